What follows belongs to an exercise in optimizing a design on an open flow for small area, a short achievable clock period and few clock cycles; a production flow would make more cautious choices. In this exercise RTL edits were held to simulation tests only and were not proved equivalent to the original. Order is by start time. A run may have started before the one above it ended, and the first run may already hold edits. Not every run is shown, and edits may drop behaviour that the tests do not exercise. Power is estimated from default activity; no workload was simulated.

[flow/constraint.sdc]
create_clock -name core_clock -period 11.0 [get_ports {clk}]
set_input_delay 2.2000 -clock core_clock [delete_from_list [all_inputs] [get_ports {clk}]]
set_output_delay 2.2000 -clock core_clock [all_outputs]
set_load 0.01 [all_outputs]
[flow/design.v]
module dfa_fe (
    input  wire        clk,
    input  wire        rst,           
    input  wire        bus_en,
    input  wire        bus_we,
    input  wire [3:0]  bus_addr,      
    input  wire [31:0] bus_wdata,
    output reg  [31:0] bus_rdata,
    output wire        out_valid,
    input  wire        out_ready,
    output reg  [7:0]  out_data,
    output wire [31:0] out_msg_id,
    output wire [31:0] out_frag_id,
    output wire        out_sof,
    output wire        out_eof
);
    localparam [3:0] A_CMD        = 4'h0,
                     A_STATUS     = 4'h1,
                     A_CFG_N      = 4'h2,
                     A_CFG_P      = 4'h3,
                     A_CFG_C      = 4'h4,
                     A_MSG_ID     = 4'h5,
                     A_ACT_N      = 4'h6,
                     A_ACT_P      = 4'h7,
                     A_ACT_C      = 4'h8,
                     A_CUR_MSG    = 4'h9,
                     A_CUR_FRAG   = 4'hA,
                     A_FRAG_TOTAL = 4'hB;
    localparam [3:0] E_NONE      = 4'h0,
                     E_MSG_COUNT = 4'h1,
                     E_PAY_NEG   = 4'h2,
                     E_CW_NONPOS = 4'h3,
                     E_CW_SMALL  = 4'h4,
                     E_NO_ROOM   = 4'h5,
                     E_NOT_CFG   = 4'h8,
                     E_BAD_ID    = 4'h9,
                     E_ILLEGAL   = 4'hF;
    reg [31:0] cfg_n, cfg_p, cfg_c, msg_id;
    reg [31:0] act_n, act_p, act_c;
    reg [31:0] cur_msg, cur_frag, frag_total, last_msg, byte_idx;
    reg [31:0] pay_left;              
    reg        busy, done, cfg_valid, dropped;
    reg [3:0]  err;
    reg        div_active;
    reg [5:0]  div_cnt;
    reg [31:0] div_quo;               
    reg [31:0] div_rem;
    reg [31:0] div_dsr;
    wire [32:0] div_trial = {1'b0, div_rem[30:0], div_quo[31]} - {1'b0, div_dsr};
    wire [31:0] status_word = {24'd0, err, dropped, cfg_valid, done, busy};
    always @(*) begin
        case (bus_addr)
            A_STATUS:     bus_rdata = status_word;
            A_CFG_N:      bus_rdata = cfg_n;
            A_CFG_P:      bus_rdata = cfg_p;
            A_CFG_C:      bus_rdata = cfg_c;
            A_MSG_ID:     bus_rdata = msg_id;
            A_ACT_N:      bus_rdata = act_n;
            A_ACT_P:      bus_rdata = act_p;
            A_ACT_C:      bus_rdata = act_c;
            A_CUR_MSG:    bus_rdata = cur_msg;
            A_CUR_FRAG:   bus_rdata = cur_frag;
            A_FRAG_TOTAL: bus_rdata = frag_total;
            default:      bus_rdata = 32'd0;
        endcase
    end
    wire        cmd_wr   = bus_en && bus_we && (bus_addr == A_CMD);
    wire [31:0] cmd      = bus_wdata;
    wire        cmd_legal = (cmd[31:4] == 28'd0) && (cmd[3:0] < 4'h4);
    wire signed [31:0] vn = cfg_n;
    wire signed [31:0] vp = cfg_p;
    wire signed [31:0] vc = cfg_c;
    reg  [3:0]  cfg_err;
    always @(*) begin
        if (vn <= 0)                 cfg_err = E_MSG_COUNT;
        else if (vp < 0)             cfg_err = E_PAY_NEG;
        else if (vc <= 0)            cfg_err = E_CW_NONPOS;
        else if (vc < 12)            cfg_err = E_CW_SMALL;
        else if (vc == 12 && vp > 0) cfg_err = E_NO_ROOM;
        else                         cfg_err = E_NONE;
    end
    wire [31:0] ppf        = act_c - 32'd12;
    wire [32:0] total_len  = {1'b0, act_p} + 33'd12;
    wire        fragmented = total_len > {1'b0, act_c};
    wire [31:0] frag_size = !fragmented       ? act_p :
                            (pay_left > ppf)  ? ppf   : pay_left;
    wire [32:0] pay_end   = {1'b0, frag_size} + 33'd8;    
    wire [32:0] foot_end  = {1'b0, frag_size} + 33'd12;   
    wire [32:0] foot_k    = {1'b0, byte_idx} - pay_end;
    wire        last_frag = (cur_frag == frag_total);
    wire [31:0] msg_m1    = cur_msg - 32'd1;
    wire [31:0] frag_m2   = cur_frag - 32'd2;
    reg  [7:0]  foot_byte;
    always @(*) begin
        if (last_frag) begin
            case (foot_k[1:0])              
                2'd0: foot_byte = 8'hAA;
                2'd1: foot_byte = 8'hBB;
                2'd2: foot_byte = 8'hCC;
                default: foot_byte = 8'hDD;
            endcase
        end else begin
            case (foot_k[1:0])              
                2'd0: foot_byte = 8'h11;
                2'd1: foot_byte = 8'h22;
                2'd2: foot_byte = 8'h33;
                default: foot_byte = 8'h44;
            endcase
        end
    end
    always @(*) begin
        if (byte_idx < 32'd6)
            out_data = 8'h07;
        else if (byte_idx == 32'd6)
            out_data = {6'd0, msg_m1[1:0]};
        else if (byte_idx == 32'd7)
            out_data = (cur_frag == 32'd1) ? 8'hD5 : {6'd0, frag_m2[1:0]};
        else if ({1'b0, byte_idx} < pay_end)
            out_data = 8'hFF;
        else if ({1'b0, byte_idx} < foot_end)
            out_data = foot_byte;
        else
            out_data = 8'h00;
    end
    assign out_valid   = busy && !div_active;
    assign out_msg_id  = cur_msg;
    assign out_frag_id = cur_frag;
    assign out_sof     = (byte_idx == 32'd0);
    assign out_eof     = (byte_idx == act_c - 32'd1);
    wire xfer       = out_valid && out_ready;
    wire frame_end  = byte_idx == act_c - 32'd1;
    always @(posedge clk) begin
        if (rst) begin
            cfg_n      <= 32'd0;
            cfg_p      <= 32'd0;
            cfg_c      <= 32'd0;
            msg_id     <= 32'd0;
            act_n      <= 32'd0;
            act_p      <= 32'd0;
            act_c      <= 32'd0;
            cur_msg    <= 32'd0;
            cur_frag   <= 32'd0;
            frag_total <= 32'd0;
            last_msg   <= 32'd0;
            byte_idx   <= 32'd0;
            pay_left   <= 32'd0;
            busy       <= 1'b0;
            done       <= 1'b0;
            cfg_valid  <= 1'b0;
            dropped    <= 1'b0;
            err        <= E_NONE;
            div_active <= 1'b0;
            div_cnt    <= 6'd0;
            div_quo    <= 32'd0;
            div_rem    <= 32'd0;
            div_dsr    <= 32'd0;
        end else begin
            if (bus_en && bus_we) begin
                case (bus_addr)
                    A_CFG_N:  cfg_n  <= bus_wdata;
                    A_CFG_P:  cfg_p  <= bus_wdata;
                    A_CFG_C:  cfg_c  <= bus_wdata;
                    A_MSG_ID: msg_id <= bus_wdata;
                    default: ;
                endcase
            end
            if (cmd_wr) begin
                if (busy) begin
                    if (cmd != 32'd0)
                        dropped <= 1'b1;
                end else if (cmd != 32'd0) begin
                    done    <= 1'b0;
                    err     <= E_NONE;
                    dropped <= 1'b0;
                    if (!cmd_legal) begin
                        err <= E_ILLEGAL;
                    end else begin
                        case (cmd[1:0])
                            2'd1: begin  
                                if (cfg_err != E_NONE) begin
                                    cfg_valid <= 1'b0;
                                    err       <= cfg_err;
                                end else begin
                                    act_n     <= cfg_n;
                                    act_p     <= cfg_p;
                                    act_c     <= cfg_c;
                                    cfg_valid <= 1'b1;
                                    done      <= 1'b1;
                                end
                            end
                            2'd2, 2'd3: begin  
                                if (!cfg_valid) begin
                                    err <= E_NOT_CFG;
                                end else if (cmd[1:0] == 2'd3 && $signed(msg_id) <= 0) begin
                                    err <= E_BAD_ID;
                                end else begin
                                    cur_msg  <= (cmd[1:0] == 2'd2) ? 32'd1 : msg_id;
                                    last_msg <= (cmd[1:0] == 2'd2) ? act_n : msg_id;
                                    cur_frag <= 32'd1;
                                    byte_idx <= 32'd0;
                                    pay_left <= act_p;
                                    busy     <= 1'b1;
                                    if (fragmented) begin
                                        div_active <= 1'b1;
                                        div_cnt    <= 6'd0;
                                        div_quo    <= act_p + ppf - 32'd1;
                                        div_rem    <= 32'd0;
                                        div_dsr    <= ppf;
                                    end else begin
                                        frag_total <= 32'd1;
                                    end
                                end
                            end
                            default: ;
                        endcase
                    end
                end
            end
            if (div_active) begin
                if (!div_trial[32]) begin
                    div_rem <= div_trial[31:0];
                    div_quo <= {div_quo[30:0], 1'b1};
                end else begin
                    div_rem <= {div_rem[30:0], div_quo[31]};
                    div_quo <= {div_quo[30:0], 1'b0};
                end
                div_cnt <= div_cnt + 6'd1;
                if (div_cnt == 6'd31) begin
                    div_active <= 1'b0;
                    frag_total <= {div_quo[30:0], !div_trial[32]};
                end
            end
            if (xfer) begin
                if (!frame_end) begin
                    byte_idx <= byte_idx + 32'd1;
                end else begin
                    byte_idx <= 32'd0;
                    if (cur_frag < frag_total) begin
                        cur_frag <= cur_frag + 32'd1;
                        pay_left <= pay_left - ppf;
                    end else if (cur_msg < last_msg) begin
                        cur_msg  <= cur_msg + 32'd1;
                        cur_frag <= 32'd1;
                        pay_left <= act_p;
                    end else begin
                        busy <= 1'b0;
                        done <= 1'b1;
                    end
                end
            end
        end
    end
endmodule
[flow/run.sh]
#!/bin/bash
# synth_recipe.tcl (not shown) runs the flow's synth.tcl, then flattens the netlist and writes it again
# the make line also repeats each setting of config.mk as NAME=value (left out here)
make -C /OpenROAD-flow-scripts/flow DESIGN_CONFIG=/design/flow/config.mk WORK_HOME=/design/flow/orfs CLKGATE_MAP_FILE= SYNTH_SCRIPT=/design/flow/synth_recipe.tcl finish
[flow/config.mk]
export PLATFORM = sky130hd
export DESIGN_NAME = dfa_fe
export DESIGN_NICKNAME = dfa_fe
export VERILOG_FILES = /design/flow/design.v
export SDC_FILE = /design/flow/constraint.sdc
export NUM_CORES = 4
export LEC_CHECK = 0
export CAP_MARGIN = 20
export CORE_MARGIN = 2
export CORE_UTILIZATION = 40
export SLEW_MARGIN = 20
==> flow_summary.toml, run 1 <==
[synth]
ys_seq_area_frac = 0.283
synth_seq_cells = 526
synth_cell_type_count = 100
syn-mean-instance-area_um2 = 7.57
ys_warn_count = 1
synth_cells = 4916
synth_edf_count = 0
syn-cell-area_um2 = 37200
synth_ff_type = "dfxtp_1"
synthArstFlopShare = 0

[hold_path]
hp-class = "register to register"

[placed_design]
placed_area_um2 = 40300
routabilityCongestion = 1.04
portBuffers = 147
dpl.hpwl_um = 128000

[sta]
period_share = 0.969
relSlewSlack = 0.162
finClkSkew_ns = 0.0537
timing.fmax_mhz = 93.8
tns_ns = 0
fin_crit_ns = 10.66
maxSlewViolCount = 0
setup_viol = 0
hold_viol = 0
worstMarginPinSlew_ns = 1.25

[power]
cellPowerDensity_nw_per_um2 = 102
leakage_nw = 16.9
finalPower_mw = 4.38
ir_drop_mv = 0.0943

[worst_setup_path]
slowest_stage = "or4_4"
worst_setup_path_end_kind = "output pin"
critPathLaunchType = "register"
critPathKind = "register to output pin"
critPathMaxFanout = 5
critPathArrivalTime_ns = 8.46
cpPeakStageDelay_ns = 0.57
crit_required_ns = 8.80

[clock_tree]
root_buffer = "clkbuf_16"
clk_pin_slew_ns = 0.07
postCtsHoldBufs = 0
cts.sinks = 526
clockBufferDepth = 3
cts_tree = "done"
cts-htree-levels = 3
clock_latency_ns = 0.65
cts-buffers-inserted = 67

[final_layout]
stdcell_area_um2 = 43100
fin_nets = 5325
areaGrowthSynthToFinish_pct = 15.8
layout_commonest_cell = "nand2_1"
multi_input_area_um2 = 24900
drive_gt1_frac = 0.0833
fill_cells = 9396
seq_area_um2 = 10500
utilization = 0.468
layout_common_cells = "nand2_1, dfxtp_1, nor2_1"

[global_route]
grt_max_degree = 167
grt-ovfl-total = 0
track_usage = 0.353
grt_pass1_wl_um = 249000
antenna_found_initial = 11
grt_pass1_vias = 35700

[route]
routed_wl_um = 172000
drtIter0Drc = 5153
drcViolationCount = 0
vias = 38900
avgRoutedWirePerCell_um = 27.4
via_per_inst = 6.19
ant_nets = 0
dr.pass1.iters = 9

[floorplanning]
die-area_um2 = 95400
num_rows = 111
die_h_um = 309
fp.dieW_um = 309
core-area_um2 = 91900
io_pins = 148
initial_core_util = 0.405

[flow_run]
drv_cap = 0

[run_status]
status = "complete, no violations"
[power breakdown]
part	switching (mW)	internal (mW)	total, mW
combinational	0.103	0.0308	0.134
sequential	0.00648	1.91	1.92
clock	0.956	1.37	2.33
[kinds of logic after synthesis]
family | after synthesis | share of synthesized area
multiplexers | 114 | 0.0309
AND/OR/NAND/NOR | 1792 | 0.228
adder cells (fa/ha/maj) | 298 | 0.100
buffers and inverters | 578 | 0.0597
XOR/XNOR | 252 | 0.0612
AO/OA/AOI/OAI | 1356 | 0.237
flip-flops | 526 | 0.283
[critical path: cells and delay by family (launching register included)]
family                   cells  cell delay [ns]
AO/OA/AOI/OAI                9             2.04
AND/OR/NAND/NOR             17             3.50
flip-flops                   1             0.31
buffers and inverters        3             0.80
adder cells (fa/ha/maj)      3             0.92
XOR/XNOR                     2             0.24
[through the flow]
step	hold WS [ns]	worst slack, ns	cells
after detailed placement	0.447	0.165	6151
final	0.464	0.343	6287
after global routing	0.496	-0.0191	6284
after CTS	0.462	0.00562	6272
after global placement	0.442	0.379	6150
after floorplan	0.432	0.594	4916
[metal layers]
layer | vias to the layer above | track usage | wire length, um
met5 | - | 0 | 73
met4 | 12 | 0.255 | 14700
met3 | 552 | 0.0789 | 17400
met2 | 2223 | 0.533 | 72600
met1 | 18400 | 0.444 | 67500
li1 | 17700 | - | -
[synthesized netlist by cell type (9+ instances only)]
master       n  area [um2]
a2111oi_0    9        78.8
a211o_1     10        87.6
a211oi_1    72         541
a21o_1      90         676
a21oi_1    485        2430
a221oi_1    63         552
a22o_1      52         455
a22oi_1    100         751
a311oi_1    44         385
a31oi_1     51         319
a41oi_1     14         123
and2_1      37         231
and3_1      75         469
buf_1       31         116
buf_2       13        65.1
clkbuf_1   268        1010
dfxtp_1    526       10500
ha_1       289        3620
inv_1      259         972
mux2i_1    107        1070
nand2_1    608        2280
nand2b_1    43         269
nand3_1     96         480
nand3b_1    30         225
nand4_1     71         444
nor2_1     500        1880
nor2b_1     36         225
nor3_1      83         415
nor3b_1     25         188
nor4_1      82         513
o211ai_1    10        75.1
o21a_1      32         240
o21ai_0    212        1060
o21bai_1    11        82.6
o31a_1       9        78.8
o31ai_1     17         128
or2_2       16         100
or3_1       33         206
or4_1       10        75.1
xnor2_1    166        1450
xor2_1      81         709
[layout make-up]
class	instances	share of cell area
repair buffers	325	0.0664
clock inverters	23	0.00744
inverters	260	0.0227
diodes	4	0.000232
clock buffers	94	0.0448
flip-flops and latches	526	0.245
multi-input cells	3812	0.578
well taps	1243	0.0361
[repair_timing]
action | 4_1_cts | 5_1_grt
gates resized for setup | 10 | 65
setup buffers | 4 | 11
endpoints found under the setup margin | 8 | 8
pin swaps | 3 | 17
hold endpoints to repair | 0 | 0
[final timing paths]
kind	end	slack, ns	cells after the start	from
setup / recovery	out_data[2]	0.34	34	act_c[13]
setup reg to reg	div_quo[31]	5.07	22	act_c[3]
hold / removal	last_msg[31]	0.46	2	last_msg[31]
hold reg to reg	last_msg[31]	0.46	2	last_msg[31]
Testbench counts, summed over its fixed seeds: cycles 65,691.
==> inputs of run 2 (changes only) <==
==> flow/design.v (replaced) <==
module dfa_fe (
    input  wire        clk,
    input  wire        rst,           
    input  wire        bus_en,
    input  wire        bus_we,
    input  wire [3:0]  bus_addr,      
    input  wire [31:0] bus_wdata,
    output reg  [31:0] bus_rdata,
    output wire        out_valid,
    input  wire        out_ready,
    output reg  [7:0]  out_data,
    output wire [31:0] out_msg_id,
    output wire [31:0] out_frag_id,
    output wire        out_sof,
    output wire        out_eof
);
    localparam [3:0] A_CMD        = 4'h0,
                     A_STATUS     = 4'h1,
                     A_CFG_N      = 4'h2,
                     A_CFG_P      = 4'h3,
                     A_CFG_C      = 4'h4,
                     A_MSG_ID     = 4'h5,
                     A_ACT_N      = 4'h6,
                     A_ACT_P      = 4'h7,
                     A_ACT_C      = 4'h8,
                     A_CUR_MSG    = 4'h9,
                     A_CUR_FRAG   = 4'hA,
                     A_FRAG_TOTAL = 4'hB;
    localparam [3:0] E_NONE      = 4'h0,
                     E_MSG_COUNT = 4'h1,
                     E_PAY_NEG   = 4'h2,
                     E_CW_NONPOS = 4'h3,
                     E_CW_SMALL  = 4'h4,
                     E_NO_ROOM   = 4'h5,
                     E_NOT_CFG   = 4'h8,
                     E_BAD_ID    = 4'h9,
                     E_ILLEGAL   = 4'hF;
    localparam [1:0] S_HDR = 2'd0,      
                     S_PAY = 2'd1,      
                     S_FTR = 2'd2,      
                     S_PAD = 2'd3;      
    reg [31:0] cfg_n, cfg_p, cfg_c, msg_id;
    reg [30:0] act_n, act_p, act_c;
    reg        act_ok;
    reg [30:0] cur_msg, cur_frag;
    reg        cur_ok;
    reg        single;                
    reg [30:0] pay_left;              
    reg [30:0] blk_left;              
    reg [1:0]  sect;
    reg [2:0]  sidx;                  
    reg        busy, done, cfg_valid, dropped;
    reg [3:0]  err;
    wire [31:0] status_word = {24'd0, err, dropped, cfg_valid, done, busy};
    always @(*) begin
        case (bus_addr)
            A_STATUS:     bus_rdata = status_word;
            A_CFG_N:      bus_rdata = cfg_n;
            A_CFG_P:      bus_rdata = cfg_p;
            A_CFG_C:      bus_rdata = cfg_c;
            A_MSG_ID:     bus_rdata = msg_id;
            A_ACT_N:      bus_rdata = act_ok ? {1'b0, act_n} : 32'd0;
            A_ACT_P:      bus_rdata = act_ok ? {1'b0, act_p} : 32'd0;
            A_ACT_C:      bus_rdata = act_ok ? {1'b0, act_c} : 32'd0;
            A_CUR_MSG:    bus_rdata = cur_ok ? {1'b0, cur_msg} : 32'd0;
            A_CUR_FRAG,
            A_FRAG_TOTAL: bus_rdata = cur_ok ? {1'b0, cur_frag} : 32'd0;
            default:      bus_rdata = 32'd0;
        endcase
    end
    wire        wr       = bus_en && bus_we;
    wire        cmd_wr   = wr && (bus_addr == A_CMD);
    wire [31:0] cmd      = bus_wdata;
    wire        cmd_nz   = (cmd != 32'd0);
    wire        cmd_legal = (cmd[31:4] == 28'd0) && (cmd[3:0] < 4'h4);
    wire        accept   = cmd_wr && cmd_nz && !busy;
    wire signed [31:0] vn = cfg_n;
    wire signed [31:0] vp = cfg_p;
    wire signed [31:0] vc = cfg_c;
    reg  [3:0]  cfg_err;
    always @(*) begin
        if (vn <= 0)                 cfg_err = E_MSG_COUNT;
        else if (vp < 0)             cfg_err = E_PAY_NEG;
        else if (vc <= 0)            cfg_err = E_CW_NONPOS;
        else if (vc < 12)            cfg_err = E_CW_SMALL;
        else if (vc == 12 && vp > 0) cfg_err = E_NO_ROOM;
        else                         cfg_err = E_NONE;
    end
    wire do_config = accept && cmd_legal && cmd[1:0] == 2'd1 && cfg_err == E_NONE;
    wire do_start  = accept && cmd_legal && cmd[1] && cfg_valid &&
                     !(cmd[0] && $signed(msg_id) <= 0);
    wire [31:0] wd = rst ? 32'd0 : bus_wdata;
    always @(posedge clk) begin
        if (rst || (wr && bus_addr == A_CFG_N))  cfg_n  <= wd;
        if (rst || (wr && bus_addr == A_CFG_P))  cfg_p  <= wd;
        if (rst || (wr && bus_addr == A_CFG_C))  cfg_c  <= wd;
        if (rst || (wr && bus_addr == A_MSG_ID)) msg_id <= wd;
    end
    always @(posedge clk) begin
        if (do_config) begin
            act_n <= cfg_n[30:0];
            act_p <= cfg_p[30:0];
            act_c <= cfg_c[30:0];
        end
    end
    wire pay_zero = (pay_left == 31'd0);
    wire pay_one  = (pay_left == 31'd1);
    wire blk_hi0  = (blk_left[30:3] == 28'd0);
    wire blk_one  = blk_hi0 && blk_left[2:0] == 3'd1;
    wire blk_five = blk_hi0 && blk_left[2:0] == 3'd5;
    wire frag_one = (cur_frag == 31'd1);
    wire last_msg = single || (cur_msg == act_n);
    wire [1:0] msg_m1  = cur_msg[1:0] - 2'd1;
    wire [1:0] frag_m2 = cur_frag[1:0] - 2'd2;
    always @(*) begin
        case (sect)
            S_HDR:
                if (sidx == 3'd6)      out_data = {6'd0, msg_m1};
                else if (sidx == 3'd7) out_data = frag_one ? 8'hD5 : {6'd0, frag_m2};
                else                   out_data = 8'h07;
            S_PAY: out_data = 8'hFF;
            S_FTR:
                if (pay_zero)           
                    case (sidx[1:0])
                        2'd0: out_data = 8'hAA;
                        2'd1: out_data = 8'hBB;
                        2'd2: out_data = 8'hCC;
                        default: out_data = 8'hDD;
                    endcase
                else                    
                    case (sidx[1:0])
                        2'd0: out_data = 8'h11;
                        2'd1: out_data = 8'h22;
                        2'd2: out_data = 8'h33;
                        default: out_data = 8'h44;
                    endcase
            default: out_data = 8'h00;
        endcase
    end
    assign out_valid   = busy;
    assign out_msg_id  = {1'b0, cur_msg};
    assign out_frag_id = {1'b0, cur_frag};
    assign out_sof     = (sect == S_HDR) && (sidx == 3'd0);
    assign out_eof     = blk_one;
    wire xfer = busy && out_ready;
    always @(posedge clk) begin
        if (do_start) begin
            blk_left <= act_c;
            pay_left <= act_p;
            sect     <= S_HDR;
            sidx     <= 3'd0;
        end else if (xfer) begin
            blk_left <= blk_one ? act_c : blk_left - 31'd1;
            case (sect)
                S_HDR: begin
                    sidx <= sidx + 3'd1;
                    if (sidx == 3'd7) sect <= pay_zero ? S_FTR : S_PAY;
                end
                S_PAY: begin
                    pay_left <= pay_left - 31'd1;
                    if (pay_one || blk_five) sect <= S_FTR;
                end
                S_FTR: begin
                    sidx <= sidx + 3'd1;
                    if (sidx[1:0] == 2'd3) sect <= S_PAD;
                end
                default: ;
            endcase
            if (blk_one) begin
                sect <= S_HDR;
                sidx <= 3'd0;
                if (pay_zero && !last_msg) pay_left <= act_p;
            end
        end
    end
    always @(posedge clk) begin
        if (do_start) begin
            cur_msg  <= cmd[0] ? msg_id[30:0] : 31'd1;
            single   <= cmd[0];
            cur_frag <= 31'd1;
        end else if (xfer && blk_one) begin
            if (!pay_zero) begin
                cur_frag <= cur_frag + 31'd1;
            end else if (!last_msg) begin
                cur_msg  <= cur_msg + 31'd1;
                cur_frag <= 31'd1;
            end
        end
    end
    always @(posedge clk) begin
        if (rst) begin
            busy      <= 1'b0;
            done      <= 1'b0;
            cfg_valid <= 1'b0;
            dropped   <= 1'b0;
            err       <= E_NONE;
            act_ok    <= 1'b0;
            cur_ok    <= 1'b0;
        end else begin
            if (cmd_wr && cmd_nz) begin
                if (busy) begin
                    dropped <= 1'b1;
                end else begin
                    done    <= 1'b0;
                    err     <= E_NONE;
                    dropped <= 1'b0;
                    if (!cmd_legal) begin
                        err <= E_ILLEGAL;
                    end else begin
                        case (cmd[1:0])
                            2'd1: begin  
                                if (cfg_err != E_NONE) begin
                                    cfg_valid <= 1'b0;
                                    err       <= cfg_err;
                                end else begin
                                    cfg_valid <= 1'b1;
                                    act_ok    <= 1'b1;
                                    done      <= 1'b1;
                                end
                            end
                            2'd2, 2'd3: begin  
                                if (!cfg_valid)
                                    err <= E_NOT_CFG;
                                else if (cmd[0] && $signed(msg_id) <= 0)
                                    err <= E_BAD_ID;
                                else begin
                                    busy   <= 1'b1;
                                    cur_ok <= 1'b1;
                                end
                            end
                            default: ;
                        endcase
                    end
                end
            end
            if (xfer && blk_one && pay_zero && last_msg) begin
                busy <= 1'b0;
                done <= 1'b1;
            end
        end
    end
endmodule
==> flow_summary.toml, run 2 <==
[run_status]
status = "complete, no violations"

[sta]
hold_viol = 0
worstMarginPinSlew_ns = 1.18
finClkSkew_ns = 0.0261
fin_crit_ns = 7.34
maxSlewViolCount = 0
setup_slack_ns = 3.66
timing.fmax_mhz = 136
relSlewSlack = 0.207
tns_ns = 0
rsz0062_at_grt = "false"
setup_viol = 0
period_share = 0.667

[synth]
ys_seq_area_frac = 0.571
synth-xor-area-share = 0.0698
synthArstFlopShare = 0
ys_top_cells_by_count = "edfxtp_1, nand2_1, nor2_1"
synthMuxAreaShare = 0.0300
synth_ff_type = "edfxtp_1"
synth_seq_cells = 361
synth_top_area_frac = 0.520
synth.area.top_cells = "edfxtp_1, dfxtp_1, xnor2_1"
synthSimpleGateAreaFrac = 0.154
synth_cell_type_count = 80
synth_comb_area_leader = "simple AND/OR/NAND/NOR gates"
ys_warn_count = 1
synth_edf_count = 315
synth_cells = 1532
syn-cell-area_um2 = 18200
yosysMostFrequentCell = "edfxtp_1"
syn-mean-instance-area_um2 = 11.9
synth_fa_ha_area_frac = 0.0110
synth_compound_area_frac = 0.136
synth_top_area_cell = "edfxtp_1"

[worst_setup_path]
critPathKind = "input port to output pin"
r2r_cells = 7
rr_endpoint = "pay_left[27]"
critPathArrivalTime_ns = 5.14
worst_setup_path_end_kind = "output pin"
critPathMaxFanout = 8
crit_end = "bus_rdata[0]"
crit_required_ns = 8.80
startpoint = "bus_addr[0]"
r2r-start = "pay_left[12]"
reg2reg_slack_ns = 6.88
critPathLaunchType = "input port"

[clock_tree]
root_buffer = "clkbuf_16"
clk_pin_slew_ns = 0.07
cts_setup_buffers = 0
cts_resized = 0
cts.sinks = 361
cts_tree = "done"
cts-buffers-inserted = 39
cts-htree-levels = 2
clock_latency_ns = 0.56
postCtsHoldBufs = 0
clockBufferDepth = 3

[global_route]
grt_max_degree = 83
grt_pass1_wl_um = 94300
track_usage = 0.274
grt_pass1_vias = 13500
antenna_found_initial = 2
grt-ovfl-total = 0

[route]
avgRoutedWirePerCell_um = 28.8
via_per_inst = 6.23
routed_wl_um = 65700
drcViolationCount = 0
drtIter0Drc = 2270
vias = 14200
ant_nets = 0
dr.pass1.iters = 7

[placed_design]
portBuffers = 145
post-place-cells = 2214
preCtsSetupSlack_ns = 3.83
dpl.hpwl_um = 49000
routabilityCongestion = 1.03

[power]
finalPower_mw = 3.06
power_frac_comb = 0.038
switching_share = 0.232
seqPwrFrac = 0.527
switching_power_uw = 710
power.internal_mw = 2.35
ir_drop_mv = 0.117
clock_power_share = 0.435
cellPowerDensity_nw_per_um2 = 143
leakage_nw = 6.61

[floorplanning]
fp.dieW_um = 217
num_rows = 78
die_h_um = 217
core-area_um2 = 45100
io_pins = 148
die-area_um2 = 47200
initial_core_util = 0.403

[flow_run]
drv_cap = 0

[final_layout]
n_antenna_cell = 0
areaGrowthSynthToFinish_pct = 17.9
utilization = 0.475
drive_gt1_frac = 0.107
fin_nets = 1712
layout_commonest_cell = "edfxtp_1"
seq_area_um2 = 10400
layout_common_cells = "edfxtp_1, nand2_1, clkdlybuf4s50_1"
fill_cells = 4086
stdcell_count = 2283
multi_input_area_um2 = 7340

[hold_path]
hp-class = "register to register"
## run 2: cells by family after synthesis
kind of cell	count (synthesis)
adders and majority gates	16
buffers and inverters	108
and+or+nand+nor	545
muxes	39
xor gates and xnor gates	145
DFF	361
AOI/OAI and AO/OA	317
other	1
## run 2: power groups by stage
stage	clock network [mW]	registers [mW]	logic [mW]
2_1_floorplan	0	1.58	0.0570
3_3_place_gp	0	1.64	0.115
3_5_place_dp	0	1.63	0.116
4_1_cts	1.34	1.60	0.116
5_1_grt	1.39	1.61	0.125
6_report	1.33	1.61	0.117
## run 2: worst min-delay path by stage
stage,from,end,slack (ns),cells past startpoint
after detailed placement,cfg_c[19],act_c[19],0.47,0
final,cfg_c[19],act_c[19],0.50,0
after floorplan,cfg_c[7],act_c[7],0.45,0
after global placement,cfg_p[8],act_p[8],0.47,0
after CTS,cfg_c[19],act_c[19],0.49,0
after global routing,cfg_p[8],act_p[8],0.51,0
## run 2: per-layer routing
metal,up-vias,GRT usage,routed length (um)
li1,6158,-,-
met1,6961,0.373,25800
met2,920,0.423,29500
met3,179,0.0492,6610
met4,4,0.136,3790
met5,-,0,17
## run 2: critical path, stage by stage
cell and delay, ns:
clkdlybuf4s50_1 0.68, nand2_1 0.21, nor3_1 0.93, a222oi_1 0.31
nand3_1 0.23, clkdlybuf4s50_1 0.57
## run 2: layout make-up
class / instances / area share
flip-flops and latches: 361 / 0.484
well taps: 600 / 0.0350
inverters: 24 / 0.00450
clock buffers: 49 / 0.0482
clock inverters: 20 / 0.0110
multi-input cells: 1064 / 0.342
repair buffers: 165 / 0.0745
## run 2: metrics by stage
| stage | hold slack, ns | cell area, um2 |
|---|---|---|
| detailed placement | 0.474 | 20200 |
| global route | 0.512 | 21400 |
| floorplan | 0.450 | 18200 |
| finish | 0.497 | 21400 |
| CTS | 0.490 | 21400 |
| global placement | 0.471 | 20200 |
Testbench counts for the RTL of run 2, summed over its fixed seeds: cycles 59,163.
==> inputs of run 3 (changes only) <==
--- a/flow/config.mk
+++ b/flow/config.mk
@@ -8,4 +8,5 @@
 export CAP_MARGIN = 20
 export CORE_MARGIN = 2
 export CORE_UTILIZATION = 40
+export SETUP_SLACK_MARGIN = 5
 export SLEW_MARGIN = 20
==> flow_summary.toml, run 3 <==
[run_status]
status = "complete, no violations"

[synth]
synth_cell_type_count = 80
syn-mean-instance-area_um2 = 11.9
synth_top_area_frac = 0.520
synth_comb_area_leader = "simple AND/OR/NAND/NOR gates"
synth_cells = 1532
synth_compound_area_frac = 0.136
yosysMostFrequentCell = "edfxtp_1"
synth_seq_cells = 361
synthArstFlopShare = 0
ys_warn_count = 1
synthMuxAreaShare = 0.0300
synth_fa_ha_area_frac = 0.0110
ys_seq_area_frac = 0.571
synth.area.top_cells = "edfxtp_1, dfxtp_1, xnor2_1"
ys_top_cells_by_count = "edfxtp_1, nand2_1, nor2_1"
synth_ff_type = "edfxtp_1"
synth_top_area_cell = "edfxtp_1"
syn-cell-area_um2 = 18200
synth-xor-area-share = 0.0698
synth_edf_count = 315
synthSimpleGateAreaFrac = 0.154

[worst_setup_path]
critPathLaunchType = "input port"
crit_chain = "buf_12, nand2b_4, buf_6, buf_4, nor3_4, buf_6, buf_4, a222oi_1, nand3_2, buf_6"
critPathArrivalTime_ns = 3.82
crit_top_cell = "buf_6"
worst_setup_path_end_kind = "output pin"
crit_required_ns = 8.80
cpPeakStageDelay_ns = 0.39
critPathKind = "input port to output pin"
slowest_stage = "a222oi_1"
critPathMaxFanout = 6

[hold_path]
hp-class = "register to register"

[floorplanning]
io_pins = 148
num_rows = 78
die_h_um = 217
core-area_um2 = 45100
fp.dieW_um = 217
die-area_um2 = 47200
initial_core_util = 0.403

[final_layout]
fin_nets = 1749
stdcell_count = 2320
fill_cells = 4009
layout_common_cells = "edfxtp_1, nand2_1, clkdlybuf4s50_1"
areaGrowthSynthToFinish_pct = 22.1
drive_gt1_frac = 0.165
layout_commonest_cell = "edfxtp_1"
multi_input_area_um2 = 7620
n_antenna_cell = 0
seq_area_um2 = 10400

[sta]
hold_viol = 0
period_share = 0.547
worstMarginPinSlew_ns = 1.09
fin_crit_ns = 6.02
finClkSkew_ns = 0.0287
relSlewSlack = 0.272
maxSlewViolCount = 0
tns_ns = 0
rsz0062_at_grt = "true"
setup_viol = 0
timing.fmax_mhz = 166
holdWs_ns = 0.494

[global_route]
track_usage = 0.287
grt_max_degree = 83
grt_pass1_wl_um = 98000
grt_pass1_vias = 13900
antenna_found_initial = 3
grt-ovfl-total = 0

[clock_tree]
clk_pin_slew_ns = 0.07
cts-buffers-inserted = 39
cts-htree-levels = 2
cts_tree = "done"
postCtsHoldBufs = 0
root_buffer = "clkbuf_16"
cts.sinks = 361
clockBufferDepth = 3
clock_latency_ns = 0.56

[power]
ir_drop_mv = 0.118
switching_share = 0.234
seqPwrFrac = 0.523
clock_power_share = 0.433
cellPowerDensity_nw_per_um2 = 139
leakage_nw = 7.13
power.internal_mw = 2.36
power_frac_comb = 0.044
switching_power_uw = 722

[route]
vias = 14500
ant_nets = 0
drcViolationCount = 0
via_per_inst = 6.25
avgRoutedWirePerCell_um = 29.5
dr.pass1.iters = 10
routed_wl_um = 68500
drtIter0Drc = 2211

[placed_design]
dpl.hpwl_um = 49000
portBuffers = 145
routabilityCongestion = 1.03
post-place-cells = 2214

[flow_run]
drv_cap = 0
run 3: layout make-up:
cell class,instances,area share
Clock buffer,49,0.0466
Clock inverter,20,0.0106
Inverter,24,0.00434
Multi-Input combinational cell,1066,0.343
Sequential cell,361,0.468
Tap cell,600,0.0338
Timing Repair Buffer,200,0.0937
run 3: final timing paths:
check / from / endpoint / slack (ns) / depth (start not counted)
worst min register to register: cfg_c[19] / act_c[19] / 0.49 / 0
worst max-delay path: bus_addr[3] / bus_rdata[6] / 4.98 / 10
worst max register to register: cur_msg[19] / pay_left[30] / 7.16 / 7
worst min-delay path: cfg_c[19] / act_c[19] / 0.49 / 0
run 3: kinds of logic after synthesis:
kind of cell / after synthesis
simple gates: 545
buf+inv: 108
xor+xnor: 145
mux: 39
fa+ha+maj: 16
flops: 361
other cells: 1
compound gates: 317
run 3: layer usage:
layer | wire length (um) | track usage
met5 | 40 | 0
met4 | 4010 | 0.142
met3 | 7330 | 0.0637
met2 | 30700 | 0.442
met1 | 26400 | 0.382
run 3: worst max-delay path: cells and delay by family:
family,cells,cell delay [ns]
buffers and inverters,6,0.80
AND/OR/NAND/NOR,3,0.42
AO/OA/AOI/OAI,1,0.39
run 3: metrics by stage:
stage	setup WS (ns)	power, mW	utilization	instance area (um2)
3_5_place_dp	3.83	1.75	0.447	20200
3_3_place_gp	3.80	1.75	0.447	20200
2_1_floorplan	5.33	1.64	-	18200
4_1_cts	4.94	3.07	0.490	22100
6_report	4.98	3.08	0.492	22200
5_1_grt	4.96	3.14	0.492	22200
run 3: what timing repair did:
action | in CTS | in global routing
gates resized for setup | 168 | 44
pin swaps | 36 | 30
endpoints found under the setup margin | 38 | 114
cloned | 9 | 0
setup buffers | 20 | 8
run 3: power by group through the flow:
stage          registers, mW  logic [mW]  clock network [mW]
2_1_floorplan           1.58      0.0570                   0
3_5_place_dp            1.63       0.116                   0
5_1_grt                 1.61       0.143                1.39
6_report                1.61       0.136                1.33
3_3_place_gp            1.64       0.115                   0
4_1_cts                 1.60       0.131                1.34
==> inputs of run 4 (changes only) <==
--- a/flow/config.mk
+++ b/flow/config.mk
@@ -5,8 +5,9 @@
 export SDC_FILE = /design/flow/constraint.sdc
 export NUM_CORES = 4
 export LEC_CHECK = 0
+export ABC_CLOCK_PERIOD_IN_PS = 5000
 export CAP_MARGIN = 20
 export CORE_MARGIN = 2
-export CORE_UTILIZATION = 40
+export CORE_UTILIZATION = 60
 export SETUP_SLACK_MARGIN = 5
 export SLEW_MARGIN = 20
==> flow_summary.toml, run 4 <==
[clock_tree]
cts.sinks = 361
cts_tree = "done"
clockBufferDepth = 3
clk_pin_slew_ns = 0.07
clock_latency_ns = 0.54
cts-htree-levels = 2
root_buffer = "clkbuf_16"
postCtsHoldBufs = 0
cts-buffers-inserted = 38

[synth]
synth_cell_type_count = 80
ys_seq_area_frac = 0.571
synth_top_area_cell = "edfxtp_1"
syn-cell-area_um2 = 18200
synth_edf_count = 315
synth_cells = 1532
ys_top_cells_by_count = "edfxtp_1, nand2_1, nor2_1"
yosysMostFrequentCell = "edfxtp_1"
ys_warn_count = 1
synthArstFlopShare = 0
synth.area.top_cells = "edfxtp_1, dfxtp_1, xnor2_1"
synth_top_area_frac = 0.520
syn-mean-instance-area_um2 = 11.9
synth_ff_type = "edfxtp_1"
synth_seq_cells = 361

[floorplanning]
num_rows = 63
fp.dieW_um = 178
io_pins = 148
initial_core_util = 0.612
die-area_um2 = 31700
die_h_um = 178
core-area_um2 = 29700

[placed_design]
portBuffers = 145
dpl.hpwl_um = 47800
routabilityCongestion = 1.03

[hold_path]
worstHoldStart = "cfg_p[13]"
whs_endpoint = "act_p[13]"
hp-class = "register to register"
min_path_cells = 0

[sta]
period_share = 0.551
setup_viol = 0
fin_crit_ns = 6.06
hold_viol = 0
worstMarginPinSlew_ns = 1.16
rsz0062_at_grt = "true"
maxSlewViolCount = 0
finClkSkew_ns = 0.0195
relSlewSlack = 0.226
timing.fmax_mhz = 165
tns_ns = 0

[worst_setup_path]
critPathMaxFanout = 33
crit_buf_inv = 3
worst_setup_path_end_kind = "output pin"
r2r-start = "cfg_p[4]"
cpPeakStageDelay_ns = 0.55
r2r_cells = 8
crit_required_ns = 8.80
reg2reg_slack_ns = 7.04
critPathArrivalTime_ns = 3.86
critical_path.top_delay_family = "buffers and inverters"
critPathKind = "input port to output pin"
critPathLaunchType = "input port"
crit_chain = "clkbuf_4, nand2_4, nor3_2, buf_12, a221o_1, clkdlybuf4s50_1"
rr_endpoint = "act_p[28]"
slowest_stage = "clkdlybuf4s50_1"

[global_route]
antenna_found_initial = 2
grt_max_degree = 87
grt-ovfl-total = 0
track_usage = 0.429
grt_pass1_wl_um = 96600
grt_pass1_vias = 14100

[route]
routed_wl_um = 68100
drcViolationCount = 0
vias = 15000
ant_nets = 0
drtIter0Drc = 3183
dr.pass1.iters = 10
avgRoutedWirePerCell_um = 32.3
via_per_inst = 7.11

[final_layout]
areaGrowthSynthToFinish_pct = 19.3
layout_common_cells = "edfxtp_1, nand2_1, clkdlybuf4s50_1"
drive_gt1_frac = 0.149
fin_nets = 1743
layout_commonest_cell = "edfxtp_1"

[power]
leakage_nw = 6.95
ir_drop_mv = 0.169
cellPowerDensity_nw_per_um2 = 141
finalPower_mw = 3.06

[run_status]
status = "complete, no violations"

[flow_run]
drv_cap = 0
-- run 4: cell counts after synthesis --
No cell type changed its count.
-- run 4: power by group --
group          switching [mW]  total (mW)  internal, mW
logic                  0.0798       0.132        0.0521
registers              0.0744        1.61          1.53
clock network           0.560        1.32         0.758
total                   0.714        3.06          2.34
-- run 4: logic make-up (layout without fill, tap and decap cells) --
family | count (synthesis) | after routing | share of synthesized area
flip-flops | 361 | 361 | 0.571
multiplexers | 39 | 39 | 0.0300
AND/OR/NAND/NOR | 545 | 550 | 0.154
XOR/XNOR | 145 | 145 | 0.0698
adder cells (fa/ha/maj) | 16 | 16 | 0.0110
buffers and inverters | 108 | 286 | 0.0283
other | 1 | 3 | 0.000206
AO/OA/AOI/OAI | 317 | 317 | 0.136
-- run 4: what timing repair did --
action / in CTS / in global routing
cloned: 7 / 2
hold endpoints to repair: 0 / 0
resized for setup: 122 / 44
setup buffers: 20 / 6
setup endpoints to repair: 34 / 34
pin swaps: 39 / 20
-- run 4: worst max path at each step --
stage / start / endpoint / slack (ns) / cells after the start
2_1_floorplan: bus_addr[1] / act_c[0] / 5.33 / 6
3_3_place_gp: bus_addr[1] / bus_rdata[13] / 3.57 / 8
3_5_place_dp: bus_addr[3] / bus_rdata[20] / 3.75 / 6
4_1_cts: bus_addr[3] / bus_rdata[31] / 4.95 / 7
5_1_grt: bus_addr[3] / bus_rdata[31] / 4.92 / 7
6_report: bus_addr[1] / bus_rdata[31] / 4.94 / 6
-- run 4: routing by layer --
layer / track usage / vias up / routed length (um)
met5: 0 / - / 49
met4: 0.263 / 4 / 5590
met3: 0.123 / 309 / 9320
met2: 0.630 / 1259 / 29000
met1: 0.566 / 7161 / 24100
li1: - / 6251 / -
-- run 4: final cells by class --
type	instances	area, um2
fillers	2019	8030
multi-input cells	1069	7560
diodes	1	2.50
inverters	24	98.8
flip-flops and latches	361	10400
clock inverters	26	275
repair buffers	192	1910
well taps	390	488
clock buffers	44	973
-- run 4: worst register-to-register path, delay by kind of cell, from the launching register on --
kind	cells	cell delay [ns]
buffers and inverters	2	1.16
AO/OA/AOI/OAI	3	0.92
AND/OR/NAND/NOR	3	0.91
flip-flops	1	0.51
-- run 4: stage by stage --
| step | cell area, um2 | hold WS [ns] | utilization | setup slack [ns] | cells |
|---|---|---|---|---|---|
| finish | 21700 | 0.489 | 0.730 | 4.94 | 2107 |
| global route | 21700 | 0.499 | 0.730 | 4.92 | 2106 |
| CTS | 21600 | 0.487 | 0.727 | 4.95 | 2098 |
| detailed placement | 19900 | 0.471 | 0.669 | 3.75 | 2001 |
| global placement | 19900 | 0.473 | 0.669 | 3.57 | 2001 |
| floorplan | 18200 | 0.450 | - | 5.33 | 1533 |
==> inputs of run 5 (changes only) <==
==> flow/flow/run.sh (new file) <==
#!/bin/bash
# Own layout flow: the standard ORFS flow (standard.sh, unchanged synthesis)
# with a few knobs changed:
#  - ports are buffered with the smallest buffer (buf_1) instead of the
#    default pick; timing repair may then resize them,
#  - timing repair may change cell footprints and aims beyond the plain
#    clock period (setup margin),
#  - the clock tree uses smaller clock buffers.
# The make output goes to flow_make.log in the work folder; every ORFS step
# also keeps its own log under orfs/logs.
set -euo pipefail
bash standard.sh \
  MATCH_CELL_FOOTPRINT=0 \
  SETUP_SLACK_MARGIN=6.5 \
  "BUFFER_PORTS_ARGS=-buffer_cell sky130_fd_sc_hd__buf_1" \
  "CTS_BUF_LIST=sky130_fd_sc_hd__clkbuf_4 sky130_fd_sc_hd__clkbuf_8" \
  finish > flow_make.log 2>&1
==> flow/standard.sh (new file) <==
#!/bin/bash
# synth_recipe.tcl (not shown) runs the flow's synth.tcl, then flattens the netlist and writes it again
# the make line also repeats each setting of config.mk as NAME=value (left out here)
make -C /OpenROAD-flow-scripts/flow DESIGN_CONFIG=/design/flow/config.mk WORK_HOME=/design/flow/orfs CLKGATE_MAP_FILE= SYNTH_SCRIPT=/design/flow/synth_recipe.tcl "${@:-finish}"
==> flow/config.mk (replaced) <==
export PLATFORM = sky130hd
export DESIGN_NAME = dfa_fe
export DESIGN_NICKNAME = dfa_fe
export VERILOG_FILES = /design/flow/design.v
export SDC_FILE = /design/flow/constraint.sdc
export NUM_CORES = 4
export LEC_CHECK = 0
export CAP_MARGIN = 20
export CORE_MARGIN = 2
export CORE_UTILIZATION = 40
export SLEW_MARGIN = 20
removed: flow/run.sh
==> flow_summary.toml, run 5 <==
[final_layout]
drive_gt1_frac = 0.204
areaGrowthSynthToFinish_pct = 19.7
layout_common_cells = "edfxtp_1, nand2_1, buf_1"
fill_cells = 4048
fin_nets = 1783
utilization = 0.483
layout_commonest_cell = "edfxtp_1"

[clock_tree]
root_buffer = "clkbuf_8"
clk_pin_slew_ns = 0.06
cts-htree-levels = 2
cts_tree = "done"
postCtsHoldBufs = 0
cts.sinks = 361
cts-buffers-inserted = 58
clockBufferDepth = 3
clock_latency_ns = 0.67

[worst_setup_path]
crit_buf_inv = 4
critical_path.top_delay_family = "buffers and inverters"
startpoint = "bus_addr[3]"
critPathArrivalTime_ns = 3.63
crit_end = "bus_rdata[24]"
crit_required_ns = 8.80
slowest_stage = "a222oi_1"
crit_top_cell = "buf_4"
critPathMaxFanout = 7
reg2reg_slack_ns = 7.13
critPathLaunchType = "input port"
r2r-start = "msg_id[28]"
crit_cells = 8
critPathKind = "input port to output pin"
crit_chain = "buf_12, nand2b_4, buf_4, nor2_4, buf_4, a222oi_1, o2111ai_1, buf_1"
cpPeakStageDelay_ns = 0.37
rr_endpoint = "pay_left[30]"
worst_setup_path_end_kind = "output pin"
r2r_cells = 8

[route]
routed_wl_um = 69500
drtIter0Drc = 2208
drcViolationCount = 0
dr.pass1.iters = 8
ant_nets = 0
avgRoutedWirePerCell_um = 29.3
via_per_inst = 6.21
vias = 14800

[run_status]
status = "complete, no violations"

[sta]
finClkSkew_ns = 0.0301
hold_viol = 0
tns_ns = 0
rsz0062_at_grt = "true"
setup_slack_ns = 5.17
worstMarginPinSlew_ns = 1.08
setup_viol = 0
maxSlewViolCount = 0
period_share = 0.530
fin_crit_ns = 5.83
relSlewSlack = 0.273
timing.fmax_mhz = 171

[placed_design]
dpl.hpwl_um = 49800
preCtsSetupSlack_ns = 4.51
portBuffers = 145
routabilityCongestion = 1.01

[synth]
ys_seq_area_frac = 0.571
synth_cell_type_count = 80
synth_seq_cells = 361
yosysMostFrequentCell = "edfxtp_1"
syn-mean-instance-area_um2 = 11.9
synth_cells = 1532
synthArstFlopShare = 0
synth_top_area_frac = 0.520
synth_ff_type = "edfxtp_1"
syn-cell-area_um2 = 18200
synth.area.top_cells = "edfxtp_1, dfxtp_1, xnor2_1"
synth_top_area_cell = "edfxtp_1"
ys_top_cells_by_count = "edfxtp_1, nand2_1, nor2_1"
synth_edf_count = 315
ys_warn_count = 1

[global_route]
antenna_found_initial = 1
grt_max_degree = 63
grt_pass1_vias = 14300
grt-ovfl-total = 0
grt_pass1_wl_um = 99700
track_usage = 0.292

[floorplanning]
core-area_um2 = 45100
initial_core_util = 0.403
die_h_um = 217
num_rows = 78
io_pins = 148
fp.dieW_um = 217
die-area_um2 = 47200

[power]
cellPowerDensity_nw_per_um2 = 135
finalPower_mw = 2.94
leakage_nw = 6.95
ir_drop_mv = 0.0894

[hold_path]
hp-class = "register to register"

[flow_run]
drv_cap = 0
run 5: cell counts after synthesis:
No cell type changed its count.
run 5: what timing repair did:
| item | 4_1_cts | 5_1_grt |
|---|---|---|
| setup endpoints to repair | 313 | 320 |
| setup buffers | 40 | 4 |
| pin swaps | 45 | 20 |
| cloned | 10 | 1 |
| gates resized for setup | 158 | 6 |
run 5: stage by stage:
stage / cell area, um2 / std cells / hold slack, ns
2_1_floorplan: 18500 / 1533 / 0.450
3_3_place_gp: 19400 / 2210 / 0.480
3_5_place_dp: 19400 / 2211 / 0.484
4_1_cts: 21700 / 2369 / 0.496
5_1_grt: 21800 / 2374 / 0.514
6_report: 21800 / 2375 / 0.495
run 5: per-layer routing:
layer | vias up | share of wire | track usage
li1 | 6308 | - | -
met1 | 7179 | 0.38 | 0.387
met2 | 1030 | 0.44 | 0.438
met3 | 236 | 0.11 | 0.0595
met4 | 0 | 0.073 | 0.183
met5 | - | 0 | 0
run 5: area by class of cell:
type | instances | area, um2 | area share
tap | 600 | 751 | 0.0345
multi-input combinational | 1067 | 7880 | 0.362
antenna | 1 | 2.50 | 0.000115
timing repair buffer | 214 | 1440 | 0.0662
sequential | 361 | 10400 | 0.477
clock buffer | 85 | 1040 | 0.0480
clock inverter | 23 | 163 | 0.00747
inverter | 24 | 98.8 | 0.00454
run 5: how the worst min path moves through the flow:
stage / end / start / cells past startpoint / slack [ns]
after global placement: act_n[29] / cfg_n[29] / 0 / 0.48
after floorplan: act_p[1] / cfg_p[1] / 0 / 0.45
after global routing: act_n[21] / cfg_n[21] / 0 / 0.51
after detailed placement: act_n[22] / cfg_n[22] / 0 / 0.48
final: act_n[22] / cfg_n[22] / 0 / 0.49
after CTS: act_n[22] / cfg_n[22] / 0 / 0.50
run 5: logic make-up after synthesis:
logic type               share of synthesized area
flip-flops                                   0.571
AO/OA/AOI/OAI                                0.136
XOR/XNOR                                    0.0698
multiplexers                                0.0300
other                                     0.000206
buffers and inverters                       0.0283
AND/OR/NAND/NOR                              0.154
adder cells (fa/ha/maj)                     0.0110
run 5: report_power, final:
| group | switching [mW] | total, mW | internal (mW) |
|---|---|---|---|
| Sequential | 0.0755 | 1.61 | 1.53 |
| Clock | 0.568 | 1.21 | 0.640 |
| Combinational | 0.0801 | 0.125 | 0.0447 |
==> inputs of run 6 (changes only) <==
--- a/flow/design.v
+++ b/flow/design.v
@@ -46,27 +46,34 @@
     reg        cur_ok;
     reg        single;                
     reg [30:0] pay_left;              
+    reg        pay_zero;              
     reg [30:0] blk_left;              
     reg [1:0]  sect;
     reg [2:0]  sidx;                  
     reg        busy, done, cfg_valid, dropped;
     reg [3:0]  err;
     wire [31:0] status_word = {24'd0, err, dropped, cfg_valid, done, busy};
+    wire rs_status = (bus_addr == A_STATUS);
+    wire rs_cfg_n  = (bus_addr == A_CFG_N);
+    wire rs_cfg_p  = (bus_addr == A_CFG_P);
+    wire rs_cfg_c  = (bus_addr == A_CFG_C);
+    wire rs_msg_id = (bus_addr == A_MSG_ID);
+    wire rs_act_n  = (bus_addr == A_ACT_N) && act_ok;
+    wire rs_act_p  = (bus_addr == A_ACT_P) && act_ok;
+    wire rs_act_c  = (bus_addr == A_ACT_C) && act_ok;
+    wire rs_cur_m  = (bus_addr == A_CUR_MSG) && cur_ok;
+    wire rs_cur_f  = (bus_addr == A_CUR_FRAG || bus_addr == A_FRAG_TOTAL) && cur_ok;
     always @(*) begin
-        case (bus_addr)
-            A_STATUS:     bus_rdata = status_word;
-            A_CFG_N:      bus_rdata = cfg_n;
-            A_CFG_P:      bus_rdata = cfg_p;
-            A_CFG_C:      bus_rdata = cfg_c;
-            A_MSG_ID:     bus_rdata = msg_id;
-            A_ACT_N:      bus_rdata = act_ok ? {1'b0, act_n} : 32'd0;
-            A_ACT_P:      bus_rdata = act_ok ? {1'b0, act_p} : 32'd0;
-            A_ACT_C:      bus_rdata = act_ok ? {1'b0, act_c} : 32'd0;
-            A_CUR_MSG:    bus_rdata = cur_ok ? {1'b0, cur_msg} : 32'd0;
-            A_CUR_FRAG,
-            A_FRAG_TOTAL: bus_rdata = cur_ok ? {1'b0, cur_frag} : 32'd0;
-            default:      bus_rdata = 32'd0;
-        endcase
+        bus_rdata = ({32{rs_status}} & status_word)
+                  | ({32{rs_cfg_n}}  & cfg_n)
+                  | ({32{rs_cfg_p}}  & cfg_p)
+                  | ({32{rs_cfg_c}}  & cfg_c)
+                  | ({32{rs_msg_id}} & msg_id)
+                  | ({32{rs_act_n}}  & {1'b0, act_n})
+                  | ({32{rs_act_p}}  & {1'b0, act_p})
+                  | ({32{rs_act_c}}  & {1'b0, act_c})
+                  | ({32{rs_cur_m}}  & {1'b0, cur_msg})
+                  | ({32{rs_cur_f}}  & {1'b0, cur_frag});
     end
     wire        wr       = bus_en && bus_we;
     wire        cmd_wr   = wr && (bus_addr == A_CMD);
@@ -103,7 +110,7 @@
             act_c <= cfg_c[30:0];
         end
     end
-    wire pay_zero = (pay_left == 31'd0);
+    wire actp_zero = (act_p == 31'd0);
     wire pay_one  = (pay_left == 31'd1);
     wire blk_hi0  = (blk_left[30:3] == 28'd0);
     wire blk_one  = blk_hi0 && blk_left[2:0] == 3'd1;
@@ -147,6 +154,7 @@
         if (do_start) begin
             blk_left <= act_c;
             pay_left <= act_p;
+            pay_zero <= actp_zero;
             sect     <= S_HDR;
             sidx     <= 3'd0;
         end else if (xfer) begin
@@ -158,6 +166,7 @@
                 end
                 S_PAY: begin
                     pay_left <= pay_left - 31'd1;
+                    pay_zero <= pay_one;
                     if (pay_one || blk_five) sect <= S_FTR;
                 end
                 S_FTR: begin
@@ -169,7 +178,10 @@
             if (blk_one) begin
                 sect <= S_HDR;
                 sidx <= 3'd0;
-                if (pay_zero && !last_msg) pay_left <= act_p;
+                if (pay_zero && !last_msg) begin
+                    pay_left <= act_p;
+                    pay_zero <= actp_zero;
+                end
             end
         end
     end
==> flow/flow/run.sh (replaced) <==
#!/bin/bash
# Own layout flow: the standard ORFS flow (standard.sh, unchanged synthesis)
# with a few knobs changed:
#  - ports are buffered with the smallest buffer (buf_1) instead of the
#    default pick; timing repair may then resize them,
#  - timing repair may change cell footprints and aims beyond the plain
#    clock period (setup margin),
#  - the clock tree uses clkbuf_8 buffers, larger sink clusters and no
#    dummy loads.
# The make output goes to flow_make.log in the work folder; every ORFS step
# also keeps its own log under orfs/logs.
set -euo pipefail
MARGIN=$(cat "$(dirname "$0")/margin.txt")
bash standard.sh \
  MATCH_CELL_FOOTPRINT=0 \
  SETUP_SLACK_MARGIN=$MARGIN \
  "BUFFER_PORTS_ARGS=-buffer_cell sky130_fd_sc_hd__buf_1" \
  "CTS_ARGS=-sink_clustering_enable -repair_clock_nets -dont_use_dummy_load -buf_list sky130_fd_sc_hd__clkbuf_8 -sink_clustering_size 16 -sink_clustering_max_diameter 50" \
  finish > flow_make.log 2>&1
==> flow/flow/margin.txt (new file) <==
6.5
==> flow_summary.toml, run 6 <==
[route]
avgRoutedWirePerCell_um = 30.3
routed_wl_um = 70100
drcViolationCount = 0
vias = 15100
drtIter0Drc = 2624
via_per_inst = 6.52
dr.pass1.iters = 12
ant_nets = 0

[worst_setup_path]
critPathMaxFanout = 8
critical_path.top_delay_family = "buffers and inverters"
worst_setup_path_end_kind = "output pin"
crit_required_ns = 8.80
cpPeakStageDelay_ns = 0.37
critPathKind = "input port to output pin"
crit_chain = "buf_12, nor3b_4, nor3b_4, buf_6, clkbuf_16, a222oi_1, nand3_1, buf_1"
slowest_stage = "a222oi_1"
critPathLaunchType = "input port"
crit_buf_inv = 4
crit_cells = 8
crit_top_cell = "nor3b_4"
critPathArrivalTime_ns = 3.65
r2r_cells = 9

[power]
leakage_nw = 6.59
seqPwrFrac = 0.629
switching_power_uw = 612
cellPowerDensity_nw_per_um2 = 119
power.internal_mw = 1.91
switching_share = 0.243
ir_drop_mv = 0.0603
power_frac_comb = 0.047
clock_power_share = 0.323

[synth]
synth_top_area_frac = 0.539
synth_top_area_cell = "edfxtp_1"
yosysMostFrequentCell = "edfxtp_1"
synth.area.top_cells = "edfxtp_1, dfxtp_1, xnor2_1"
syn-cell-area_um2 = 17600
synthArstFlopShare = 0
synth_edf_count = 316
ys_warn_count = 1
synth_seq_cells = 362
synth_ff_type = "edfxtp_1"
ys_seq_area_frac = 0.591
synth_cells = 1527
ys_top_cells_by_count = "edfxtp_1, nand2_1, o21ai_0"
syn-mean-instance-area_um2 = 11.5
synth_cell_type_count = 64

[floorplanning]
initial_core_util = 0.407
fp.dieW_um = 214
die_h_um = 214
num_rows = 76
die-area_um2 = 45700
io_pins = 148
core-area_um2 = 43300

[clock_tree]
clk_pin_slew_ns = 0.08
clockBufferDepth = 3
cts_tree = "done"
cts-buffers-inserted = 41
clock_latency_ns = 0.66
postCtsHoldBufs = 0
root_buffer = "clkbuf_8"
cts-htree-levels = 2
cts.sinks = 362

[placed_design]
portBuffers = 145
dpl.hpwl_um = 44700
routabilityCongestion = 0.919

[sta]
maxSlewViolCount = 0
relSlewSlack = 0.272
tns_ns = 0
worstMarginPinSlew_ns = 1.09
timing.fmax_mhz = 171
finClkSkew_ns = 0.122
setup_viol = 0
holdWs_ns = 0.487
hold_viol = 0
fin_crit_ns = 5.85
period_share = 0.532
rsz0062_at_grt = "true"

[global_route]
busiest_layer = "met2"
grt_pass1_wl_um = 95900
grt-ovfl-total = 0
grtUsageMet3 = 0.0690
grtUsageMet1 = 0.398
grt_max_degree = 61
grtUsageMet2 = 0.438
track_usage = 0.295
antenna_found_initial = 2
grt_pass1_vias = 13800

[hold_path]
hp-class = "register to register"
min_path_cells = 0

[final_layout]
layout_common_cells = "edfxtp_1, nand2_1, buf_1"
layout_commonest_cell = "edfxtp_1"
areaGrowthSynthToFinish_pct = 20.0
n_antenna_cell = 0
drive_gt1_frac = 0.181
fin_nets = 1792

[flow_run]
drv_cap = 0

[run_status]
status = "complete, no violations"
-- run 6: power groups by stage --
stage	clock network (mW)	registers, mW	logic, mW
global placement	0	1.61	0.0963
CTS	0.814	1.58	0.109
finish	0.814	1.59	0.119
floorplan	0	1.59	0.0572
detailed placement	0	1.61	0.0974
global route	0.857	1.59	0.124
-- run 6: repair_timing --
| item | 4_1_cts | 5_1_grt |
|---|---|---|
| gates resized for setup | 181 | 66 |
| setup endpoints to repair | 348 | 119 |
| gates cloned | 14 | 5 |
| pin swaps | 49 | 33 |
| setup buffers | 36 | 25 |
-- run 6: path summary, 6_finish.rpt --
kind,from,end,slack (ns)
worst max-delay path,bus_addr[3],bus_rdata[4],5.15
worst min-delay path,cfg_n[10],act_n[10],0.49
worst max register to register,blk_left[17],cur_frag[28],6.93
worst min register to register,cfg_n[10],act_n[10],0.49
-- run 6: layout make-up --
| cell class | instances | area [um2] |
|---|---|---|
| flip-flops and latches | 362 | 10500 |
| repair buffers | 241 | 1810 |
| well taps | 585 | 732 |
| fillers | 3879 | 22100 |
| multi-input cells | 1069 | 7470 |
| clock buffers | 41 | 564 |
| inverters | 20 | 81.3 |
-- run 6: routing by layer --
metal	vias up	wire, um
li1	6324	-
met4	4	4390
met3	242	9150
met2	1188	30700
met1	7347	25800
met5	-	80
-- run 6: per-stage QoR --
| stage | cell area [um2] | instances | utilization | worst slack [ns] | total power, mW |
|---|---|---|---|---|---|
| 2_1_floorplan | 18000 | 1528 | - | 5.45 | 1.64 |
| 3_3_place_gp | 18900 | 2196 | 0.438 | 4.53 | 1.71 |
| 3_5_place_dp | 18900 | 2197 | 0.438 | 4.45 | 1.71 |
| 4_1_cts | 20600 | 2288 | 0.476 | 5.16 | 2.50 |
| 5_1_grt | 21100 | 2318 | 0.488 | 5.14 | 2.57 |
| 6_report | 21100 | 2318 | 0.488 | 5.15 | 2.52 |
-- run 6: worst register-to-register path: stages, from the launching register on --
cell,delay (ns)
edfxtp_1,0.41
or4_4,0.56
or4_4,0.58
buf_4,0.24
or4_4,0.72
a2111oi_4,0.38
buf_4,0.31
o211ai_2,0.28
or4_1,0.48
a21oi_1,0.15
-- run 6: kinds of logic after synthesis --
kind of cell	Yosys count	share of synthesized area
muxes	23	0.0141
and+or+nand+nor	581	0.170
AOI/OAI and AO/OA	307	0.124
xor gates and xnor gates	135	0.0671
buffers and inverters	102	0.0228
other	1	0.000213
adders and majority gates	16	0.0114
DFF	362	0.591
Testbench counts for the RTL of run 6, summed over its fixed seeds: cycles 59,163.
==> inputs of run 7 (changes only) <==
==> flow/flow/margin.txt (replaced) <==
6.0
==> flow_summary.toml, run 7 <==
[run_status]
status = "complete, no violations"

[final_layout]
fill_cells = 3858
n_antenna_cell = 0
stdcell_area_um2 = 20900
layout_commonest_cell = "edfxtp_1"
utilization = 0.482
fin_nets = 1776
areaGrowthSynthToFinish_pct = 18.5
layout_common_cells = "edfxtp_1, nand2_1, buf_1"
drive_gt1_frac = 0.156

[synth]
synth_top_area_frac = 0.539
synthArstFlopShare = 0
ys_warn_count = 1
syn-cell-area_um2 = 17600
syn-mean-instance-area_um2 = 11.5
synth_ff_type = "edfxtp_1"
synth_seq_cells = 362
ys_seq_area_frac = 0.591
ys_top_cells_by_count = "edfxtp_1, nand2_1, o21ai_0"
synth.area.top_cells = "edfxtp_1, dfxtp_1, xnor2_1"
synth_top_area_cell = "edfxtp_1"
yosysMostFrequentCell = "edfxtp_1"
synth_cells = 1527
synth_edf_count = 316
synth_cell_type_count = 64

[floorplanning]
fp.dieW_um = 214
initial_core_util = 0.407
core-area_um2 = 43300
num_rows = 76
io_pins = 148
die_h_um = 214
die-area_um2 = 45700

[worst_setup_path]
critPathLaunchType = "input port"
critPathMaxFanout = 6
cpPeakStageDelay_ns = 0.51
r2r_cells = 8
crit_top_cell = "buf_6"
critPathArrivalTime_ns = 3.97
crit_required_ns = 8.80
critPathKind = "input port to output pin"
worst_setup_path_end_kind = "output pin"
crit_chain = "buf_12, buf_6, buf_8, buf_6, and4b_4, buf_4, a222oi_1, nand3_1, buf_1"
slowest_stage = "a222oi_1"

[global_route]
grt_max_degree = 70
grt_pass1_vias = 13900
grt_pass1_wl_um = 97600
antenna_found_initial = 2
track_usage = 0.298
grt-ovfl-total = 0

[sta]
rsz0062_at_grt = "true"
finClkSkew_ns = 0.0723
period_share = 0.561
hold_viol = 0
fin_crit_ns = 6.17
maxSlewViolCount = 0
setup_viol = 0
relSlewSlack = 0.227
worstMarginPinSlew_ns = 1.16
timing.fmax_mhz = 162
tns_ns = 0

[clock_tree]
clock_latency_ns = 0.61
root_buffer = "clkbuf_8"
clockBufferDepth = 3
cts-htree-levels = 2
cts.sinks = 362
clk_pin_slew_ns = 0.09
cts-buffers-inserted = 38
cts_tree = "done"

[route]
drtIter0Drc = 2469
dr.pass1.iters = 9
drcViolationCount = 0
routed_wl_um = 68500
avgRoutedWirePerCell_um = 29.8
ant_nets = 0
via_per_inst = 6.47
vias = 14900

[placed_design]
routabilityCongestion = 0.920
dpl.hpwl_um = 45900
portBuffers = 145
placed_area_um2 = 18900

[power]
leakage_nw = 6.52
cellPowerDensity_nw_per_um2 = 119
ir_drop_mv = 0.0780

[hold_path]
hp-class = "register to register"
min_path_cells = 0

[flow_run]
drv_cap = 0
## run 7: cell counts after synthesis
No cell type changed its count.
## run 7: power breakdown
| part | internal, mW | leakage, nW | switching, mW |
|---|---|---|---|
| registers | 1.54 | 2.98 | 0.0538 |
| logic | 0.0473 | 3.26 | 0.0807 |
| clock network | 0.309 | 0.273 | 0.458 |
## run 7: final timing paths
path                start             to  slack (ns)
min             cfg_p[18]      act_p[18]        0.49
max           bus_addr[3]  bus_rdata[22]        4.83
min reg2reg     cfg_p[18]      act_p[18]        0.49
max reg2reg  blk_left[16]   cur_frag[22]        6.47
## run 7: kinds of logic after synthesis
group,count (synthesis),share of synthesized area
AOI/OAI and AO/OA,307,0.124
other,1,0.000213
adders and majority gates,16,0.0114
buffers and inverters,102,0.0228
and+or+nand+nor,581,0.170
xor gates and xnor gates,135,0.0671
DFF,362,0.591
muxes,23,0.0141
## run 7: layer usage
layer	global-route usage	share of wire	vias to the layer above
met4	0.101	0.040	2
met1	0.413	0.38	7280
met5	0	0.00019	-
met2	0.460	0.44	1157
met3	0.0700	0.14	174
li1	-	-	6282
## run 7: final cells by class
type | instances | area, um2 | share of cell area
sequential | 362 | 10400 | 0.499
multi-input combinational | 1068 | 7380 | 0.354
tap | 585 | 732 | 0.0351
clock buffer | 38 | 523 | 0.0251
timing repair buffer | 229 | 1740 | 0.0836
inverter | 20 | 78.8 | 0.00378
## run 7: worst max-delay path, delay by kind of cell
family	cells	cell delay, ns
simple gates	2	0.47
buf+inv	6	0.78
compound gates	1	0.51
## run 7: timing repair
action	4_1_cts	5_1_grt
hold buffers	0	0
pin swaps	58	31
hold endpoints to repair	0	0
setup buffers	36	17
cloned	15	1
gates resized for setup	158	43
endpoints found under the setup margin	275	49
## run 7: per-stage QoR
stage | total power, mW | hold slack, ns | setup slack, ns | instances
3_5_place_dp | 1.71 | 0.464 | 4.55 | 2195
6_report | 2.49 | 0.492 | 4.83 | 2302
2_1_floorplan | 1.64 | 0.441 | 5.45 | 1528
5_1_grt | 2.54 | 0.514 | 4.91 | 2302
3_3_place_gp | 1.71 | 0.469 | 4.57 | 2195
4_1_cts | 2.47 | 0.483 | 4.96 | 2284
==> inputs of run 8 (changes only) <==
==> flow/flow/margin.txt (replaced) <==
6.5
--- a/flow/config.mk
+++ b/flow/config.mk
@@ -7,5 +7,6 @@
 export LEC_CHECK = 0
 export CAP_MARGIN = 20
 export CORE_MARGIN = 2
-export CORE_UTILIZATION = 40
+export CORE_UTILIZATION = 65
+export PLACE_DENSITY = 0.75
 export SLEW_MARGIN = 20
==> flow_summary.toml, run 8 <==
[power]
seqPwrFrac = 0.654
switching_power_uw = 573
cellPowerDensity_nw_per_um2 = 113
leakage_nw = 7.03
switching_share = 0.235
clock_power_share = 0.294
power.internal_mw = 1.86
ir_drop_mv = 0.101
power_frac_comb = 0.053

[clock_tree]
clockBufferDepth = 3
cts-buffers-inserted = 34
cts-htree-levels = 2
cts_tree = "done"
postCtsHoldBufs = 0
clock_latency_ns = 0.57
cts.sinks = 362
clk_pin_slew_ns = 0.09
root_buffer = "clkbuf_8"

[synth]
ys_top_cells_by_count = "edfxtp_1, nand2_1, o21ai_0"
synth_cells = 1527
synth.area.top_cells = "edfxtp_1, dfxtp_1, xnor2_1"
ys_seq_area_frac = 0.591
yosysMostFrequentCell = "edfxtp_1"
synth_ff_type = "edfxtp_1"
synth_seq_cells = 362
syn-cell-area_um2 = 17600
synth_cell_type_count = 64
ys_warn_count = 1
synth_top_area_frac = 0.539
synthArstFlopShare = 0
synth_top_area_cell = "edfxtp_1"
syn-mean-instance-area_um2 = 11.5
synth_edf_count = 316

[floorplanning]
num_rows = 60
initial_core_util = 0.657
core-area_um2 = 26800
io_pins = 148
fp.dieW_um = 169
die-area_um2 = 28400
die_h_um = 169

[worst_setup_path]
cpPeakStageDelay_ns = 0.74
crit_top_cell = "buf_12"
critPathKind = "input port to output pin"
critPathLaunchType = "input port"
critPathMaxFanout = 4
crit_required_ns = 8.80
rr_endpoint = "cur_frag[28]"
r2r_cells = 9
startpoint = "bus_addr[0]"
slowest_stage = "a222oi_1"
crit_end = "bus_rdata[30]"
crit_chain = "buf_8, buf_12, nand2b_4, nor2_4, buf_12, a222oi_1, nand3_1, buf_2"
worst_setup_path_end_kind = "output pin"
critPathArrivalTime_ns = 3.89
r2r-start = "blk_left[14]"
reg2reg_slack_ns = 6.76

[flow_run]
drv_cap = 0

[global_route]
grt-ovfl-total = 0
grt_pass1_wl_um = 92600
antenna_found_initial = 2
track_usage = 0.448
grt_pass1_vias = 14200
grt_max_degree = 61

[hold_path]
min_path_cells = 0
hp-class = "register to register"

[placed_design]
dpl.hpwl_um = 42600
portBuffers = 145
post-place-cells = 1952
routabilityCongestion = 1.05

[sta]
relSlewSlack = 0.203
maxSlewViolCount = 0
hold_viol = 0
period_share = 0.554
worstMarginPinSlew_ns = 1.20
setup_viol = 0
fin_crit_ns = 6.09
tns_ns = 0
finClkSkew_ns = 0.0537
timing.fmax_mhz = 164
rsz0062_at_grt = "true"

[final_layout]
drive_gt1_frac = 0.212
fin_nets = 1830
layout_common_cells = "edfxtp_1, nand2_1, buf_1"
layout_commonest_cell = "edfxtp_1"
stdcell_count = 2114
areaGrowthSynthToFinish_pct = 22.3

[route]
routed_wl_um = 70500
drtIter0Drc = 3665
ant_nets = 0
drcViolationCount = 0
vias = 16100
via_per_inst = 7.62
avgRoutedWirePerCell_um = 33.3
dr.pass1.iters = 11

[run_status]
status = "complete, no violations"
run 8: cell count changes in the layout (fill, tap and decap cells not counted), moves of 6 or more:
cell	before	now
o21ai_1	3	15
o21ai_2	2	19
nand2_8	2	14
buf_8	2	8
buf_4	43	66
o21ai_0	100	70
nand2_1	154	140
clkbuf_16	8	17
dfxtp_1	44	37
buf_1	110	103
nand2_2	1	13
buf_6	20	26
run 8: per-stage QoR:
step | hold slack, ns | worst slack [ns] | util | total power, mW | cell area (um2)
floorplan | 0.441 | 5.45 | - | 1.64 | 18000
global placement | 0.461 | 4.72 | 0.695 | 1.71 | 18600
detailed placement | 0.464 | 4.72 | 0.695 | 1.71 | 18600
CTS | 0.465 | 5.14 | 0.761 | 2.39 | 20400
global route | 0.477 | 4.95 | 0.804 | 2.47 | 21500
finish | 0.467 | 4.91 | 0.804 | 2.43 | 21500
run 8: kinds of logic (layout without fill, tap and decap cells):
| kind of cell | count (synthesis) | in the layout | synth area share |
|---|---|---|---|
| other | 1 | 4 | 0.000213 |
| AO/OA/AOI/OAI | 307 | 307 | 0.124 |
| flip-flops | 362 | 362 | 0.591 |
| AND/OR/NAND/NOR | 581 | 595 | 0.170 |
| multiplexers | 23 | 23 | 0.0141 |
| buffers and inverters | 102 | 331 | 0.0228 |
| adder cells (fa/ha/maj) | 16 | 16 | 0.0114 |
| XOR/XNOR | 135 | 135 | 0.0671 |
run 8: how the worst min path moves through the flow:
stage	endpoint	start	slack [ns]
final	act_n[21]	cfg_n[21]	0.47
after global routing	act_c[19]	cfg_c[19]	0.48
after CTS	act_c[19]	cfg_c[19]	0.46
after detailed placement	act_c[13]	cfg_c[13]	0.46
after global placement	act_n[2]	cfg_n[2]	0.46
after floorplan	act_c[12]	cfg_c[12]	0.44
run 8: repair_timing:
action	CTS	global route
setup buffers	51	38
setup endpoints to repair	332	168
gates resized for setup	201	140
gates cloned	16	21
pin swaps	74	58
run 8: worst max-delay path, delay by kind of cell:
kind | cells | cell delay [ns]
compound gates | 1 | 0.74
simple gates | 3 | 0.37
buf+inv | 4 | 0.56
run 8: final cells by class:
type	instances	area [um2]
Sequential cell	362	10400
Multi-Input combinational cell	1078	7770
Fill cell	1586	5260
Timing Repair Buffer	277	2370
Clock buffer	34	468
Tap cell	341	427
Inverter	20	78.8
Antenna cell	2	5.00
run 8: layer usage:
metal / global-route usage / wire, um
met5: 0 / 0
met2: 0.685 / 29900
met1: 0.602 / 22600
met4: 0.194 / 5810
met3: 0.132 / 12200
run 8: power by group through the flow:
stage,clock (mW),sequential (mW),combinational [mW]
2_1_floorplan,0,1.59,0.0572
3_3_place_gp,0,1.61,0.0934
3_5_place_dp,0,1.61,0.0947
4_1_cts,0.699,1.58,0.111
5_1_grt,0.746,1.59,0.129
6_report,0.715,1.59,0.128
==> inputs of run 9 (changes only) <==
==> flow/flow/run.sh (replaced) <==
#!/bin/bash
# Own layout flow: the standard ORFS flow (standard.sh) with a few knobs
# changed:
#  - ports are buffered with the smallest buffer (buf_1) instead of the
#    default pick; timing repair may then resize them,
#  - timing repair may change cell footprints and aims beyond the plain
#    clock period (setup margin),
#  - the clock tree uses clkbuf_8 buffers, larger sink clusters and no
#    dummy loads,
#  - besides the platform's don't-use cells (dont_use.txt repeats them), the
#    slow wide and-or-invert cells with three-high stacks (a222oi, o2111ai,
#    a2111oi) are not used, so the register read multiplexer maps to faster
#    two-level logic. Registers are unaffected.
# The make output goes to flow_make.log in the work folder; every ORFS step
# also keeps its own log under orfs/logs.
set -euo pipefail
HERE="$(dirname "$0")"
MARGIN=$(cat "$HERE/margin.txt")
DONT_USE=$(cat "$HERE/dont_use.txt")
bash standard.sh \
  "DONT_USE_CELLS=$DONT_USE" \
  MATCH_CELL_FOOTPRINT=0 \
  SETUP_SLACK_MARGIN=$MARGIN \
  "BUFFER_PORTS_ARGS=-buffer_cell sky130_fd_sc_hd__buf_1" \
  "CTS_ARGS=-sink_clustering_enable -repair_clock_nets -dont_use_dummy_load -buf_list sky130_fd_sc_hd__clkbuf_8 -sink_clustering_size 16 -sink_clustering_max_diameter 50" \
  finish > flow_make.log 2>&1
==> flow/flow/dont_use.txt (new file) <==
sky130_fd_sc_hd__probe_p_8 sky130_fd_sc_hd__probec_p_8 sky130_fd_sc_hd__lpflow_bleeder_1 sky130_fd_sc_hd__lpflow_clkbufkapwr_1 sky130_fd_sc_hd__lpflow_clkbufkapwr_16 sky130_fd_sc_hd__lpflow_clkbufkapwr_2 sky130_fd_sc_hd__lpflow_clkbufkapwr_4 sky130_fd_sc_hd__lpflow_clkbufkapwr_8 sky130_fd_sc_hd__lpflow_clkinvkapwr_1 sky130_fd_sc_hd__lpflow_clkinvkapwr_16 sky130_fd_sc_hd__lpflow_clkinvkapwr_2 sky130_fd_sc_hd__lpflow_clkinvkapwr_4 sky130_fd_sc_hd__lpflow_clkinvkapwr_8 sky130_fd_sc_hd__lpflow_decapkapwr_12 sky130_fd_sc_hd__lpflow_decapkapwr_3 sky130_fd_sc_hd__lpflow_decapkapwr_4 sky130_fd_sc_hd__lpflow_decapkapwr_6 sky130_fd_sc_hd__lpflow_decapkapwr_8 sky130_fd_sc_hd__lpflow_inputiso0n_1 sky130_fd_sc_hd__lpflow_inputiso0p_1 sky130_fd_sc_hd__lpflow_inputiso1n_1 sky130_fd_sc_hd__lpflow_inputiso1p_1 sky130_fd_sc_hd__lpflow_inputisolatch_1 sky130_fd_sc_hd__lpflow_isobufsrc_1 sky130_fd_sc_hd__lpflow_isobufsrc_16 sky130_fd_sc_hd__lpflow_isobufsrc_2 sky130_fd_sc_hd__lpflow_isobufsrc_4 sky130_fd_sc_hd__lpflow_isobufsrc_8 sky130_fd_sc_hd__lpflow_isobufsrckapwr_16 sky130_fd_sc_hd__lpflow_lsbuf_lh_hl_isowell_tap_1 sky130_fd_sc_hd__lpflow_lsbuf_lh_hl_isowell_tap_2 sky130_fd_sc_hd__lpflow_lsbuf_lh_hl_isowell_tap_4 sky130_fd_sc_hd__lpflow_lsbuf_lh_isowell_4 sky130_fd_sc_hd__lpflow_lsbuf_lh_isowell_tap_1 sky130_fd_sc_hd__lpflow_lsbuf_lh_isowell_tap_2 sky130_fd_sc_hd__lpflow_lsbuf_lh_isowell_tap_4 sky130_fd_sc_hd__a222oi_1 sky130_fd_sc_hd__o2111ai_1 sky130_fd_sc_hd__o2111ai_2 sky130_fd_sc_hd__o2111ai_4 sky130_fd_sc_hd__a2111oi_0 sky130_fd_sc_hd__a2111oi_1 sky130_fd_sc_hd__a2111oi_2 sky130_fd_sc_hd__a2111oi_4
--- a/flow/config.mk
+++ b/flow/config.mk
@@ -7,6 +7,5 @@
 export LEC_CHECK = 0
 export CAP_MARGIN = 20
 export CORE_MARGIN = 2
-export CORE_UTILIZATION = 65
-export PLACE_DENSITY = 0.75
+export CORE_UTILIZATION = 40
 export SLEW_MARGIN = 20
==> flow_summary.toml, run 9 <==
[route]
drcViolationCount = 0
avgRoutedWirePerCell_um = 29.3
wl_met2_um = 30200
dr.pass1.iters = 5
via_per_inst = 6.31
ant_nets = 0
vias = 15100
drtIter0Drc = 1962
routed_wl_um = 69800
routed-wl-met3_um = 8230
met1_length_um = 27700
top_layer_used = "met5"

[global_route]
track_usage = 0.284
antenna_found_initial = 2
grt-ovfl-total = 0
grt_pass1_wl_um = 96300
grt_pass1_vias = 14000
grt_max_degree = 64

[synth]
synth_edf_count = 316
synthArstFlopShare = 0
synth.area.top_cells = "edfxtp_1, dfxtp_1, xnor2_1"
ys_seq_area_frac = 0.583
synth_top_area_cell = "edfxtp_1"
synth_seq_cells = 362
synth_top_area_frac = 0.532
ys_top_cells_by_count = "edfxtp_1, nand2_1, xnor2_1"
syn-mean-instance-area_um2 = 11.3
yosysMostFrequentCell = "edfxtp_1"
synth_ff_type = "edfxtp_1"
syn-cell-area_um2 = 17800
synth_cells = 1585
ys_warn_count = 1
synth_cell_type_count = 63

[clock_tree]
clk_pin_slew_ns = 0.10
cts-buffers-inserted = 42
clock_latency_ns = 0.65
root_buffer = "clkbuf_8"
postCtsHoldBufs = 0
cts-htree-levels = 2
clockBufferDepth = 3
cts.sinks = 362
cts_tree = "done"

[sta]
period_share = 0.534
timing.fmax_mhz = 170
worstMarginPinSlew_ns = 1.16
rsz0062_at_grt = "true"
fin_crit_ns = 5.87
hold_viol = 0
finClkSkew_ns = 0.0721
relSlewSlack = 0.228
setup_viol = 0
tns_ns = 0
maxSlewViolCount = 0

[floorplanning]
io_pins = 148
core-area_um2 = 44100
initial_core_util = 0.404
fp.dieW_um = 215
num_rows = 77
die-area_um2 = 46300
die_h_um = 215

[final_layout]
layout_common_cells = "edfxtp_1, nand2_1, buf_1"
areaGrowthSynthToFinish_pct = 21.5
utilization = 0.491
fill_cells = 4022
n_antenna_cell = 0
fin_nets = 1853
stdcell_count = 2386
drive_gt1_frac = 0.185
layout_commonest_cell = "edfxtp_1"

[placed_design]
portBuffers = 145
routabilityCongestion = 0.940
post-place-cells = 2256
dpl.hpwl_um = 45800

[hold_path]
hp-class = "register to register"

[worst_setup_path]
worst_setup_path_end_kind = "output pin"
slowest_stage = "nor4_4"
critPathArrivalTime_ns = 3.67
crit_buf_inv = 5
cpPeakStageDelay_ns = 0.32
critPathLaunchType = "input port"
crit_required_ns = 8.80
crit_chain = "buf_8, buf_12, nor4_4, buf_4, clkbuf_16, a22o_1, a221oi_2, nand3_1, buf_2"
critPathMaxFanout = 8
critPathKind = "input port to output pin"
critical_path.top_delay_family = "buffers and inverters"

[power]
leakage_nw = 6.83
finalPower_mw = 2.53
ir_drop_mv = 0.105
cellPowerDensity_nw_per_um2 = 117

[flow_run]
drv_cap = 0

[run_status]
status = "complete, no violations"
run 9: cell count changes after synthesis, sizes merged, moves of 8 or more:
cell	before	now
a2111o	0	13
a21oi	36	69
a221oi	23	31
a222oi	43	0
a22o	18	53
and3	21	12
inv	20	29
mux2	15	4
mux2i	8	19
nor2	89	97
nor3	38	29
o2111ai	13	0
run 9: final cells by class:
type	count	area, um2	area share
clock buffers	42	578	0.0267
inverters	29	120	0.00554
multi-input cells	1109	7760	0.358
flip-flops and latches	362	10400	0.482
well taps	592	741	0.0342
repair buffers	252	2030	0.0938
run 9: kinds of logic (layout without fill, tap and decap cells):
logic type,after synthesis,in the layout,synth area share
and+or+nand+nor,584,588,0.166
adders and majority gates,16,16,0.0112
buffers and inverters,120,323,0.0271
AOI/OAI and AO/OA,343,344,0.132
muxes,23,23,0.0132
xor gates and xnor gates,136,136,0.0667
DFF,362,362,0.583
other,1,2,0.000210
run 9: final timing paths:
kind,startpoint,to,slack (ns),depth (start not counted)
worst max register to register,blk_left[16],cur_frag[30],6.80,9
worst min-delay path,cfg_n[1],act_n[1],0.47,0
worst min register to register,cfg_n[1],act_n[1],0.47,0
worst max-delay path,bus_addr[0],bus_rdata[16],5.13,9
run 9: metrics by stage:
step	hold WS [ns]	cell area [um2]	setup WS, ns
floorplan	0.441	18000	4.89
global placement	0.457	19100	4.62
detailed placement	0.466	19100	4.60
CTS	0.459	20900	5.20
global route	0.480	21700	5.14
finish	0.474	21700	5.13
run 9: repair_timing:
| action | CTS | global route |
|---|---|---|
| pin swaps | 47 | 31 |
| endpoints found under the setup margin | 348 | 221 |
| gates cloned | 14 | 11 |
| resized for setup | 223 | 89 |
| setup buffers | 45 | 18 |
run 9: report_power, final:
part           total [mW]  switching (mW)  internal, mW
sequential           1.59          0.0515          1.54
combinational       0.124          0.0821        0.0420
clock               0.823           0.484         0.339
total                2.53           0.617          1.92
run 9: routing by layer:
layer / GRT usage / vias to the layer above
li1: - / 6444
met1: 0.396 / 7407
met2: 0.426 / 1020
met3: 0.0610 / 180
met4: 0.130 / 2
met5: 0 / -
==> inputs of run 10 (changes only) <==
==> flow/flow/run.sh (replaced) <==
#!/bin/bash
# Own layout flow: the standard ORFS flow (standard.sh, unchanged synthesis)
# with a few knobs changed:
#  - ports are buffered with the smallest buffer (buf_1) instead of the
#    default pick; timing repair may then resize them,
#  - timing repair may change cell footprints and aims beyond the plain
#    clock period (setup margin),
#  - repair works on the worst endpoints only (tns.txt, percent),
#  - the clock tree uses clkbuf_8 buffers, larger sink clusters and no
#    dummy loads.
# The make output goes to flow_make.log in the work folder; every ORFS step
# also keeps its own log under orfs/logs.
set -euo pipefail
MARGIN=$(cat "$(dirname "$0")/margin.txt")
bash standard.sh \
  MATCH_CELL_FOOTPRINT=0 \
  TNS_END_PERCENT=$(cat "$(dirname "$0")/tns.txt") \
  SETUP_SLACK_MARGIN=$MARGIN \
  "BUFFER_PORTS_ARGS=-buffer_cell sky130_fd_sc_hd__buf_1" \
  "CTS_ARGS=-sink_clustering_enable -repair_clock_nets -dont_use_dummy_load -buf_list sky130_fd_sc_hd__clkbuf_8 -sink_clustering_size 16 -sink_clustering_max_diameter 50" \
  finish > flow_make.log 2>&1
==> flow/flow/tns.txt (new file) <==
15
removed: flow/flow/dont_use.txt
==> flow_summary.toml, run 10 <==
[sta]
maxSlewViolCount = 0
holdWs_ns = 0.492
timing.fmax_mhz = 165
hold_viol = 0
period_share = 0.552
worstMarginPinSlew_ns = 1.12
relSlewSlack = 0.256
setup_viol = 0
fin_crit_ns = 6.07
tns_ns = 0
finClkSkew_ns = 0.0825
rsz0062_at_grt = "true"

[synth]
synth_cell_type_count = 64
ys_seq_area_frac = 0.591
syn-mean-instance-area_um2 = 11.5
synth_seq_cells = 362
synth_edf_count = 316
synth_ff_type = "edfxtp_1"
yosysMostFrequentCell = "edfxtp_1"
synth.area.top_cells = "edfxtp_1, dfxtp_1, xnor2_1"
ys_top_cells_by_count = "edfxtp_1, nand2_1, o21ai_0"
synth_top_area_cell = "edfxtp_1"
ys_warn_count = 1
synth_cells = 1527
synth_top_area_frac = 0.539
synthArstFlopShare = 0
syn-cell-area_um2 = 17600

[route]
dr.pass1.iters = 9
avgRoutedWirePerCell_um = 29.8
drcViolationCount = 0
ant_nets = 0
via_per_inst = 6.45
vias = 14900
drtIter0Drc = 2563
routed_wl_um = 68700

[final_layout]
fin_nets = 1777
stdcell_count = 2303
areaGrowthSynthToFinish_pct = 17.8
seq_area_um2 = 10400
layout_commonest_cell = "edfxtp_1"
fill_cells = 3946
multi_input_area_um2 = 7320
stdcell_area_um2 = 20700
drive_gt1_frac = 0.144
layout_common_cells = "edfxtp_1, nand2_1, buf_1"
n_antenna_cell = 0
utilization = 0.479

[global_route]
grt_pass1_wl_um = 97200
grt-ovfl-total = 0
grt_pass1_vias = 14000
antenna_found_initial = 0
track_usage = 0.298
grt_max_degree = 64

[worst_setup_path]
critical_path.top_delay_family = "compound AO/OA/AOI/OAI gates"
critPathMaxFanout = 5
cpPeakStageDelay_ns = 0.71
reg2reg_slack_ns = 6.85
worst_setup_path_end_kind = "output pin"
crit_buf_inv = 4
critPathArrivalTime_ns = 3.87
crit_top_cell = "buf_12"
critPathLaunchType = "input port"
crit_chain = "buf_12, clkbuf_16, nand2b_4, nor2_4, buf_12, a222oi_1, nand3_1, buf_2"
slowest_stage = "a222oi_1"
crit_required_ns = 8.80
critPathKind = "input port to output pin"

[floorplanning]
initial_core_util = 0.407
die_h_um = 214
num_rows = 76
io_pins = 148
fp.dieW_um = 214
core-area_um2 = 43300
die-area_um2 = 45700

[placed_design]
routabilityCongestion = 0.932
post-place-cells = 2194
placed_area_um2 = 18900
dpl.hpwl_um = 46200
portBuffers = 145

[power]
leakage_nw = 6.45
clock_power_share = 0.309
power_frac_comb = 0.049
switching_power_uw = 598
ir_drop_mv = 0.0676
switching_share = 0.241
seqPwrFrac = 0.642
power.internal_mw = 1.88
cellPowerDensity_nw_per_um2 = 119

[clock_tree]
clock_latency_ns = 0.64
cts-buffers-inserted = 37
cts_tree = "done"
cts.sinks = 362
clk_pin_slew_ns = 0.10
clockBufferDepth = 3
root_buffer = "clkbuf_8"
cts-htree-levels = 2

[hold_path]
hp-class = "register to register"

[flow_run]
drv_cap = 0

[run_status]
status = "complete, no violations"
run 10: cell count changes after synthesis, sizes merged, moves of 8 or more:
cell	previous run	this run
nor2	97	89
inv	29	20
a2111o	13	0
a221oi	31	23
a22o	53	18
a21oi	69	36
and3	12	21
a222oi	0	43
o2111ai	0	13
nor3	29	38
mux2i	19	8
mux2	4	15
run 10: stage by stage:
| stage | setup WS [ns] | power, mW |
|---|---|---|
| global placement | 4.53 | 1.71 |
| global route | 4.90 | 2.53 |
| detailed placement | 4.48 | 1.71 |
| floorplan | 5.44 | 1.64 |
| CTS | 5.00 | 2.47 |
| finish | 4.93 | 2.48 |
run 10: final timing paths:
path / start / end / cells past startpoint
worst max-delay path: bus_addr[0] / bus_rdata[24] / 8
worst min register to register: cfg_p[13] / act_p[13] / 0
worst max register to register: blk_left[15] / cur_frag[22] / 9
worst min-delay path: cfg_p[13] / act_p[13] / 0
run 10: cell families (layout without fill, tap and decap cells):
| kind of cell | Yosys count | in the layout | synth area share |
|---|---|---|---|
| and+or+nand+nor | 581 | 585 | 0.170 |
| DFF | 362 | 362 | 0.591 |
| AOI/OAI and AO/OA | 307 | 308 | 0.124 |
| xor gates and xnor gates | 135 | 135 | 0.0671 |
| buffers and inverters | 102 | 287 | 0.0228 |
| muxes | 23 | 23 | 0.0141 |
| adders and majority gates | 16 | 16 | 0.0114 |
| other | 1 | 2 | 0.000213 |
run 10: metal layers:
metal  routed length (um)  part of all wire  track usage
met5                    0                 0            0
met4                 3350             0.049        0.120
met3                 8950              0.13       0.0786
met2                30400              0.44        0.458
met1                26100              0.38        0.401
run 10: cell type report:
type | count | share of cell area
Clock buffer | 37 | 0.0245
Inverter | 20 | 0.00362
Multi-Input combinational cell | 1069 | 0.353
Sequential cell | 362 | 0.502
Tap cell | 585 | 0.0353
Timing Repair Buffer | 230 | 0.0820
run 10: power by group through the flow:
| stage | registers (mW) | clock network, mW | logic [mW] |
|---|---|---|---|
| floorplan | 1.59 | 0 | 0.0550 |
| global placement | 1.62 | 0 | 0.0964 |
| detailed placement | 1.62 | 0 | 0.0968 |
| CTS | 1.59 | 0.764 | 0.116 |
| global route | 1.59 | 0.812 | 0.127 |
| finish | 1.59 | 0.765 | 0.123 |
run 10: what timing repair did:
| item | in CTS | in global routing |
|---|---|---|
| hold buffers | 0 | 0 |
| cloned | 18 | 3 |
| resized for setup | 132 | 40 |
| setup endpoints to repair | 322 | 269 |
| pin swaps | 52 | 38 |
| setup buffers | 34 | 17 |
==> inputs of run 11 (changes only) <==
--- a/flow/design.v
+++ b/flow/design.v
@@ -150,22 +150,30 @@
     assign out_sof     = (sect == S_HDR) && (sidx == 3'd0);
     assign out_eof     = blk_one;
     wire xfer = busy && out_ready;
+    wire frame_end = xfer && blk_one;
+    wire msg_next  = frame_end && pay_zero && !last_msg;
+    wire pay_step  = xfer && (sect == S_PAY);
+    wire frag_step = frame_end && !pay_zero;
+    always @(posedge clk) begin
+        blk_left <= (do_start || frame_end) ? act_c : blk_left - {30'd0, xfer};
+        pay_left <= (do_start || msg_next)  ? act_p : pay_left - {30'd0, pay_step};
+        cur_frag <= (do_start || msg_next)  ? 31'd1 : cur_frag + {30'd0, frag_step};
+        cur_msg  <= do_start ? (cmd[0] ? msg_id[30:0] : 31'd1)
+                             : cur_msg + {30'd0, msg_next};
+    end
     always @(posedge clk) begin
         if (do_start) begin
-            blk_left <= act_c;
-            pay_left <= act_p;
             pay_zero <= actp_zero;
             sect     <= S_HDR;
             sidx     <= 3'd0;
+            single   <= cmd[0];
         end else if (xfer) begin
-            blk_left <= blk_one ? act_c : blk_left - 31'd1;
             case (sect)
                 S_HDR: begin
                     sidx <= sidx + 3'd1;
                     if (sidx == 3'd7) sect <= pay_zero ? S_FTR : S_PAY;
                 end
                 S_PAY: begin
-                    pay_left <= pay_left - 31'd1;
                     pay_zero <= pay_one;
                     if (pay_one || blk_five) sect <= S_FTR;
                 end
@@ -178,24 +186,7 @@
             if (blk_one) begin
                 sect <= S_HDR;
                 sidx <= 3'd0;
-                if (pay_zero && !last_msg) begin
-                    pay_left <= act_p;
-                    pay_zero <= actp_zero;
-                end
-            end
-        end
-    end
-    always @(posedge clk) begin
-        if (do_start) begin
-            cur_msg  <= cmd[0] ? msg_id[30:0] : 31'd1;
-            single   <= cmd[0];
-            cur_frag <= 31'd1;
-        end else if (xfer && blk_one) begin
-            if (!pay_zero) begin
-                cur_frag <= cur_frag + 31'd1;
-            end else if (!last_msg) begin
-                cur_msg  <= cur_msg + 31'd1;
-                cur_frag <= 31'd1;
+                if (pay_zero && !last_msg) pay_zero <= actp_zero;
             end
         end
     end
--- a/flow/flow/run.sh
+++ b/flow/flow/run.sh
@@ -5,7 +5,6 @@
 #    default pick; timing repair may then resize them,
 #  - timing repair may change cell footprints and aims beyond the plain
 #    clock period (setup margin),
-#  - repair works on the worst endpoints only (tns.txt, percent),
 #  - the clock tree uses clkbuf_8 buffers, larger sink clusters and no
 #    dummy loads.
 # The make output goes to flow_make.log in the work folder; every ORFS step
@@ -14,7 +13,6 @@
 MARGIN=$(cat "$(dirname "$0")/margin.txt")
 bash standard.sh \
   MATCH_CELL_FOOTPRINT=0 \
-  TNS_END_PERCENT=$(cat "$(dirname "$0")/tns.txt") \
   SETUP_SLACK_MARGIN=$MARGIN \
   "BUFFER_PORTS_ARGS=-buffer_cell sky130_fd_sc_hd__buf_1" \
   "CTS_ARGS=-sink_clustering_enable -repair_clock_nets -dont_use_dummy_load -buf_list sky130_fd_sc_hd__clkbuf_8 -sink_clustering_size 16 -sink_clustering_max_diameter 50" \
removed: flow/flow/tns.txt
==> flow_summary.toml, run 11 <==
[route]
avgRoutedWirePerCell_um = 28.3
wl_met2_um = 28400
ant_nets = 0
routed_wl_um = 62600
drcViolationCount = 0
drtIter0Drc = 1932
dr.pass1.iters = 7
top_layer_used = "met4"
via_per_inst = 6.28
met1_length_um = 24300
routed-wl-met3_um = 6620
vias = 13900

[final_layout]
areaGrowthSynthToFinish_pct = 19.6
stdcell_count = 2215
utilization = 0.482
layout_commonest_cell = "edfxtp_1"
fin_nets = 1736
n_antenna_cell = 0
drive_gt1_frac = 0.192
layout_common_cells = "edfxtp_1, dfxtp_1, nor2_1"

[synth]
synth_cells = 1487
ys_warn_count = 1
synth_edf_count = 223
ys_top_cells_by_count = "edfxtp_1, dfxtp_1, nor2_1"
synth_ff_type = "edfxtp_1"
synth_top_area_frac = 0.398
synthArstFlopShare = 0
synth_seq_cells = 362
yosysMostFrequentCell = "edfxtp_1"
syn-mean-instance-area_um2 = 11.3
syn-cell-area_um2 = 16800
synth_top_area_cell = "edfxtp_1"
ys_seq_area_frac = 0.563
synth_cell_type_count = 72
synth.area.top_cells = "edfxtp_1, dfxtp_1, xnor2_1"

[placed_design]
dpl.hpwl_um = 42500
routabilityCongestion = 0.974
portBuffers = 145
post-place-cells = 2106
preCtsSetupSlack_ns = 4.71

[global_route]
grt_pass1_vias = 13200
antenna_found_initial = 0
grt_pass1_wl_um = 89500
grt-ovfl-total = 0
track_usage = 0.279
grt_max_degree = 74

[hold_path]
hp-class = "register to register"

[sta]
hold_viol = 0
setup_viol = 0
maxSlewViolCount = 0
relSlewSlack = 0.251
finClkSkew_ns = 0.0835
worstMarginPinSlew_ns = 1.11
holdWs_ns = 0.469
timing.fmax_mhz = 168
fin_crit_ns = 5.96
tns_ns = 0
setup_slack_ns = 5.04
rsz0062_at_grt = "true"
period_share = 0.542

[clock_tree]
cts-htree-levels = 2
root_buffer = "clkbuf_8"
cts-buffers-inserted = 36
cts_tree = "done"
clk_pin_slew_ns = 0.08
postCtsHoldBufs = 0
clock_latency_ns = 0.60
cts.sinks = 362
clockBufferDepth = 3

[worst_setup_path]
critPathLaunchType = "input port"
slowest_stage = "a221oi_4"
worst_setup_path_end_kind = "output pin"
critPathMaxFanout = 8
crit_buf_inv = 6
critical_path.top_delay_family = "buffers and inverters"
cpPeakStageDelay_ns = 0.30
crit_required_ns = 8.80
critPathArrivalTime_ns = 3.76
critPathKind = "input port to output pin"
crit_chain = "buf_6, buf_12, nand2b_4, buf_4, nor3_4, buf_12, buf_4, a22o_4, a221oi_4, nand4_1, buf_2"

[floorplanning]
num_rows = 75
die-area_um2 = 43700
initial_core_util = 0.403
fp.dieW_um = 209
io_pins = 148
core-area_um2 = 41800
die_h_um = 209

[flow_run]
drv_cap = 0

[run_status]
status = "complete, no violations"

[power]
leakage_nw = 7.07
ir_drop_mv = 0.0776
cellPowerDensity_nw_per_um2 = 120
-- run 11: cell count changes in the layout (fill, tap and decap cells not counted), moves of 11 or more --
cell	change
mux2_1	+21
o2111ai_1	-11
dfxtp_1	+74
nor2_1	+26
o21ai_0	-37
mux2i_1	+16
nand2_1	-75
xor2_1	+15
edfxtp_1	-93
a22oi_2	+12
a222oi_1	-18
-- run 11: repair_timing --
action,4_1_cts,5_1_grt
pin swaps,54,36
setup endpoints to repair,239,158
resized for setup,184,66
setup buffers,29,28
gates cloned,14,2
-- run 11: area by class of cell --
type / count / area (um2)
clock buffers: 36 / 495
fillers: 3791 / 21600
inverters: 33 / 131
repair inverters: 1 / 5.00
multi-input cells: 1021 / 7620
flip-flops and latches: 362 / 9530
repair buffers: 223 / 1660
well taps: 539 / 674
-- run 11: logic make-up after synthesis --
group | synth area share
adder cells (fa/ha/maj) | 0.0126
buffers and inverters | 0.0308
AO/OA/AOI/OAI | 0.112
XOR/XNOR | 0.0760
other | 0.000223
AND/OR/NAND/NOR | 0.169
flip-flops | 0.563
multiplexers | 0.0363
-- run 11: final timing paths --
kind,slack [ns],startpoint,cells past startpoint,end
max,5.04,bus_addr[0],11,bus_rdata[7]
min,0.47,err[1],2,err[1]
max reg2reg,7.08,blk_left[14],15,cur_msg[30]
min reg2reg,0.47,err[1],2,err[1]
-- run 11: per-layer routing --
layer  vias up  GRT usage
met4         0      0.133
li1       6008          -
met3       170     0.0636
met5         -          0
met2       907      0.441
met1      6829      0.363
-- run 11: worst min-delay path, stage by stage, from the launching register on --
cell and delay, ns:
dfxtp_1 0.31, inv_1 0.05, a221oi_1 0.06
-- run 11: power by group --
group / total [mW] / internal, mW / switching (mW) / leakage, nW
registers: 1.54 / 1.49 / 0.0557 / 3.22
logic: 0.124 / 0.0460 / 0.0785 / 3.60
clock network: 0.746 / 0.293 / 0.452 / 0.259
-- run 11: per-stage QoR --
stage | power (mW) | cell area, um2
after floorplan | 1.60 | 17200
after global placement | 1.66 | 18000
after detailed placement | 1.66 | 18000
after CTS | 2.40 | 19700
after global routing | 2.46 | 20100
final | 2.41 | 20100
Testbench counts for the RTL of run 11, summed over its fixed seeds: cycles 59,163.
==> inputs of run 12 (changes only) <==
==> flow/flow/margin.txt (replaced) <==
7.0
==> flow_summary.toml, run 12 <==
[final_layout]
layout_commonest_cell = "edfxtp_1"
fin_nets = 1821
fill_cells = 3507
layout_common_cells = "edfxtp_1, dfxtp_1, buf_1"
seq_area_um2 = 9540
drive_gt1_frac = 0.325
stdcell_area_um2 = 22300
areaGrowthSynthToFinish_pct = 32.3
multi_input_area_um2 = 8460

[synth]
synth_top_area_frac = 0.398
synthArstFlopShare = 0
synth_top_area_cell = "edfxtp_1"
syn-mean-instance-area_um2 = 11.3
ys_seq_area_frac = 0.563
ys_warn_count = 1
synth_ff_type = "edfxtp_1"
ys_top_cells_by_count = "edfxtp_1, dfxtp_1, nor2_1"
synth_cells = 1487
synth_cell_type_count = 72
syn-cell-area_um2 = 16800
synth_seq_cells = 362
yosysMostFrequentCell = "edfxtp_1"
synth.area.top_cells = "edfxtp_1, dfxtp_1, xnor2_1"
synth_edf_count = 223

[sta]
setup_slack_ns = 4.98
timing.fmax_mhz = 166
fin_crit_ns = 6.02
worstMarginPinSlew_ns = 1.01
hold_viol = 0
rsz0062_at_grt = "true"
tns_ns = 0
maxSlewViolCount = 0
setup_viol = 0
relSlewSlack = 0.329
finClkSkew_ns = 0.0730
period_share = 0.547

[clock_tree]
cts.sinks = 362
cts-buffers-inserted = 36
root_buffer = "clkbuf_8"
cts-htree-levels = 2
clock_latency_ns = 0.60
clk_pin_slew_ns = 0.06
cts_tree = "done"
clockBufferDepth = 3

[worst_setup_path]
critPathArrivalTime_ns = 3.82
slowest_stage = "a222oi_1"
r2r-start = "msg_id[15]"
r2r_cells = 11
critPathMaxFanout = 6
critPathLaunchType = "input port"
critical_path.top_delay_family = "buffers and inverters"
rr_endpoint = "cur_frag[0]"
critPathKind = "input port to output pin"
reg2reg_slack_ns = 7.19
cpPeakStageDelay_ns = 0.52
crit_chain = "buf_6, buf_12, nand2b_4, nor2_4, clkbuf_16, a222oi_1, nand3_1, buf_2"
crit_required_ns = 8.80
crit_buf_inv = 4
worst_setup_path_end_kind = "output pin"

[placed_design]
preCtsSetupSlack_ns = 4.79
routabilityCongestion = 0.973
dpl.hpwl_um = 43500
portBuffers = 145
placed_area_um2 = 18300

[global_route]
grt_max_degree = 48
track_usage = 0.297
grt-ovfl-total = 0
grt_pass1_vias = 13500
antenna_found_initial = 2
grt_pass1_wl_um = 94600

[route]
drtIter0Drc = 2299
vias = 14700
avgRoutedWirePerCell_um = 30.8
drcViolationCount = 0
dr.pass1.iters = 8
ant_nets = 0
via_per_inst = 6.38
routed_wl_um = 71000

[flow_run]
drv_cap = 0

[power]
switching_power_uw = 606
seqPwrFrac = 0.637
switching_share = 0.249
power.internal_mw = 1.83
ir_drop_mv = 0.0724
power_frac_comb = 0.055
clock_power_share = 0.308
cellPowerDensity_nw_per_um2 = 110
finalPower_mw = 2.44
leakage_nw = 7.80

[run_status]
status = "complete, no violations"

[floorplanning]
core-area_um2 = 41800
io_pins = 148
num_rows = 75
initial_core_util = 0.403
die-area_um2 = 43700
die_h_um = 209
fp.dieW_um = 209

[hold_path]
min_path_cells = 2
whs_endpoint = "err[1]"
hp-class = "register to register"
worstHoldStart = "err[1]"
==> run 12: cell types whose count changed in the layout (fill, tap and decap cells not counted), moves of 25 or more <==
cell / delta
o21ai_2: +26
mux2_4: +28
buf_6: +27
nor2_1: -47
nor2_2: +29
buf_4: +25
o21ai_0: -38
==> run 12: cells by family after synthesis <==
| group | after synthesis | synth area share |
|---|---|---|
| muxes | 56 | 0.0363 |
| DFF | 362 | 0.563 |
| other | 1 | 0.000223 |
| adders and majority gates | 17 | 0.0126 |
| xor gates and xnor gates | 146 | 0.0760 |
| and+or+nand+nor | 532 | 0.169 |
| AOI/OAI and AO/OA | 261 | 0.112 |
| buffers and inverters | 112 | 0.0308 |
==> run 12: layer usage <==
metal / track usage / vias to the layer above / wire length (um)
met1: 0.390 / 7174 / 26100
met4: 0.152 / 0 / 5190
met3: 0.0646 / 262 / 8220
met2: 0.465 / 1044 / 31500
met5: 0 / - / 0
li1: - / 6199 / -
==> run 12: timing repair <==
item                                    CTS  global route
hold buffers                              0             0
gates cloned                             26            16
setup buffers                            89            29
endpoints found under the setup margin  269           264
gates resized for setup                 262           281
pin swaps                                68           101
hold endpoints to repair                  0             0
==> run 12: worst max-delay path by stage <==
stage	from	end	cells past startpoint
after global placement	bus_addr[1]	bus_rdata[30]	7
after detailed placement	bus_addr[1]	bus_rdata[3]	9
after global routing	bus_addr[0]	bus_rdata[30]	8
final	bus_addr[0]	bus_rdata[30]	8
after floorplan	bus_addr[1]	bus_rdata[13]	6
after CTS	bus_addr[3]	bus_rdata[19]	9
==> run 12: power groups by stage <==
stage	Combinational [mW]	Clock, mW	Sequential [mW]
after detailed placement	0.0939	0	1.58
final	0.134	0.751	1.55
after global placement	0.0927	0	1.58
after CTS	0.120	0.747	1.55
after floorplan	0.0558	0	1.54
after global routing	0.139	0.793	1.55
==> run 12: area by class of cell <==
cell class,instances,share of cell area
inverters,33,0.00635
flip-flops and latches,362,0.429
well taps,539,0.0303
diodes,2,0.000225
repair inverters,2,0.000562
multi-input cells,1023,0.380
repair buffers,305,0.132
clock buffers,36,0.0223
==> run 12: worst reg2reg max path, delay by kind of cell, from the launching register on <==
family / cells / cell delay, ns
AOI/OAI and AO/OA: 3 / 1.29
and+or+nand+nor: 3 / 1.04
DFF: 1 / 0.52
buffers and inverters: 5 / 0.81
==> run 12: through the flow <==
step | cells | hold WS, ns | util
after detailed placement | 2104 | 0.461 | 0.437
after CTS | 2255 | 0.470 | 0.499
after floorplan | 1488 | 0.439 | -
after global routing | 2300 | 0.512 | 0.533
after global placement | 2104 | 0.464 | 0.437
final | 2302 | 0.471 | 0.533
==> inputs of run 13 (changes only) <==
==> flow/flow/margin.txt (replaced) <==
5.8
==> flow_summary.toml, run 13 <==
[run_status]
status = "complete, no violations"

[global_route]
grt_pass1_vias = 13000
track_usage = 0.275
grt_max_degree = 63
antenna_found_initial = 2
grt-ovfl-total = 0
grt_pass1_wl_um = 88000

[clock_tree]
clockBufferDepth = 3
cts.sinks = 362
cts_tree = "done"
cts-htree-levels = 2
cts-buffers-inserted = 39
root_buffer = "clkbuf_8"
clock_latency_ns = 0.61
clk_pin_slew_ns = 0.10

[sta]
relSlewSlack = 0.260
rsz0062_at_grt = "true"
maxSlewViolCount = 0
period_share = 0.560
timing.fmax_mhz = 162
setup_viol = 0
finClkSkew_ns = 0.0681
tns_ns = 0
fin_crit_ns = 6.16
worstMarginPinSlew_ns = 1.11
hold_viol = 0

[final_layout]
fin_nets = 1720
fill_cells = 3843
layout_commonest_cell = "edfxtp_1"
stdcell_area_um2 = 19600
layout_common_cells = "edfxtp_1, dfxtp_1, buf_1"
areaGrowthSynthToFinish_pct = 16.4
drive_gt1_frac = 0.145

[worst_setup_path]
crit_required_ns = 8.80
crit_end = "bus_rdata[30]"
critPathMaxFanout = 8
rr_endpoint = "cur_msg[30]"
critPathKind = "input port to output pin"
r2r_cells = 14
reg2reg_slack_ns = 6.24
slowest_stage = "a222oi_1"
startpoint = "bus_addr[0]"
crit_top_cell = "buf_12"
r2r-start = "blk_left[7]"
worst_setup_path_end_kind = "output pin"
critPathLaunchType = "input port"
crit_chain = "buf_6, buf_12, nand2b_4, nor2_4, buf_12, a222oi_1, nand3_1, buf_2"
cpPeakStageDelay_ns = 0.67
critPathArrivalTime_ns = 3.96

[power]
cellPowerDensity_nw_per_um2 = 125
leakage_nw = 6.87
ir_drop_mv = 0.0627

[synth]
ys_seq_area_frac = 0.563
synth.area.top_cells = "edfxtp_1, dfxtp_1, xnor2_1"
syn-cell-area_um2 = 16800
synth_ff_type = "edfxtp_1"
synth_seq_cells = 362
yosysMostFrequentCell = "edfxtp_1"
synthArstFlopShare = 0
synth_cell_type_count = 72
synth_top_area_cell = "edfxtp_1"
synth_edf_count = 223
ys_top_cells_by_count = "edfxtp_1, dfxtp_1, nor2_1"
ys_warn_count = 1
syn-mean-instance-area_um2 = 11.3
synth_cells = 1487
synth_top_area_frac = 0.398

[route]
drcViolationCount = 0
via_per_inst = 6.26
avgRoutedWirePerCell_um = 28.1
drtIter0Drc = 2028
dr.pass1.iters = 9
vias = 13800
ant_nets = 0
routed_wl_um = 61800

[floorplanning]
num_rows = 75
die_h_um = 209
io_pins = 148
core-area_um2 = 41800
initial_core_util = 0.403
fp.dieW_um = 209
die-area_um2 = 43700

[placed_design]
dpl.hpwl_um = 42900
placed_area_um2 = 18000
portBuffers = 145
routabilityCongestion = 0.966

[hold_path]
hp-class = "register to register"
worstHoldStart = "cfg_p[17]"

[flow_run]
drv_cap = 0
==> run 13: cell counts after synthesis <==
Identical to the previous run, type by type.
==> run 13: logic make-up after synthesis <==
kind of cell             count (synthesis)  share of synthesized area
AND/OR/NAND/NOR                        532                      0.169
flip-flops                             362                      0.563
AO/OA/AOI/OAI                          261                      0.112
XOR/XNOR                               146                     0.0760
buffers and inverters                  112                     0.0308
multiplexers                            56                     0.0363
adder cells (fa/ha/maj)                 17                     0.0126
other                                    1                   0.000223
==> run 13: stage by stage <==
stage           util  std cells  hold WS (ns)  setup slack, ns  power (mW)
5_1_grt        0.469       2200         0.499             4.87        2.50
3_3_place_gp   0.430       2106         0.463             4.69        1.67
4_1_cts        0.461       2185         0.482             5.01        2.44
2_1_floorplan      -       1488         0.439             5.57        1.60
6_report       0.469       2200         0.490             4.84        2.44
3_5_place_dp   0.430       2106         0.468             4.69        1.67
==> run 13: layout make-up <==
type	instances	area (um2)	share of cell area
Sequential cell	362	9480	0.484
Multi-Input combinational cell	1019	7330	0.375
Timing Repair Buffer	205	1410	0.0719
Tap cell	539	674	0.0344
Clock buffer	39	537	0.0274
Inverter	33	131	0.00671
Timing Repair inverter	2	12.5	0.000639
Antenna cell	1	2.50	0.000128
==> run 13: how the worst min path moves through the flow <==
stage,end,slack [ns],cells after the start
floorplan,act_ok,0.44,2
global placement,act_n[2],0.46,0
detailed placement,act_p[0],0.47,0
CTS,act_p[17],0.48,0
global route,act_p[17],0.50,0
finish,act_p[17],0.49,0
==> run 13: repair_timing <==
item | in CTS | in global routing
hold buffers | 0 | 0
setup buffers | 28 | 12
pin swaps | 41 | 24
cloned | 12 | 2
endpoints found under the setup margin | 117 | 63
resized for setup | 121 | 33
==> run 13: worst max-delay path: cells and delay by family <==
family | cells | cell delay [ns]
compound gates | 1 | 0.67
buf+inv | 4 | 0.60
simple gates | 3 | 0.47
==> run 13: report_power, final <==
part,total (mW),switching (mW),internal [mW]
clock network,0.766,0.450,0.316
logic,0.125,0.0782,0.0467
registers,1.55,0.0607,1.49
==> run 13: per-layer routing <==
| layer | track usage | share of wire | vias to the layer above |
|---|---|---|---|
| li1 | - | - | 5958 |
| met4 | 0.108 | 0.045 | 2 |
| met1 | 0.376 | 0.40 | 6707 |
| met2 | 0.420 | 0.44 | 919 |
| met3 | 0.0675 | 0.11 | 176 |
| met5 | 0 | 0.00021 | - |
==> inputs of run 14 (changes only) <==
==> flow/flow/margin.txt (replaced) <==
5.4
==> flow_summary.toml, run 14 <==
[run_status]
status = "complete, no violations"

[placed_design]
preCtsSetupSlack_ns = 4.44
routabilityCongestion = 0.996
portBuffers = 145
post-place-cells = 2108
dpl.hpwl_um = 42700

[sta]
period_share = 0.542
timing.fmax_mhz = 168
rsz0062_at_grt = "true"
setup_slack_ns = 5.03
finClkSkew_ns = 0.0550
holdWs_ns = 0.492
maxSlewViolCount = 0
setup_viol = 0
tns_ns = 0
hold_viol = 0
relSlewSlack = 0.285
fin_crit_ns = 5.97
worstMarginPinSlew_ns = 1.07

[worst_setup_path]
critPathMaxFanout = 7
critPathKind = "input port to output pin"
worst_setup_path_end_kind = "output pin"
critPathLaunchType = "input port"
reg2reg_slack_ns = 6.42
crit_required_ns = 8.80
critPathArrivalTime_ns = 3.77

[synth]
ys_warn_count = 1
synth_cells = 1487
synthArstFlopShare = 0
synth_cell_type_count = 72
synth_top_area_cell = "edfxtp_1"
synth_top_area_frac = 0.398
synth_ff_type = "edfxtp_1"
ys_top_cells_by_count = "edfxtp_1, dfxtp_1, nor2_1"
synth_seq_cells = 362
synth.area.top_cells = "edfxtp_1, dfxtp_1, xnor2_1"
syn-cell-area_um2 = 16800
yosysMostFrequentCell = "edfxtp_1"
synth_edf_count = 223
syn-mean-instance-area_um2 = 11.3
ys_seq_area_frac = 0.563

[floorplanning]
num_rows = 75
die_h_um = 209
die-area_um2 = 43700
initial_core_util = 0.403
fp.dieW_um = 209
io_pins = 148
core-area_um2 = 41800

[clock_tree]
cts.sinks = 362
clock_latency_ns = 0.59
postCtsHoldBufs = 0
cts-htree-levels = 2
cts_tree = "done"
clockBufferDepth = 3
cts-buffers-inserted = 38
clk_pin_slew_ns = 0.09
root_buffer = "clkbuf_8"

[power]
cellPowerDensity_nw_per_um2 = 123
ir_drop_mv = 0.0739
leakage_nw = 6.93

[route]
avgRoutedWirePerCell_um = 27.5
drtIter0Drc = 2249
vias = 13800
ant_nets = 0
routed_wl_um = 60500
dr.pass1.iters = 9
drcViolationCount = 0
via_per_inst = 6.26

[final_layout]
utilization = 0.470
fin_nets = 1720
stdcell_count = 2200
areaGrowthSynthToFinish_pct = 16.5
drive_gt1_frac = 0.148
layout_common_cells = "edfxtp_1, dfxtp_1, nor2_1"
layout_commonest_cell = "edfxtp_1"

[global_route]
grt_pass1_wl_um = 87400
antenna_found_initial = 2
grt-ovfl-total = 0
track_usage = 0.271
grt_pass1_vias = 13100
grt_max_degree = 70

[hold_path]
hp-class = "register to register"

[flow_run]
drv_cap = 0
## run 14: what timing repair did
action / CTS / global route
setup buffers: 31 / 12
endpoints found under the setup margin: 60 / 32
resized for setup: 171 / 33
pin swaps: 57 / 42
gates cloned: 9 / 0
## run 14: critical path, cell delays in order
cell and delay [ns]:
buf_8 0.07, buf_12 0.12, buf_6 0.11, nor3_4 0.04, buf_6 0.13, a222oi_1 0.73, nand3_1 0.17, buf_2 0.19
## run 14: final cells by class
| cell class | instances | area, um2 |
|---|---|---|
| antenna | 1 | 2.50 |
| clock buffer | 38 | 523 |
| fill | 3814 | 22200 |
| inverter | 33 | 129 |
| multi-input combinational | 1018 | 7350 |
| sequential | 362 | 9480 |
| tap | 539 | 674 |
| timing repair buffer | 209 | 1450 |
## run 14: worst paths after layout
check / from / end / depth (start not counted)
max: bus_addr[0] / bus_rdata[8] / 8
min reg2reg: cfg_c[20] / act_c[20] / 0
max reg2reg: blk_left[3] / cur_msg[30] / 14
min: cfg_c[20] / act_c[20] / 0
## run 14: metrics by stage
stage                     instance area [um2]  power [mW]
after global routing                    19600        2.48
after CTS                               19300        2.41
after floorplan                         16800        1.59
after global placement                  17800        1.66
final                                   19600        2.42
after detailed placement                17800        1.66
## run 14: cells by family (layout without fill, tap and decap cells)
family / count (synthesis) / in the layout / share of synthesized area
adders and majority gates: 17 / 17 / 0.0126
muxes: 56 / 56 / 0.0363
DFF: 362 / 362 / 0.563
buffers and inverters: 112 / 280 / 0.0308
other: 1 / 3 / 0.000223
xor gates and xnor gates: 146 / 146 / 0.0760
and+or+nand+nor: 532 / 536 / 0.169
AOI/OAI and AO/OA: 261 / 261 / 0.112
## run 14: where the power goes
group	switching [mW]	internal (mW)	total, mW
sequential	0.0534	1.49	1.54
combinational	0.0754	0.0446	0.120
clock	0.448	0.309	0.756
## run 14: routing by layer
metal / track usage / routed length (um) / up-vias
met5: 0 / 13 / -
met4: 0.131 / 3390 / 2
met1: 0.350 / 23100 / 6667
li1: - / - / 5963
met3: 0.0745 / 6970 / 213
met2: 0.421 / 27100 / 929
==> inputs of run 15 (changes only) <==
==> flow/flow/margin.txt (replaced) <==
6.0
--- a/flow/config.mk
+++ b/flow/config.mk
@@ -8,4 +8,5 @@
 export CAP_MARGIN = 20
 export CORE_MARGIN = 2
 export CORE_UTILIZATION = 40
+export PLACE_DENSITY = 0.8
 export SLEW_MARGIN = 20
==> flow_summary.toml, run 15 <==
[sta]
maxSlewViolCount = 0
fin_crit_ns = 6.02
hold_viol = 0
worstMarginPinSlew_ns = 0.953
relSlewSlack = 0.365
tns_ns = 0
setup_viol = 0
timing.fmax_mhz = 166
rsz0062_at_grt = "true"
period_share = 0.547
finClkSkew_ns = 0.105
holdWs_ns = 0.418

[route]
vias = 14300
ant_nets = 0
routed_wl_um = 61300
via_per_inst = 6.41
drcViolationCount = 0
drtIter0Drc = 2338
avgRoutedWirePerCell_um = 27.5
dr.pass1.iters = 12

[hold_path]
min_path_cells = 0
hp-class = "register to register"
worstHoldStart = "cfg_p[1]"
whs_endpoint = "act_p[1]"

[floorplanning]
initial_core_util = 0.403
fp.dieW_um = 209
core-area_um2 = 41800
die-area_um2 = 43700
num_rows = 75
io_pins = 148
die_h_um = 209

[clock_tree]
clk_pin_slew_ns = 0.10
cts-buffers-inserted = 35
clock_latency_ns = 0.61
cts-htree-levels = 2
cts.sinks = 362
clockBufferDepth = 3
root_buffer = "clkbuf_8"
postCtsHoldBufs = 0
cts_tree = "done"

[worst_setup_path]
critPathArrivalTime_ns = 3.82
crit_top_cell = "buf_12"
critical_path.top_delay_family = "buffers and inverters"
critPathLaunchType = "input port"
crit_chain = "buf_6, buf_12, buf_12, nor3_4, buf_4, clkbuf_16, a222oi_1, nand3_1, buf_2"
crit_required_ns = 8.80
crit_buf_inv = 6
worst_setup_path_end_kind = "output pin"
rr_endpoint = "cur_msg[30]"
r2r_cells = 14
crit_cells = 9
r2r-start = "blk_left[3]"
critPathMaxFanout = 6
cpPeakStageDelay_ns = 0.49
critPathKind = "input port to output pin"
slowest_stage = "a222oi_1"
reg2reg_slack_ns = 6.39

[synth]
synth-xor-area-share = 0.0760
ys_seq_area_frac = 0.563
synth_cell_type_count = 72
synth_top_area_cell = "edfxtp_1"
yosysMostFrequentCell = "edfxtp_1"
ys_top_cells_by_count = "edfxtp_1, dfxtp_1, nor2_1"
synthSimpleGateAreaFrac = 0.169
synth_compound_area_frac = 0.112
syn-cell-area_um2 = 16800
synthArstFlopShare = 0
synth_seq_cells = 362
ys_warn_count = 1
synth_edf_count = 223
synth_ff_type = "edfxtp_1"
synth_top_area_frac = 0.398
synth_comb_area_leader = "simple AND/OR/NAND/NOR gates"
synthMuxAreaShare = 0.0363
syn-mean-instance-area_um2 = 11.3
synth_fa_ha_area_frac = 0.0126
synth.area.top_cells = "edfxtp_1, dfxtp_1, xnor2_1"
synth_cells = 1487

[final_layout]
layout_commonest_cell = "edfxtp_1"
areaGrowthSynthToFinish_pct = 19.2
layout_common_cells = "edfxtp_1, dfxtp_1, nor2_1, buf_1, xnor2_1"
fin_nets = 1746
drive_gt1_frac = 0.175

[power]
ir_drop_mv = 0.0699
clock_power_share = 0.302
cellPowerDensity_nw_per_um2 = 120
power.internal_mw = 1.83
leakage_nw = 7.12
switching_power_uw = 582
power_frac_comb = 0.053
seqPwrFrac = 0.645
switching_share = 0.242

[placed_design]
routabilityCongestion = 1.00
dpl.hpwl_um = 41700
portBuffers = 145

[global_route]
track_usage = 0.266
grt-ovfl-total = 0
grt_pass1_vias = 13300
grt_pass1_wl_um = 85700
antenna_found_initial = 3
grt_max_degree = 63

[flow_run]
drv_cap = 0

[run_status]
status = "complete, no violations"
run 15: cell counts after synthesis:
Identical to the previous run, type by type.
run 15: cell families after synthesis:
| kind of cell | Yosys count |
|---|---|
| fa+ha+maj | 17 |
| xor+xnor | 146 |
| compound gates | 261 |
| simple gates | 532 |
| mux | 56 |
| other cells | 1 |
| buf+inv | 112 |
| flops | 362 |
run 15: worst max-delay path by stage:
stage                            from       endpoint  slack (ns)
final                     bus_addr[0]  bus_rdata[19]        4.98
after global routing      bus_addr[0]   bus_rdata[1]        4.96
after CTS                 bus_addr[0]   bus_rdata[0]        5.11
after detailed placement  bus_addr[1]  bus_rdata[30]        4.37
after global placement    bus_addr[1]  bus_rdata[14]        4.48
after floorplan           bus_addr[1]  bus_rdata[21]        5.57
run 15: metal layers:
layer,part of all wire,vias up,global-route usage
met3,0.13,270,0.0745
met5,0.0028,-,0.0289
li1,-,6029,-
met4,0.072,5,0.155
met2,0.43,1163,0.402
met1,0.36,6816,0.338
run 15: through the flow:
stage | power [mW] | cell area [um2] | util | cells | setup slack [ns]
finish | 2.41 | 20100 | 0.480 | 2227 | 4.98
global route | 2.45 | 20000 | 0.480 | 2225 | 4.96
detailed placement | 1.66 | 18000 | 0.430 | 2108 | 4.37
CTS | 2.38 | 19500 | 0.467 | 2196 | 5.11
global placement | 1.66 | 18000 | 0.430 | 2108 | 4.48
floorplan | 1.60 | 17200 | - | 1488 | 5.57
run 15: worst register-to-register path: cells and delay by family, from the launching register on:
family | cells | cell delay (ns)
XOR/XNOR | 1 | 0.18
adder cells (fa/ha/maj) | 2 | 0.58
buffers and inverters | 1 | 0.24
flip-flops | 1 | 0.35
multiplexers | 1 | 0.09
AND/OR/NAND/NOR | 9 | 3.08
run 15: power by group through the flow:
stage	Sequential (mW)	Combinational, mW	Clock, mW
6_report	1.55	0.127	0.728
5_1_grt	1.55	0.132	0.767
4_1_cts	1.54	0.112	0.724
3_5_place_dp	1.57	0.0911	0
3_3_place_gp	1.57	0.0896	0
2_1_floorplan	1.54	0.0548	0
run 15: final cells by class:
cell class / count / area [um2]
clock buffer: 35 / 482
tap: 539 / 674
multi-input combinational: 1020 / 7510
sequential: 362 / 9480
fill: 3609 / 21700
inverter: 33 / 131
antenna: 2 / 5.00
timing repair buffer: 235 / 1760
timing repair inverter: 1 / 5.00
run 15: timing repair:
action,in CTS,in global routing
hold endpoints to repair,0,0
setup buffers,40,26
endpoints found under the setup margin,190,130
pin swaps,55,45
gates cloned,13,3
gates resized for setup,136,73
==> inputs of run 16 (changes only) <==
==> flow/flow/margin.txt (replaced) <==
5.0
--- a/flow/config.mk
+++ b/flow/config.mk
@@ -8,5 +8,4 @@
 export CAP_MARGIN = 20
 export CORE_MARGIN = 2
 export CORE_UTILIZATION = 40
-export PLACE_DENSITY = 0.8
 export SLEW_MARGIN = 20
==> flow_summary.toml, run 16 <==
[run_status]
status = "complete, no violations"

[clock_tree]
clockBufferDepth = 3
root_buffer = "clkbuf_8"
clock_latency_ns = 0.59
cts_tree = "done"
cts.sinks = 362
cts-buffers-inserted = 37
cts-htree-levels = 2
clk_pin_slew_ns = 0.06

[worst_setup_path]
critPathMaxFanout = 33
crit_required_ns = 8.80
reg2reg_slack_ns = 6.36
startpoint = "bus_addr[2]"
worst_setup_path_end_kind = "output pin"
critPathArrivalTime_ns = 3.83
rr_endpoint = "cur_msg[30]"
critPathKind = "input port to output pin"
r2r_cells = 14
r2r-start = "blk_left[3]"
critPathLaunchType = "input port"

[synth]
synth_fa_ha_area_frac = 0.0126
synth_edf_count = 223
synth_top_area_cell = "edfxtp_1"
ys_top_cells_by_count = "edfxtp_1, dfxtp_1, nor2_1"
synthSimpleGateAreaFrac = 0.169
synth_ff_type = "edfxtp_1"
synth_compound_area_frac = 0.112
synth_seq_cells = 362
synth_cell_type_count = 72
synthArstFlopShare = 0
synthMuxAreaShare = 0.0363
synth.area.top_cells = "edfxtp_1, dfxtp_1, xnor2_1"
synth_top_area_frac = 0.398
ys_warn_count = 1
syn-cell-area_um2 = 16800
synth_cells = 1487
yosysMostFrequentCell = "edfxtp_1"
syn-mean-instance-area_um2 = 11.3
synth_comb_area_leader = "simple AND/OR/NAND/NOR gates"
ys_seq_area_frac = 0.563
synth-xor-area-share = 0.0760

[global_route]
grt_pass1_vias = 12700
track_usage = 0.262
antenna_found_initial = 1
grt_max_degree = 71
grt-ovfl-total = 0
grt_pass1_wl_um = 84600

[final_layout]
areaGrowthSynthToFinish_pct = 10.2
stdcell_area_um2 = 18500
layout_common_cells = "edfxtp_1, dfxtp_1, buf_1"
layout_commonest_cell = "edfxtp_1"
stdcell_count = 2156
utilization = 0.444
drive_gt1_frac = 0.0804
fill_cells = 3886
fin_nets = 1677
n_antenna_cell = 0

[route]
via_per_inst = 6.13
ant_nets = 0
routed-wl-met3_um = 5970
avgRoutedWirePerCell_um = 27.1
routed_wl_um = 58300
met1_length_um = 23100
dr.pass1.iters = 7
top_layer_used = "met5"
drtIter0Drc = 1714
drcViolationCount = 0
vias = 13200
wl_met2_um = 27300

[power]
clock_power_share = 0.314
switching_power_uw = 566
leakage_nw = 6.40
switching_share = 0.237
ir_drop_mv = 0.0638
seqPwrFrac = 0.645
power.internal_mw = 1.82
cellPowerDensity_nw_per_um2 = 129
power_frac_comb = 0.041
finalPower_mw = 2.39

[floorplanning]
die_h_um = 209
num_rows = 75
die-area_um2 = 43700
fp.dieW_um = 209
io_pins = 148
initial_core_util = 0.403
core-area_um2 = 41800

[sta]
setup_viol = 0
rsz0062_at_grt = "true"
finClkSkew_ns = 0.0496
relSlewSlack = 0.253
hold_viol = 0
maxSlewViolCount = 0
fin_crit_ns = 6.03
setup_slack_ns = 4.97
tns_ns = 0
timing.fmax_mhz = 166
worstMarginPinSlew_ns = 1.12
period_share = 0.548
holdWs_ns = 0.478

[hold_path]
min_path_cells = 2
hp-class = "register to register"
worstHoldStart = "err[1]"
whs_endpoint = "err[1]"

[placed_design]
portBuffers = 145
dpl.hpwl_um = 42400
preCtsSetupSlack_ns = 4.64
placed_area_um2 = 17800
routabilityCongestion = 0.951
post-place-cells = 2110

[flow_run]
drv_cap = 0
-- run 16: logic make-up (layout without fill, tap and decap cells) --
family / count (synthesis) / after routing
compound gates: 261 / 261
xor+xnor: 146 / 146
fa+ha+maj: 17 / 17
buf+inv: 112 / 240
flops: 362 / 362
mux: 56 / 56
other cells: 1 / 2
simple gates: 532 / 533
-- run 16: worst max-delay path, cell delays in order --
cell and delay (ns):
buf_2 0.16, nor2_2 0.11, and3_1 0.23, buf_12 0.20, a22o_1 0.25, a221oi_1 0.21, nand3_1 0.23, buf_2 0.23
-- run 16: timing repair --
action / in CTS / in global routing
setup buffers: 7 / 1
pin swaps: 5 / 5
setup endpoints to repair: 32 / 24
gates resized for setup: 26 / 19
hold buffers: 0 / 0
cloned: 1 / 0
-- run 16: layer usage --
layer | vias to the layer above | GRT usage
li1 | 5871 | -
met1 | 6450 | 0.352
met2 | 759 | 0.430
met3 | 134 | 0.0494
met4 | 2 | 0.0783
met5 | - | 0
-- run 16: final cells by class --
class	count	area (um2)	share of cell area
Clock buffer	37	509	0.0275
Inverter	33	125	0.00675
Multi-Input combinational cell	1015	6930	0.373
Sequential cell	362	9480	0.511
Tap cell	539	674	0.0364
Timing Repair Buffer	170	833	0.0449
-- run 16: how the worst max path moves through the flow --
stage	endpoint	cells after the start
global placement	bus_rdata[3]	8
detailed placement	bus_rdata[0]	7
global route	bus_rdata[8]	7
floorplan	bus_rdata[20]	6
CTS	bus_rdata[4]	7
finish	bus_rdata[16]	8
-- run 16: power groups by stage --
stage                     Combinational, mW  Sequential, mW  Clock [mW]
final                                0.0976            1.54       0.749
after global routing                  0.103            1.54       0.806
after CTS                            0.0948            1.54       0.758
after detailed placement             0.0922            1.57           0
after global placement               0.0914            1.57           0
after floorplan                      0.0509            1.54           0
==> inputs of run 17 (changes only) <==
==> flow/flow/margin.txt (replaced) <==
5.4
--- a/flow/config.mk
+++ b/flow/config.mk
@@ -7,5 +7,5 @@
 export LEC_CHECK = 0
 export CAP_MARGIN = 20
 export CORE_MARGIN = 2
-export CORE_UTILIZATION = 40
+export CORE_UTILIZATION = 50
 export SLEW_MARGIN = 20
==> flow_summary.toml, run 17 <==
[run_status]
status = "complete, no violations"

[synth]
synthArstFlopShare = 0
synth_top_area_cell = "edfxtp_1"
synth_top_area_frac = 0.398
syn-cell-area_um2 = 16800
ys_seq_area_frac = 0.563
synth_seq_cells = 362
synth_ff_type = "edfxtp_1"
synth_cells = 1487
ys_warn_count = 1
ys_top_cells_by_count = "edfxtp_1, dfxtp_1, nor2_1"
synth.area.top_cells = "edfxtp_1, dfxtp_1, xnor2_1"
synth_cell_type_count = 72
yosysMostFrequentCell = "edfxtp_1"
syn-mean-instance-area_um2 = 11.3
synth_edf_count = 223

[worst_setup_path]
critPathMaxFanout = 18
crit_required_ns = 8.80
crit_chain = "buf_12, nand2b_4, nor3_4, buf_12, buf_12, a222oi_1, and3_4, nand2_2, clkbuf_2"
slowest_stage = "a222oi_1"
critPathLaunchType = "input port"
worst_setup_path_end_kind = "output pin"
cpPeakStageDelay_ns = 0.43
critical_path.top_delay_family = "simple AND/OR/NAND/NOR gates"
crit_buf_inv = 4
critPathArrivalTime_ns = 3.74
critPathKind = "input port to output pin"
crit_top_cell = "buf_12"

[global_route]
grt_max_degree = 86
grt_pass1_wl_um = 86800
track_usage = 0.335
antenna_found_initial = 1
grt_pass1_vias = 13000
grt-ovfl-total = 0

[clock_tree]
cts.sinks = 362
cts-htree-levels = 2
cts-buffers-inserted = 38
root_buffer = "clkbuf_8"
postCtsHoldBufs = 0
clock_latency_ns = 0.58
cts_tree = "done"
clk_pin_slew_ns = 0.09
clockBufferDepth = 3

[sta]
tns_ns = 0
hold_viol = 0
period_share = 0.540
setup_viol = 0
worstMarginPinSlew_ns = 1.12
maxSlewViolCount = 0
rsz0062_at_grt = "true"
fin_crit_ns = 5.94
relSlewSlack = 0.253
finClkSkew_ns = 0.0796
timing.fmax_mhz = 168

[placed_design]
routabilityCongestion = 0.968
placed_area_um2 = 17700
portBuffers = 145
dpl.hpwl_um = 41800

[route]
dr.pass1.iters = 9
avgRoutedWirePerCell_um = 28.2
met1_length_um = 24000
vias = 13800
drcViolationCount = 0
drtIter0Drc = 2284
wl_met2_um = 26500
ant_nets = 0
routed-wl-met3_um = 7040
via_per_inst = 6.46
top_layer_used = "met5"
routed_wl_um = 60200

[final_layout]
fill_cells = 2864
areaGrowthSynthToFinish_pct = 17.7
drive_gt1_frac = 0.163
n_antenna_cell = 0
layout_commonest_cell = "edfxtp_1"
fin_nets = 1748
layout_common_cells = "edfxtp_1, dfxtp_1, nor2_1"
stdcell_area_um2 = 19800

[floorplanning]
die_h_um = 187
core-area_um2 = 33400
die-area_um2 = 35100
io_pins = 148
num_rows = 67
initial_core_util = 0.504
fp.dieW_um = 187

[power]
ir_drop_mv = 0.0623
leakage_nw = 7.12
cellPowerDensity_nw_per_um2 = 122

[flow_run]
drv_cap = 0

[hold_path]
hp-class = "register to register"
run 17: cell types whose count changed in the layout (fill, tap and decap cells not counted), sizes merged:
cell / before / now
buf: 165 / 220
clkinvlp: 0 / 1
clkbuf: 42 / 56
inv: 32 / 31
and3: 18 / 20
run 17: stage by stage:
stage / hold slack (ns) / setup WS [ns] / power, mW / util / instances
final: 0.474 / 5.06 / 2.42 / 0.594 / 2136
after global routing: 0.466 / 5.05 / 2.48 / 0.594 / 2136
after CTS: 0.461 / 5.16 / 2.40 / 0.579 / 2110
after detailed placement: 0.474 / 4.15 / 1.66 / 0.530 / 2018
after global placement: 0.458 / 3.95 / 1.66 / 0.530 / 2018
after floorplan: 0.434 / 5.41 / 1.59 / - / 1488
run 17: power breakdown:
| part | internal (mW) | switching [mW] | total (mW) |
|---|---|---|---|
| sequential | 1.49 | 0.0543 | 1.54 |
| combinational | 0.0474 | 0.0765 | 0.124 |
| clock | 0.309 | 0.443 | 0.752 |
| total | 1.85 | 0.574 | 2.42 |
run 17: final cells by class:
| class | instances | area [um2] | share of cell area |
|---|---|---|---|
| sequential | 362 | 9480 | 0.478 |
| multi-input combinational | 1017 | 7270 | 0.367 |
| timing repair buffer | 238 | 1850 | 0.0935 |
| tap | 448 | 561 | 0.0283 |
| clock buffer | 38 | 523 | 0.0264 |
| inverter | 33 | 129 | 0.00651 |
run 17: cells by family after synthesis:
kind of cell               synth area share
AOI/OAI and AO/OA                     0.112
xor gates and xnor gates             0.0760
and+or+nand+nor                       0.169
other                              0.000223
muxes                                0.0363
DFF                                   0.563
adders and majority gates            0.0126
buffers and inverters                0.0308
run 17: repair_timing:
action	in CTS	in global routing
setup buffers	42	24
setup endpoints to repair	32	32
gates resized for setup	159	56
cloned	12	2
pin swaps	51	52
run 17: routing by layer:
metal,GRT usage,vias up
met5,0,-
met4,0.124,2
met3,0.0687,163
met2,0.511,984
met1,0.475,6638
li1,-,6016
run 17: final timing paths:
check,cells past startpoint,slack (ns),to,startpoint
worst min register to register,0,0.47,act_n[21],cfg_n[21]
worst max register to register,14,6.14,cur_msg[30],blk_left[7]
worst max-delay path,9,5.06,bus_rdata[0],bus_addr[3]
worst min-delay path,0,0.47,act_n[21],cfg_n[21]
==> inputs of run 18 (changes only) <==
==> flow/flow/margin.txt (replaced) <==
4.5
--- a/flow/config.mk
+++ b/flow/config.mk
@@ -7,5 +7,5 @@
 export LEC_CHECK = 0
 export CAP_MARGIN = 20
 export CORE_MARGIN = 2
-export CORE_UTILIZATION = 50
+export CORE_UTILIZATION = 40
 export SLEW_MARGIN = 20
==> flow_summary.toml, run 18 <==
[flow_run]
drv_cap = 0

[placed_design]
placed_area_um2 = 17800
post-place-cells = 2110
dpl.hpwl_um = 42400
routabilityCongestion = 0.951
portBuffers = 145

[worst_setup_path]
critPathLaunchType = "input port"
worst_setup_path_end_kind = "output pin"
critPathArrivalTime_ns = 4.11
reg2reg_slack_ns = 6.35
critPathKind = "input port to output pin"
crit_required_ns = 8.80
critPathMaxFanout = 33
r2r_cells = 14

[final_layout]
fin_nets = 1668
drive_gt1_frac = 0.0653
layout_common_cells = "edfxtp_1, buf_1, dfxtp_1"
fill_cells = 3903
layout_commonest_cell = "edfxtp_1"
multi_input_area_um2 = 6860
seq_area_um2 = 9480
stdcell_count = 2149
stdcell_area_um2 = 18300
areaGrowthSynthToFinish_pct = 8.95

[run_status]
status = "complete, no violations"

[synth]
synth_ff_type = "edfxtp_1"
synth_edf_count = 223
synth_cell_type_count = 72
syn-mean-instance-area_um2 = 11.3
synth_seq_cells = 362
synth.area.top_cells = "edfxtp_1, dfxtp_1, xnor2_1"
ys_top_cells_by_count = "edfxtp_1, dfxtp_1, nor2_1"
ys_seq_area_frac = 0.563
synth_cells = 1487
syn-cell-area_um2 = 16800
synth_top_area_cell = "edfxtp_1"
ys_warn_count = 1
synthArstFlopShare = 0
yosysMostFrequentCell = "edfxtp_1"
synth_top_area_frac = 0.398

[clock_tree]
clock_latency_ns = 0.59
cts_setup_buffers = 0
root_buffer = "clkbuf_8"
cts_tree = "done"
postCtsHoldBufs = 0
clockBufferDepth = 3
cts.sinks = 362
cts_resized = 0
cts-buffers-inserted = 37
clk_pin_slew_ns = 0.06
cts-htree-levels = 2

[global_route]
grt-ovfl-total = 0
track_usage = 0.259
grt_pass1_wl_um = 83400
grt_max_degree = 71
antenna_found_initial = 3
grt_pass1_vias = 12600

[floorplanning]
die_h_um = 209
num_rows = 75
die-area_um2 = 43700
fp.dieW_um = 209
initial_core_util = 0.403
io_pins = 148
core-area_um2 = 41800

[power]
seqPwrFrac = 0.646
switching_share = 0.237
switching_power_uw = 564
clock_power_share = 0.315
ir_drop_mv = 0.0651
power.internal_mw = 1.82
cellPowerDensity_nw_per_um2 = 130
leakage_nw = 6.29
power_frac_comb = 0.039

[route]
avgRoutedWirePerCell_um = 26.8
drtIter0Drc = 1779
drcViolationCount = 0
via_per_inst = 6.13
ant_nets = 0
dr.pass1.iters = 9
routed_wl_um = 57500
vias = 13200

[sta]
timing.fmax_mhz = 159
setup_viol = 0
maxSlewViolCount = 0
finClkSkew_ns = 0.0494
fin_crit_ns = 6.31
rsz0062_at_grt = "false"
tns_ns = 0
worstMarginPinSlew_ns = 1.13
hold_viol = 0
holdWs_ns = 0.479
period_share = 0.573
relSlewSlack = 0.248

[hold_path]
min_path_cells = 2
hp-class = "register to register"
## run 18: cell types whose count changed in the layout (fill, tap and decap cells not counted), sizes merged
cell and change:
and3 -3, buf -59, clkbuf -18, clkinvlp -1, diode +2, inv +1
## run 18: final cells by class
cell class | instances | area share
multi-input combinational | 1014 | 0.374
sequential | 362 | 0.517
antenna | 2 | 0.000273
inverter | 33 | 0.00683
timing repair buffer | 162 | 0.0368
clock buffer | 37 | 0.0278
tap | 539 | 0.0368
## run 18: kinds of logic after synthesis
group,count (synthesis),share of synthesized area
and+or+nand+nor,532,0.169
other,1,0.000223
AOI/OAI and AO/OA,261,0.112
adders and majority gates,17,0.0126
DFF,362,0.563
xor gates and xnor gates,146,0.0760
buffers and inverters,112,0.0308
muxes,56,0.0363
## run 18: metrics by stage
step                 util  power (mW)  worst slack (ns)
finish              0.439        2.38              4.69
detailed placement  0.426        1.66              4.64
global route        0.439        2.45              4.62
floorplan               -        1.59              5.08
global placement    0.426        1.66              4.68
CTS                 0.439        2.39              4.63
## run 18: path summary, 6_finish.rpt
| kind | startpoint | to |
|---|---|---|
| max | bus_addr[2] | bus_rdata[16] |
| max reg2reg | blk_left[3] | cur_msg[30] |
| min | err[1] | err[1] |
| min reg2reg | err[1] | err[1] |
## run 18: power by group through the flow
stage	clock network (mW)	registers [mW]	logic, mW
6_report	0.749	1.54	0.0936
5_1_grt	0.806	1.54	0.0989
4_1_cts	0.758	1.54	0.0924
3_5_place_dp	0	1.57	0.0922
3_3_place_gp	0	1.57	0.0914
2_1_floorplan	0	1.54	0.0509
## run 18: critical path: stages
cell,delay [ns]
buf_1,0.13
nor2_1,0.40
and3_1,0.22
buf_4,0.43
a22o_1,0.23
a221oi_1,0.05
nand3_1,0.21
buf_1,0.21
## run 18: per-layer routing
metal	track usage	wire, um	vias up
met4	0.100	2330	2
met2	0.414	26400	717
met3	0.0555	5690	124
li1	-	-	5863
met1	0.344	23100	6457
met5	0	12	-
==> inputs of run 19 (changes only) <==
==> flow/flow/margin.txt (replaced) <==
4.0
==> flow_summary.toml, run 19 <==
[worst_setup_path]
worst_setup_path_end_kind = "output pin"
critPathLaunchType = "input port"
critPathArrivalTime_ns = 4.22
critPathKind = "input port to output pin"
startpoint = "bus_addr[1]"
critPathMaxFanout = 31
r2r-start = "blk_left[3]"
r2r_cells = 14
crit_required_ns = 8.80

[floorplanning]
initial_core_util = 0.403
die_h_um = 209
io_pins = 148
core-area_um2 = 41800
die-area_um2 = 43700
num_rows = 75
fp.dieW_um = 209

[global_route]
grt_pass1_wl_um = 83400
track_usage = 0.259
grt_pass1_vias = 12600
antenna_found_initial = 3
grt-ovfl-total = 0
grt_max_degree = 71

[hold_path]
min_path_cells = 0
worstHoldStart = "cfg_n[10]"
hp-class = "register to register"

[synth]
ys_warn_count = 1
yosysMostFrequentCell = "edfxtp_1"
synth_edf_count = 223
ys_top_cells_by_count = "edfxtp_1, dfxtp_1, nor2_1"
syn-cell-area_um2 = 16800
synth_ff_type = "edfxtp_1"
synth_cells = 1487
synth_seq_cells = 362
synthArstFlopShare = 0
synth_top_area_cell = "edfxtp_1"
ys_seq_area_frac = 0.563
synth_cell_type_count = 72
synth.area.top_cells = "edfxtp_1, dfxtp_1, xnor2_1"
synth_top_area_frac = 0.398
syn-mean-instance-area_um2 = 11.3

[sta]
worstMarginPinSlew_ns = 1.12
relSlewSlack = 0.253
maxSlewViolCount = 0
timing.fmax_mhz = 156
setup_viol = 0
finClkSkew_ns = 0.0479
fin_crit_ns = 6.42
tns_ns = 0
rsz0062_at_grt = "false"
period_share = 0.584
hold_viol = 0

[final_layout]
layout_commonest_cell = "edfxtp_1"
multi_input_area_um2 = 6850
drive_gt1_frac = 0.0653
layout_common_cells = "edfxtp_1, buf_1, dfxtp_1"
fill_cells = 3904
areaGrowthSynthToFinish_pct = 8.88
seq_area_um2 = 9480
fin_nets = 1668
stdcell_area_um2 = 18300

[route]
vias = 13200
dr.pass1.iters = 7
avgRoutedWirePerCell_um = 26.9
ant_nets = 0
via_per_inst = 6.15
drtIter0Drc = 1806
drcViolationCount = 0
routed_wl_um = 57700

[power]
ir_drop_mv = 0.0652
leakage_nw = 6.29
cellPowerDensity_nw_per_um2 = 130

[clock_tree]
cts.sinks = 362
clock_latency_ns = 0.59
cts_setup_buffers = 0
cts_tree = "done"
clk_pin_slew_ns = 0.10
cts-htree-levels = 2
postCtsHoldBufs = 0
root_buffer = "clkbuf_8"
cts-buffers-inserted = 37
cts_resized = 0
clockBufferDepth = 3

[flow_run]
drv_cap = 0

[run_status]
status = "complete, no violations"

[placed_design]
placed_area_um2 = 17800
dpl.hpwl_um = 42400
portBuffers = 145
routabilityCongestion = 0.951
[run 19: power breakdown]
part,internal [mW],switching (mW),total [mW]
clock,0.301,0.449,0.750
sequential,1.49,0.0491,1.54
combinational,0.0265,0.0670,0.0935
total,1.82,0.565,2.38
[run 19: cells by family (layout without fill, tap and decap cells)]
group | count (synthesis) | after routing | synth area share
and+or+nand+nor | 532 | 532 | 0.169
other | 1 | 3 | 0.000223
AOI/OAI and AO/OA | 261 | 261 | 0.112
adders and majority gates | 17 | 17 | 0.0126
xor gates and xnor gates | 146 | 146 | 0.0760
buffers and inverters | 112 | 232 | 0.0308
muxes | 56 | 56 | 0.0363
DFF | 362 | 362 | 0.563
[run 19: through the flow]
step / std cells / utilization / setup WS [ns] / power (mW) / hold slack (ns)
floorplan: 1488 / - / 5.08 / 1.59 / 0.434
global placement: 2110 / 0.426 / 4.68 / 1.66 / 0.468
detailed placement: 2110 / 0.426 / 4.64 / 1.66 / 0.467
CTS: 2147 / 0.439 / 4.63 / 2.39 / 0.471
global route: 2147 / 0.439 / 4.42 / 2.45 / 0.484
finish: 2148 / 0.439 / 4.58 / 2.38 / 0.480
[run 19: final cells by class]
cell class / instances / share of cell area
flip-flops and latches: 362 / 0.517
multi-input cells: 1014 / 0.374
repair buffers: 162 / 0.0368
well taps: 539 / 0.0368
clock buffers: 37 / 0.0278
inverters: 33 / 0.00683
diodes: 1 / 0.000137
[run 19: final timing paths]
check	end	slack, ns
max	bus_rdata[0]	4.58
min	act_n[10]	0.48
max reg2reg	cur_msg[30]	6.36
min reg2reg	act_n[10]	0.48
[run 19: metal layers]
metal / global-route usage / routed length [um]
met1: 0.344 / 23000
met2: 0.414 / 26500
met3: 0.0555 / 5850
met4: 0.100 / 2270
met5: 0 / 12
[run 19: critical path: stages]
cell and delay [ns]:
buf_1 0.15, nor3b_1 0.29, and3_2 0.74, a222oi_1 0.23, and3_1 0.24, nand2_1 0.15
buf_1 0.18
==> inputs of run 20 (changes only) <==
==> flow/flow/margin.txt (replaced) <==
5.2
==> flow_summary.toml, run 20 <==
[run_status]
status = "complete, no violations"

[power]
power_frac_comb = 0.047
clock_power_share = 0.317
switching_power_uw = 582
ir_drop_mv = 0.0749
leakage_nw = 6.76
switching_share = 0.240
seqPwrFrac = 0.636
cellPowerDensity_nw_per_um2 = 126
power.internal_mw = 1.84

[global_route]
grtUsageMet1 = 0.349
grt_pass1_vias = 12900
track_usage = 0.266
grtUsageMet3 = 0.0559
busiest_layer = "met2"
grt_max_degree = 64
grt_pass1_wl_um = 86100
grtUsageMet2 = 0.433
grt-ovfl-total = 0
antenna_found_initial = 0

[worst_setup_path]
reg2reg_slack_ns = 6.56
startpoint = "bus_addr[0]"
crit_chain = "buf_6, buf_12, nand2b_4, nor2_4, buf_12, a222oi_1, nand3_1, buf_2"
crit_top_cell = "buf_12"
cpPeakStageDelay_ns = 0.64
crit_required_ns = 8.80
critPathKind = "input port to output pin"
critPathMaxFanout = 8
critical_path.top_delay_family = "compound AO/OA/AOI/OAI gates"
slowest_stage = "a222oi_1"
worst_setup_path_end_kind = "output pin"
r2r-start = "blk_left[3]"
crit_buf_inv = 4
critPathArrivalTime_ns = 3.85
critPathLaunchType = "input port"

[sta]
period_share = 0.550
tns_ns = 0
fin_crit_ns = 6.05
worstMarginPinSlew_ns = 1.14
finClkSkew_ns = 0.0783
rsz0062_at_grt = "true"
timing.fmax_mhz = 165
relSlewSlack = 0.227
maxSlewViolCount = 0
setup_viol = 0
hold_viol = 0
setup_slack_ns = 4.95

[floorplanning]
num_rows = 75
die-area_um2 = 43700
die_h_um = 209
io_pins = 148
initial_core_util = 0.403
core-area_um2 = 41800
fp.dieW_um = 209

[clock_tree]
cts-buffers-inserted = 38
root_buffer = "clkbuf_8"
cts_tree = "done"
clk_pin_slew_ns = 0.09
clock_latency_ns = 0.62
cts.sinks = 362
cts-htree-levels = 2
clockBufferDepth = 3

[synth]
synth_cells = 1487
yosysMostFrequentCell = "edfxtp_1"
syn-cell-area_um2 = 16800
synth_top_area_cell = "edfxtp_1"
synth_top_area_frac = 0.398
synth_edf_count = 223
synth_cell_type_count = 72
synthArstFlopShare = 0
syn-mean-instance-area_um2 = 11.3
synth.area.top_cells = "edfxtp_1, dfxtp_1, xnor2_1"
synth_ff_type = "edfxtp_1"
ys_top_cells_by_count = "edfxtp_1, dfxtp_1, nor2_1"
synth_seq_cells = 362
ys_seq_area_frac = 0.563
ys_warn_count = 1

[route]
via_per_inst = 6.13
ant_nets = 0
avgRoutedWirePerCell_um = 27.0
dr.pass1.iters = 7
vias = 13400
drcViolationCount = 0
routed_wl_um = 59200
drtIter0Drc = 2050

[final_layout]
fin_nets = 1708
multi_input_area_um2 = 7190
layout_common_cells = "edfxtp_1, dfxtp_1, buf_1"
layout_commonest_cell = "edfxtp_1"
stdcell_count = 2188
areaGrowthSynthToFinish_pct = 14.4
drive_gt1_frac = 0.131
fill_cells = 3803
seq_area_um2 = 9480

[placed_design]
preCtsSetupSlack_ns = 4.26
post-place-cells = 2110
routabilityCongestion = 0.956
portBuffers = 145
dpl.hpwl_um = 43100

[hold_path]
hp-class = "register to register"
worstHoldStart = "cfg_c[20]"

[flow_run]
drv_cap = 0
-- run 20: cell counts after synthesis --
Identical to the previous run, type by type.
-- run 20: final timing paths --
kind,to,depth (start not counted)
setup / recovery,bus_rdata[17],8
hold / removal,act_c[20],0
setup reg to reg,cur_msg[30],14
hold reg to reg,act_c[20],0
-- run 20: worst register-to-register path: stages (launching register included) --
cell and delay (ns):
dfxtp_1 0.36, nor4_1 0.68, nand3_1 0.24, nor4_2 0.49, and3_1 0.38, nor2b_1 0.17
ha_1 0.22, ha_1 0.26, nand4_1 0.30, nor4_2 0.24, buf_4 0.24, nand3_1 0.20
nor2_1 0.28, xnor2_1 0.16, mux2i_1 0.08
-- run 20: what timing repair did --
item,CTS,global route
gates resized for setup,106,53
pin swaps,26,28
setup endpoints to repair,32,31
setup buffers,24,11
hold buffers,0,0
gates cloned,3,1
-- run 20: per-stage QoR --
step	total power [mW]	area [um2]	utilization	hold slack [ns]
floorplan	1.59	16800	-	0.434
global placement	1.66	17800	0.427	0.458
detailed placement	1.66	17800	0.427	0.461
CTS	2.41	18900	0.453	0.472
global route	2.48	19200	0.461	0.485
finish	2.42	19200	0.461	0.474
-- run 20: cells by family after synthesis --
| logic type | synth area share |
|---|---|
| fa+ha+maj | 0.0126 |
| buf+inv | 0.0308 |
| other cells | 0.000223 |
| mux | 0.0363 |
| compound gates | 0.112 |
| simple gates | 0.169 |
| flops | 0.563 |
| xor+xnor | 0.0760 |
-- run 20: power by group through the flow --
stage,logic [mW],clock network [mW],registers (mW)
2_1_floorplan,0.0510,0,1.54
3_3_place_gp,0.0921,0,1.57
3_5_place_dp,0.0925,0,1.57
4_1_cts,0.103,0.771,1.54
5_1_grt,0.119,0.822,1.54
6_report,0.113,0.767,1.54
-- run 20: metal layers --
| metal | share of wire | vias up |
|---|---|---|
| met4 | 0.042 | 0 |
| met1 | 0.39 | 6529 |
| li1 | - | 5937 |
| met5 | 0 | - |
| met3 | 0.10 | 152 |
| met2 | 0.46 | 785 |
-- run 20: layout make-up --
cell class,count,area share
sequential,362,0.493
inverter,33,0.00650
antenna,1,0.000130
multi-input combinational,1015,0.374
tap,539,0.0351
clock buffer,38,0.0272
timing repair buffer,200,0.0647

==> re-timing with driven ports <==
No port has a modelled driver above. Below, the same layouts with a new extraction and two added sets of constraints.
Step 1, drivers: a clkbuf_16 drives clk and a buf_2 each remaining input, both assumed.
Step 2 adds t to the input delays and takes it off the output delays; t is the mean of the earliest and latest rising clock arrival at the registers after step 1. Input paths then give back, and output paths get back, about the clock's delay inside the block.
Slacks: no drivers / after step 1 / after step 2; pairs: no drivers / after step 1.
| run | t (ns) | setup slack, ns | worst setup path after step 2 | slew at the worst register clock pin (ns) | worst slew at a driven data input, ns |
|---|---|---|---|---|---|
| run 1 | 0.695 | 0.343 / 0.272 / 0.967 | register to output | 0.07 / 0.07 | 0.22 |
| run 2 | 0.605 | 3.662 / 3.632 / 3.632 | input to output | 0.07 / 0.07 | 0.07 |
| run 3 | 0.605 | 4.980 / 4.877 / 4.853 | input to register | 0.07 / 0.07 | 0.10 |
| run 4 | 0.589 | 4.940 / 4.901 / 4.665 | input to register | 0.07 / 0.07 | 0.06 |
| run 5 | 0.717 | 5.167 / 5.061 / 4.909 | input to register | 0.07 / 0.07 | 0.11 |
| run 6 | 0.650 | 5.153 / 5.096 / 5.096 | input to output | 0.10 / 0.10 | 0.10 |
| run 7 | 0.629 | 4.827 / 4.773 / 4.773 | input to output | 0.11 / 0.11 | 0.07 |
| run 8 | 0.596 | 4.908 / 4.865 / 4.865 | input to output | 0.11 / 0.11 | 0.06 |
| run 9 | 0.668 | 5.127 / 5.081 / 5.081 | input to output | 0.10 / 0.10 | 0.06 |
| run 10 | 0.654 | 4.926 / 4.876 / 4.876 | input to output | 0.10 / 0.10 | 0.08 |
| run 11 | 0.611 | 5.038 / 4.980 / 4.980 | input to output | 0.11 / 0.11 | 0.06 |
| run 12 | 0.627 | 4.979 / 4.921 / 4.921 | input to output | 0.11 / 0.11 | 0.07 |
| run 13 | 0.623 | 4.843 / 4.785 / 4.785 | input to output | 0.10 / 0.10 | 0.08 |
| run 14 | 0.623 | 5.033 / 4.984 / 4.964 | input to register | 0.10 / 0.10 | 0.10 |
| run 15 | 0.613 | 4.985 / 4.906 / 4.906 | input to output | 0.11 / 0.11 | 0.09 |
| run 16 | 0.613 | 4.969 / 4.936 / 4.641 | input to register | 0.10 / 0.10 | 0.05 |
| run 17 | 0.597 | 5.057 / 4.992 / 4.992 | input to output | 0.10 / 0.10 | 0.09 |
| run 18 | 0.613 | 4.694 / 4.666 / 4.525 | input to register | 0.10 / 0.10 | 0.05 |
| run 19 | 0.613 | 4.579 / 4.547 / 4.547 | input to output | 0.11 / 0.11 | 0.04 |
| run 20 | 0.635 | 4.946 / 4.898 / 4.898 | input to output | 0.10 / 0.10 | 0.06 |
After both steps setup and hold are still met in every run listed. The setup slack of run 16, which loses most, moves by -0.033 ns with the drivers and by -0.328 ns with both steps.
